Context: an optimization exercise on an open-source flow, tuned for small area. The choices shown serve that exercise and are no tape-out recipe. In this exercise RTL edits were held to simulation tests only and were not proved equivalent to the original. The runs stand in the order in which they began. Some may have run side by side, so a run need not build on the results above it, and the first need not be the original design. Not every run is shown, and edits may drop behaviour that the tests do not exercise.

## flow/design.v

```verilog
module ppwm_chan #(
    parameter [31:0] PERIOD_DEFAULT = 32'd1000
) (
    input             clk,
    input             rst,
    input             cmd_we,         
    input             accept,         
    input      [2:0]  code,           
    input             parg_we,        
    input      [31:0] wdata,
    input             is_init,
    input             is_setd,
    input             is_setl,
    input             is_start,
    input             is_pause,
    input             is_resume,
    input             is_stop,
    input      [31:0] on_new,         
    input             step,
    input             line_we,
    input             line_val,
    input             stop_now,
    input             advance,
    input      [31:0] cnt_next,
    output reg [1:0]  state,
    output reg        stop_pend,
    output reg        cfg_valid,
    output reg        out,
    output reg [2:0]  err,
    output reg [14:0] duty,           
    output reg [31:0] period,
    output reg [10:0] line,           
    output reg [31:0] period_arg,
    output reg [10:0] s_line,
    output reg [31:0] s_p,
    output reg [31:0] s_on,
    output reg [31:0] cnt
);
    localparam [1:0] ST_IDLE = 2'd0, ST_RUN = 2'd1, ST_PAU = 2'd2, ST_STOP = 2'd3;
    always @(posedge clk) begin
        if (rst) begin
            state      <= ST_IDLE;
            stop_pend  <= 1'b0;
            cfg_valid  <= 1'b0;
            out        <= 1'b0;
            err        <= 3'd0;
            duty       <= 15'd0;
            period     <= PERIOD_DEFAULT;
            line       <= 11'd0;
            period_arg <= PERIOD_DEFAULT;
            cnt        <= 32'd0;
        end else begin
            if (step && line_we)
                out <= line_val;
            if (step && stop_now) begin
                state     <= ST_STOP;
                stop_pend <= 1'b0;
                cnt       <= 32'd0;
            end else if (step && advance) begin
                cnt <= cnt_next;
            end
            if (parg_we)
                period_arg <= wdata;
            if (cmd_we)
                err <= code;
            if (accept) begin
                if (is_init) begin
                    line      <= wdata[14:4];
                    duty      <= wdata[30:16];
                    period    <= period_arg;
                    cfg_valid <= 1'b1;
                end
                if (is_setd)
                    duty <= wdata[30:16];
                if (is_setl)
                    line <= wdata[14:4];
                if (is_start) begin
                    s_line <= line;
                    s_p    <= period;
                    s_on   <= on_new;
                    cnt    <= 32'd0;
                    state  <= ST_RUN;
                end
                if (is_pause)
                    state <= ST_PAU;
                if (is_resume)
                    state <= ST_RUN;
                if (is_stop)
                    stop_pend <= 1'b1;
            end
        end
    end
endmodule
module ppwm_i2c (
    input             clk,
    input             rst,
    input             cmd_we,        
    input      [31:0] wdata,
    input             buf_acc,       
    input             buf_wr,
    input      [7:0]  buf_idx,
    output     [31:0] status,
    output     [7:0]  rxbyte,
    output     [7:0]  buf_rdata,     
    output            busy,
    input             grant,
    output            act,           
    output            act_rd,        
    output     [7:0]  act_wdata,
    input      [7:0]  port_rdata
);
    localparam [4:0]
        S_IDLE   = 5'd0,
        S_S0     = 5'd1,   
        S_S1     = 5'd2,   
        S_R0     = 5'd3,   
        S_P0     = 5'd4,   
        S_P1     = 5'd5,   
        S_P2     = 5'd6,   
        S_W_REL  = 5'd7,   
        S_W_D    = 5'd8,   
        S_W_CH   = 5'd9,   
        S_W_CL   = 5'd10,  
        S_W_AREL = 5'd11,  
        S_W_ACH  = 5'd12,  
        S_W_AR   = 5'd13,  
        S_W_ACL  = 5'd14,  
        S_W_AEND = 5'd15,  
        S_R_REL  = 5'd16,  
        S_R_CH   = 5'd17,  
        S_R_RD   = 5'd18,  
        S_R_CL   = 5'd19,  
        S_R_A    = 5'd20,  
        S_R_ACH  = 5'd21,  
        S_R_ACL  = 5'd22,  
        S_R_AEND = 5'd23;  
    localparam [3:0] OP_START = 4'h1, OP_RSTART = 4'h2, OP_STOP = 4'h3,
                     OP_WRBYTE = 4'h4, OP_RDBYTE = 4'h5,
                     OP_WRFRAME = 4'h6, OP_RDFRAME = 4'h7;
    reg        ack;
    reg        result;
    reg [2:0]  err;
    reg [8:0]  xcnt;      
    reg [7:0]  rxd;
    reg [4:0]  st;
    assign busy   = (st != S_IDLE);
    assign status = {7'd0, xcnt, 5'd0, err, 5'd0, result, ack, busy};
    assign rxbyte = rxd;
    wire [3:0] w_op  = wdata[3:0];
    wire [8:0] w_len = wdata[31:23];
    reg        w_ok;
    always @(*) begin
        case (w_op)
            OP_START:   w_ok = (wdata == 32'h1);
            OP_RSTART:  w_ok = (wdata == 32'h2);
            OP_STOP:    w_ok = (wdata == 32'h3);
            OP_WRBYTE:  w_ok = (wdata[31:16] == 16'd0) && (wdata[7:4] == 4'd0);
            OP_RDBYTE:  w_ok = (wdata[31:6] == 26'd0) && (wdata[4] == 1'b0);
            OP_WRFRAME,
            OP_RDFRAME: w_ok = (wdata[15:5] == 11'd0);
            default:    w_ok = 1'b0;
        endcase
    end
    wire w_len_bad = ((w_op == OP_WRFRAME) && (w_len > 9'd256)) ||
                     ((w_op == OP_RDFRAME) && ((w_len == 9'd0) || (w_len > 9'd256)));
    wire [2:0] cmd_code = busy      ? 3'd2 :
                          !w_ok     ? 3'd1 :
                          w_len_bad ? 3'd3 : 3'd0;
    wire cmd_accept = cmd_we && (cmd_code == 3'd0);
    reg       fr;         
    reg       rdop;       
    reg       hf;         
    reg [8:0] len;        
    reg [8:0] sh;         
    reg       addr_ph;    
    reg       ending;     
    reg       samp;       
    wire [8:0] xcnt_inc = xcnt + 9'd1;
    wire send_ack = fr ? (xcnt_inc != len) : hf;
    reg       a_scl;      
    reg       a_rd;
    reg       a_val;
    always @(*) begin
        a_scl = 1'b0;
        a_rd  = 1'b0;
        a_val = 1'b1;
        case (st)
            S_S0:     begin a_scl = 1'b0; a_val = 1'b0; end
            S_S1:     begin a_scl = 1'b1; a_val = 1'b0; end
            S_R0:     begin a_scl = 1'b1; a_val = 1'b1; end
            S_P0:     begin a_scl = 1'b0; a_val = 1'b0; end
            S_P1:     begin a_scl = 1'b1; a_val = 1'b1; end
            S_P2:     begin a_scl = 1'b0; a_val = 1'b1; end
            S_W_REL:  begin a_scl = 1'b0; a_val = 1'b1; end
            S_W_D:    begin a_scl = 1'b0; a_val = sh[8]; end
            S_W_CH:   begin a_scl = 1'b1; a_val = 1'b1; end
            S_W_CL:   begin a_scl = 1'b1; a_val = 1'b0; end
            S_W_AREL: begin a_scl = 1'b0; a_val = 1'b1; end
            S_W_ACH:  begin a_scl = 1'b1; a_val = 1'b1; end
            S_W_AR:   begin a_scl = 1'b0; a_rd = 1'b1; end
            S_W_ACL:  begin a_scl = 1'b1; a_val = 1'b0; end
            S_W_AEND: begin a_scl = 1'b0; a_val = 1'b1; end
            S_R_REL:  begin a_scl = 1'b0; a_val = 1'b1; end
            S_R_CH:   begin a_scl = 1'b1; a_val = 1'b1; end
            S_R_RD:   begin a_scl = 1'b0; a_rd = 1'b1; end
            S_R_CL:   begin a_scl = 1'b1; a_val = 1'b0; end
            S_R_A:    begin a_scl = 1'b0; a_val = !send_ack; end
            S_R_ACH:  begin a_scl = 1'b1; a_val = 1'b1; end
            S_R_ACL:  begin a_scl = 1'b1; a_val = 1'b0; end
            S_R_AEND: begin a_scl = 1'b0; a_val = 1'b1; end
            default:  ;
        endcase
    end
    assign act    = busy;
    assign act_rd = a_rd;
    assign act_wdata = a_scl ? {port_rdata[7:2], !a_val, port_rdata[0]}
                             : {port_rdata[7:1], a_val};
    wire rbit = port_rdata[0];       
    wire step = busy && grant;
    reg  [7:0] fbuf [0:255];
    wire [7:0] fb_idx = busy ? xcnt[7:0] : buf_idx;
    wire       fb_we  = busy ? (step && (st == S_R_AEND) && fr)
                             : (buf_acc && buf_wr);
    wire [7:0] fb_wd  = busy ? sh[7:0] : wdata[7:0];
    always @(posedge clk) begin
        if (fb_we)
            fbuf[fb_idx] <= fb_wd;
    end
    assign buf_rdata = fbuf[fb_idx];
    always @(posedge clk) begin
        if (rst) begin
            ack    <= 1'b0;
            result <= 1'b0;
            err    <= 3'd0;
            xcnt   <= 9'd0;
            rxd    <= 8'd0;
            st     <= S_IDLE;
        end else begin
            if (cmd_we)
                err <= cmd_code;
            else if (buf_acc && busy)
                err <= 3'd4;
            if (cmd_accept) begin
                fr      <= w_op[2] & w_op[1];
                rdop    <= w_op[0];
                hf      <= wdata[4] | wdata[5];
                len     <= w_len;
                sh      <= {wdata[15:8] | {wdata[22:16], wdata[0]}, 1'b1};
                addr_ph <= 1'b1;
                ending  <= 1'b0;
                case (w_op)
                    OP_START:   st <= S_S0;
                    OP_RSTART:  st <= S_R0;
                    OP_STOP:    st <= S_P0;
                    OP_WRBYTE:  st <= S_W_REL;
                    OP_RDBYTE:  st <= S_R_REL;
                    default: begin           
                        st     <= S_S0;
                        result <= 1'b0;
                        xcnt   <= 9'd0;
                    end
                endcase
            end else if (step) begin
                case (st)
                    S_S0: st <= S_S1;
                    S_S1: begin
                        if (fr && !ending) begin
                            st <= S_W_REL;
                        end else begin
                            if (ending)
                                result <= 1'b1;
                            st <= S_IDLE;
                        end
                    end
                    S_R0: st <= S_S0;
                    S_P0: st <= S_P1;
                    S_P1: st <= S_P2;
                    S_P2: begin
                        if (ending)
                            result <= 1'b1;
                        st <= S_IDLE;
                    end
                    S_W_REL: begin
                        if (fr && !rdop && !addr_ph)
                            sh <= {buf_rdata, 1'b1};
                        st <= S_W_D;
                    end
                    S_W_D:  st <= S_W_CH;
                    S_W_CH: st <= S_W_CL;
                    S_W_CL: begin
                        sh <= {sh[7:0], 1'b0};
                        if (sh[7:0] == 8'h80)
                            st <= S_W_AREL;
                        else
                            st <= S_W_D;
                    end
                    S_W_AREL: st <= S_W_ACH;
                    S_W_ACH:  st <= S_W_AR;
                    S_W_AR: begin
                        samp <= rbit;
                        st   <= S_W_ACL;
                    end
                    S_W_ACL: st <= S_W_AEND;
                    S_W_AEND: begin
                        ack <= !samp;
                        if (!fr) begin
                            st <= S_IDLE;
                        end else if (samp) begin
                            st <= S_P0;                     
                        end else if (rdop) begin
                            addr_ph <= 1'b0;
                            st      <= S_R_REL;
                        end else begin
                            if (!addr_ph)
                                xcnt <= xcnt_inc;
                            addr_ph <= 1'b0;
                            if ((addr_ph ? 9'd0 : xcnt_inc) == len) begin
                                ending <= 1'b1;
                                st     <= hf ? S_R0 : S_P0;
                            end else begin
                                st <= S_W_REL;
                            end
                        end
                    end
                    S_R_REL: begin
                        sh <= 9'd1;
                        st <= S_R_CH;
                    end
                    S_R_CH: st <= S_R_RD;
                    S_R_RD: begin
                        sh <= {sh[7:0], rbit};
                        st <= S_R_CL;
                    end
                    S_R_CL: begin
                        if (sh[8])
                            st <= S_R_A;
                        else
                            st <= S_R_CH;
                    end
                    S_R_A:   st <= S_R_ACH;
                    S_R_ACH: st <= S_R_ACL;
                    S_R_ACL: st <= S_R_AEND;
                    S_R_AEND: begin
                        rxd <= sh[7:0];
                        if (!fr) begin
                            st <= S_IDLE;
                        end else begin
                            xcnt <= xcnt_inc;
                            if (xcnt_inc == len) begin
                                ending <= 1'b1;
                                st     <= hf ? S_R0 : S_P0;
                            end else begin
                                st <= S_R_REL;
                            end
                        end
                    end
                    default: st <= S_IDLE;
                endcase
            end
        end
    end
endmodule
module ppwm (
    input             clk,
    input             rst,           
    input             tick,          
    input             bus_valid,
    input             bus_write,
    input      [1:0]  bus_size,      
    input      [11:0] bus_addr,
    input      [31:0] bus_wdata,
    output reg        bus_rvalid,
    output reg [31:0] bus_rdata,
    output reg        bus_fault,
    output            port_en,
    output            port_we,
    output     [7:0]  port_addr,
    output     [7:0]  port_wdata,
    input      [7:0]  port_rdata
);
    localparam N_PWM = 4;
    localparam [31:0] PERIOD_DEFAULT = 32'd1000;  
    localparam [1:0] ST_IDLE = 2'd0, ST_RUN = 2'd1, ST_PAU = 2'd2, ST_STOP = 2'd3;
    wire       acc_ok   = bus_valid && (bus_size == 2'd2) && (bus_addr[1:0] == 2'b00);
    wire       sel_cmd  = (bus_addr == 12'h000);
    wire       sel_stat = (bus_addr == 12'h004);
    wire       sel_rx   = (bus_addr == 12'h008);
    wire       sel_buf  = (bus_addr >= 12'h100) && (bus_addr <= 12'h4FC);
    wire [7:0] buf_idx  = bus_addr[9:2] - 8'h40;
    wire [1:0] ch       = bus_addr[6:5];    
    wire [2:0] reg_off  = bus_addr[4:2];
    wire       sel_pwm  = bus_addr[11] && (bus_addr[10:7] == 4'd0) && (reg_off <= 3'd5);
    wire       mapped   = sel_cmd || sel_stat || sel_rx || sel_buf || sel_pwm;
    wire       acc      = acc_ok && mapped;
    wire       wr       = acc && bus_write;
    wire [31:0] i2c_status;
    wire [7:0]  rxbyte;
    wire [7:0]  buf_rdata;
    wire        i2c_busy;
    wire        eng_act, eng_rd;
    wire [7:0]  eng_wdata;
    wire        pwm_we;
    ppwm_i2c u_i2c (
        .clk        (clk),
        .rst        (rst),
        .cmd_we     (wr && sel_cmd),
        .wdata      (bus_wdata),
        .buf_acc    (acc && sel_buf),
        .buf_wr     (bus_write),
        .buf_idx    (buf_idx),
        .status     (i2c_status),
        .rxbyte     (rxbyte),
        .buf_rdata  (buf_rdata),
        .busy       (i2c_busy),
        .grant      (!pwm_we && !rst),
        .act        (eng_act),
        .act_rd     (eng_rd),
        .act_wdata  (eng_wdata),
        .port_rdata (port_rdata)
    );
    reg [N_PWM-1:0] step;
    always @(posedge clk) begin
        if (rst)
            step <= 0;
        else
            step <= {step[N_PWM-2:0], tick};
    end
    wire [1:0]  c_state  [0:N_PWM-1];
    wire [N_PWM-1:0] c_spend, c_cfgv, c_out;
    wire [2:0]  c_err    [0:N_PWM-1];
    wire [14:0] c_duty   [0:N_PWM-1];
    wire [31:0] c_period [0:N_PWM-1];
    wire [10:0] c_line   [0:N_PWM-1];
    wire [31:0] c_parg   [0:N_PWM-1];
    wire [10:0] c_sline  [0:N_PWM-1];
    wire [31:0] c_sp     [0:N_PWM-1];
    wire [31:0] c_son    [0:N_PWM-1];
    wire [31:0] c_cnt    [0:N_PWM-1];
    wire [1:0]  h_state  = c_state[ch];
    wire        h_spend  = c_spend[ch];
    wire        h_cfgv   = c_cfgv[ch];
    wire [14:0] h_duty   = c_duty[ch];
    wire [31:0] h_period = c_period[ch];
    wire [10:0] h_line   = c_line[ch];
    wire [31:0] h_parg   = c_parg[ch];
    wire [31:0] h_status = {21'd0, c_err[ch], 1'b0, h_state == ST_PAU, h_state == ST_RUN,
                            c_out[ch], h_cfgv, h_spend, h_state};
    wire        h_active = (h_state == ST_RUN) || (h_state == ST_PAU);
    wire [3:0]  op    = bus_wdata[3:0];
    wire [15:0] w_d   = bus_wdata[31:16];
    wire [11:0] w_l   = bus_wdata[15:4];
    wire is_init   = (op == 4'h1);
    wire is_setd   = (op == 4'h2) && (bus_wdata[15:4] == 12'd0);
    wire is_setl   = (op == 4'h3) && (bus_wdata[31:16] == 16'd0);
    wire is_start  = (bus_wdata == 32'h4);
    wire is_pause  = (bus_wdata == 32'h5);
    wire is_resume = (bus_wdata == 32'h6);
    wire is_stop   = (bus_wdata == 32'h7);
    wire reserved  = !(is_init || is_setd || is_setl || is_start ||
                       is_pause || is_resume || is_stop);
    wire supports_out = !w_l[11];                        
    wire duty_ok      = !w_d[15] && (w_d <= 16'h4000);   
    reg owned;
    integer i;
    always @(*) begin
        owned = (h_line[10:4] == 7'd0) && (h_line[2:1] == 2'd0);
        for (i = 0; i < N_PWM; i = i + 1)
            if ((c_state[i] == ST_RUN || c_state[i] == ST_PAU) &&
                c_sline[i][10:4] == h_line[10:4] && c_sline[i][2:0] == h_line[2:0])
                owned = 1'b1;
    end
    wire st_bad = (is_start  && h_active) ||
                  (is_pause  && !(h_state == ST_RUN && !h_spend)) ||
                  (is_resume && !(h_state == ST_PAU && !h_spend)) ||
                  (is_stop   && !(h_active && !h_spend));
    reg [2:0] code;
    always @(*) begin
        if (reserved)                                   code = 3'd1;
        else if ((is_setd || is_setl || is_start) && !h_cfgv) code = 3'd6;
        else if (st_bad)                                code = 3'd5;
        else if (is_start && owned)                     code = 3'd7;
        else if ((is_init || is_setl) && !supports_out) code = 3'd3;
        else if ((is_init || is_setd) && !duty_ok)      code = 3'd2;
        else if (is_init && h_parg == 32'd0)            code = 3'd4;
        else                                            code = 3'd0;
    end
    wire [45:0] prod   = h_period * h_duty[13:0];
    wire [31:0] on_new = h_duty[14] ? h_period : prod[45:14];
    reg [1:0]  t_state;
    reg        t_spend;
    reg [10:0] t_sline;
    reg [31:0] t_sp, t_son, t_cnt;
    integer k;
    always @(*) begin
        t_state = 2'd0;
        t_spend = 1'b0;
        t_sline = 11'd0;
        t_sp    = 32'd0;
        t_son   = 32'd0;
        t_cnt   = 32'd0;
        for (k = 0; k < N_PWM; k = k + 1) begin
            t_state = t_state | (c_state[k] & {2{step[k]}});
            t_spend = t_spend | (c_spend[k] & step[k]);
            t_sline = t_sline | (c_sline[k] & {11{step[k]}});
            t_sp    = t_sp    | (c_sp[k]    & {32{step[k]}});
            t_son   = t_son   | (c_son[k]   & {32{step[k]}});
            t_cnt   = t_cnt   | (c_cnt[k]   & {32{step[k]}});
        end
    end
    wire        t_active = (t_state == ST_RUN) || (t_state == ST_PAU);
    wire        at_zero  = (t_cnt == 32'd0);
    wire        at_on    = !at_zero && (t_cnt == t_son);
    wire [31:0] cnt_inc  = t_cnt + 32'd1;
    wire [31:0] cnt_next = (cnt_inc == t_sp) ? 32'd0 : cnt_inc;
    wire do_step  = t_active;       
    wire stop_now = do_step && (at_zero || at_on) && t_spend;
    wire wr_on    = do_step && at_zero && !t_spend && (t_state == ST_RUN);
    wire wr_off   = do_step && at_on && !t_spend;
    wire advance  = do_step && !stop_now && !(at_zero && t_state == ST_PAU);
    wire line_we  = stop_now || wr_on || wr_off;
    wire line_val = wr_on && (t_son != 32'd0);
    genvar g;
    generate
        for (g = 0; g < N_PWM; g = g + 1) begin : g_ch
            wire sel = wr && sel_pwm && (ch == g);
            wire cw  = sel && (reg_off == 3'd0);
            ppwm_chan #(.PERIOD_DEFAULT(PERIOD_DEFAULT)) u_ch (
                .clk        (clk),
                .rst        (rst),
                .cmd_we     (cw),
                .accept     (cw && (code == 3'd0)),
                .code       (code),
                .parg_we    (sel && (reg_off == 3'd5)),
                .wdata      (bus_wdata),
                .is_init    (is_init),
                .is_setd    (is_setd),
                .is_setl    (is_setl),
                .is_start   (is_start),
                .is_pause   (is_pause),
                .is_resume  (is_resume),
                .is_stop    (is_stop),
                .on_new     (on_new),
                .step       (step[g]),
                .line_we    (line_we),
                .line_val   (line_val),
                .stop_now   (stop_now),
                .advance    (advance),
                .cnt_next   (cnt_next),
                .state      (c_state[g]),
                .stop_pend  (c_spend[g]),
                .cfg_valid  (c_cfgv[g]),
                .out        (c_out[g]),
                .err        (c_err[g]),
                .duty       (c_duty[g]),
                .period     (c_period[g]),
                .line       (c_line[g]),
                .period_arg (c_parg[g]),
                .s_line     (c_sline[g]),
                .s_p        (c_sp[g]),
                .s_on       (c_son[g]),
                .cnt        (c_cnt[g])
            );
        end
    endgenerate
    assign pwm_we = line_we;
    reg [7:0] pwm_wbyte;
    always @(*) begin
        pwm_wbyte = port_rdata;
        pwm_wbyte[t_sline[2:0]] = line_val ^ t_sline[3];
    end
    assign port_en    = (pwm_we || eng_act) && !rst;    
    assign port_we    = pwm_we || !eng_rd;
    assign port_addr  = pwm_we ? {1'b0, t_sline[10:4]} : 8'h00;
    assign port_wdata = pwm_we ? pwm_wbyte : eng_wdata;
    reg [31:0] rd;
    always @(*) begin
        rd = 32'd0;
        if (sel_stat)
            rd = i2c_status;
        else if (sel_rx)
            rd = {24'd0, rxbyte};
        else if (sel_buf)
            rd = i2c_busy ? 32'd0 : {24'd0, buf_rdata};
        else if (sel_pwm) begin
            case (reg_off)
                3'd1:    rd = h_status;
                3'd2:    rd = {17'd0, h_duty};
                3'd3:    rd = h_period;
                3'd4:    rd = {21'd0, h_line};
                3'd5:    rd = h_parg;
                default: rd = 32'd0;
            endcase
        end
    end
    always @(posedge clk) begin
        bus_fault  <= bus_valid && !acc;
        bus_rdata  <= (acc && !bus_write) ? rd : 32'd0;
        if (rst)
            bus_rvalid <= 1'b0;
        else
            bus_rvalid <= bus_valid;
    end
endmodule
```

## flow/run.sh

```bash
#!/bin/bash
# synth_recipe.tcl (not shown) runs the flow's synth.tcl, then flattens the netlist and writes it again
# the make line also repeats each setting of config.mk as NAME=value (left out here)
make -C /OpenROAD-flow-scripts/flow DESIGN_CONFIG=/design/flow/config.mk WORK_HOME=/design/flow/orfs CLKGATE_MAP_FILE= SYNTH_SCRIPT=/design/flow/synth_recipe.tcl finish
```

## flow/constraint.sdc

```tcl
create_clock -name core_clock -period 12.0 [get_ports {clk}]
set_input_delay 2.4000 -clock core_clock [delete_from_list [all_inputs] [get_ports {clk}]]
set_output_delay 2.4000 -clock core_clock [all_outputs]
set_load 0.01 [all_outputs]
```

## flow/config.mk

```make
export PLATFORM = sky130hd
export DESIGN_NAME = ppwm
export DESIGN_NICKNAME = ppwm
export VERILOG_FILES = /design/flow/design.v
export SDC_FILE = /design/flow/constraint.sdc
export NUM_CORES = 4
export LEC_CHECK = 0
export CAP_MARGIN = 20
export CORE_MARGIN = 2
export CORE_UTILIZATION = 40
export SLEW_MARGIN = 20
```

==> flow_summary.yaml, run 1 <==
timing:
  fin_crit_sh_pct: 86.5
  maxSlewViolCount: 0
  setup_viol: 0
  worst_pin_slew_ns: 1.29
  tns_ns: 0
  relSlewSlack_pct: 13.8
  skew_ns: 0.0975
  fmax_ghz: 0.0963
  hold_violations: 0
  period_minus_slack_ns: 10.39
  rsz0062_at_grt: "no"
  whs_ns: 0.442
clock_network:
  ctsResizeCount: 0
  htreeDepth: 5
  clkTransAtPathRegs_ns: 0.06
  clkSinkCount: 2957
  cts_setup_buffers: 0
  clk_latency_ns: 0.96
  ctsHoldBuffers: 0
  clk_path_buf_depth: 4
  numCtsBuffers: 315
  cts_root_buffer: "clkbuf_16"
  cts_tree: "done"
global_route:
  grt_usage_pct: 25.8
  grt_pass1_wl_mm: 635
  grt_max_degree: 178
  grt_pass1_vias: 86700
  grt_util_met2_pct: 38.9
  grt_antenna_before_repair: 37
  grtUsageMet1_pct: 35.2
  grt_busiest_layer: "met2"
  grtUsageMet3_pct: 6.92
  grt_overflow_total: 0
floorplan:
  die_x_um: 584
  die_height_um: 584
  rows: 212
  ios: 111
  coreArea_um2: 334000
  start_util_pct: 40.2
  die_area_um2: 341000
synth:
  async_flop_share_pct: 0
  synthCells: 9872
  synth_warnings: 3
  synth_top_cell_by_area: "edfxtp_1"
  ys_top_cells_by_area: "edfxtp_1, dfxtp_1, mux4_2, fa_1, mux2i_1"
  synth_edf_count: 2372
  synth_area_um2: 134000
  ys.flop_type: "edfxtp_1"
  syn_nets: 10400
  synth_top_area_share_pct: 53.0
  synth_cell_types: 90
  synth-seq-cells: 2957
  avgSynthCellArea_um2: 13.6
  synth_seq_area_share_pct: 61.7
drt:
  routed_via_density: 6.03
  drc: 0
  firstDrtPassIters: 9
  vias: 88400
  drt-initial-drc-count: 11200
  wire_per_inst_um: 30.6
  drt_wl_total_mm: 448
  antenna_left: 0
critical_path:
  cp_slowest_cell: "a2111oi_0"
  r2r_start: "g_ch[0].u_ch.period[14]$_SDFFE_PP0P_"
  max_stage_delay_ns: 0.80
  cpMostUsedCell: "fa_1"
  critical_path_class: "in -> reg"
  rrSetupSlack_ns: 3.42
  endpoint_kind: "flip-flop"
  start_kind: "input port"
  worstReg2RegEnd: "g_ch[3].u_ch.s_on[24]$_DFFE_PP_"
  reg2reg_depth: 25
  crit_start: "bus_addr[6]"
  arrival_ns: 11.00
  critPathMaxFanout: 55
  cp.required_ns: 12.61
cells_and_area:
  layout-drive-gt1-share_pct: 13.6
  n_fill_cell: 29200
  nets: 10500
  synthToLayoutAreaGrowth_pct: 13.1
worst_hold_path:
  hold_class: "reg -> reg"
  worstHoldStart: "g_ch[1].u_ch.line[5]$_SDFFE_PP0P_"
  hold_depth: 0
  whs_endpoint: "g_ch[1].u_ch.s_line[5]$_DFFE_PP_"
place:
  gp_congestion: 0.950
  hpwl_mm: 301
  numPortBuffers: 109
run_status:
  status: "no timing/DRC/antenna violations"
run:
  drv_cap: 0
[cells in the mapped netlist (97+ instances only)]
cell / number
edfxtp_1: 2372
nand2_1: 1165
nor2_1: 859
dfxtp_1: 585
mux2i_1: 477
a21oi_1: 439
mux4_2: 437
inv_1: 433
clkbuf_1: 422
fa_1: 356
a22oi_1: 292
o21ai_0: 160
nor3_1: 140
ha_1: 121
nand3_1: 112
buf_1: 108
a22o_1: 103
buf_2: 100
xnor2_1: 97
[routing by layer]
layer | vias to the layer above | wire length [um]
met5 | - | 134
met4 | 22 | 21600
met3 | 869 | 49000
met2 | 4821 | 199000
met1 | 45700 | 178000
li1 | 37000 | -
[worst max path at each step]
stage | end | slack, ns
2_1_floorplan | g_ch[0].u_ch.s_on[28]$_DFFE_PP_ | 0.19
3_3_place_gp | g_ch[0].u_ch.s_on[28]$_DFFE_PP_ | 0.71
3_5_place_dp | g_ch[2].u_ch.s_on[24]$_DFFE_PP_ | 0.90
4_1_cts | g_ch[0].u_ch.s_on[24]$_DFFE_PP_ | 1.76
5_1_grt | g_ch[0].u_ch.s_on[24]$_DFFE_PP_ | 1.19
6_report | g_ch[1].u_ch.s_on[28]$_DFFE_PP_ | 1.61
[final cells by class]
cell class | count | area [um^2] | area share, %
flip-flops and latches | 2957 | 83000 | 54.6
multi-input cells | 5843 | 47800 | 31.4
clock buffers | 405 | 8590 | 5.65
well taps | 4387 | 5490 | 3.61
repair buffers | 447 | 3880 | 2.55
clock inverters | 164 | 1670 | 1.10
inverters | 436 | 1640 | 1.08
diodes | 14 | 35.0 | 0.0230
[state kept, by name, summed over array words and instances, names as in the netlist, 5 cells and up]
name and cells:
g_ch.u_ch.line 44, g_ch.u_ch.state 8, bus_rdata 32, g_ch.u_ch.duty 60
g_ch.u_ch.s_p 128, g_ch.u_ch.s_line 44, g_ch.u_ch.cnt 128, u_i2c.rxd 8
g_ch.u_ch.period_arg 128, u_i2c.st 5, g_ch.u_ch.s_on 128, g_ch.u_ch.period 128
u_i2c.len 9, u_i2c.fbuf 2048, g_ch.u_ch.err 12, u_i2c.sh 9
u_i2c.xcnt 9
[cells in the final DEF, fill, tap and decap left out, types with 292 or more instances in the layout]
master and n:
dfxtp_1 581, mux4_2 437, inv_1 433, a21oi_1 434, buf_4 316, clkbuf_16 327
nand2_1 1148, a22oi_1 292, nor2_1 850, fa_1 356, mux2i_1 474, edfxtp_1 2372
[per-stage QoR]
| step | area, um^2 | std cells | util, % | worst slack (ns) |
|---|---|---|---|---|
| finish | 152000 | 14700 | 45.5 | 1.61 |
| global route | 152000 | 14600 | 45.5 | 1.19 |
| CTS | 152000 | 14600 | 45.5 | 1.76 |
| detailed placement | 142000 | 14100 | 42.4 | 0.904 |
| global placement | 142000 | 14100 | 42.4 | 0.709 |
| floorplan | 134000 | 9872 | - | 0.194 |
[cell families (layout without fill, tap and decap cells)]
group / Yosys count / after routing / synth area share (%)
DFF: 2957 / 2957 / 61.7
AOI/OAI and AO/OA: 1535 / 1535 / 7.68
adders and majority gates: 477 / 477 / 6.43
other: 1 / 15 / 0.00279
and+or+nand+nor: 2731 / 2731 / 8.86
buffers and inverters: 1072 / 1452 / 3.10
xor gates and xnor gates: 143 / 143 / 0.983
muxes: 956 / 956 / 11.2
[worst max-delay path: cells and delay by family]
family	cells	cell delay (ns)
simple gates	6	1.51
mux	1	0.77
fa+ha+maj	7	3.29
compound gates	5	1.67
buf+inv	7	1.20
Power of run 1 is not shown: the default activity estimate is doubtful for this run.
==> inputs of run 2 (changes only) <==
--- a/flow/design.v
+++ b/flow/design.v
@@ -7,6 +7,8 @@
     input             accept,         
     input      [2:0]  code,           
     input             parg_we,        
+    input      [31:0] parg_val,       
+    input      [31:0] on_new,         
     input      [31:0] wdata,
     input             is_init,
     input             is_setd,
@@ -15,7 +17,6 @@
     input             is_pause,
     input             is_resume,
     input             is_stop,
-    input      [31:0] on_new,         
     input             step,
     input             line_we,
     input             line_val,
@@ -30,11 +31,13 @@
     output reg [14:0] duty,           
     output reg [31:0] period,
     output reg [10:0] line,           
-    output reg [31:0] period_arg,
+    output reg [31:0] period_arg,     
+    output reg        parg_set,       
     output reg [10:0] s_line,
     output reg [31:0] s_p,
-    output reg [31:0] s_on,
-    output reg [31:0] cnt
+    output reg [31:0] s_on,           
+    output reg [31:0] cnt,
+    output reg        fresh           
 );
     localparam [1:0] ST_IDLE = 2'd0, ST_RUN = 2'd1, ST_PAU = 2'd2, ST_STOP = 2'd3;
     always @(posedge clk) begin
@@ -44,30 +47,29 @@
             cfg_valid  <= 1'b0;
             out        <= 1'b0;
             err        <= 3'd0;
-            duty       <= 15'd0;
-            period     <= PERIOD_DEFAULT;
-            line       <= 11'd0;
-            period_arg <= PERIOD_DEFAULT;
-            cnt        <= 32'd0;
+            parg_set   <= 1'b0;
         end else begin
             if (step && line_we)
                 out <= line_val;
             if (step && stop_now) begin
                 state     <= ST_STOP;
                 stop_pend <= 1'b0;
-                cnt       <= 32'd0;
-            end else if (step && advance) begin
-                cnt <= cnt_next;
             end
-            if (parg_we)
+            if (step && advance) begin
+                cnt   <= cnt_next;
+                fresh <= 1'b0;
+            end
+            if (parg_we) begin
                 period_arg <= wdata;
+                parg_set   <= 1'b1;
+            end
             if (cmd_we)
                 err <= code;
             if (accept) begin
                 if (is_init) begin
                     line      <= wdata[14:4];
                     duty      <= wdata[30:16];
-                    period    <= period_arg;
+                    period    <= parg_val;
                     cfg_valid <= 1'b1;
                 end
                 if (is_setd)
@@ -78,7 +80,7 @@
                     s_line <= line;
                     s_p    <= period;
                     s_on   <= on_new;
-                    cnt    <= 32'd0;
+                    fresh  <= 1'b1;
                     state  <= ST_RUN;
                 end
                 if (is_pause)
@@ -217,16 +219,35 @@
                              : {port_rdata[7:1], a_val};
     wire rbit = port_rdata[0];       
     wire step = busy && grant;
-    reg  [7:0] fbuf [0:255];
     wire [7:0] fb_idx = busy ? xcnt[7:0] : buf_idx;
     wire       fb_we  = busy ? (step && (st == S_R_AEND) && fr)
                              : (buf_acc && buf_wr);
     wire [7:0] fb_wd  = busy ? sh[7:0] : wdata[7:0];
-    always @(posedge clk) begin
-        if (fb_we)
-            fbuf[fb_idx] <= fb_wd;
+    wire [15:0] dec_hi = 16'd1 << fb_idx[7:4];
+    wire [15:0] dec_lo = 16'd1 << fb_idx[3:0];
+    wire [15:0] dec_hw = dec_hi & {16{fb_we}};
+    reg  [7:0]  fb_rd;
+    reg  [2047:0] fbuf;
+    integer w, v;
+    reg [7:0] rowv;
+    always @(*) begin
+        fb_rd = 8'd0;
+        for (w = 0; w < 16; w = w + 1) begin
+            rowv = 8'd0;
+            for (v = 0; v < 16; v = v + 1)
+                rowv = rowv | (fbuf[(w * 16 + v) * 8 +: 8] & {8{dec_lo[v]}});
+            fb_rd = fb_rd | (rowv & {8{dec_hi[w]}});
+        end
     end
-    assign buf_rdata = fbuf[fb_idx];
+    genvar gw;
+    generate
+        for (gw = 0; gw < 256; gw = gw + 1) begin : g_fb
+            always @(posedge clk)
+                if (dec_hw[gw / 16] && dec_lo[gw % 16])
+                    fbuf[gw * 8 +: 8] <= fb_wd;
+        end
+    endgenerate
+    assign buf_rdata = fb_rd;
     always @(posedge clk) begin
         if (rst) begin
             ack    <= 1'b0;
@@ -426,7 +447,7 @@
             step <= {step[N_PWM-2:0], tick};
     end
     wire [1:0]  c_state  [0:N_PWM-1];
-    wire [N_PWM-1:0] c_spend, c_cfgv, c_out;
+    wire [N_PWM-1:0] c_spend, c_cfgv, c_out, c_pset;
     wire [2:0]  c_err    [0:N_PWM-1];
     wire [14:0] c_duty   [0:N_PWM-1];
     wire [31:0] c_period [0:N_PWM-1];
@@ -436,13 +457,14 @@
     wire [31:0] c_sp     [0:N_PWM-1];
     wire [31:0] c_son    [0:N_PWM-1];
     wire [31:0] c_cnt    [0:N_PWM-1];
+    wire [N_PWM-1:0] c_fresh;
     wire [1:0]  h_state  = c_state[ch];
     wire        h_spend  = c_spend[ch];
     wire        h_cfgv   = c_cfgv[ch];
-    wire [14:0] h_duty   = c_duty[ch];
-    wire [31:0] h_period = c_period[ch];
-    wire [10:0] h_line   = c_line[ch];
-    wire [31:0] h_parg   = c_parg[ch];
+    wire [14:0] h_duty   = h_cfgv ? c_duty[ch] : 15'd0;
+    wire [31:0] h_period = h_cfgv ? c_period[ch] : PERIOD_DEFAULT;
+    wire [10:0] h_line   = h_cfgv ? c_line[ch] : 11'd0;
+    wire [31:0] h_parg   = c_pset[ch] ? c_parg[ch] : PERIOD_DEFAULT;
     wire [31:0] h_status = {21'd0, c_err[ch], 1'b0, h_state == ST_PAU, h_state == ST_RUN,
                             c_out[ch], h_cfgv, h_spend, h_state};
     wire        h_active = (h_state == ST_RUN) || (h_state == ST_PAU);
@@ -484,7 +506,8 @@
         else if (is_init && h_parg == 32'd0)            code = 3'd4;
         else                                            code = 3'd0;
     end
-    wire [45:0] prod   = h_period * h_duty[13:0];
+    wire [45:0] prod;
+    on_mul u_mul (.p(h_period), .d(h_duty[13:0]), .prod(prod));
     wire [31:0] on_new = h_duty[14] ? h_period : prod[45:14];
     reg [1:0]  t_state;
     reg        t_spend;
@@ -504,7 +527,7 @@
             t_sline = t_sline | (c_sline[k] & {11{step[k]}});
             t_sp    = t_sp    | (c_sp[k]    & {32{step[k]}});
             t_son   = t_son   | (c_son[k]   & {32{step[k]}});
-            t_cnt   = t_cnt   | (c_cnt[k]   & {32{step[k]}});
+            t_cnt   = t_cnt   | (c_cnt[k]   & {32{step[k] & !c_fresh[k]}});
         end
     end
     wire        t_active = (t_state == ST_RUN) || (t_state == ST_PAU);
@@ -531,6 +554,8 @@
                 .accept     (cw && (code == 3'd0)),
                 .code       (code),
                 .parg_we    (sel && (reg_off == 3'd5)),
+                .parg_val   (h_parg),
+                .on_new     (on_new),
                 .wdata      (bus_wdata),
                 .is_init    (is_init),
                 .is_setd    (is_setd),
@@ -539,7 +564,6 @@
                 .is_pause   (is_pause),
                 .is_resume  (is_resume),
                 .is_stop    (is_stop),
-                .on_new     (on_new),
                 .step       (step[g]),
                 .line_we    (line_we),
                 .line_val   (line_val),
@@ -555,10 +579,12 @@
                 .period     (c_period[g]),
                 .line       (c_line[g]),
                 .period_arg (c_parg[g]),
+                .parg_set   (c_pset[g]),
                 .s_line     (c_sline[g]),
                 .s_p        (c_sp[g]),
                 .s_on       (c_son[g]),
-                .cnt        (c_cnt[g])
+                .cnt        (c_cnt[g]),
+                .fresh      (c_fresh[g])
             );
         end
     endgenerate
@@ -572,32 +598,783 @@
     assign port_we    = pwm_we || !eng_rd;
     assign port_addr  = pwm_we ? {1'b0, t_sline[10:4]} : 8'h00;
     assign port_wdata = pwm_we ? pwm_wbyte : eng_wdata;
-    reg [31:0] rd;
-    always @(*) begin
-        rd = 32'd0;
-        if (sel_stat)
-            rd = i2c_status;
-        else if (sel_rx)
-            rd = {24'd0, rxbyte};
-        else if (sel_buf)
-            rd = i2c_busy ? 32'd0 : {24'd0, buf_rdata};
-        else if (sel_pwm) begin
-            case (reg_off)
-                3'd1:    rd = h_status;
-                3'd2:    rd = {17'd0, h_duty};
-                3'd3:    rd = h_period;
-                3'd4:    rd = {21'd0, h_line};
-                3'd5:    rd = h_parg;
-                default: rd = 32'd0;
-            endcase
-        end
-    end
+    wire       rde   = acc_ok && !bus_write;
+    wire       r_st  = rde && sel_stat;
+    wire       r_rx  = rde && sel_rx;
+    wire       r_buf = rde && sel_buf && !i2c_busy;
+    wire       r_pwm = rde && sel_pwm;
+    wire       r_ps  = r_pwm && (reg_off == 3'd1);
+    wire       r_pd  = r_pwm && (reg_off == 3'd2);
+    wire       r_pp  = r_pwm && (reg_off == 3'd3);
+    wire       r_pl  = r_pwm && (reg_off == 3'd4);
+    wire       r_pa  = r_pwm && (reg_off == 3'd5);
+    wire [31:0] rd = (i2c_status          & {32{r_st}})
+                   | ({24'd0, rxbyte}     & {32{r_rx}})
+                   | ({24'd0, buf_rdata}  & {32{r_buf}})
+                   | (h_status            & {32{r_ps}})
+                   | ({17'd0, h_duty}     & {32{r_pd}})
+                   | (h_period            & {32{r_pp}})
+                   | ({21'd0, h_line}     & {32{r_pl}})
+                   | (h_parg              & {32{r_pa}});
     always @(posedge clk) begin
         bus_fault  <= bus_valid && !acc;
-        bus_rdata  <= (acc && !bus_write) ? rd : 32'd0;
+        bus_rdata  <= rd;
         if (rst)
             bus_rvalid <= 1'b0;
         else
             bus_rvalid <= bus_valid;
     end
 endmodule
+module on_mul (
+    input  [31:0] p,
+    input  [13:0] d,
+    output [45:0] prod
+);
+    wire w1 = (p[2] & d[0]) ^ (p[1] & d[1]) ^ (p[0] & d[2]);
+    wire w2 = ((p[2] & d[0]) & (p[1] & d[1])) | ((p[2] & d[0]) & (p[0] & d[2])) | ((p[1] & d[1]) & (p[0] & d[2]));
+    wire w3 = (p[3] & d[0]) ^ (p[2] & d[1]) ^ (p[1] & d[2]);
+    wire w4 = ((p[3] & d[0]) & (p[2] & d[1])) | ((p[3] & d[0]) & (p[1] & d[2])) | ((p[2] & d[1]) & (p[1] & d[2]));
+    wire w5 = (p[4] & d[0]) ^ (p[3] & d[1]) ^ (p[2] & d[2]);
+    wire w6 = ((p[4] & d[0]) & (p[3] & d[1])) | ((p[4] & d[0]) & (p[2] & d[2])) | ((p[3] & d[1]) & (p[2] & d[2]));
+    wire w7 = (p[5] & d[0]) ^ (p[4] & d[1]) ^ (p[3] & d[2]);
+    wire w8 = ((p[5] & d[0]) & (p[4] & d[1])) | ((p[5] & d[0]) & (p[3] & d[2])) | ((p[4] & d[1]) & (p[3] & d[2]));
+    wire w9 = (p[2] & d[3]) ^ (p[1] & d[4]) ^ (p[0] & d[5]);
+    wire w10 = ((p[2] & d[3]) & (p[1] & d[4])) | ((p[2] & d[3]) & (p[0] & d[5])) | ((p[1] & d[4]) & (p[0] & d[5]));
+    wire w11 = (p[6] & d[0]) ^ (p[5] & d[1]) ^ (p[4] & d[2]);
+    wire w12 = ((p[6] & d[0]) & (p[5] & d[1])) | ((p[6] & d[0]) & (p[4] & d[2])) | ((p[5] & d[1]) & (p[4] & d[2]));
+    wire w13 = (p[3] & d[3]) ^ (p[2] & d[4]) ^ (p[1] & d[5]);
+    wire w14 = ((p[3] & d[3]) & (p[2] & d[4])) | ((p[3] & d[3]) & (p[1] & d[5])) | ((p[2] & d[4]) & (p[1] & d[5]));
+    wire w15 = (p[7] & d[0]) ^ (p[6] & d[1]) ^ (p[5] & d[2]);
+    wire w16 = ((p[7] & d[0]) & (p[6] & d[1])) | ((p[7] & d[0]) & (p[5] & d[2])) | ((p[6] & d[1]) & (p[5] & d[2]));
+    wire w17 = (p[4] & d[3]) ^ (p[3] & d[4]) ^ (p[2] & d[5]);
+    wire w18 = ((p[4] & d[3]) & (p[3] & d[4])) | ((p[4] & d[3]) & (p[2] & d[5])) | ((p[3] & d[4]) & (p[2] & d[5]));
+    wire w19 = (p[8] & d[0]) ^ (p[7] & d[1]) ^ (p[6] & d[2]);
+    wire w20 = ((p[8] & d[0]) & (p[7] & d[1])) | ((p[8] & d[0]) & (p[6] & d[2])) | ((p[7] & d[1]) & (p[6] & d[2]));
+    wire w21 = (p[5] & d[3]) ^ (p[4] & d[4]) ^ (p[3] & d[5]);
+    wire w22 = ((p[5] & d[3]) & (p[4] & d[4])) | ((p[5] & d[3]) & (p[3] & d[5])) | ((p[4] & d[4]) & (p[3] & d[5]));
+    wire w23 = (p[2] & d[6]) ^ (p[1] & d[7]) ^ (p[0] & d[8]);
+    wire w24 = ((p[2] & d[6]) & (p[1] & d[7])) | ((p[2] & d[6]) & (p[0] & d[8])) | ((p[1] & d[7]) & (p[0] & d[8]));
+    wire w25 = (p[9] & d[0]) ^ (p[8] & d[1]) ^ (p[7] & d[2]);
+    wire w26 = ((p[9] & d[0]) & (p[8] & d[1])) | ((p[9] & d[0]) & (p[7] & d[2])) | ((p[8] & d[1]) & (p[7] & d[2]));
+    wire w27 = (p[6] & d[3]) ^ (p[5] & d[4]) ^ (p[4] & d[5]);
+    wire w28 = ((p[6] & d[3]) & (p[5] & d[4])) | ((p[6] & d[3]) & (p[4] & d[5])) | ((p[5] & d[4]) & (p[4] & d[5]));
+    wire w29 = (p[3] & d[6]) ^ (p[2] & d[7]) ^ (p[1] & d[8]);
+    wire w30 = ((p[3] & d[6]) & (p[2] & d[7])) | ((p[3] & d[6]) & (p[1] & d[8])) | ((p[2] & d[7]) & (p[1] & d[8]));
+    wire w31 = (p[10] & d[0]) ^ (p[9] & d[1]) ^ (p[8] & d[2]);
+    wire w32 = ((p[10] & d[0]) & (p[9] & d[1])) | ((p[10] & d[0]) & (p[8] & d[2])) | ((p[9] & d[1]) & (p[8] & d[2]));
+    wire w33 = (p[7] & d[3]) ^ (p[6] & d[4]) ^ (p[5] & d[5]);
+    wire w34 = ((p[7] & d[3]) & (p[6] & d[4])) | ((p[7] & d[3]) & (p[5] & d[5])) | ((p[6] & d[4]) & (p[5] & d[5]));
+    wire w35 = (p[4] & d[6]) ^ (p[3] & d[7]) ^ (p[2] & d[8]);
+    wire w36 = ((p[4] & d[6]) & (p[3] & d[7])) | ((p[4] & d[6]) & (p[2] & d[8])) | ((p[3] & d[7]) & (p[2] & d[8]));
+    wire w37 = (p[11] & d[0]) ^ (p[10] & d[1]) ^ (p[9] & d[2]);
+    wire w38 = ((p[11] & d[0]) & (p[10] & d[1])) | ((p[11] & d[0]) & (p[9] & d[2])) | ((p[10] & d[1]) & (p[9] & d[2]));
+    wire w39 = (p[8] & d[3]) ^ (p[7] & d[4]) ^ (p[6] & d[5]);
+    wire w40 = ((p[8] & d[3]) & (p[7] & d[4])) | ((p[8] & d[3]) & (p[6] & d[5])) | ((p[7] & d[4]) & (p[6] & d[5]));
+    wire w41 = (p[5] & d[6]) ^ (p[4] & d[7]) ^ (p[3] & d[8]);
+    wire w42 = ((p[5] & d[6]) & (p[4] & d[7])) | ((p[5] & d[6]) & (p[3] & d[8])) | ((p[4] & d[7]) & (p[3] & d[8]));
+    wire w43 = (p[2] & d[9]) ^ (p[1] & d[10]) ^ (p[0] & d[11]);
+    wire w44 = ((p[2] & d[9]) & (p[1] & d[10])) | ((p[2] & d[9]) & (p[0] & d[11])) | ((p[1] & d[10]) & (p[0] & d[11]));
+    wire w45 = (p[12] & d[0]) ^ (p[11] & d[1]) ^ (p[10] & d[2]);
+    wire w46 = ((p[12] & d[0]) & (p[11] & d[1])) | ((p[12] & d[0]) & (p[10] & d[2])) | ((p[11] & d[1]) & (p[10] & d[2]));
+    wire w47 = (p[9] & d[3]) ^ (p[8] & d[4]) ^ (p[7] & d[5]);
+    wire w48 = ((p[9] & d[3]) & (p[8] & d[4])) | ((p[9] & d[3]) & (p[7] & d[5])) | ((p[8] & d[4]) & (p[7] & d[5]));
+    wire w49 = (p[6] & d[6]) ^ (p[5] & d[7]) ^ (p[4] & d[8]);
+    wire w50 = ((p[6] & d[6]) & (p[5] & d[7])) | ((p[6] & d[6]) & (p[4] & d[8])) | ((p[5] & d[7]) & (p[4] & d[8]));
+    wire w51 = (p[3] & d[9]) ^ (p[2] & d[10]) ^ (p[1] & d[11]);
+    wire w52 = ((p[3] & d[9]) & (p[2] & d[10])) | ((p[3] & d[9]) & (p[1] & d[11])) | ((p[2] & d[10]) & (p[1] & d[11]));
+    wire w53 = (p[13] & d[0]) ^ (p[12] & d[1]) ^ (p[11] & d[2]);
+    wire w54 = ((p[13] & d[0]) & (p[12] & d[1])) | ((p[13] & d[0]) & (p[11] & d[2])) | ((p[12] & d[1]) & (p[11] & d[2]));
+    wire w55 = (p[10] & d[3]) ^ (p[9] & d[4]) ^ (p[8] & d[5]);
+    wire w56 = ((p[10] & d[3]) & (p[9] & d[4])) | ((p[10] & d[3]) & (p[8] & d[5])) | ((p[9] & d[4]) & (p[8] & d[5]));
+    wire w57 = (p[7] & d[6]) ^ (p[6] & d[7]) ^ (p[5] & d[8]);
+    wire w58 = ((p[7] & d[6]) & (p[6] & d[7])) | ((p[7] & d[6]) & (p[5] & d[8])) | ((p[6] & d[7]) & (p[5] & d[8]));
+    wire w59 = (p[4] & d[9]) ^ (p[3] & d[10]) ^ (p[2] & d[11]);
+    wire w60 = ((p[4] & d[9]) & (p[3] & d[10])) | ((p[4] & d[9]) & (p[2] & d[11])) | ((p[3] & d[10]) & (p[2] & d[11]));
+    wire w61 = (p[14] & d[0]) ^ (p[13] & d[1]) ^ (p[12] & d[2]);
+    wire w62 = ((p[14] & d[0]) & (p[13] & d[1])) | ((p[14] & d[0]) & (p[12] & d[2])) | ((p[13] & d[1]) & (p[12] & d[2]));
+    wire w63 = (p[11] & d[3]) ^ (p[10] & d[4]) ^ (p[9] & d[5]);
+    wire w64 = ((p[11] & d[3]) & (p[10] & d[4])) | ((p[11] & d[3]) & (p[9] & d[5])) | ((p[10] & d[4]) & (p[9] & d[5]));
+    wire w65 = (p[8] & d[6]) ^ (p[7] & d[7]) ^ (p[6] & d[8]);
+    wire w66 = ((p[8] & d[6]) & (p[7] & d[7])) | ((p[8] & d[6]) & (p[6] & d[8])) | ((p[7] & d[7]) & (p[6] & d[8]));
+    wire w67 = (p[5] & d[9]) ^ (p[4] & d[10]) ^ (p[3] & d[11]);
+    wire w68 = ((p[5] & d[9]) & (p[4] & d[10])) | ((p[5] & d[9]) & (p[3] & d[11])) | ((p[4] & d[10]) & (p[3] & d[11]));
+    wire w69 = (p[15] & d[0]) ^ (p[14] & d[1]) ^ (p[13] & d[2]);
+    wire w70 = ((p[15] & d[0]) & (p[14] & d[1])) | ((p[15] & d[0]) & (p[13] & d[2])) | ((p[14] & d[1]) & (p[13] & d[2]));
+    wire w71 = (p[12] & d[3]) ^ (p[11] & d[4]) ^ (p[10] & d[5]);
+    wire w72 = ((p[12] & d[3]) & (p[11] & d[4])) | ((p[12] & d[3]) & (p[10] & d[5])) | ((p[11] & d[4]) & (p[10] & d[5]));
+    wire w73 = (p[9] & d[6]) ^ (p[8] & d[7]) ^ (p[7] & d[8]);
+    wire w74 = ((p[9] & d[6]) & (p[8] & d[7])) | ((p[9] & d[6]) & (p[7] & d[8])) | ((p[8] & d[7]) & (p[7] & d[8]));
+    wire w75 = (p[6] & d[9]) ^ (p[5] & d[10]) ^ (p[4] & d[11]);
+    wire w76 = ((p[6] & d[9]) & (p[5] & d[10])) | ((p[6] & d[9]) & (p[4] & d[11])) | ((p[5] & d[10]) & (p[4] & d[11]));
+    wire w77 = (p[16] & d[0]) ^ (p[15] & d[1]) ^ (p[14] & d[2]);
+    wire w78 = ((p[16] & d[0]) & (p[15] & d[1])) | ((p[16] & d[0]) & (p[14] & d[2])) | ((p[15] & d[1]) & (p[14] & d[2]));
+    wire w79 = (p[13] & d[3]) ^ (p[12] & d[4]) ^ (p[11] & d[5]);
+    wire w80 = ((p[13] & d[3]) & (p[12] & d[4])) | ((p[13] & d[3]) & (p[11] & d[5])) | ((p[12] & d[4]) & (p[11] & d[5]));
+    wire w81 = (p[10] & d[6]) ^ (p[9] & d[7]) ^ (p[8] & d[8]);
+    wire w82 = ((p[10] & d[6]) & (p[9] & d[7])) | ((p[10] & d[6]) & (p[8] & d[8])) | ((p[9] & d[7]) & (p[8] & d[8]));
+    wire w83 = (p[7] & d[9]) ^ (p[6] & d[10]) ^ (p[5] & d[11]);
+    wire w84 = ((p[7] & d[9]) & (p[6] & d[10])) | ((p[7] & d[9]) & (p[5] & d[11])) | ((p[6] & d[10]) & (p[5] & d[11]));
+    wire w85 = (p[17] & d[0]) ^ (p[16] & d[1]) ^ (p[15] & d[2]);
+    wire w86 = ((p[17] & d[0]) & (p[16] & d[1])) | ((p[17] & d[0]) & (p[15] & d[2])) | ((p[16] & d[1]) & (p[15] & d[2]));
+    wire w87 = (p[14] & d[3]) ^ (p[13] & d[4]) ^ (p[12] & d[5]);
+    wire w88 = ((p[14] & d[3]) & (p[13] & d[4])) | ((p[14] & d[3]) & (p[12] & d[5])) | ((p[13] & d[4]) & (p[12] & d[5]));
+    wire w89 = (p[11] & d[6]) ^ (p[10] & d[7]) ^ (p[9] & d[8]);
+    wire w90 = ((p[11] & d[6]) & (p[10] & d[7])) | ((p[11] & d[6]) & (p[9] & d[8])) | ((p[10] & d[7]) & (p[9] & d[8]));
+    wire w91 = (p[8] & d[9]) ^ (p[7] & d[10]) ^ (p[6] & d[11]);
+    wire w92 = ((p[8] & d[9]) & (p[7] & d[10])) | ((p[8] & d[9]) & (p[6] & d[11])) | ((p[7] & d[10]) & (p[6] & d[11]));
+    wire w93 = (p[18] & d[0]) ^ (p[17] & d[1]) ^ (p[16] & d[2]);
+    wire w94 = ((p[18] & d[0]) & (p[17] & d[1])) | ((p[18] & d[0]) & (p[16] & d[2])) | ((p[17] & d[1]) & (p[16] & d[2]));
+    wire w95 = (p[15] & d[3]) ^ (p[14] & d[4]) ^ (p[13] & d[5]);
+    wire w96 = ((p[15] & d[3]) & (p[14] & d[4])) | ((p[15] & d[3]) & (p[13] & d[5])) | ((p[14] & d[4]) & (p[13] & d[5]));
+    wire w97 = (p[12] & d[6]) ^ (p[11] & d[7]) ^ (p[10] & d[8]);
+    wire w98 = ((p[12] & d[6]) & (p[11] & d[7])) | ((p[12] & d[6]) & (p[10] & d[8])) | ((p[11] & d[7]) & (p[10] & d[8]));
+    wire w99 = (p[9] & d[9]) ^ (p[8] & d[10]) ^ (p[7] & d[11]);
+    wire w100 = ((p[9] & d[9]) & (p[8] & d[10])) | ((p[9] & d[9]) & (p[7] & d[11])) | ((p[8] & d[10]) & (p[7] & d[11]));
+    wire w101 = (p[19] & d[0]) ^ (p[18] & d[1]) ^ (p[17] & d[2]);
+    wire w102 = ((p[19] & d[0]) & (p[18] & d[1])) | ((p[19] & d[0]) & (p[17] & d[2])) | ((p[18] & d[1]) & (p[17] & d[2]));
+    wire w103 = (p[16] & d[3]) ^ (p[15] & d[4]) ^ (p[14] & d[5]);
+    wire w104 = ((p[16] & d[3]) & (p[15] & d[4])) | ((p[16] & d[3]) & (p[14] & d[5])) | ((p[15] & d[4]) & (p[14] & d[5]));
+    wire w105 = (p[13] & d[6]) ^ (p[12] & d[7]) ^ (p[11] & d[8]);
+    wire w106 = ((p[13] & d[6]) & (p[12] & d[7])) | ((p[13] & d[6]) & (p[11] & d[8])) | ((p[12] & d[7]) & (p[11] & d[8]));
+    wire w107 = (p[10] & d[9]) ^ (p[9] & d[10]) ^ (p[8] & d[11]);
+    wire w108 = ((p[10] & d[9]) & (p[9] & d[10])) | ((p[10] & d[9]) & (p[8] & d[11])) | ((p[9] & d[10]) & (p[8] & d[11]));
+    wire w109 = (p[20] & d[0]) ^ (p[19] & d[1]) ^ (p[18] & d[2]);
+    wire w110 = ((p[20] & d[0]) & (p[19] & d[1])) | ((p[20] & d[0]) & (p[18] & d[2])) | ((p[19] & d[1]) & (p[18] & d[2]));
+    wire w111 = (p[17] & d[3]) ^ (p[16] & d[4]) ^ (p[15] & d[5]);
+    wire w112 = ((p[17] & d[3]) & (p[16] & d[4])) | ((p[17] & d[3]) & (p[15] & d[5])) | ((p[16] & d[4]) & (p[15] & d[5]));
+    wire w113 = (p[14] & d[6]) ^ (p[13] & d[7]) ^ (p[12] & d[8]);
+    wire w114 = ((p[14] & d[6]) & (p[13] & d[7])) | ((p[14] & d[6]) & (p[12] & d[8])) | ((p[13] & d[7]) & (p[12] & d[8]));
+    wire w115 = (p[11] & d[9]) ^ (p[10] & d[10]) ^ (p[9] & d[11]);
+    wire w116 = ((p[11] & d[9]) & (p[10] & d[10])) | ((p[11] & d[9]) & (p[9] & d[11])) | ((p[10] & d[10]) & (p[9] & d[11]));
+    wire w117 = (p[21] & d[0]) ^ (p[20] & d[1]) ^ (p[19] & d[2]);
+    wire w118 = ((p[21] & d[0]) & (p[20] & d[1])) | ((p[21] & d[0]) & (p[19] & d[2])) | ((p[20] & d[1]) & (p[19] & d[2]));
+    wire w119 = (p[18] & d[3]) ^ (p[17] & d[4]) ^ (p[16] & d[5]);
+    wire w120 = ((p[18] & d[3]) & (p[17] & d[4])) | ((p[18] & d[3]) & (p[16] & d[5])) | ((p[17] & d[4]) & (p[16] & d[5]));
+    wire w121 = (p[15] & d[6]) ^ (p[14] & d[7]) ^ (p[13] & d[8]);
+    wire w122 = ((p[15] & d[6]) & (p[14] & d[7])) | ((p[15] & d[6]) & (p[13] & d[8])) | ((p[14] & d[7]) & (p[13] & d[8]));
+    wire w123 = (p[12] & d[9]) ^ (p[11] & d[10]) ^ (p[10] & d[11]);
+    wire w124 = ((p[12] & d[9]) & (p[11] & d[10])) | ((p[12] & d[9]) & (p[10] & d[11])) | ((p[11] & d[10]) & (p[10] & d[11]));
+    wire w125 = (p[22] & d[0]) ^ (p[21] & d[1]) ^ (p[20] & d[2]);
+    wire w126 = ((p[22] & d[0]) & (p[21] & d[1])) | ((p[22] & d[0]) & (p[20] & d[2])) | ((p[21] & d[1]) & (p[20] & d[2]));
+    wire w127 = (p[19] & d[3]) ^ (p[18] & d[4]) ^ (p[17] & d[5]);
+    wire w128 = ((p[19] & d[3]) & (p[18] & d[4])) | ((p[19] & d[3]) & (p[17] & d[5])) | ((p[18] & d[4]) & (p[17] & d[5]));
+    wire w129 = (p[16] & d[6]) ^ (p[15] & d[7]) ^ (p[14] & d[8]);
+    wire w130 = ((p[16] & d[6]) & (p[15] & d[7])) | ((p[16] & d[6]) & (p[14] & d[8])) | ((p[15] & d[7]) & (p[14] & d[8]));
+    wire w131 = (p[13] & d[9]) ^ (p[12] & d[10]) ^ (p[11] & d[11]);
+    wire w132 = ((p[13] & d[9]) & (p[12] & d[10])) | ((p[13] & d[9]) & (p[11] & d[11])) | ((p[12] & d[10]) & (p[11] & d[11]));
+    wire w133 = (p[23] & d[0]) ^ (p[22] & d[1]) ^ (p[21] & d[2]);
+    wire w134 = ((p[23] & d[0]) & (p[22] & d[1])) | ((p[23] & d[0]) & (p[21] & d[2])) | ((p[22] & d[1]) & (p[21] & d[2]));
+    wire w135 = (p[20] & d[3]) ^ (p[19] & d[4]) ^ (p[18] & d[5]);
+    wire w136 = ((p[20] & d[3]) & (p[19] & d[4])) | ((p[20] & d[3]) & (p[18] & d[5])) | ((p[19] & d[4]) & (p[18] & d[5]));
+    wire w137 = (p[17] & d[6]) ^ (p[16] & d[7]) ^ (p[15] & d[8]);
+    wire w138 = ((p[17] & d[6]) & (p[16] & d[7])) | ((p[17] & d[6]) & (p[15] & d[8])) | ((p[16] & d[7]) & (p[15] & d[8]));
+    wire w139 = (p[14] & d[9]) ^ (p[13] & d[10]) ^ (p[12] & d[11]);
+    wire w140 = ((p[14] & d[9]) & (p[13] & d[10])) | ((p[14] & d[9]) & (p[12] & d[11])) | ((p[13] & d[10]) & (p[12] & d[11]));
+    wire w141 = (p[24] & d[0]) ^ (p[23] & d[1]) ^ (p[22] & d[2]);
+    wire w142 = ((p[24] & d[0]) & (p[23] & d[1])) | ((p[24] & d[0]) & (p[22] & d[2])) | ((p[23] & d[1]) & (p[22] & d[2]));
+    wire w143 = (p[21] & d[3]) ^ (p[20] & d[4]) ^ (p[19] & d[5]);
+    wire w144 = ((p[21] & d[3]) & (p[20] & d[4])) | ((p[21] & d[3]) & (p[19] & d[5])) | ((p[20] & d[4]) & (p[19] & d[5]));
+    wire w145 = (p[18] & d[6]) ^ (p[17] & d[7]) ^ (p[16] & d[8]);
+    wire w146 = ((p[18] & d[6]) & (p[17] & d[7])) | ((p[18] & d[6]) & (p[16] & d[8])) | ((p[17] & d[7]) & (p[16] & d[8]));
+    wire w147 = (p[15] & d[9]) ^ (p[14] & d[10]) ^ (p[13] & d[11]);
+    wire w148 = ((p[15] & d[9]) & (p[14] & d[10])) | ((p[15] & d[9]) & (p[13] & d[11])) | ((p[14] & d[10]) & (p[13] & d[11]));
+    wire w149 = (p[25] & d[0]) ^ (p[24] & d[1]) ^ (p[23] & d[2]);
+    wire w150 = ((p[25] & d[0]) & (p[24] & d[1])) | ((p[25] & d[0]) & (p[23] & d[2])) | ((p[24] & d[1]) & (p[23] & d[2]));
+    wire w151 = (p[22] & d[3]) ^ (p[21] & d[4]) ^ (p[20] & d[5]);
+    wire w152 = ((p[22] & d[3]) & (p[21] & d[4])) | ((p[22] & d[3]) & (p[20] & d[5])) | ((p[21] & d[4]) & (p[20] & d[5]));
+    wire w153 = (p[19] & d[6]) ^ (p[18] & d[7]) ^ (p[17] & d[8]);
+    wire w154 = ((p[19] & d[6]) & (p[18] & d[7])) | ((p[19] & d[6]) & (p[17] & d[8])) | ((p[18] & d[7]) & (p[17] & d[8]));
+    wire w155 = (p[16] & d[9]) ^ (p[15] & d[10]) ^ (p[14] & d[11]);
+    wire w156 = ((p[16] & d[9]) & (p[15] & d[10])) | ((p[16] & d[9]) & (p[14] & d[11])) | ((p[15] & d[10]) & (p[14] & d[11]));
+    wire w157 = (p[26] & d[0]) ^ (p[25] & d[1]) ^ (p[24] & d[2]);
+    wire w158 = ((p[26] & d[0]) & (p[25] & d[1])) | ((p[26] & d[0]) & (p[24] & d[2])) | ((p[25] & d[1]) & (p[24] & d[2]));
+    wire w159 = (p[23] & d[3]) ^ (p[22] & d[4]) ^ (p[21] & d[5]);
+    wire w160 = ((p[23] & d[3]) & (p[22] & d[4])) | ((p[23] & d[3]) & (p[21] & d[5])) | ((p[22] & d[4]) & (p[21] & d[5]));
+    wire w161 = (p[20] & d[6]) ^ (p[19] & d[7]) ^ (p[18] & d[8]);
+    wire w162 = ((p[20] & d[6]) & (p[19] & d[7])) | ((p[20] & d[6]) & (p[18] & d[8])) | ((p[19] & d[7]) & (p[18] & d[8]));
+    wire w163 = (p[17] & d[9]) ^ (p[16] & d[10]) ^ (p[15] & d[11]);
+    wire w164 = ((p[17] & d[9]) & (p[16] & d[10])) | ((p[17] & d[9]) & (p[15] & d[11])) | ((p[16] & d[10]) & (p[15] & d[11]));
+    wire w165 = (p[27] & d[0]) ^ (p[26] & d[1]) ^ (p[25] & d[2]);
+    wire w166 = ((p[27] & d[0]) & (p[26] & d[1])) | ((p[27] & d[0]) & (p[25] & d[2])) | ((p[26] & d[1]) & (p[25] & d[2]));
+    wire w167 = (p[24] & d[3]) ^ (p[23] & d[4]) ^ (p[22] & d[5]);
+    wire w168 = ((p[24] & d[3]) & (p[23] & d[4])) | ((p[24] & d[3]) & (p[22] & d[5])) | ((p[23] & d[4]) & (p[22] & d[5]));
+    wire w169 = (p[21] & d[6]) ^ (p[20] & d[7]) ^ (p[19] & d[8]);
+    wire w170 = ((p[21] & d[6]) & (p[20] & d[7])) | ((p[21] & d[6]) & (p[19] & d[8])) | ((p[20] & d[7]) & (p[19] & d[8]));
+    wire w171 = (p[18] & d[9]) ^ (p[17] & d[10]) ^ (p[16] & d[11]);
+    wire w172 = ((p[18] & d[9]) & (p[17] & d[10])) | ((p[18] & d[9]) & (p[16] & d[11])) | ((p[17] & d[10]) & (p[16] & d[11]));
+    wire w173 = (p[28] & d[0]) ^ (p[27] & d[1]) ^ (p[26] & d[2]);
+    wire w174 = ((p[28] & d[0]) & (p[27] & d[1])) | ((p[28] & d[0]) & (p[26] & d[2])) | ((p[27] & d[1]) & (p[26] & d[2]));
+    wire w175 = (p[25] & d[3]) ^ (p[24] & d[4]) ^ (p[23] & d[5]);
+    wire w176 = ((p[25] & d[3]) & (p[24] & d[4])) | ((p[25] & d[3]) & (p[23] & d[5])) | ((p[24] & d[4]) & (p[23] & d[5]));
+    wire w177 = (p[22] & d[6]) ^ (p[21] & d[7]) ^ (p[20] & d[8]);
+    wire w178 = ((p[22] & d[6]) & (p[21] & d[7])) | ((p[22] & d[6]) & (p[20] & d[8])) | ((p[21] & d[7]) & (p[20] & d[8]));
+    wire w179 = (p[19] & d[9]) ^ (p[18] & d[10]) ^ (p[17] & d[11]);
+    wire w180 = ((p[19] & d[9]) & (p[18] & d[10])) | ((p[19] & d[9]) & (p[17] & d[11])) | ((p[18] & d[10]) & (p[17] & d[11]));
+    wire w181 = (p[29] & d[0]) ^ (p[28] & d[1]) ^ (p[27] & d[2]);
+    wire w182 = ((p[29] & d[0]) & (p[28] & d[1])) | ((p[29] & d[0]) & (p[27] & d[2])) | ((p[28] & d[1]) & (p[27] & d[2]));
+    wire w183 = (p[26] & d[3]) ^ (p[25] & d[4]) ^ (p[24] & d[5]);
+    wire w184 = ((p[26] & d[3]) & (p[25] & d[4])) | ((p[26] & d[3]) & (p[24] & d[5])) | ((p[25] & d[4]) & (p[24] & d[5]));
+    wire w185 = (p[23] & d[6]) ^ (p[22] & d[7]) ^ (p[21] & d[8]);
+    wire w186 = ((p[23] & d[6]) & (p[22] & d[7])) | ((p[23] & d[6]) & (p[21] & d[8])) | ((p[22] & d[7]) & (p[21] & d[8]));
+    wire w187 = (p[20] & d[9]) ^ (p[19] & d[10]) ^ (p[18] & d[11]);
+    wire w188 = ((p[20] & d[9]) & (p[19] & d[10])) | ((p[20] & d[9]) & (p[18] & d[11])) | ((p[19] & d[10]) & (p[18] & d[11]));
+    wire w189 = (p[30] & d[0]) ^ (p[29] & d[1]) ^ (p[28] & d[2]);
+    wire w190 = ((p[30] & d[0]) & (p[29] & d[1])) | ((p[30] & d[0]) & (p[28] & d[2])) | ((p[29] & d[1]) & (p[28] & d[2]));
+    wire w191 = (p[27] & d[3]) ^ (p[26] & d[4]) ^ (p[25] & d[5]);
+    wire w192 = ((p[27] & d[3]) & (p[26] & d[4])) | ((p[27] & d[3]) & (p[25] & d[5])) | ((p[26] & d[4]) & (p[25] & d[5]));
+    wire w193 = (p[24] & d[6]) ^ (p[23] & d[7]) ^ (p[22] & d[8]);
+    wire w194 = ((p[24] & d[6]) & (p[23] & d[7])) | ((p[24] & d[6]) & (p[22] & d[8])) | ((p[23] & d[7]) & (p[22] & d[8]));
+    wire w195 = (p[21] & d[9]) ^ (p[20] & d[10]) ^ (p[19] & d[11]);
+    wire w196 = ((p[21] & d[9]) & (p[20] & d[10])) | ((p[21] & d[9]) & (p[19] & d[11])) | ((p[20] & d[10]) & (p[19] & d[11]));
+    wire w197 = (p[31] & d[0]) ^ (p[30] & d[1]) ^ (p[29] & d[2]);
+    wire w198 = ((p[31] & d[0]) & (p[30] & d[1])) | ((p[31] & d[0]) & (p[29] & d[2])) | ((p[30] & d[1]) & (p[29] & d[2]));
+    wire w199 = (p[28] & d[3]) ^ (p[27] & d[4]) ^ (p[26] & d[5]);
+    wire w200 = ((p[28] & d[3]) & (p[27] & d[4])) | ((p[28] & d[3]) & (p[26] & d[5])) | ((p[27] & d[4]) & (p[26] & d[5]));
+    wire w201 = (p[25] & d[6]) ^ (p[24] & d[7]) ^ (p[23] & d[8]);
+    wire w202 = ((p[25] & d[6]) & (p[24] & d[7])) | ((p[25] & d[6]) & (p[23] & d[8])) | ((p[24] & d[7]) & (p[23] & d[8]));
+    wire w203 = (p[22] & d[9]) ^ (p[21] & d[10]) ^ (p[20] & d[11]);
+    wire w204 = ((p[22] & d[9]) & (p[21] & d[10])) | ((p[22] & d[9]) & (p[20] & d[11])) | ((p[21] & d[10]) & (p[20] & d[11]));
+    wire w205 = (p[31] & d[1]) ^ (p[30] & d[2]) ^ (p[29] & d[3]);
+    wire w206 = ((p[31] & d[1]) & (p[30] & d[2])) | ((p[31] & d[1]) & (p[29] & d[3])) | ((p[30] & d[2]) & (p[29] & d[3]));
+    wire w207 = (p[28] & d[4]) ^ (p[27] & d[5]) ^ (p[26] & d[6]);
+    wire w208 = ((p[28] & d[4]) & (p[27] & d[5])) | ((p[28] & d[4]) & (p[26] & d[6])) | ((p[27] & d[5]) & (p[26] & d[6]));
+    wire w209 = (p[25] & d[7]) ^ (p[24] & d[8]) ^ (p[23] & d[9]);
+    wire w210 = ((p[25] & d[7]) & (p[24] & d[8])) | ((p[25] & d[7]) & (p[23] & d[9])) | ((p[24] & d[8]) & (p[23] & d[9]));
+    wire w211 = (p[22] & d[10]) ^ (p[21] & d[11]) ^ (p[20] & d[12]);
+    wire w212 = ((p[22] & d[10]) & (p[21] & d[11])) | ((p[22] & d[10]) & (p[20] & d[12])) | ((p[21] & d[11]) & (p[20] & d[12]));
+    wire w213 = (p[31] & d[2]) ^ (p[30] & d[3]) ^ (p[29] & d[4]);
+    wire w214 = ((p[31] & d[2]) & (p[30] & d[3])) | ((p[31] & d[2]) & (p[29] & d[4])) | ((p[30] & d[3]) & (p[29] & d[4]));
+    wire w215 = (p[28] & d[5]) ^ (p[27] & d[6]) ^ (p[26] & d[7]);
+    wire w216 = ((p[28] & d[5]) & (p[27] & d[6])) | ((p[28] & d[5]) & (p[26] & d[7])) | ((p[27] & d[6]) & (p[26] & d[7]));
+    wire w217 = (p[25] & d[8]) ^ (p[24] & d[9]) ^ (p[23] & d[10]);
+    wire w218 = ((p[25] & d[8]) & (p[24] & d[9])) | ((p[25] & d[8]) & (p[23] & d[10])) | ((p[24] & d[9]) & (p[23] & d[10]));
+    wire w219 = (p[22] & d[11]) ^ (p[21] & d[12]) ^ (p[20] & d[13]);
+    wire w220 = ((p[22] & d[11]) & (p[21] & d[12])) | ((p[22] & d[11]) & (p[20] & d[13])) | ((p[21] & d[12]) & (p[20] & d[13]));
+    wire w221 = (p[31] & d[3]) ^ (p[30] & d[4]) ^ (p[29] & d[5]);
+    wire w222 = ((p[31] & d[3]) & (p[30] & d[4])) | ((p[31] & d[3]) & (p[29] & d[5])) | ((p[30] & d[4]) & (p[29] & d[5]));
+    wire w223 = (p[28] & d[6]) ^ (p[27] & d[7]) ^ (p[26] & d[8]);
+    wire w224 = ((p[28] & d[6]) & (p[27] & d[7])) | ((p[28] & d[6]) & (p[26] & d[8])) | ((p[27] & d[7]) & (p[26] & d[8]));
+    wire w225 = (p[25] & d[9]) ^ (p[24] & d[10]) ^ (p[23] & d[11]);
+    wire w226 = ((p[25] & d[9]) & (p[24] & d[10])) | ((p[25] & d[9]) & (p[23] & d[11])) | ((p[24] & d[10]) & (p[23] & d[11]));
+    wire w227 = (p[31] & d[4]) ^ (p[30] & d[5]) ^ (p[29] & d[6]);
+    wire w228 = ((p[31] & d[4]) & (p[30] & d[5])) | ((p[31] & d[4]) & (p[29] & d[6])) | ((p[30] & d[5]) & (p[29] & d[6]));
+    wire w229 = (p[28] & d[7]) ^ (p[27] & d[8]) ^ (p[26] & d[9]);
+    wire w230 = ((p[28] & d[7]) & (p[27] & d[8])) | ((p[28] & d[7]) & (p[26] & d[9])) | ((p[27] & d[8]) & (p[26] & d[9]));
+    wire w231 = (p[25] & d[10]) ^ (p[24] & d[11]) ^ (p[23] & d[12]);
+    wire w232 = ((p[25] & d[10]) & (p[24] & d[11])) | ((p[25] & d[10]) & (p[23] & d[12])) | ((p[24] & d[11]) & (p[23] & d[12]));
+    wire w233 = (p[31] & d[5]) ^ (p[30] & d[6]) ^ (p[29] & d[7]);
+    wire w234 = ((p[31] & d[5]) & (p[30] & d[6])) | ((p[31] & d[5]) & (p[29] & d[7])) | ((p[30] & d[6]) & (p[29] & d[7]));
+    wire w235 = (p[28] & d[8]) ^ (p[27] & d[9]) ^ (p[26] & d[10]);
+    wire w236 = ((p[28] & d[8]) & (p[27] & d[9])) | ((p[28] & d[8]) & (p[26] & d[10])) | ((p[27] & d[9]) & (p[26] & d[10]));
+    wire w237 = (p[25] & d[11]) ^ (p[24] & d[12]) ^ (p[23] & d[13]);
+    wire w238 = ((p[25] & d[11]) & (p[24] & d[12])) | ((p[25] & d[11]) & (p[23] & d[13])) | ((p[24] & d[12]) & (p[23] & d[13]));
+    wire w239 = (p[31] & d[6]) ^ (p[30] & d[7]) ^ (p[29] & d[8]);
+    wire w240 = ((p[31] & d[6]) & (p[30] & d[7])) | ((p[31] & d[6]) & (p[29] & d[8])) | ((p[30] & d[7]) & (p[29] & d[8]));
+    wire w241 = (p[28] & d[9]) ^ (p[27] & d[10]) ^ (p[26] & d[11]);
+    wire w242 = ((p[28] & d[9]) & (p[27] & d[10])) | ((p[28] & d[9]) & (p[26] & d[11])) | ((p[27] & d[10]) & (p[26] & d[11]));
+    wire w243 = (p[31] & d[7]) ^ (p[30] & d[8]) ^ (p[29] & d[9]);
+    wire w244 = ((p[31] & d[7]) & (p[30] & d[8])) | ((p[31] & d[7]) & (p[29] & d[9])) | ((p[30] & d[8]) & (p[29] & d[9]));
+    wire w245 = (p[28] & d[10]) ^ (p[27] & d[11]) ^ (p[26] & d[12]);
+    wire w246 = ((p[28] & d[10]) & (p[27] & d[11])) | ((p[28] & d[10]) & (p[26] & d[12])) | ((p[27] & d[11]) & (p[26] & d[12]));
+    wire w247 = (p[31] & d[8]) ^ (p[30] & d[9]) ^ (p[29] & d[10]);
+    wire w248 = ((p[31] & d[8]) & (p[30] & d[9])) | ((p[31] & d[8]) & (p[29] & d[10])) | ((p[30] & d[9]) & (p[29] & d[10]));
+    wire w249 = (p[28] & d[11]) ^ (p[27] & d[12]) ^ (p[26] & d[13]);
+    wire w250 = ((p[28] & d[11]) & (p[27] & d[12])) | ((p[28] & d[11]) & (p[26] & d[13])) | ((p[27] & d[12]) & (p[26] & d[13]));
+    wire w251 = (p[31] & d[9]) ^ (p[30] & d[10]) ^ (p[29] & d[11]);
+    wire w252 = ((p[31] & d[9]) & (p[30] & d[10])) | ((p[31] & d[9]) & (p[29] & d[11])) | ((p[30] & d[10]) & (p[29] & d[11]));
+    wire w253 = (p[31] & d[10]) ^ (p[30] & d[11]) ^ (p[29] & d[12]);
+    wire w254 = ((p[31] & d[10]) & (p[30] & d[11])) | ((p[31] & d[10]) & (p[29] & d[12])) | ((p[30] & d[11]) & (p[29] & d[12]));
+    wire w255 = (p[31] & d[11]) ^ (p[30] & d[12]) ^ (p[29] & d[13]);
+    wire w256 = ((p[31] & d[11]) & (p[30] & d[12])) | ((p[31] & d[11]) & (p[29] & d[13])) | ((p[30] & d[12]) & (p[29] & d[13]));
+    wire w257 = w2 ^ w3 ^ (p[0] & d[3]);
+    wire w258 = (w2 & w3) | (w2 & (p[0] & d[3])) | (w3 & (p[0] & d[3]));
+    wire w259 = w4 ^ w5 ^ (p[1] & d[3]);
+    wire w260 = (w4 & w5) | (w4 & (p[1] & d[3])) | (w5 & (p[1] & d[3]));
+    wire w261 = w6 ^ w7 ^ w9;
+    wire w262 = (w6 & w7) | (w6 & w9) | (w7 & w9);
+    wire w263 = w8 ^ w10 ^ w11;
+    wire w264 = (w8 & w10) | (w8 & w11) | (w10 & w11);
+    wire w265 = w12 ^ w14 ^ w15;
+    wire w266 = (w12 & w14) | (w12 & w15) | (w14 & w15);
+    wire w267 = w17 ^ (p[1] & d[6]) ^ (p[0] & d[7]);
+    wire w268 = (w17 & (p[1] & d[6])) | (w17 & (p[0] & d[7])) | ((p[1] & d[6]) & (p[0] & d[7]));
+    wire w269 = w16 ^ w18 ^ w19;
+    wire w270 = (w16 & w18) | (w16 & w19) | (w18 & w19);
+    wire w271 = w20 ^ w22 ^ w24;
+    wire w272 = (w20 & w22) | (w20 & w24) | (w22 & w24);
+    wire w273 = w25 ^ w27 ^ w29;
+    wire w274 = (w25 & w27) | (w25 & w29) | (w27 & w29);
+    wire w275 = w26 ^ w28 ^ w30;
+    wire w276 = (w26 & w28) | (w26 & w30) | (w28 & w30);
+    wire w277 = w31 ^ w33 ^ w35;
+    wire w278 = (w31 & w33) | (w31 & w35) | (w33 & w35);
+    wire w279 = w32 ^ w34 ^ w36;
+    wire w280 = (w32 & w34) | (w32 & w36) | (w34 & w36);
+    wire w281 = w37 ^ w39 ^ w41;
+    wire w282 = (w37 & w39) | (w37 & w41) | (w39 & w41);
+    wire w283 = w38 ^ w40 ^ w42;
+    wire w284 = (w38 & w40) | (w38 & w42) | (w40 & w42);
+    wire w285 = w44 ^ w45 ^ w47;
+    wire w286 = (w44 & w45) | (w44 & w47) | (w45 & w47);
+    wire w287 = w49 ^ w51 ^ (p[0] & d[12]);
+    wire w288 = (w49 & w51) | (w49 & (p[0] & d[12])) | (w51 & (p[0] & d[12]));
+    wire w289 = w46 ^ w48 ^ w50;
+    wire w290 = (w46 & w48) | (w46 & w50) | (w48 & w50);
+    wire w291 = w52 ^ w53 ^ w55;
+    wire w292 = (w52 & w53) | (w52 & w55) | (w53 & w55);
+    wire w293 = w57 ^ w59 ^ (p[1] & d[12]);
+    wire w294 = (w57 & w59) | (w57 & (p[1] & d[12])) | (w59 & (p[1] & d[12]));
+    wire w295 = w54 ^ w56 ^ w58;
+    wire w296 = (w54 & w56) | (w54 & w58) | (w56 & w58);
+    wire w297 = w60 ^ w61 ^ w63;
+    wire w298 = (w60 & w61) | (w60 & w63) | (w61 & w63);
+    wire w299 = w65 ^ w67 ^ (p[2] & d[12]);
+    wire w300 = (w65 & w67) | (w65 & (p[2] & d[12])) | (w67 & (p[2] & d[12]));
+    wire w301 = w62 ^ w64 ^ w66;
+    wire w302 = (w62 & w64) | (w62 & w66) | (w64 & w66);
+    wire w303 = w68 ^ w69 ^ w71;
+    wire w304 = (w68 & w69) | (w68 & w71) | (w69 & w71);
+    wire w305 = w73 ^ w75 ^ (p[3] & d[12]);
+    wire w306 = (w73 & w75) | (w73 & (p[3] & d[12])) | (w75 & (p[3] & d[12]));
+    wire w307 = w70 ^ w72 ^ w74;
+    wire w308 = (w70 & w72) | (w70 & w74) | (w72 & w74);
+    wire w309 = w76 ^ w77 ^ w79;
+    wire w310 = (w76 & w77) | (w76 & w79) | (w77 & w79);
+    wire w311 = w81 ^ w83 ^ (p[4] & d[12]);
+    wire w312 = (w81 & w83) | (w81 & (p[4] & d[12])) | (w83 & (p[4] & d[12]));
+    wire w313 = w78 ^ w80 ^ w82;
+    wire w314 = (w78 & w80) | (w78 & w82) | (w80 & w82);
+    wire w315 = w84 ^ w85 ^ w87;
+    wire w316 = (w84 & w85) | (w84 & w87) | (w85 & w87);
+    wire w317 = w89 ^ w91 ^ (p[5] & d[12]);
+    wire w318 = (w89 & w91) | (w89 & (p[5] & d[12])) | (w91 & (p[5] & d[12]));
+    wire w319 = w86 ^ w88 ^ w90;
+    wire w320 = (w86 & w88) | (w86 & w90) | (w88 & w90);
+    wire w321 = w92 ^ w93 ^ w95;
+    wire w322 = (w92 & w93) | (w92 & w95) | (w93 & w95);
+    wire w323 = w97 ^ w99 ^ (p[6] & d[12]);
+    wire w324 = (w97 & w99) | (w97 & (p[6] & d[12])) | (w99 & (p[6] & d[12]));
+    wire w325 = w94 ^ w96 ^ w98;
+    wire w326 = (w94 & w96) | (w94 & w98) | (w96 & w98);
+    wire w327 = w100 ^ w101 ^ w103;
+    wire w328 = (w100 & w101) | (w100 & w103) | (w101 & w103);
+    wire w329 = w105 ^ w107 ^ (p[7] & d[12]);
+    wire w330 = (w105 & w107) | (w105 & (p[7] & d[12])) | (w107 & (p[7] & d[12]));
+    wire w331 = w102 ^ w104 ^ w106;
+    wire w332 = (w102 & w104) | (w102 & w106) | (w104 & w106);
+    wire w333 = w108 ^ w109 ^ w111;
+    wire w334 = (w108 & w109) | (w108 & w111) | (w109 & w111);
+    wire w335 = w113 ^ w115 ^ (p[8] & d[12]);
+    wire w336 = (w113 & w115) | (w113 & (p[8] & d[12])) | (w115 & (p[8] & d[12]));
+    wire w337 = w110 ^ w112 ^ w114;
+    wire w338 = (w110 & w112) | (w110 & w114) | (w112 & w114);
+    wire w339 = w116 ^ w117 ^ w119;
+    wire w340 = (w116 & w117) | (w116 & w119) | (w117 & w119);
+    wire w341 = w121 ^ w123 ^ (p[9] & d[12]);
+    wire w342 = (w121 & w123) | (w121 & (p[9] & d[12])) | (w123 & (p[9] & d[12]));
+    wire w343 = w118 ^ w120 ^ w122;
+    wire w344 = (w118 & w120) | (w118 & w122) | (w120 & w122);
+    wire w345 = w124 ^ w125 ^ w127;
+    wire w346 = (w124 & w125) | (w124 & w127) | (w125 & w127);
+    wire w347 = w129 ^ w131 ^ (p[10] & d[12]);
+    wire w348 = (w129 & w131) | (w129 & (p[10] & d[12])) | (w131 & (p[10] & d[12]));
+    wire w349 = w126 ^ w128 ^ w130;
+    wire w350 = (w126 & w128) | (w126 & w130) | (w128 & w130);
+    wire w351 = w132 ^ w133 ^ w135;
+    wire w352 = (w132 & w133) | (w132 & w135) | (w133 & w135);
+    wire w353 = w137 ^ w139 ^ (p[11] & d[12]);
+    wire w354 = (w137 & w139) | (w137 & (p[11] & d[12])) | (w139 & (p[11] & d[12]));
+    wire w355 = w134 ^ w136 ^ w138;
+    wire w356 = (w134 & w136) | (w134 & w138) | (w136 & w138);
+    wire w357 = w140 ^ w141 ^ w143;
+    wire w358 = (w140 & w141) | (w140 & w143) | (w141 & w143);
+    wire w359 = w145 ^ w147 ^ (p[12] & d[12]);
+    wire w360 = (w145 & w147) | (w145 & (p[12] & d[12])) | (w147 & (p[12] & d[12]));
+    wire w361 = w142 ^ w144 ^ w146;
+    wire w362 = (w142 & w144) | (w142 & w146) | (w144 & w146);
+    wire w363 = w148 ^ w149 ^ w151;
+    wire w364 = (w148 & w149) | (w148 & w151) | (w149 & w151);
+    wire w365 = w153 ^ w155 ^ (p[13] & d[12]);
+    wire w366 = (w153 & w155) | (w153 & (p[13] & d[12])) | (w155 & (p[13] & d[12]));
+    wire w367 = w150 ^ w152 ^ w154;
+    wire w368 = (w150 & w152) | (w150 & w154) | (w152 & w154);
+    wire w369 = w156 ^ w157 ^ w159;
+    wire w370 = (w156 & w157) | (w156 & w159) | (w157 & w159);
+    wire w371 = w161 ^ w163 ^ (p[14] & d[12]);
+    wire w372 = (w161 & w163) | (w161 & (p[14] & d[12])) | (w163 & (p[14] & d[12]));
+    wire w373 = w158 ^ w160 ^ w162;
+    wire w374 = (w158 & w160) | (w158 & w162) | (w160 & w162);
+    wire w375 = w164 ^ w165 ^ w167;
+    wire w376 = (w164 & w165) | (w164 & w167) | (w165 & w167);
+    wire w377 = w169 ^ w171 ^ (p[15] & d[12]);
+    wire w378 = (w169 & w171) | (w169 & (p[15] & d[12])) | (w171 & (p[15] & d[12]));
+    wire w379 = w166 ^ w168 ^ w170;
+    wire w380 = (w166 & w168) | (w166 & w170) | (w168 & w170);
+    wire w381 = w172 ^ w173 ^ w175;
+    wire w382 = (w172 & w173) | (w172 & w175) | (w173 & w175);
+    wire w383 = w177 ^ w179 ^ (p[16] & d[12]);
+    wire w384 = (w177 & w179) | (w177 & (p[16] & d[12])) | (w179 & (p[16] & d[12]));
+    wire w385 = w174 ^ w176 ^ w178;
+    wire w386 = (w174 & w176) | (w174 & w178) | (w176 & w178);
+    wire w387 = w180 ^ w181 ^ w183;
+    wire w388 = (w180 & w181) | (w180 & w183) | (w181 & w183);
+    wire w389 = w185 ^ w187 ^ (p[17] & d[12]);
+    wire w390 = (w185 & w187) | (w185 & (p[17] & d[12])) | (w187 & (p[17] & d[12]));
+    wire w391 = w182 ^ w184 ^ w186;
+    wire w392 = (w182 & w184) | (w182 & w186) | (w184 & w186);
+    wire w393 = w188 ^ w189 ^ w191;
+    wire w394 = (w188 & w189) | (w188 & w191) | (w189 & w191);
+    wire w395 = w193 ^ w195 ^ (p[18] & d[12]);
+    wire w396 = (w193 & w195) | (w193 & (p[18] & d[12])) | (w195 & (p[18] & d[12]));
+    wire w397 = w190 ^ w192 ^ w194;
+    wire w398 = (w190 & w192) | (w190 & w194) | (w192 & w194);
+    wire w399 = w196 ^ w197 ^ w199;
+    wire w400 = (w196 & w197) | (w196 & w199) | (w197 & w199);
+    wire w401 = w201 ^ w203 ^ (p[19] & d[12]);
+    wire w402 = (w201 & w203) | (w201 & (p[19] & d[12])) | (w203 & (p[19] & d[12]));
+    wire w403 = w198 ^ w200 ^ w202;
+    wire w404 = (w198 & w200) | (w198 & w202) | (w200 & w202);
+    wire w405 = w204 ^ w205 ^ w207;
+    wire w406 = (w204 & w205) | (w204 & w207) | (w205 & w207);
+    wire w407 = w209 ^ w211 ^ (p[19] & d[13]);
+    wire w408 = (w209 & w211) | (w209 & (p[19] & d[13])) | (w211 & (p[19] & d[13]));
+    wire w409 = w206 ^ w208 ^ w210;
+    wire w410 = (w206 & w208) | (w206 & w210) | (w208 & w210);
+    wire w411 = w212 ^ w213 ^ w215;
+    wire w412 = (w212 & w213) | (w212 & w215) | (w213 & w215);
+    wire w413 = w214 ^ w216 ^ w218;
+    wire w414 = (w214 & w216) | (w214 & w218) | (w216 & w218);
+    wire w415 = w220 ^ w221 ^ w223;
+    wire w416 = (w220 & w221) | (w220 & w223) | (w221 & w223);
+    wire w417 = w225 ^ (p[22] & d[12]) ^ (p[21] & d[13]);
+    wire w418 = (w225 & (p[22] & d[12])) | (w225 & (p[21] & d[13])) | ((p[22] & d[12]) & (p[21] & d[13]));
+    wire w419 = w222 ^ w224 ^ w226;
+    wire w420 = (w222 & w224) | (w222 & w226) | (w224 & w226);
+    wire w421 = w227 ^ w229 ^ w231;
+    wire w422 = (w227 & w229) | (w227 & w231) | (w229 & w231);
+    wire w423 = w228 ^ w230 ^ w232;
+    wire w424 = (w228 & w230) | (w228 & w232) | (w230 & w232);
+    wire w425 = w233 ^ w235 ^ w237;
+    wire w426 = (w233 & w235) | (w233 & w237) | (w235 & w237);
+    wire w427 = w234 ^ w236 ^ w238;
+    wire w428 = (w234 & w236) | (w234 & w238) | (w236 & w238);
+    wire w429 = w239 ^ w241 ^ (p[25] & d[12]);
+    wire w430 = (w239 & w241) | (w239 & (p[25] & d[12])) | (w241 & (p[25] & d[12]));
+    wire w431 = w240 ^ w242 ^ w243;
+    wire w432 = (w240 & w242) | (w240 & w243) | (w242 & w243);
+    wire w433 = w244 ^ w246 ^ w247;
+    wire w434 = (w244 & w246) | (w244 & w247) | (w246 & w247);
+    wire w435 = w248 ^ w250 ^ w251;
+    wire w436 = (w248 & w250) | (w248 & w251) | (w250 & w251);
+    wire w437 = w252 ^ w253 ^ (p[28] & d[13]);
+    wire w438 = (w252 & w253) | (w252 & (p[28] & d[13])) | (w253 & (p[28] & d[13]));
+    wire w439 = w256 ^ (p[31] & d[12]) ^ (p[30] & d[13]);
+    wire w440 = (w256 & (p[31] & d[12])) | (w256 & (p[30] & d[13])) | ((p[31] & d[12]) & (p[30] & d[13]));
+    wire w441 = w258 ^ w259 ^ (p[0] & d[4]);
+    wire w442 = (w258 & w259) | (w258 & (p[0] & d[4])) | (w259 & (p[0] & d[4]));
+    wire w443 = w262 ^ w263 ^ w13;
+    wire w444 = (w262 & w263) | (w262 & w13) | (w263 & w13);
+    wire w445 = w264 ^ w265 ^ w267;
+    wire w446 = (w264 & w265) | (w264 & w267) | (w265 & w267);
+    wire w447 = w266 ^ w268 ^ w269;
+    wire w448 = (w266 & w268) | (w266 & w269) | (w268 & w269);
+    wire w449 = w270 ^ w271 ^ w273;
+    wire w450 = (w270 & w271) | (w270 & w273) | (w271 & w273);
+    wire w451 = w272 ^ w274 ^ w275;
+    wire w452 = (w272 & w274) | (w272 & w275) | (w274 & w275);
+    wire w453 = w277 ^ (p[1] & d[9]) ^ (p[0] & d[10]);
+    wire w454 = (w277 & (p[1] & d[9])) | (w277 & (p[0] & d[10])) | ((p[1] & d[9]) & (p[0] & d[10]));
+    wire w455 = w276 ^ w278 ^ w279;
+    wire w456 = (w276 & w278) | (w276 & w279) | (w278 & w279);
+    wire w457 = w280 ^ w282 ^ w283;
+    wire w458 = (w280 & w282) | (w280 & w283) | (w282 & w283);
+    wire w459 = w284 ^ w286 ^ w288;
+    wire w460 = (w284 & w286) | (w284 & w288) | (w286 & w288);
+    wire w461 = w289 ^ w291 ^ w293;
+    wire w462 = (w289 & w291) | (w289 & w293) | (w291 & w293);
+    wire w463 = w290 ^ w292 ^ w294;
+    wire w464 = (w290 & w292) | (w290 & w294) | (w292 & w294);
+    wire w465 = w295 ^ w297 ^ w299;
+    wire w466 = (w295 & w297) | (w295 & w299) | (w297 & w299);
+    wire w467 = w296 ^ w298 ^ w300;
+    wire w468 = (w296 & w298) | (w296 & w300) | (w298 & w300);
+    wire w469 = w301 ^ w303 ^ w305;
+    wire w470 = (w301 & w303) | (w301 & w305) | (w303 & w305);
+    wire w471 = w302 ^ w304 ^ w306;
+    wire w472 = (w302 & w304) | (w302 & w306) | (w304 & w306);
+    wire w473 = w307 ^ w309 ^ w311;
+    wire w474 = (w307 & w309) | (w307 & w311) | (w309 & w311);
+    wire w475 = w308 ^ w310 ^ w312;
+    wire w476 = (w308 & w310) | (w308 & w312) | (w310 & w312);
+    wire w477 = w313 ^ w315 ^ w317;
+    wire w478 = (w313 & w315) | (w313 & w317) | (w315 & w317);
+    wire w479 = w314 ^ w316 ^ w318;
+    wire w480 = (w314 & w316) | (w314 & w318) | (w316 & w318);
+    wire w481 = w319 ^ w321 ^ w323;
+    wire w482 = (w319 & w321) | (w319 & w323) | (w321 & w323);
+    wire w483 = w320 ^ w322 ^ w324;
+    wire w484 = (w320 & w322) | (w320 & w324) | (w322 & w324);
+    wire w485 = w325 ^ w327 ^ w329;
+    wire w486 = (w325 & w327) | (w325 & w329) | (w327 & w329);
+    wire w487 = w326 ^ w328 ^ w330;
+    wire w488 = (w326 & w328) | (w326 & w330) | (w328 & w330);
+    wire w489 = w331 ^ w333 ^ w335;
+    wire w490 = (w331 & w333) | (w331 & w335) | (w333 & w335);
+    wire w491 = w332 ^ w334 ^ w336;
+    wire w492 = (w332 & w334) | (w332 & w336) | (w334 & w336);
+    wire w493 = w337 ^ w339 ^ w341;
+    wire w494 = (w337 & w339) | (w337 & w341) | (w339 & w341);
+    wire w495 = w338 ^ w340 ^ w342;
+    wire w496 = (w338 & w340) | (w338 & w342) | (w340 & w342);
+    wire w497 = w343 ^ w345 ^ w347;
+    wire w498 = (w343 & w345) | (w343 & w347) | (w345 & w347);
+    wire w499 = w344 ^ w346 ^ w348;
+    wire w500 = (w344 & w346) | (w344 & w348) | (w346 & w348);
+    wire w501 = w349 ^ w351 ^ w353;
+    wire w502 = (w349 & w351) | (w349 & w353) | (w351 & w353);
+    wire w503 = w350 ^ w352 ^ w354;
+    wire w504 = (w350 & w352) | (w350 & w354) | (w352 & w354);
+    wire w505 = w355 ^ w357 ^ w359;
+    wire w506 = (w355 & w357) | (w355 & w359) | (w357 & w359);
+    wire w507 = w356 ^ w358 ^ w360;
+    wire w508 = (w356 & w358) | (w356 & w360) | (w358 & w360);
+    wire w509 = w361 ^ w363 ^ w365;
+    wire w510 = (w361 & w363) | (w361 & w365) | (w363 & w365);
+    wire w511 = w362 ^ w364 ^ w366;
+    wire w512 = (w362 & w364) | (w362 & w366) | (w364 & w366);
+    wire w513 = w367 ^ w369 ^ w371;
+    wire w514 = (w367 & w369) | (w367 & w371) | (w369 & w371);
+    wire w515 = w368 ^ w370 ^ w372;
+    wire w516 = (w368 & w370) | (w368 & w372) | (w370 & w372);
+    wire w517 = w373 ^ w375 ^ w377;
+    wire w518 = (w373 & w375) | (w373 & w377) | (w375 & w377);
+    wire w519 = w374 ^ w376 ^ w378;
+    wire w520 = (w374 & w376) | (w374 & w378) | (w376 & w378);
+    wire w521 = w379 ^ w381 ^ w383;
+    wire w522 = (w379 & w381) | (w379 & w383) | (w381 & w383);
+    wire w523 = w380 ^ w382 ^ w384;
+    wire w524 = (w380 & w382) | (w380 & w384) | (w382 & w384);
+    wire w525 = w385 ^ w387 ^ w389;
+    wire w526 = (w385 & w387) | (w385 & w389) | (w387 & w389);
+    wire w527 = w386 ^ w388 ^ w390;
+    wire w528 = (w386 & w388) | (w386 & w390) | (w388 & w390);
+    wire w529 = w391 ^ w393 ^ w395;
+    wire w530 = (w391 & w393) | (w391 & w395) | (w393 & w395);
+    wire w531 = w392 ^ w394 ^ w396;
+    wire w532 = (w392 & w394) | (w392 & w396) | (w394 & w396);
+    wire w533 = w397 ^ w399 ^ w401;
+    wire w534 = (w397 & w399) | (w397 & w401) | (w399 & w401);
+    wire w535 = w398 ^ w400 ^ w402;
+    wire w536 = (w398 & w400) | (w398 & w402) | (w400 & w402);
+    wire w537 = w403 ^ w405 ^ w407;
+    wire w538 = (w403 & w405) | (w403 & w407) | (w405 & w407);
+    wire w539 = w404 ^ w406 ^ w408;
+    wire w540 = (w404 & w406) | (w404 & w408) | (w406 & w408);
+    wire w541 = w409 ^ w411 ^ w217;
+    wire w542 = (w409 & w411) | (w409 & w217) | (w411 & w217);
+    wire w543 = w410 ^ w412 ^ w413;
+    wire w544 = (w410 & w412) | (w410 & w413) | (w412 & w413);
+    wire w545 = w414 ^ w416 ^ w418;
+    wire w546 = (w414 & w416) | (w414 & w418) | (w416 & w418);
+    wire w547 = w419 ^ w421 ^ (p[22] & d[13]);
+    wire w548 = (w419 & w421) | (w419 & (p[22] & d[13])) | (w421 & (p[22] & d[13]));
+    wire w549 = w420 ^ w422 ^ w423;
+    wire w550 = (w420 & w422) | (w420 & w423) | (w422 & w423);
+    wire w551 = w424 ^ w426 ^ w427;
+    wire w552 = (w424 & w426) | (w424 & w427) | (w426 & w427);
+    wire w553 = w428 ^ w430 ^ w431;
+    wire w554 = (w428 & w430) | (w428 & w431) | (w430 & w431);
+    wire w555 = w432 ^ w433 ^ w249;
+    wire w556 = (w432 & w433) | (w432 & w249) | (w433 & w249);
+    wire w557 = w434 ^ w435 ^ (p[28] & d[12]);
+    wire w558 = (w434 & w435) | (w434 & (p[28] & d[12])) | (w435 & (p[28] & d[12]));
+    wire w559 = w438 ^ w254 ^ w255;
+    wire w560 = (w438 & w254) | (w438 & w255) | (w254 & w255);
+    wire w561 = w442 ^ w260 ^ w261;
+    wire w562 = (w442 & w260) | (w442 & w261) | (w260 & w261);
+    wire w563 = w446 ^ w447 ^ w21;
+    wire w564 = (w446 & w447) | (w446 & w21) | (w447 & w21);
+    wire w565 = w448 ^ w449 ^ (p[0] & d[9]);
+    wire w566 = (w448 & w449) | (w448 & (p[0] & d[9])) | (w449 & (p[0] & d[9]));
+    wire w567 = w450 ^ w451 ^ w453;
+    wire w568 = (w450 & w451) | (w450 & w453) | (w451 & w453);
+    wire w569 = w452 ^ w454 ^ w455;
+    wire w570 = (w452 & w454) | (w452 & w455) | (w454 & w455);
+    wire w571 = w456 ^ w457 ^ w285;
+    wire w572 = (w456 & w457) | (w456 & w285) | (w457 & w285);
+    wire w573 = w458 ^ w459 ^ w461;
+    wire w574 = (w458 & w459) | (w458 & w461) | (w459 & w461);
+    wire w575 = w460 ^ w462 ^ w463;
+    wire w576 = (w460 & w462) | (w460 & w463) | (w462 & w463);
+    wire w577 = w464 ^ w466 ^ w467;
+    wire w578 = (w464 & w466) | (w464 & w467) | (w466 & w467);
+    wire w579 = w468 ^ w470 ^ w471;
+    wire w580 = (w468 & w470) | (w468 & w471) | (w470 & w471);
+    wire w581 = w472 ^ w474 ^ w475;
+    wire w582 = (w472 & w474) | (w472 & w475) | (w474 & w475);
+    wire w583 = w476 ^ w478 ^ w479;
+    wire w584 = (w476 & w478) | (w476 & w479) | (w478 & w479);
+    wire w585 = w480 ^ w482 ^ w483;
+    wire w586 = (w480 & w482) | (w480 & w483) | (w482 & w483);
+    wire w587 = w484 ^ w486 ^ w487;
+    wire w588 = (w484 & w486) | (w484 & w487) | (w486 & w487);
+    wire w589 = w488 ^ w490 ^ w491;
+    wire w590 = (w488 & w490) | (w488 & w491) | (w490 & w491);
+    wire w591 = w492 ^ w494 ^ w495;
+    wire w592 = (w492 & w494) | (w492 & w495) | (w494 & w495);
+    wire w593 = w496 ^ w498 ^ w499;
+    wire w594 = (w496 & w498) | (w496 & w499) | (w498 & w499);
+    wire w595 = w500 ^ w502 ^ w503;
+    wire w596 = (w500 & w502) | (w500 & w503) | (w502 & w503);
+    wire w597 = w504 ^ w506 ^ w507;
+    wire w598 = (w504 & w506) | (w504 & w507) | (w506 & w507);
+    wire w599 = w508 ^ w510 ^ w511;
+    wire w600 = (w508 & w510) | (w508 & w511) | (w510 & w511);
+    wire w601 = w512 ^ w514 ^ w515;
+    wire w602 = (w512 & w514) | (w512 & w515) | (w514 & w515);
+    wire w603 = w516 ^ w518 ^ w519;
+    wire w604 = (w516 & w518) | (w516 & w519) | (w518 & w519);
+    wire w605 = w520 ^ w522 ^ w523;
+    wire w606 = (w520 & w522) | (w520 & w523) | (w522 & w523);
+    wire w607 = w524 ^ w526 ^ w527;
+    wire w608 = (w524 & w526) | (w524 & w527) | (w526 & w527);
+    wire w609 = w528 ^ w530 ^ w531;
+    wire w610 = (w528 & w530) | (w528 & w531) | (w530 & w531);
+    wire w611 = w532 ^ w534 ^ w535;
+    wire w612 = (w532 & w534) | (w532 & w535) | (w534 & w535);
+    wire w613 = w536 ^ w538 ^ w539;
+    wire w614 = (w536 & w538) | (w536 & w539) | (w538 & w539);
+    wire w615 = w540 ^ w542 ^ w543;
+    wire w616 = (w540 & w542) | (w540 & w543) | (w542 & w543);
+    wire w617 = w544 ^ w545 ^ w547;
+    wire w618 = (w544 & w545) | (w544 & w547) | (w545 & w547);
+    wire w619 = w546 ^ w548 ^ w549;
+    wire w620 = (w546 & w548) | (w546 & w549) | (w548 & w549);
+    wire w621 = w550 ^ w551 ^ w429;
+    wire w622 = (w550 & w551) | (w550 & w429) | (w551 & w429);
+    wire w623 = w552 ^ w553 ^ w245;
+    wire w624 = (w552 & w553) | (w552 & w245) | (w553 & w245);
+    wire w625 = w556 ^ w557 ^ (p[27] & d[13]);
+    wire w626 = (w556 & w557) | (w556 & (p[27] & d[13])) | (w557 & (p[27] & d[13]));
+    wire w627 = w558 ^ w436 ^ w437;
+    wire w628 = (w558 & w436) | (w558 & w437) | (w436 & w437);
+    wire w629 = w562 ^ w443 ^ (p[0] & d[6]);
+    wire w630 = (w562 & w443) | (w562 & (p[0] & d[6])) | (w443 & (p[0] & d[6]));
+    wire w631 = w568 ^ w569 ^ w281;
+    wire w632 = (w568 & w569) | (w568 & w281) | (w569 & w281);
+    wire w633 = w570 ^ w571 ^ w287;
+    wire w634 = (w570 & w571) | (w570 & w287) | (w571 & w287);
+    wire w635 = w572 ^ w573 ^ (p[0] & d[13]);
+    wire w636 = (w572 & w573) | (w572 & (p[0] & d[13])) | (w573 & (p[0] & d[13]));
+    wire w637 = w574 ^ w575 ^ w465;
+    wire w638 = (w574 & w575) | (w574 & w465) | (w575 & w465);
+    wire w639 = w576 ^ w577 ^ w469;
+    wire w640 = (w576 & w577) | (w576 & w469) | (w577 & w469);
+    wire w641 = w578 ^ w579 ^ w473;
+    wire w642 = (w578 & w579) | (w578 & w473) | (w579 & w473);
+    wire w643 = w580 ^ w581 ^ w477;
+    wire w644 = (w580 & w581) | (w580 & w477) | (w581 & w477);
+    wire w645 = w582 ^ w583 ^ w481;
+    wire w646 = (w582 & w583) | (w582 & w481) | (w583 & w481);
+    wire w647 = w584 ^ w585 ^ w485;
+    wire w648 = (w584 & w585) | (w584 & w485) | (w585 & w485);
+    wire w649 = w586 ^ w587 ^ w489;
+    wire w650 = (w586 & w587) | (w586 & w489) | (w587 & w489);
+    wire w651 = w588 ^ w589 ^ w493;
+    wire w652 = (w588 & w589) | (w588 & w493) | (w589 & w493);
+    wire w653 = w590 ^ w591 ^ w497;
+    wire w654 = (w590 & w591) | (w590 & w497) | (w591 & w497);
+    wire w655 = w592 ^ w593 ^ w501;
+    wire w656 = (w592 & w593) | (w592 & w501) | (w593 & w501);
+    wire w657 = w594 ^ w595 ^ w505;
+    wire w658 = (w594 & w595) | (w594 & w505) | (w595 & w505);
+    wire w659 = w596 ^ w597 ^ w509;
+    wire w660 = (w596 & w597) | (w596 & w509) | (w597 & w509);
+    wire w661 = w598 ^ w599 ^ w513;
+    wire w662 = (w598 & w599) | (w598 & w513) | (w599 & w513);
+    wire w663 = w600 ^ w601 ^ w517;
+    wire w664 = (w600 & w601) | (w600 & w517) | (w601 & w517);
+    wire w665 = w602 ^ w603 ^ w521;
+    wire w666 = (w602 & w603) | (w602 & w521) | (w603 & w521);
+    wire w667 = w604 ^ w605 ^ w525;
+    wire w668 = (w604 & w605) | (w604 & w525) | (w605 & w525);
+    wire w669 = w606 ^ w607 ^ w529;
+    wire w670 = (w606 & w607) | (w606 & w529) | (w607 & w529);
+    wire w671 = w608 ^ w609 ^ w533;
+    wire w672 = (w608 & w609) | (w608 & w533) | (w609 & w533);
+    wire w673 = w610 ^ w611 ^ w537;
+    wire w674 = (w610 & w611) | (w610 & w537) | (w611 & w537);
+    wire w675 = w612 ^ w613 ^ w541;
+    wire w676 = (w612 & w613) | (w612 & w541) | (w613 & w541);
+    wire w677 = w614 ^ w615 ^ w415;
+    wire w678 = (w614 & w615) | (w614 & w415) | (w615 & w415);
+    wire w679 = w618 ^ w619 ^ w425;
+    wire w680 = (w618 & w619) | (w618 & w425) | (w619 & w425);
+    wire w681 = w620 ^ w621 ^ (p[24] & d[13]);
+    wire w682 = (w620 & w621) | (w620 & (p[24] & d[13])) | (w621 & (p[24] & d[13]));
+    wire w683 = w622 ^ w623 ^ (p[25] & d[13]);
+    wire w684 = (w622 & w623) | (w622 & (p[25] & d[13])) | (w623 & (p[25] & d[13]));
+    wire w685 = w624 ^ w554 ^ w555;
+    wire w686 = (w624 & w554) | (w624 & w555) | (w554 & w555);
+    wire w687 = w630 ^ w444 ^ w445;
+    wire w688 = (w630 & w444) | (w630 & w445) | (w444 & w445);
+    wire w689 = w636 ^ w637 ^ (p[1] & d[13]);
+    wire w690 = (w636 & w637) | (w636 & (p[1] & d[13])) | (w637 & (p[1] & d[13]));
+    wire w691 = w638 ^ w639 ^ (p[2] & d[13]);
+    wire w692 = (w638 & w639) | (w638 & (p[2] & d[13])) | (w639 & (p[2] & d[13]));
+    wire w693 = w640 ^ w641 ^ (p[3] & d[13]);
+    wire w694 = (w640 & w641) | (w640 & (p[3] & d[13])) | (w641 & (p[3] & d[13]));
+    wire w695 = w642 ^ w643 ^ (p[4] & d[13]);
+    wire w696 = (w642 & w643) | (w642 & (p[4] & d[13])) | (w643 & (p[4] & d[13]));
+    wire w697 = w644 ^ w645 ^ (p[5] & d[13]);
+    wire w698 = (w644 & w645) | (w644 & (p[5] & d[13])) | (w645 & (p[5] & d[13]));
+    wire w699 = w646 ^ w647 ^ (p[6] & d[13]);
+    wire w700 = (w646 & w647) | (w646 & (p[6] & d[13])) | (w647 & (p[6] & d[13]));
+    wire w701 = w648 ^ w649 ^ (p[7] & d[13]);
+    wire w702 = (w648 & w649) | (w648 & (p[7] & d[13])) | (w649 & (p[7] & d[13]));
+    wire w703 = w650 ^ w651 ^ (p[8] & d[13]);
+    wire w704 = (w650 & w651) | (w650 & (p[8] & d[13])) | (w651 & (p[8] & d[13]));
+    wire w705 = w652 ^ w653 ^ (p[9] & d[13]);
+    wire w706 = (w652 & w653) | (w652 & (p[9] & d[13])) | (w653 & (p[9] & d[13]));
+    wire w707 = w654 ^ w655 ^ (p[10] & d[13]);
+    wire w708 = (w654 & w655) | (w654 & (p[10] & d[13])) | (w655 & (p[10] & d[13]));
+    wire w709 = w656 ^ w657 ^ (p[11] & d[13]);
+    wire w710 = (w656 & w657) | (w656 & (p[11] & d[13])) | (w657 & (p[11] & d[13]));
+    wire w711 = w658 ^ w659 ^ (p[12] & d[13]);
+    wire w712 = (w658 & w659) | (w658 & (p[12] & d[13])) | (w659 & (p[12] & d[13]));
+    wire w713 = w660 ^ w661 ^ (p[13] & d[13]);
+    wire w714 = (w660 & w661) | (w660 & (p[13] & d[13])) | (w661 & (p[13] & d[13]));
+    wire w715 = w662 ^ w663 ^ (p[14] & d[13]);
+    wire w716 = (w662 & w663) | (w662 & (p[14] & d[13])) | (w663 & (p[14] & d[13]));
+    wire w717 = w664 ^ w665 ^ (p[15] & d[13]);
+    wire w718 = (w664 & w665) | (w664 & (p[15] & d[13])) | (w665 & (p[15] & d[13]));
+    wire w719 = w666 ^ w667 ^ (p[16] & d[13]);
+    wire w720 = (w666 & w667) | (w666 & (p[16] & d[13])) | (w667 & (p[16] & d[13]));
+    wire w721 = w668 ^ w669 ^ (p[17] & d[13]);
+    wire w722 = (w668 & w669) | (w668 & (p[17] & d[13])) | (w669 & (p[17] & d[13]));
+    wire w723 = w670 ^ w671 ^ (p[18] & d[13]);
+    wire w724 = (w670 & w671) | (w670 & (p[18] & d[13])) | (w671 & (p[18] & d[13]));
+    wire w725 = w674 ^ w675 ^ w219;
+    wire w726 = (w674 & w675) | (w674 & w219) | (w675 & w219);
+    wire w727 = w676 ^ w677 ^ w417;
+    wire w728 = (w676 & w677) | (w676 & w417) | (w677 & w417);
+    wire w729 = w678 ^ w616 ^ w617;
+    wire w730 = (w678 & w616) | (w678 & w617) | (w616 & w617);
+    wire w731 = w688 ^ w563 ^ w23;
+    wire w732 = (w688 & w563) | (w688 & w23) | (w563 & w23);
+    wire w733 = w724 ^ w672 ^ w673;
+    wire w734 = (w724 & w672) | (w724 & w673) | (w672 & w673);
+    wire w735 = w732 ^ w564 ^ w565;
+    wire w736 = (w732 & w564) | (w732 & w565) | (w564 & w565);
+    wire w737 = w736 ^ w566 ^ w567;
+    wire w738 = (w736 & w566) | (w736 & w567) | (w566 & w567);
+    wire w739 = w738 ^ w631 ^ w43;
+    wire w740 = (w738 & w631) | (w738 & w43) | (w631 & w43);
+    wire w741 = w740 ^ w632 ^ w633;
+    wire w742 = (w740 & w632) | (w740 & w633) | (w632 & w633);
+    wire w743 = w742 ^ w634 ^ w635;
+    wire w744 = (w742 & w634) | (w742 & w635) | (w634 & w635);
+    wire [45:0] ra = {1'b0, w440, w560, w628, w626, w686, w684, w682, w680, w730, w728, w726, w734, w733, w722, w720, w718, w716, w714, w712, w710, w708, w706, w704, w702, w700, w698, w696, w694, w692, w690, w744, w743, w741, w739, w737, w735, w731, w687, w629, w561, w441, w257, w1, (p[1] & d[0]), (p[0] & d[0])};
+    wire [45:0] rb = {1'b0, (p[31] & d[13]), w439, w559, w627, w625, w685, w683, w681, w679, w729, w727, w725, 1'b0, w723, w721, w719, w717, w715, w713, w711, w709, w707, w705, w703, w701, w699, w697, w695, w693, w691, w689, 1'b0, 1'b0, 1'b0, 1'b0, 1'b0, 1'b0, 1'b0, 1'b0, 1'b0, 1'b0, 1'b0, 1'b0, (p[0] & d[1]), 1'b0};
+    assign prod = ra + rb;
+endmodule
--- a/flow/config.mk
+++ b/flow/config.mk
@@ -7,5 +7,8 @@
 export LEC_CHECK = 0
 export CAP_MARGIN = 20
 export CORE_MARGIN = 2
-export CORE_UTILIZATION = 40
+export CORE_UTILIZATION = 50
+export CTS_BUF_LIST = sky130_fd_sc_hd__clkbuf_16
+export CTS_CLUSTER_DIAMETER = 80
+export CTS_CLUSTER_SIZE = 20
 export SLEW_MARGIN = 20
==> run 2 against run 1 <==
Against the previous run: still clean; wire length up 3.5%; fmax fell by 5.3%; register-to-register slack got worse by 0.91 ns; utilization up 9.4 points; clock skew is 0.041 ns lower; first-iteration DRC count is 11% higher; global-route usage rose by 9.1 points; non-clock buffer count grew 9; sequential share of layout area is 7.8 points higher; cell count fell by 15%; hold slack improved by 0.0025 ns; critical path type unchanged; critical endpoint is now g_ch[3].u_ch.s_on[29]$_DFFE_PP_; largest cell class unchanged.
==> flow_summary.yaml, run 2 <==
run_status:
  status: "no timing/DRC/antenna violations"
clock_network:
  numCtsBuffers: 175
  cts_setup_buffers: 0
  ctsHoldBuffers: 0
  htreeDepth: 4
  cts_tree: "done"
  cts_root_buffer: "clkbuf_16"
  clk_latency_ns: 0.86
  clkSinkCount: 2965
  ctsResizeCount: 0
  clkTransAtPathRegs_ns: 0.08
  clk_path_buf_depth: 3
synth:
  ys_top_cells_by_area: "edfxtp_1, fa_1, a22oi_1, nor2_1, nand2_1"
  avgSynthCellArea_um2: 14.5
  synth_top_cell_by_area: "edfxtp_1"
  ys.flop_type: "edfxtp_1"
  synthCells: 8885
  synth_edf_count: 2864
  async_flop_share_pct: 0
  synth_seq_area_share_pct: 68.1
  synth_top_area_share_pct: 66.5
  synth_common_cells: "edfxtp_1, a22oi_1, nor2_1"
  synth_area_um2: 129000
  synth_cell_types: 101
  synth_warnings: 3
  syn_nets: 9359
  yosysMostFrequentCell: "edfxtp_1"
  synth-seq-cells: 2965
drt:
  wire_per_inst_um: 37.3
  drt_wl_total_mm: 464
  vias: 84800
  antenna_left: 0
  topRoutingLayerUsed: "met5"
  firstDrtPassIters: 9
  dr_wl_met3_mm: 48.3
  routed_via_density: 6.82
  drc: 0
  met1_length_mm: 167
  routed-wl-met2_mm: 218
  drt-initial-drc-count: 12400
critical_path:
  cp_slowest_cell: "mux4_4"
  cpMostUsedCell: "fa_1"
  endpoint_kind: "flip-flop"
  critical_path_class: "in -> reg"
  max_stage_delay_ns: 0.71
  start_kind: "input port"
  arrival_ns: 11.62
  critPathMaxFanout: 14
  cp.required_ns: 12.66
  rrSetupSlack_ns: 2.51
timing:
  skew_ns: 0.0569
  rsz0062_at_grt: "no"
  fmax_ghz: 0.0912
  fin_crit_sh_pct: 91.3
  maxSlewViolCount: 0
  worst_pin_slew_ns: 1.36
  relSlewSlack_pct: 9.33
  tns_ns: 0
  hold_violations: 0
  period_minus_slack_ns: 10.96
  setup_viol: 0
floorplan:
  rows: 186
  die_area_um2: 263000
  die_x_um: 512
  start_util_pct: 50.3
  die_height_um: 512
  coreArea_um2: 257000
  ios: 111
cells_and_area:
  fin_util_pct: 55.0
  layout-drive-gt1-share_pct: 9.57
  seq_area_um2: 88000
  largest_register_ffs: 2048
  largest_register: "u_i2c.fbuf"
  most-common-layout-cells: "edfxtp_1, a22oi_1, nor2_1, nand2_1, inv_1"
  multiInputGateArea_um2: 38100
  synthToLayoutAreaGrowth_pct: 9.30
  nets: 9446
  layout_commonest_cell: "edfxtp_1"
  stdcell_area_um2: 141000
  n_fill_cell: 20800
place:
  numPortBuffers: 109
  hpwl_mm: 297
  gp_congestion: 0.965
  dpl_cell_area_um2: 136000
run:
  drv_cap: 0
global_route:
  grt_usage_pct: 34.8
  grt_max_degree: 193
  grt_overflow_total: 0
  grt_pass1_vias: 81400
  grt_pass1_wl_mm: 642
  grt_antenna_before_repair: 45
worst_hold_path:
  hold_class: "reg -> reg"
-- run 2: cell count changes after synthesis, moves of 74 or more --
cell and delta:
clkbuf_1 -103, mux2i_1 -386, nand3b_1 +92, mux4_2 -372
edfxtp_1 +492, nand2_1 -555, nor3_1 -74, dfxtp_1 -484
a221oi_1 +91, a21oi_1 -296, ha_1 -78, nor2_1 -79
a22oi_1 +520
-- run 2: logic make-up after synthesis --
logic type / Yosys count / synth area share [%]
compound gates: 1953 / 11.2
buf+inv: 976 / 3.01
mux: 199 / 2.21
other cells: 1 / 0.00290
simple gates: 2235 / 8.22
xor+xnor: 140 / 1.03
flops: 2965 / 68.1
fa+ha+maj: 416 / 6.19
-- run 2: critical path: cells and delay by family --
kind	cells	cell delay, ns
AO/OA/AOI/OAI	6	1.31
XOR/XNOR	1	0.15
adder cells (fa/ha/maj)	12	5.02
buffers and inverters	7	0.81
multiplexers	1	0.71
AND/OR/NAND/NOR	5	1.19
-- run 2: stage by stage --
step / std cells / setup WS, ns / hold slack (ns)
4_1_cts: 12400 / 1.08 / 0.443
2_1_floorplan: 8885 / 0.000155 / 0.420
3_3_place_gp: 12200 / 0.171 / 0.426
6_report: 12400 / 1.04 / 0.445
5_1_grt: 12400 / 0.567 / 0.454
3_5_place_dp: 12200 / 0.183 / 0.428
-- run 2: worst paths after layout --
path / startpoint / endpoint / cells after the start
worst max register to register: g_ch[3].u_ch.cfg_valid$_SDFFE_PP0P_ / g_ch[3].u_ch.s_on[29]$_DFFE_PP_ / 31
worst min-delay path: g_ch[1].u_ch.period[4]$_DFFE_PP_ / g_ch[1].u_ch.s_p[4]$_DFFE_PP_ / 0
worst min register to register: g_ch[1].u_ch.period[4]$_DFFE_PP_ / g_ch[1].u_ch.s_p[4]$_DFFE_PP_ / 0
worst max-delay path: bus_addr[5] / g_ch[3].u_ch.s_on[29]$_DFFE_PP_ / 32
-- run 2: final cells by class --
cell class | instances | area share, %
clock inverter | 70 | 0.458
sequential | 2965 | 62.3
timing repair buffer | 456 | 2.91
tap | 3384 | 3.00
inverter | 430 | 1.14
clock buffer | 178 | 3.15
antenna | 20 | 0.0354
multi-input combinational | 4944 | 27.0
-- run 2: routing by layer --
layer / vias up / track usage, %
met2: 5644 / 55.9
met4: 32 / 19.1
li1: 34200 / -
met1: 43600 / 44.6
met5: - / 0
met3: 1277 / 7.01
Power of run 2 is not shown: the default activity estimate is doubtful for this run.
==> inputs of run 3 (changes only) <==
==> flow/config.mk (replaced) <==
export PLATFORM = sky130hd
export DESIGN_NAME = ppwm
export DESIGN_NICKNAME = ppwm
export VERILOG_FILES = /design/flow/design.v
export SDC_FILE = /design/flow/constraint.sdc
export NUM_CORES = 4
export LEC_CHECK = 0
export CAP_MARGIN = 20
export CORE_MARGIN = 2
export CORE_UTILIZATION = 65
export CTS_BUF_LIST = sky130_fd_sc_hd__clkbuf_8
export CTS_CLUSTER_DIAMETER = 60
export CTS_CLUSTER_SIZE = 14
export PLACE_DENSITY = 0.75
export SLEW_MARGIN = 20
==> run 3 against run 2 <==
Against the previous run: clock-buffer cell count up 65; critical path type unchanged; die area down 23%; worst setup slack better by 0.19 ns; synthesized cell count unchanged; fmax up 1.8%; highest routed layer unchanged; first-iteration DRC count up 19%.
==> flow_summary.yaml, run 3 <==
critical_path:
  crit_start: "bus_addr[5]"
  critical_path_class: "in -> reg"
  cp.required_ns: 12.87
  rrSetupSlack_ns: 2.37
  worstReg2RegEnd: "g_ch[1].u_ch.s_on[29]$_DFFE_PP_"
  start_kind: "input port"
  arrival_ns: 11.64
  critPathMaxFanout: 11
  max_stage_delay_ns: 0.70
  endpoint_kind: "flip-flop"
  reg2reg_depth: 31
  cp_slowest_cell: "mux4_4"
  cpMostUsedCell: "fa_1"
  r2r_start: "g_ch[0].u_ch.cfg_valid$_SDFFE_PP0P_"
drt:
  firstDrtPassIters: 10
  met1_length_mm: 142
  wire_per_inst_um: 37.5
  vias: 86800
  drt_wl_total_mm: 443
  routed-wl-met2_mm: 199
  antenna_left: 0
  routed_via_density: 7.35
  drc: 0
  dr_wl_met3_mm: 61.6
  topRoutingLayerUsed: "met5"
  drt-initial-drc-count: 14700
run_status:
  status: "no timing/DRC/antenna violations"
synth:
  synth_compound_gate_area_share_pct: 11.2
  synthXorXnorAreaFrac_pct: 1.03
  synth_warnings: 3
  syn_nets: 9359
  async_flop_share_pct: 0
  synthMuxAreaShare_pct: 2.21
  avgSynthCellArea_um2: 14.5
  synth_cell_types: 101
  yosys.area_share.simple_pct: 8.22
  synth-adder-area-share_pct: 6.19
  synth_edf_count: 2864
  ys.flop_type: "edfxtp_1"
  synthCells: 8885
  synth-seq-cells: 2965
  yosysMostFrequentCell: "edfxtp_1"
  synth_seq_area_share_pct: 68.1
  synth_top_cell_by_area: "edfxtp_1"
  synth_area_um2: 129000
  synth_top_area_share_pct: 66.5
  synth_common_cells: "edfxtp_1, a22oi_1, nor2_1"
  ys_top_cells_by_area: "edfxtp_1, fa_1, a22oi_1, nor2_1, nand2_1"
  synth_comb_area_leader: "compound AO/OA/AOI/OAI gates"
global_route:
  grt_pass1_wl_mm: 621
  grt_pass1_vias: 83600
  grt_antenna_before_repair: 32
  grt_max_degree: 120
  grt_overflow_total: 0
  grt_usage_pct: 43.7
clock_network:
  clk_latency_ns: 1.14
  cts_tree: "done"
  ctsResizeCount: 0
  clk_path_buf_depth: 3
  clkSinkCount: 2965
  clkTransAtPathRegs_ns: 0.09
  ctsHoldBuffers: 0
  cts_root_buffer: "clkbuf_8"
  htreeDepth: 4
  numCtsBuffers: 240
  cts_setup_buffers: 0
timing:
  rsz0062_at_grt: "no"
  whs_ns: 0.418
  tns_ns: 0
  relSlewSlack_pct: 9.65
  fmax_ghz: 0.0928
  maxSlewViolCount: 0
  skew_ns: 0.0947
  setup_viol: 0
  fin_crit_sh_pct: 89.8
  hold_violations: 0
  period_minus_slack_ns: 10.77
  worst_pin_slew_ns: 1.35
floorplan:
  rows: 163
  ios: 111
  die_area_um2: 202000
  coreArea_um2: 197000
  die_height_um: 450
  die_x_um: 450
  start_util_pct: 65.5
place:
  hpwl_mm: 288
  numPortBuffers: 109
  gp_congestion: 1.02
worst_hold_path:
  whs_endpoint: "g_ch[2].u_ch.s_p[10]$_DFFE_PP_"
  worstHoldStart: "g_ch[2].u_ch.period[10]$_DFFE_PP_"
  hold_depth: 0
  hold_class: "reg -> reg"
cells_and_area:
  largest_register: "u_i2c.fbuf"
  layout_commonest_cell: "edfxtp_1"
  largest_register_ffs: 2048
  layout-drive-gt1-share_pct: 10.3
  most-common-layout-cells: "edfxtp_1, a22oi_1, nor2_1, nand2_1, inv_1"
  nets: 9526
  synthToLayoutAreaGrowth_pct: 7.74
  n_fill_cell: 13200
run:
  drv_cap: 0
==> run 3: cell counts after synthesis <==
Identical to the previous run, type by type.
==> run 3: stage by stage <==
stage | area, um^2 | setup slack [ns] | instances | util [%]
floorplan | 129000 | 0.000155 | 8885 | -
global route | 139000 | 0.959 | 11800 | 70.5
global placement | 135000 | 0.365 | 11400 | 68.2
detailed placement | 135000 | 0.238 | 11400 | 68.3
finish | 139000 | 1.23 | 11800 | 70.5
CTS | 139000 | 1.42 | 11800 | 70.3
==> run 3: cell families (layout without fill, tap and decap cells) <==
kind of cell,Yosys count,in the layout
fa+ha+maj,416,416
xor+xnor,140,140
buf+inv,976,1233
flops,2965,2965
mux,199,199
other cells,1,28
compound gates,1953,1953
simple gates,2235,2235
==> run 3: area by class of cell <==
class                   instances  area, um^2  area share (%)
clock buffers                 243        3340            2.40
repair buffers                471        4170            3.00
inverters                     430        1610            1.16
multi-input cells            4944       38000            27.3
diodes                         27        67.6          0.0485
flip-flops and latches       2965       88000            63.2
well taps                    2640        3300            2.37
clock inverters                89         661           0.474
==> run 3: worst max-delay path: cells and delay by family <==
kind	cells	cell delay, ns
AOI/OAI and AO/OA	6	1.42
xor gates and xnor gates	1	0.15
adders and majority gates	12	4.99
buffers and inverters	7	0.79
muxes	1	0.70
and+or+nand+nor	5	1.20
==> run 3: routing by layer <==
layer | GRT usage, % | vias up
met1 | 54.3 | 42800
met5 | 0.876 | -
met4 | 33.4 | 24
met2 | 65.2 | 7752
li1 | - | 34400
met3 | 13.0 | 1879
==> run 3: worst max-delay path by stage <==
stage	cells past startpoint	slack, ns	to
after floorplan	37	0.0002	g_ch[0].u_ch.s_on[28]$_DFFE_PP_
after global placement	31	0.36	g_ch[1].u_ch.s_on[28]$_DFFE_PP_
after detailed placement	32	0.24	g_ch[3].u_ch.s_on[29]$_DFFE_PP_
after CTS	32	1.42	g_ch[0].u_ch.s_on[29]$_DFFE_PP_
after global routing	32	0.96	g_ch[0].u_ch.s_on[29]$_DFFE_PP_
final	32	1.23	g_ch[1].u_ch.s_on[29]$_DFFE_PP_
Power of run 3 is not shown: the default activity estimate is doubtful for this run.
==> inputs of run 4 (changes only) <==
--- a/flow/config.mk
+++ b/flow/config.mk
@@ -9,7 +9,7 @@
 export CORE_MARGIN = 2
 export CORE_UTILIZATION = 65
 export CTS_BUF_LIST = sky130_fd_sc_hd__clkbuf_8
-export CTS_CLUSTER_DIAMETER = 60
-export CTS_CLUSTER_SIZE = 14
+export CTS_CLUSTER_DIAMETER = 70
+export CTS_CLUSTER_SIZE = 16
 export PLACE_DENSITY = 0.75
 export SLEW_MARGIN = 20
==> run 4 against run 3 <==
Against the previous run: cell count fell by 0.39%; clock skew decreased by 0.0076 ns; critical path depth unchanged; non-clock buffer count shrank 1; register-to-register slack better by 0.06 ns; first-iteration DRC count is 1.4% lower; final area decreased by 0.39%; clock-buffer cell count shrank 32; via count shrank 0.57%; sequential share of layout area is 0.25 points higher; fmax rose by 0.26%; area after synthesis did not move; critical endpoint is now g_ch[0].u_ch.s_on[29]$_DFFE_PP_.
==> flow_summary.yaml, run 4 <==
global_route:
  grt_antenna_before_repair: 28
  grt_pass1_vias: 83400
  grt_pass1_wl_mm: 619
  grt_overflow_total: 0
  grt_usage_pct: 43.6
  grt_max_degree: 120
drt:
  routed_via_density: 7.34
  antenna_left: 0
  drt-initial-drc-count: 14500
  wire_per_inst_um: 37.5
  drt_wl_total_mm: 441
  drc: 0
  firstDrtPassIters: 10
  vias: 86300
synth:
  synthMuxAreaShare_pct: 2.21
  ys.flop_type: "edfxtp_1"
  synth_top_cell_by_area: "edfxtp_1"
  async_flop_share_pct: 0
  synth_compound_gate_area_share_pct: 11.2
  synth-adder-area-share_pct: 6.19
  synthXorXnorAreaFrac_pct: 1.03
  ys_top_cells_by_area: "edfxtp_1, fa_1, a22oi_1, nor2_1, nand2_1"
  synth_seq_area_share_pct: 68.1
  synth_comb_area_leader: "compound AO/OA/AOI/OAI gates"
  yosys.area_share.simple_pct: 8.22
  syn_nets: 9359
  synthCells: 8885
  synth_cell_types: 101
  synth_common_cells: "edfxtp_1, a22oi_1, nor2_1"
  synth_warnings: 3
  synth_top_area_share_pct: 66.5
  synth-seq-cells: 2965
  avgSynthCellArea_um2: 14.5
  synth_area_um2: 129000
  yosysMostFrequentCell: "edfxtp_1"
  synth_edf_count: 2864
timing:
  worst_pin_slew_ns: 1.36
  whs_ns: 0.408
  rsz0062_at_grt: "no"
  hold_violations: 0
  fmax_ghz: 0.0931
  tns_ns: 0
  fin_crit_sh_pct: 89.5
  relSlewSlack_pct: 8.47
  setup_viol: 0
  period_minus_slack_ns: 10.74
  maxSlewViolCount: 0
  skew_ns: 0.0871
clock_network:
  clkTransAtPathRegs_ns: 0.10
  cts_setup_buffers: 0
  ctsResizeCount: 0
  numCtsBuffers: 209
  clkSinkCount: 2965
  clk_path_buf_depth: 3
  cts_root_buffer: "clkbuf_8"
  htreeDepth: 4
  clk_latency_ns: 1.11
  ctsHoldBuffers: 0
  cts_tree: "done"
floorplan:
  start_util_pct: 65.5
  die_height_um: 450
  rows: 163
  die_area_um2: 202000
  coreArea_um2: 197000
  ios: 111
  die_x_um: 450
cells_and_area:
  layout-drive-gt1-share_pct: 9.85
  most-common-layout-cells: "edfxtp_1, a22oi_1, nor2_1, nand2_1, inv_1"
  n_fill_cell: 13300
  nets: 9494
  layout_commonest_cell: "edfxtp_1"
  largest_register_ffs: 2048
  synthToLayoutAreaGrowth_pct: 7.32
  seq_area_um2: 88000
  multiInputGateArea_um2: 38000
  largest_register: "u_i2c.fbuf"
critical_path:
  arrival_ns: 11.57
  max_stage_delay_ns: 0.70
  start_kind: "input port"
  critical_path_class: "in -> reg"
  critPathMaxFanout: 11
  cp.required_ns: 12.83
  cp_num_buf_inv: 7
  cp_slowest_cell: "mux4_4"
  cpMostUsedCell: "fa_1"
  cp_top_family: "adder cells"
  endpoint_kind: "flip-flop"
run:
  drv_cap: 0
place:
  numPortBuffers: 109
  gp_congestion: 1.02
  hpwl_mm: 288
worst_hold_path:
  hold_class: "reg -> reg"
run_status:
  status: "no timing/DRC/antenna violations"
[run 4: cell counts after synthesis]
No cell type changed its count.
[run 4: final timing paths]
check	from	endpoint	slack, ns	cells past startpoint
worst max-delay path	bus_addr[5]	g_ch[0].u_ch.s_on[29]$_DFFE_PP_	1.26	32
worst max register to register	g_ch[0].u_ch.cfg_valid$_SDFFE_PP0P_	g_ch[0].u_ch.s_on[29]$_DFFE_PP_	2.43	31
worst min register to register	g_ch[1].u_ch.period[25]$_DFFE_PP_	g_ch[1].u_ch.s_p[25]$_DFFE_PP_	0.41	0
worst min-delay path	g_ch[1].u_ch.period[25]$_DFFE_PP_	g_ch[1].u_ch.s_p[25]$_DFFE_PP_	0.41	0
[run 4: logic make-up after synthesis]
logic type      count (synthesis)
flops                        2965
simple gates                 2235
compound gates               1953
buf+inv                       976
fa+ha+maj                     416
mux                           199
xor+xnor                      140
other cells                     1
[run 4: final cells by class]
type | instances | share of cell area (%)
inverters | 430 | 1.16
repair buffers | 470 | 3.03
multi-input cells | 4944 | 27.4
clock buffers | 211 | 2.09
well taps | 2640 | 2.38
diodes | 29 | 0.0523
flip-flops and latches | 2965 | 63.5
clock inverters | 74 | 0.392
[run 4: worst register-to-register path: cells and delay by family, from the launching register on]
family                   cells  cell delay (ns)
adder cells (fa/ha/maj)     12             4.97
AO/OA/AOI/OAI                6             1.38
AND/OR/NAND/NOR              5             1.19
multiplexers                 1             0.66
buffers and inverters        6             0.63
flip-flops                   1             0.36
XOR/XNOR                     1             0.15
[run 4: per-stage QoR]
stage	worst slack (ns)	cell area (um^2)	instances	util, %
floorplan	0.000155	129000	8885	-
global placement	0.365	135000	11400	68.2
detailed placement	0.238	135000	11400	68.3
CTS	1.33	138000	11700	70.0
global route	0.896	139000	11700	70.2
finish	1.26	139000	11800	70.3
[run 4: layer usage]
metal,GRT usage (%),share of wire [%],up-vias
met5,0,0.031,-
met4,32.9,9.3,18
met3,12.8,14,1828
met2,65.4,45,7640
met1,54.0,32,42500
li1,-,-,34300
Power of run 4 is not shown: the default activity estimate is doubtful for this run.
==> inputs of run 5 (changes only) <==
--- a/flow/design.v
+++ b/flow/design.v
@@ -458,15 +458,36 @@
     wire [31:0] c_son    [0:N_PWM-1];
     wire [31:0] c_cnt    [0:N_PWM-1];
     wire [N_PWM-1:0] c_fresh;
-    wire [1:0]  h_state  = c_state[ch];
-    wire        h_spend  = c_spend[ch];
-    wire        h_cfgv   = c_cfgv[ch];
-    wire [14:0] h_duty   = h_cfgv ? c_duty[ch] : 15'd0;
-    wire [31:0] h_period = h_cfgv ? c_period[ch] : PERIOD_DEFAULT;
-    wire [10:0] h_line   = h_cfgv ? c_line[ch] : 11'd0;
-    wire [31:0] h_parg   = c_pset[ch] ? c_parg[ch] : PERIOD_DEFAULT;
-    wire [31:0] h_status = {21'd0, c_err[ch], 1'b0, h_state == ST_PAU, h_state == ST_RUN,
-                            c_out[ch], h_cfgv, h_spend, h_state};
+    wire [N_PWM-1:0] chs = 4'd1 << ch;
+    reg  [1:0]  h_state;
+    reg         h_spend, h_cfgv, h_pset, h_out;
+    reg  [2:0]  h_err;
+    reg  [14:0] h_duty_r;
+    reg  [31:0] h_period_r, h_parg_r;
+    reg  [10:0] h_line_r;
+    integer q;
+    always @(*) begin
+        h_state = 0; h_spend = 0; h_cfgv = 0; h_pset = 0; h_out = 0; h_err = 0;
+        h_duty_r = 0; h_period_r = 0; h_parg_r = 0; h_line_r = 0;
+        for (q = 0; q < N_PWM; q = q + 1) begin
+            h_state    = h_state    | (c_state[q]  & {2{chs[q]}});
+            h_spend    = h_spend    | (c_spend[q]  & chs[q]);
+            h_cfgv     = h_cfgv     | (c_cfgv[q]   & chs[q]);
+            h_pset     = h_pset     | (c_pset[q]   & chs[q]);
+            h_out      = h_out      | (c_out[q]    & chs[q]);
+            h_err      = h_err      | (c_err[q]    & {3{chs[q]}});
+            h_duty_r   = h_duty_r   | (c_duty[q]   & {15{chs[q] & c_cfgv[q]}});
+            h_period_r = h_period_r | (c_period[q] & {32{chs[q] & c_cfgv[q]}});
+            h_parg_r   = h_parg_r   | (c_parg[q]   & {32{chs[q] & c_pset[q]}});
+            h_line_r   = h_line_r   | (c_line[q]   & {11{chs[q] & c_cfgv[q]}});
+        end
+    end
+    wire [14:0] h_duty   = h_duty_r;
+    wire [31:0] h_period = h_cfgv ? h_period_r : PERIOD_DEFAULT;
+    wire [10:0] h_line   = h_line_r;
+    wire [31:0] h_parg   = h_pset ? h_parg_r : PERIOD_DEFAULT;
+    wire [31:0] h_status = {21'd0, h_err, 1'b0, h_state == ST_PAU, h_state == ST_RUN,
+                            h_out, h_cfgv, h_spend, h_state};
     wire        h_active = (h_state == ST_RUN) || (h_state == ST_PAU);
     wire [3:0]  op    = bus_wdata[3:0];
     wire [15:0] w_d   = bus_wdata[31:16];
--- a/flow/config.mk
+++ b/flow/config.mk
@@ -9,7 +9,7 @@
 export CORE_MARGIN = 2
 export CORE_UTILIZATION = 65
 export CTS_BUF_LIST = sky130_fd_sc_hd__clkbuf_8
-export CTS_CLUSTER_DIAMETER = 70
-export CTS_CLUSTER_SIZE = 16
+export CTS_CLUSTER_DIAMETER = 60
+export CTS_CLUSTER_SIZE = 14
 export PLACE_DENSITY = 0.75
 export SLEW_MARGIN = 20
==> run 5 against run 4 <==
Against the previous run: non-clock buffer count up 5; clock skew up 0.011 ns; die area down 0.36%; sequential cell count is the same; final area is 0.18% lower; sequential share of layout area up 0.11 points; wire length increased by 2.8%; register-to-register slack worse by 0.91 ns; clock-buffer cell count grew 32; critical path depth stayed put; synthesized cell count shrank 0.44%; highest routed layer unchanged.
==> flow_summary.yaml, run 5 <==
run_status:
  status: "no timing/DRC/antenna violations"
floorplan:
  ios: 111
  coreArea_um2: 197000
  die_area_um2: 202000
  die_height_um: 449
  die_x_um: 449
  start_util_pct: 65.4
  rows: 163
synth:
  synth_warnings: 3
  synth_top_area_share_pct: 66.8
  ys.flop_type: "edfxtp_1"
  synth_top_cell_by_area: "edfxtp_1"
  ys_top_cells_by_area: "edfxtp_1, fa_1, a22oi_1, nor2_1, nand2_1"
  synth_common_cells: "edfxtp_1, a22oi_1, nor2_1"
  yosysMostFrequentCell: "edfxtp_1"
  async_flop_share_pct: 0
  synth-seq-cells: 2965
  synthCells: 8846
  syn_nets: 9320
  synth_seq_area_share_pct: 68.4
  synth_cell_types: 106
  synth_edf_count: 2864
  avgSynthCellArea_um2: 14.6
  synth_area_um2: 129000
timing:
  hold_violations: 0
  rsz0062_at_grt: "no"
  skew_ns: 0.0980
  fmax_ghz: 0.0913
  relSlewSlack_pct: 7.64
  fin_crit_sh_pct: 91.2
  maxSlewViolCount: 0
  setup_viol: 0
  period_minus_slack_ns: 10.95
  worst_pin_slew_ns: 1.38
place:
  gp_congestion: 1.04
  numPortBuffers: 109
  hpwl_mm: 290
drt:
  wire_per_inst_um: 38.5
  drt-initial-drc-count: 15800
  antenna_left: 0
  vias: 88100
  routed_via_density: 7.47
  drt_wl_total_mm: 454
  drc: 0
  firstDrtPassIters: 10
cells_and_area:
  largest_register_ffs: 2048
  layout_commonest_cell: "edfxtp_1"
  layout-drive-gt1-share_pct: 9.14
  nets: 9479
  synthToLayoutAreaGrowth_pct: 7.52
  largest_register: "u_i2c.fbuf"
  most-common-layout-cells: "edfxtp_1, a22oi_1, nor2_1, nand2_1, inv_1"
  fin_util_pct: 70.3
critical_path:
  arrival_ns: 11.77
  cp_top_family: "adder cells"
  cp.required_ns: 12.82
  cp_slowest_cell: "fa_1"
  cp_num_buf_inv: 5
  endpoint_kind: "flip-flop"
  start_kind: "input port"
  max_stage_delay_ns: 0.55
  critPathMaxFanout: 9
  cpMostUsedCell: "fa_1"
  critical_path_class: "in -> reg"
clock_network:
  clk_path_buf_depth: 3
  clkTransAtPathRegs_ns: 0.10
  ctsHoldBuffers: 0
  cts_tree: "done"
  cts_root_buffer: "clkbuf_8"
  clk_latency_ns: 1.13
  ctsResizeCount: 0
  htreeDepth: 4
  clkSinkCount: 2965
  cts_setup_buffers: 0
  numCtsBuffers: 239
global_route:
  grt_pass1_vias: 84000
  grt_antenna_before_repair: 39
  grt_overflow_total: 0
  grt_max_degree: 231
  grt_pass1_wl_mm: 632
  grt_usage_pct: 44.7
worst_hold_path:
  hold_class: "reg -> reg"
run:
  drv_cap: 0
run 5: cell types whose count changed after synthesis, moves of 51 or more:
cell,change
a221oi_1,+82
a22o_1,+82
a22oi_1,-71
o21ai_0,-55
buf_2,+54
mux4_2,-51
run 5: metrics by stage:
step	hold slack [ns]	TNS [ns]	instances	area, um^2	setup slack [ns]
after detailed placement	0.433	-0.0188	11400	134000	-0.00475
after global routing	0.434	0	11800	138000	0.628
after floorplan	0.418	0	8846	129000	0.0118
after CTS	0.413	0	11700	138000	1.09
final	0.406	0	11800	138000	1.05
after global placement	0.428	-0.00493	11400	134000	-0.00123
run 5: metal layers:
layer	part of all wire [%]	GRT usage (%)	vias up
met5	0.10	0.687	-
li1	-	-	34500
met4	9.9	36.0	32
met3	14	14.7	2118
met1	32	54.3	43200
met2	44	65.8	8319
run 5: worst paths after layout:
| path | startpoint | to | slack [ns] | cells past startpoint |
|---|---|---|---|---|
| setup / recovery | bus_addr[6] | g_ch[3].u_ch.s_on[21]$_DFFE_PP_ | 1.05 | 32 |
| hold / removal | g_ch[3].u_ch.line[2]$_DFFE_PP_ | g_ch[3].u_ch.s_line[2]$_DFFE_PP_ | 0.41 | 0 |
| setup reg to reg | g_ch[3].u_ch.cfg_valid$_SDFFE_PP0P_ | g_ch[3].u_ch.s_on[21]$_DFFE_PP_ | 1.52 | 32 |
| hold reg to reg | g_ch[3].u_ch.line[2]$_DFFE_PP_ | g_ch[3].u_ch.s_line[2]$_DFFE_PP_ | 0.41 | 0 |
run 5: area by class of cell:
class | count | area, um^2
diodes | 56 | 140
clock buffers | 243 | 3340
clock inverters | 95 | 598
fillers | 13100 | 58600
inverters | 441 | 1660
multi-input cells | 4883 | 37200
flip-flops and latches | 2965 | 88000
well taps | 2640 | 3300
repair buffers | 475 | 4140
run 5: cells by family (layout without fill, tap and decap cells):
family	Yosys count	in the layout	share of synthesized area, %
flip-flops	2965	2965	68.4
AO/OA/AOI/OAI	2070	2070	12.3
multiplexers	103	103	0.942
buffers and inverters	998	1254	3.20
adder cells (fa/ha/maj)	415	415	6.20
XOR/XNOR	173	173	1.19
other	1	57	0.00291
AND/OR/NAND/NOR	2121	2121	7.81
Power of run 5 is not shown: the default activity estimate is doubtful for this run.
==> inputs of run 6 (changes only) <==
--- a/flow/config.mk
+++ b/flow/config.mk
@@ -9,7 +9,7 @@
 export CORE_MARGIN = 2
 export CORE_UTILIZATION = 65
 export CTS_BUF_LIST = sky130_fd_sc_hd__clkbuf_8
-export CTS_CLUSTER_DIAMETER = 60
-export CTS_CLUSTER_SIZE = 14
+export CTS_CLUSTER_DIAMETER = 70
+export CTS_CLUSTER_SIZE = 16
 export PLACE_DENSITY = 0.75
 export SLEW_MARGIN = 20
==> run 6 against run 5 <==
Against the previous run: the layout now fails its checks (antenna rules); final area down 0.39%; area after synthesis unchanged; synthesized cell count unchanged; hold slack better by 0.0017 ns; first-iteration DRC count down 2.6%; largest cell class unchanged.
==> flow_summary.yaml, run 6 <==
run_status:
  status: "failed layout checks"
  so_faults: "antenna rules"
timing:
  period_minus_slack_ns: 10.92
  setup_viol: 0
  whs_ns: 0.407
  fin_crit_sh_pct: 91.0
  relSlewSlack_pct: 6.17
  skew_ns: 0.0922
  rsz0062_at_grt: "no"
  layout_setup_ws_ns: 1.08
  hold_violations: 0
  maxSlewViolCount: 0
  worst_pin_slew_ns: 1.39
  fmax_ghz: 0.0916
synth:
  synth-adder-area-share_pct: 6.20
  syn_nets: 9320
  synth_cell_types: 106
  synthCells: 8846
  synth_seq_area_share_pct: 68.4
  avgSynthCellArea_um2: 14.6
  synth_edf_count: 2864
  synthMuxAreaShare_pct: 0.942
  yosysMostFrequentCell: "edfxtp_1"
  synth-seq-cells: 2965
  synth_top_area_share_pct: 66.8
  ys_top_cells_by_area: "edfxtp_1, fa_1, a22oi_1, nor2_1, nand2_1"
  yosys.area_share.simple_pct: 7.81
  synth_warnings: 3
  synth_compound_gate_area_share_pct: 12.3
  synthXorXnorAreaFrac_pct: 1.19
  synth_common_cells: "edfxtp_1, a22oi_1, nor2_1"
  synth_comb_area_leader: "compound AO/OA/AOI/OAI gates"
  synth_top_cell_by_area: "edfxtp_1"
  synth_area_um2: 129000
  async_flop_share_pct: 0
  ys.flop_type: "edfxtp_1"
cells_and_area:
  layout_commonest_cell: "edfxtp_1"
  nets: 9449
  synthToLayoutAreaGrowth_pct: 7.10
  layout-drive-gt1-share_pct: 8.80
  most-common-layout-cells: "edfxtp_1, a22oi_1, nor2_1, nand2_1, inv_1"
  largest_register_ffs: 2048
  largest_register: "u_i2c.fbuf"
  fin_cells: 11700
clock_network:
  numCtsBuffers: 207
  clk_latency_ns: 1.10
  htreeDepth: 4
  clkTransAtPathRegs_ns: 0.11
  ctsResizeCount: 0
  clk_path_buf_depth: 3
  cts_tree: "done"
  ctsHoldBuffers: 0
  cts_setup_buffers: 0
  clkSinkCount: 2965
  cts_root_buffer: "clkbuf_8"
floorplan:
  die_height_um: 449
  rows: 163
  die_area_um2: 202000
  coreArea_um2: 197000
  ios: 111
  die_x_um: 449
  start_util_pct: 65.4
critical_path:
  critPathMaxFanout: 9
  cp_slowest_cell: "fa_1"
  cp.required_ns: 12.83
  arrival_ns: 11.75
  critical_path_class: "in -> reg"
  worstReg2RegEnd: "g_ch[0].u_ch.s_on[21]$_DFFE_PP_"
  cpMostUsedCell: "fa_1"
  max_stage_delay_ns: 0.55
  cp_top_family: "adder cells"
  start_kind: "input port"
  rrSetupSlack_ns: 1.56
  reg2reg_depth: 32
  endpoint_kind: "flip-flop"
  cp_num_buf_inv: 5
  r2r_start: "g_ch[3].u_ch.cfg_valid$_SDFFE_PP0P_"
place:
  hpwl_mm: 290
  dp.cells: 11400
  numPortBuffers: 109
  dp_slack_ns: -0.00475
  gp_congestion: 1.04
drt:
  wire_per_inst_um: 38.6
  drc: 0
  drt_wl_total_mm: 453
  drt-initial-drc-count: 15400
  routed_via_density: 7.46
  topRoutingLayerUsed: "met5"
  routed-wl-met2_mm: 199
  vias: 87500
  firstDrtPassIters: 12
  dr_wl_met3_mm: 64.7
  antenna_left: 2
  met1_length_mm: 143
global_route:
  grt_overflow_total: 0
  grt_usage_pct: 44.6
  grt_antenna_before_repair: 47
  grt_pass1_vias: 83600
  grt_max_degree: 231
  grt_pass1_wl_mm: 630
worst_hold_path:
  whs_endpoint: "g_ch[3].u_ch.s_line[2]$_DFFE_PP_"
  hold_class: "reg -> reg"
  hold_depth: 0
  worstHoldStart: "g_ch[3].u_ch.line[2]$_DFFE_PP_"
run:
  drv_cap: 0
run 6: cells by family (layout without fill, tap and decap cells):
| family | Yosys count | in the layout |
|---|---|---|
| other | 1 | 39 |
| AO/OA/AOI/OAI | 2070 | 2070 |
| AND/OR/NAND/NOR | 2121 | 2121 |
| XOR/XNOR | 173 | 173 |
| flip-flops | 2965 | 2965 |
| adder cells (fa/ha/maj) | 415 | 415 |
| buffers and inverters | 998 | 1210 |
| multiplexers | 103 | 103 |
run 6: stage by stage:
step / TNS (ns) / utilization [%] / area (um^2)
after floorplan: 0 / - / 129000
after global routing: 0 / 70.0 / 138000
final: 0 / 70.0 / 138000
after global placement: -0.00493 / 68.1 / 134000
after CTS: 0 / 69.8 / 138000
after detailed placement: -0.0188 / 68.1 / 134000
run 6: worst max-delay path by stage:
stage                            from                         endpoint  slack (ns)  cells past startpoint
after floorplan           bus_addr[5]  g_ch[0].u_ch.s_on[21]$_DFFE_PP_        0.01                     36
after CTS                 bus_addr[6]  g_ch[2].u_ch.s_on[21]$_DFFE_PP_        1.12                     32
after global placement    bus_addr[6]  g_ch[1].u_ch.s_on[21]$_DFFE_PP_      -0.001                     32
final                     bus_addr[6]  g_ch[0].u_ch.s_on[21]$_DFFE_PP_        1.08                     32
after global routing      bus_addr[6]  g_ch[2].u_ch.s_on[21]$_DFFE_PP_        0.64                     32
after detailed placement  bus_addr[6]  g_ch[2].u_ch.s_on[21]$_DFFE_PP_      -0.005                     32
run 6: layer usage:
layer,up-vias,track usage [%]
met3,2111,15.3
met2,8141,65.8
li1,34400,-
met5,-,0.118
met4,34,35.5
met1,42900,54.0
run 6: cell type report:
cell class              instances  area (um^2)
flip-flops and latches       2965        88000
fillers                     13100        59100
multi-input cells            4883        37200
repair buffers                477         4180
well taps                    2640         3300
clock buffers                 210         2890
inverters                     441         1660
clock inverters                82          513
diodes                         38         95.1
Power of run 6 is not shown: the default activity estimate is doubtful for this run.

==> re-timing with driven ports <==
Ports are ideal in the flow. The routed layouts listed here were re-timed in OpenROAD.
Step 1 (the two cells are an assumption about what drives the block):
set clk [get_ports {clk}]
set_driving_cell -lib_cell sky130_fd_sc_hd__clkbuf_16 $clk
set_driving_cell -lib_cell sky130_fd_sc_hd__buf_2 [delete_from_list [all_inputs] $clk]
Step 2 times the ports against the registers' clock, not the clock port: input delays grow and output delays shrink by t, the midpoint of the rising clock arrivals with the driver on.
Slacks: ideal / step 1 / step 2; pairs: ideal / step 1.
| run | t (ns) | setup WS [ns] | worst setup path after step 2 | worst register clock-pin slew, ns | worst slew at a driven data input, ns |
|---|---|---|---|---|---|
| run 1 | 1.009 | 1.615 / 1.673 / 0.664 | input to register | 0.07 / 0.07 | 0.26 |
| run 2 | 0.944 | 1.039 / 0.979 / 0.035 | input to register | 0.09 / 0.09 | 0.23 |
| run 3 | 1.193 | 1.230 / 1.211 / 0.018 | input to register | 0.11 / 0.11 | 0.32 |
| run 4 | 1.159 | 1.258 / 1.225 / 0.066 | input to register | 0.12 / 0.12 | 0.29 |
| run 5 | 1.171 | 1.052 / 1.016 / -0.155 | input to register | 0.11 / 0.11 | 0.25 |
| run 6 | 1.155 | 1.080 / 1.063 / -0.093 | input to register | 0.12 / 0.12 | 0.23 |
For run 3, which loses most, drivers alone change the setup slack by -0.019 ns; drivers and shift together by -1.212 ns.
